Context: an optimization exercise on an open-source flow, tuned for small area. The choices shown serve that exercise and are no tape-out recipe. RTL that was checked went through simulation tests only; none was proved equivalent to the original. The runs stand in the order in which they began. Some may have run side by side, so a run need not build on the results above it, and the first need not be the original design. Not every run is shown, and edits may drop behaviour that the tests do not exercise. The RTL of runs 4 to 6 was laid out without a check of its function. Power and IR drop assume default switching activity.

<file path="config.mk">
export PLATFORM = sky130hd
export DESIGN_NAME = lamppwm
export DESIGN_NICKNAME = lamppwm
export VERILOG_FILES = /design/flow/design.v
export SDC_FILE = /design/flow/constraint.sdc
export NUM_CORES = 4
export LEC_CHECK = 0
export CAP_MARGIN = 20
export CORE_MARGIN = 2
export CORE_UTILIZATION = 40
export PLACE_DENSITY = 0.6
export SLEW_MARGIN = 20
</file>
<file path="constraint.sdc">
create_clock -name core_clock -period 10.0 [get_ports {clk}]
set_input_delay 2.0000 -clock core_clock [delete_from_list [all_inputs] [get_ports {clk}]]
set_output_delay 2.0000 -clock core_clock [all_outputs]
set_load 0.01 [all_outputs]
</file>
<file path="design.v">
module lamppwm_pwm #(
    parameter PWM_TOP = 255,
    parameter PWM_DIV = 1
) (
    input  wire       clk,
    input  wire       por,
    input  wire       op_enable,    
    input  wire       op_disable,   
    input  wire       op_set_duty,  
    input  wire [7:0] duty,         
    output reg        pwm_en,
    output wire       pwm_out
);
    localparam PRE_W = (PWM_DIV > 1) ? $clog2(PWM_DIV) : 1;
    reg [PRE_W-1:0] pwm_pre;
    reg [7:0]       pwm_cnt;
    reg [7:0]       pwm_cmp_buf;
    reg [7:0]       pwm_cmp;
    wire pre_last = (pwm_pre == PWM_DIV - 1);
    wire cnt_last = (pwm_cnt == PWM_TOP - 1);
    always @(posedge clk) begin
        if (por) begin
            pwm_en      <= 1'b0;
            pwm_pre     <= {PRE_W{1'b0}};
            pwm_cnt     <= 8'd0;
            pwm_cmp_buf <= 8'd0;
            pwm_cmp     <= 8'd0;
        end else begin
            if (pwm_en) begin
                if (pre_last) begin
                    pwm_pre <= {PRE_W{1'b0}};
                    if (cnt_last) begin
                        pwm_cnt <= 8'd0;
                        pwm_cmp <= pwm_cmp_buf;
                    end else begin
                        pwm_cnt <= pwm_cnt + 8'd1;
                    end
                end else begin
                    pwm_pre <= pwm_pre + 1'b1;
                end
            end
            if (op_disable) begin
                pwm_en  <= 1'b0;
                pwm_pre <= {PRE_W{1'b0}};
                pwm_cnt <= 8'd0;
            end
            if (op_enable && !pwm_en) begin
                pwm_en  <= 1'b1;
                pwm_pre <= {PRE_W{1'b0}};
                pwm_cnt <= 8'd0;
                pwm_cmp <= pwm_cmp_buf;
            end
            if (op_set_duty)
                pwm_cmp_buf <= duty;
        end
    end
    assign pwm_out = pwm_en && (pwm_cnt < pwm_cmp);
endmodule
module lamppwm (
    input  wire        clk,
    input  wire        por,
    input  wire        btn,
    input  wire        bg_tick,
    output wire        led,
    output wire        pwm_en,
    output wire        bg_run,
    output wire [1:0]  sleep_o,
    output wire        periph_clk_en,
    output wire [12:0] op_trace
);
    localparam TICKS_PER_MS   = 32;
    localparam PWM_TOP        = 255;
    localparam PWM_DIV        = 1;
    localparam T_WAKE_IDLE    = 2;
    localparam T_WAKE_DEEP    = 16;
    localparam DEBOUNCE_TICKS = 100 * TICKS_PER_MS;
    localparam STARTUP_TICKS  = 500 * TICKS_PER_MS;
    localparam [7:0] FULL_BRIGHTNESS_DEFAULT = 8'd250;
    localparam DLY_W          = 14;  
    localparam [2:0] M_OFF = 3'd0, M_ON = 3'd1, M_SLOW = 3'd2, M_FAST = 3'd3, M_FADE = 3'd4;
    localparam [4:0]
        S_BOOT_BG     = 5'd0,
        S_SELFTEST_ON = 5'd1,
        S_SELFTEST_WT = 5'd2,
        S_BOOT_SEI    = 5'd3,
        S_POLL        = 5'd4,
        S_DEBOUNCE    = 5'd5,
        S_ADVANCE     = 5'd6,
        S_DISPATCH    = 5'd7,
        S_OFF_PWM     = 5'd8,
        S_OFF_REQ     = 5'd9,
        S_ON_PWM      = 5'd10,
        S_ON_DUTY     = 5'd11,
        S_ON_REQ      = 5'd12,
        S_ARM         = 5'd13,
        S_SELECT      = 5'd14,
        S_DEEP_BG     = 5'd15,
        S_DEEP_PWM    = 5'd16,
        S_SLEEP       = 5'd17,
        S_WAKEUP      = 5'd18,
        S_WAKE_CLI    = 5'd19,
        S_WAKE_CLRF   = 5'd20,
        S_WAKE_DISARM = 5'd21,
        S_WAKE_BG     = 5'd22,
        S_WAKE_SEI    = 5'd23;
    localparam [4:0]
        OP_BG_START      = 5'h01,
        OP_BG_STOP       = 5'h02,
        OP_BG_RESTART    = 5'h03,
        OP_SELFTEST_ON   = 5'h04,
        OP_SELFTEST_WAIT = 5'h05,
        OP_POLL          = 5'h06,
        OP_DEBOUNCE      = 5'h07,
        OP_ADVANCE       = 5'h08,
        OP_DISPATCH      = 5'h09,
        OP_PWM_ENABLE    = 5'h0A,
        OP_PWM_DISABLE   = 5'h0B,
        OP_SET_DUTY      = 5'h0C,
        OP_REQ_SLEEP     = 5'h0D,
        OP_ARM_WAKE      = 5'h0E,
        OP_SELECT        = 5'h0F,
        OP_SLEEP         = 5'h10,
        OP_WAKEUP        = 5'h11,
        OP_CLI           = 5'h12,
        OP_CLR_WAKE_FLAG = 5'h13,
        OP_DISARM_WAKE   = 5'h14,
        OP_SEI           = 5'h15;
    reg [4:0]       seq;
    reg [2:0]       mode;
    reg             led_force;
    reg             btn_raw;
    reg             pressed;
    reg             btn_prev;
    reg             pcie;
    reg             pcif;
    reg             gie;
    reg             bg_run_r;
    reg             pstate;
    reg [DLY_W-1:0] dly;
    wire [7:0] fullbright = FULL_BRIGHTNESS_DEFAULT;
    function [2:0] next_mode(input [2:0] m);
        case (m)
            M_OFF:   next_mode = M_ON;
            M_ON:    next_mode = M_SLOW;
            M_SLOW:  next_mode = M_FAST;
            M_FAST:  next_mode = M_FADE;
            default: next_mode = M_OFF;
        endcase
    endfunction
    reg [7:0] duty;
    always @(*) begin
        case (mode)
            M_ON:    duty = fullbright;
            M_FADE:  duty = fullbright >> 1;
            M_FAST:  duty = fullbright >> 2;
            M_SLOW:  duty = fullbright >> 3;
            default: duty = 8'd0;
        endcase
    end
    wire dly_running = (dly > 1);
    wire edge_seen = (btn != btn_prev);
    wire wake = gie && ((pcie && pcif) || (!pstate && bg_run_r && bg_tick));
    wire pwm_out;
    wire op_pwm_enable  = (seq == S_ON_PWM);
    wire op_pwm_disable = (seq == S_OFF_PWM) || (seq == S_DEEP_PWM);
    wire op_set_duty    = (seq == S_ON_DUTY);
    lamppwm_pwm #(
        .PWM_TOP (PWM_TOP),
        .PWM_DIV (PWM_DIV)
    ) u_pwm (
        .clk         (clk),
        .por         (por),
        .op_enable   (op_pwm_enable),
        .op_disable  (op_pwm_disable),
        .op_set_duty (op_set_duty),
        .duty        (duty),
        .pwm_en      (pwm_en),
        .pwm_out     (pwm_out)
    );
    always @(posedge clk) begin
        if (por) begin
            seq        <= S_BOOT_BG;
            mode       <= M_OFF;
            led_force  <= 1'b0;
            btn_raw    <= 1'b1;
            pressed    <= 1'b0;
            btn_prev   <= 1'b1;
            pcie       <= 1'b0;
            pcif       <= 1'b0;
            gie        <= 1'b0;
            bg_run_r   <= 1'b0;
            pstate     <= 1'b0;
            dly        <= {DLY_W{1'b0}};
        end else begin
            btn_prev <= btn;
            case (seq)
                S_BOOT_BG: begin
                    bg_run_r <= 1'b1;
                    seq      <= S_SELFTEST_ON;
                end
                S_SELFTEST_ON: begin
                    led_force <= 1'b1;
                    dly       <= STARTUP_TICKS;
                    seq       <= S_SELFTEST_WT;
                end
                S_SELFTEST_WT: begin
                    if (dly_running) begin
                        dly <= dly - 1'b1;
                    end else begin
                        dly       <= {DLY_W{1'b0}};
                        led_force <= 1'b0;
                        seq       <= S_BOOT_SEI;
                    end
                end
                S_BOOT_SEI: begin
                    gie <= 1'b1;
                    seq <= S_POLL;
                end
                S_POLL: begin
                    btn_raw <= btn;
                    pressed <= 1'b0;
                    if (!btn) begin
                        dly <= DEBOUNCE_TICKS;
                        seq <= S_DEBOUNCE;
                    end else begin
                        seq <= S_ADVANCE;
                    end
                end
                S_DEBOUNCE: begin
                    if (dly_running) begin
                        dly <= dly - 1'b1;
                    end else begin
                        dly     <= {DLY_W{1'b0}};
                        btn_raw <= btn;
                        pressed <= !btn;
                        seq     <= S_ADVANCE;
                    end
                end
                S_ADVANCE: begin
                    if (pressed)
                        mode <= next_mode(mode);
                    seq <= S_DISPATCH;
                end
                S_DISPATCH: begin
                    if (mode == M_OFF)
                        seq <= S_OFF_PWM;
                    else
                        seq <= S_ON_PWM;
                end
                S_OFF_PWM:     seq <= S_OFF_REQ;
                S_OFF_REQ: begin
                    pstate <= 1'b1;
                    seq    <= S_ARM;
                end
                S_ON_PWM:      seq <= S_ON_DUTY;
                S_ON_DUTY:     seq <= S_ON_REQ;
                S_ON_REQ: begin
                    pstate <= 1'b0;
                    seq    <= S_ARM;
                end
                S_ARM: begin
                    pcie <= 1'b1;
                    seq  <= S_SELECT;
                end
                S_SELECT: begin
                    if (pstate)
                        seq <= S_DEEP_BG;
                    else
                        seq <= S_SLEEP;
                end
                S_DEEP_BG: begin
                    bg_run_r <= 1'b0;
                    seq      <= S_DEEP_PWM;
                end
                S_DEEP_PWM:    seq <= S_SLEEP;
                S_SLEEP: begin
                    if (wake) begin
                        dly <= pstate ? T_WAKE_DEEP : T_WAKE_IDLE;
                        seq <= S_WAKEUP;
                    end
                end
                S_WAKEUP: begin
                    if (dly_running) begin
                        dly <= dly - 1'b1;
                    end else begin
                        dly <= {DLY_W{1'b0}};
                        seq <= S_WAKE_CLI;
                    end
                end
                S_WAKE_CLI: begin
                    gie <= 1'b0;
                    seq <= S_WAKE_CLRF;
                end
                S_WAKE_CLRF: begin
                    pcif <= 1'b0;
                    seq  <= S_WAKE_DISARM;
                end
                S_WAKE_DISARM: begin
                    pcie <= 1'b0;
                    seq  <= S_WAKE_BG;
                end
                S_WAKE_BG: begin
                    if (pstate)
                        bg_run_r <= 1'b1;
                    seq <= S_WAKE_SEI;
                end
                S_WAKE_SEI: begin
                    gie <= 1'b1;
                    seq <= S_POLL;
                end
                default:       seq <= S_BOOT_BG;
            endcase
            if (pcie && edge_seen)
                pcif <= 1'b1;
        end
    end
    reg [4:0] opc;
    always @(*) begin
        case (seq)
            S_BOOT_BG:     opc = OP_BG_START;
            S_SELFTEST_ON: opc = OP_SELFTEST_ON;
            S_SELFTEST_WT: opc = OP_SELFTEST_WAIT;
            S_BOOT_SEI:    opc = OP_SEI;
            S_POLL:        opc = OP_POLL;
            S_DEBOUNCE:    opc = OP_DEBOUNCE;
            S_ADVANCE:     opc = OP_ADVANCE;
            S_DISPATCH:    opc = OP_DISPATCH;
            S_OFF_PWM:     opc = OP_PWM_DISABLE;
            S_OFF_REQ:     opc = OP_REQ_SLEEP;
            S_ON_PWM:      opc = OP_PWM_ENABLE;
            S_ON_DUTY:     opc = OP_SET_DUTY;
            S_ON_REQ:      opc = OP_REQ_SLEEP;
            S_ARM:         opc = OP_ARM_WAKE;
            S_SELECT:      opc = OP_SELECT;
            S_DEEP_BG:     opc = OP_BG_STOP;
            S_DEEP_PWM:    opc = OP_PWM_DISABLE;
            S_SLEEP:       opc = OP_SLEEP;
            S_WAKEUP:      opc = OP_WAKEUP;
            S_WAKE_CLI:    opc = OP_CLI;
            S_WAKE_CLRF:   opc = OP_CLR_WAKE_FLAG;
            S_WAKE_DISARM: opc = OP_DISARM_WAKE;
            S_WAKE_BG:     opc = OP_BG_RESTART;
            S_WAKE_SEI:    opc = OP_SEI;
            default:       opc = 5'h00;
        endcase
    end
    reg [7:0] arg;
    always @(*) begin
        case (seq)
            S_ON_DUTY:          arg = duty;
            S_OFF_REQ:          arg = 8'h01;
            S_SLEEP, S_WAKEUP:  arg = {7'd0, pstate};
            default:            arg = 8'h00;
        endcase
    end
    wire sleeping = (seq == S_SLEEP) || (seq == S_WAKEUP);
    assign op_trace      = {opc, arg};
    assign led           = led_force || pwm_out;
    assign bg_run        = bg_run_r;
    assign sleep_o       = sleeping ? (pstate ? 2'b10 : 2'b01) : 2'b00;
    assign periph_clk_en = !(sleep_o == 2'b10);
endmodule
</file>
<file path="run.sh">
#!/bin/bash
# synth_recipe.tcl (not shown) runs the flow's synth.tcl, then flattens the netlist and writes it again
# the make line also repeats each setting of config.mk as NAME=value (left out here)
make -C /OpenROAD-flow-scripts/flow DESIGN_CONFIG=/design/flow/config.mk WORK_HOME=/design/flow/orfs CLKGATE_MAP_FILE= SYNTH_SCRIPT=/design/flow/synth_recipe.tcl finish
</file>
==> metrics.md, run 1 <==
| Metric | Value |
|---|---|
| FILL cells | `814` |
| Setup TNS | `0 ps` |
| Avg Cell Area, Syn | `7.95 um2` |
| Unrepaired setup endpoints after global routing | `no` |
| Mux cell area share after synthesis | `1.48%` |
| Clk Latency, worst-skew pair | `340 ps` |
| Maximum clock insertion buffer count | `2` |
| Skew final | `9.50 ps` |
| Final setup viols | `0` |
| Layout area overhead | `14.2%` |
| Critical Path Slowest Stage Cell | `dfxtp_1` |
| Max FO, Critical Path | `25` |
| First-pass GRT wire length | `13,100 um` |
| Worst reg2reg startpoint | `seq[2]` |
| Grt total ovfl | `0` |
| Die area | `0.00919 mm2` |
| IO buf count | `22` |
| GPL Wtd Cong | `0.826` |
| WP buf/inv | `1` |
| CTS buffer count | `9` |
| Clock Sinks | `58` |
| Hold WC Path Type | `flip-flop to flip-flop` |
| XOR/XNOR share of the synthesized area | `4.41%` |
| Synth Flop Type | `dfxtp_1` |
| Clk pin slew, worst setup/hold paths | `60 ps` |
| Final Hold Viols | `0` |
| VDD IR max | `0.0811 mV` |
| Final Max Tran Viols | `0` |
| Antenna Diode Count | `0` |
| Clock Power Share | `29.5%` |
| Simple-Gate Fraction of Synth Area | `28.4%` |
| Initial DRC Count | `150` |
| Worst Path Required | `8000 ps` |
| Cell depth of the worst setup path | `6` |
| Main combinational cell family by area after synthesis | `simple AND/OR/NAND/NOR gates` |
| Worst path cell trace | `nand2b_1 -> nor3b_1 -> nand2_1 -> nor4b_1 -> or2_2 -> clkdlybuf4s50_1` |
| Yosys top cell by area | `dfxtp_1` |
| Core ar. | `0.00822 mm2` |
| Hold slack | `469 ps` |
| Hold_buf cts | `0` |
| Crit start category | `flip-flop` |
| Post-synth EDFFs | `0` |
| NumNets Final | `453` |
| Final core occ | `46.9%` |
| Largest net degree at the start of global routing | `46` |
| Pwr/cell area | `229 mW/mm2` |
| Gate Count Post-Synth | `425` |
| Delay of the slowest cell on the worst path | `820 ps` |
| Max-Cap Viols | `0` |
| Count of cells resized by post-cts repair | `0` |
| Die W | `95.9 um` |
| Worst Tran Pin Value | `1010 ps` |
| CP Class | `flip-flop to output pin` |
| Rows | `33` |
| Sequential share of the synthesized area | `34.4%` |
| Yosys top cell area share | `34.4%` |
| Via density | `5.54` |
| Register area | `0.00116 mm2` |
| Worst Setup EP | `op_trace[3]` |
| CTS H-tree lvls | `3` |
| Synth warnings | `2` |
| Worst EP arrival | `3330 ps` |
| Antenna violations before repair | `0` |
| Flop and latch count out of synthesis | `58` |
| Static Leak | `1.39 nW` |
| Clock Tree Root | `clkbuf_8` |
| Reg2Reg Depth | `9` |
| Initial Util | `41.1%` |
| GRT Overall Usage | `18.3%` |
| Vias in the first global route | `2,782` |
| Remaining DRCs | `0` |
| Post-synth top cells | `70 x nor2_1, 58 x dfxtp_1, 35 x a21oi_1, 25 x nand2_1, 17 x inv_1` |
| Yosys cell types | `66` |
| Relative slew margins | `32.6%` |
| Power Internal | `557 uW` |
| WL/cell | `14.2 um` |
| Multi-input gate area | `0.00202 mm2` |
| Psw | `326 uW` |
| Antenna-violating nets left | `0` |
| Crit-path leading delay family | `simple AND/OR/NAND/NOR gates` |
| CTS tree | `done` |
| First-pass iteration count of the detailed router | `4` |
| Switching Share | `37.0%` |
| RR Endpoint | `opc[2]` |
| Most area-consuming cells after synthesis | `dfxtp_1 34%, nor2_1 7.8%, ha_1 5.6%` |
| FFs w/ async S/R, synth | `0%` |
| Critical path launch point | `seq[3]` |
| Layout cell share with drive strength beyond 1 | `6.83%` |
| Crit end category | `output pin` |
| Mapped Area | `0.00338 mm2` |
| IO Count | `23` |
| R2R Setup Slk | `6770 ps` |
| Logic pwr share | `35.7%` |
| Flop pwr share | `34.8%` |
| Hpwl dp | `5120 um` |
| Min Tclk post-route | `5330 ps` |
| Routed WL | `7700 um` |
| Top-count cell post-synth | `nor2_1` |
| Adder-cell area share of the yosys netlist | `5.56%` |
| Overall Power | `883 uW` |
| Die H | `95.9 um` |
| Fmax achieved | `187 MHz` |
| DR vias | `3,012` |
| Final Cycle Share | `53.3%` |
| Outcome | `complete, no violations` |
| Post-CTS Setup Inserts | `0` |
| Post-synthesis compound-gate area fraction | `20.0%` |
[worst reg2reg max path: cells and delay by family, from the launching register on]
| family | cells | cell delay (ps) |
|---|---|---|
| compound gates | 5 | 1390 |
| flops | 1 | 780 |
| simple gates | 3 | 730 |
| fa+ha+maj | 1 | 230 |
[kinds of logic after synthesis]
family                     count (synthesis)
DFF                                       58
AOI/OAI and AO/OA                        101
xor gates and xnor gates                  17
buffers and inverters                     44
muxes                                      5
adders and majority gates                 15
and+or+nand+nor                          185
[worst min path at each step]
stage	from	endpoint	depth (start not counted)
after floorplan	pressed	pressed	2
after global placement	pressed	pressed	2
after detailed placement	pressed	pressed	2
after CTS	pressed	pressed	2
after global routing	pressed	pressed	2
final	pressed	pressed	2
[metrics by stage]
stage                     area, um2  setup slack [ps]  cells
final                          3860              4670    544
after global routing           3860              4260    544
after CTS                      3860              4710    544
after detailed placement       3620              5100    528
after global placement         3620              5130    528
after floorplan                3380              5900    425
[routing by layer]
layer / global-route usage [%] / part of all wire (%) / up-vias
met5: 0 / 0 / -
met4: 8.10 / 2.2 / 0
met3: 5.01 / 4.6 / 12
met2: 27.7 / 43 / 57
met1: 24.2 / 51 / 1410
li1: - / - / 1533
[state kept, by name, summed over array words and instances (netlist names)]
signal and flops:
dly 14, seq 5, bg_run_r 1, pressed 1, pstate 1, u_pwm.pwm_cnt 8, u_pwm.pwm_cmp 7, u_pwm.pwm_cmp_buf 7
pcif 1, led_force 1, gie 1, pcie 1, mode 3, opc 5, btn_prev 1, u_pwm.pwm_en 1
[power by group through the flow]
stage          registers (mW)  clock network [mW]  logic [mW]
4_1_cts                 0.307               0.266       0.314
2_1_floorplan           0.299                   0       0.256
6_report                0.308               0.260       0.315
5_1_grt                 0.313               0.278       0.353
3_5_place_dp            0.312                   0       0.312
3_3_place_gp            0.311                   0       0.307
[placed cells by master (no fill, tap or decap), types with 6 or more instances in the layout]
cell type	n
nand2_1	25
inv_1	17
nand2b_1	7
dfxtp_1	58
nor4_1	6
xnor2_1	7
nand3_1	7
clkdlybuf4s50_1	22
clkbuf_8	12
nor3_1	14
nand3b_1	7
a31oi_1	6
a21oi_1	35
nor2b_1	14
ha_1	15
xor2_1	10
nor2_1	70
nand4_1	8
o21ai_0	14
[layout make-up]
class	instances	share of cell area [%]
multi-input combinational	323	52.4
clock buffer	12	4.28
sequential	58	30.1
tap	105	3.41
timing repair buffer	25	6.29
inverter	17	1.65
clock inverter	4	1.88
==> inputs of run 2 (changes only) <==
==> design.v (replaced) <==
module lamppwm (
    input  wire        clk,
    input  wire        por,
    input  wire        btn,
    input  wire        bg_tick,
    output wire        led,
    output wire        pwm_en,
    output wire        bg_run,
    output wire [1:0]  sleep_o,
    output wire        periph_clk_en,
    output wire [12:0] op_trace
);
    localparam [4:0]
        S_BOOT_BG     = 5'h01,
        S_SELFTEST_ON = 5'h04,
        S_SELFTEST_WT = 5'h05,
        S_SEI         = 5'h15,   
        S_POLL        = 5'h06,
        S_DEBOUNCE    = 5'h07,
        S_ADVANCE     = 5'h08,
        S_DISPATCH    = 5'h09,
        S_PWM_OFF     = 5'h0B,   
        S_REQ         = 5'h0D,   
        S_ON_PWM      = 5'h0A,
        S_ON_DUTY     = 5'h0C,
        S_ARM         = 5'h0E,
        S_SELECT      = 5'h0F,
        S_DEEP_BG     = 5'h02,
        S_SLEEP       = 5'h10,
        S_WAKEUP      = 5'h11,
        S_WAKE_CLI    = 5'h12,
        S_WAKE_CLRF   = 5'h13,
        S_WAKE_DISARM = 5'h14,
        S_WAKE_BG     = 5'h03;
    localparam [2:0] M_OFF = 3'd0, M_ON = 3'd1, M_SLOW = 3'd2, M_FAST = 3'd3, M_FADE = 3'd4;
    localparam [13:0] DLY_END   = 14'd53;
    localparam [13:0] DLY_16000 = 14'd272;
    localparam [13:0] DLY_3200  = 14'd18;
    localparam [13:0] DLY_16    = 14'd1370;
    localparam [13:0] DLY_2     = 14'd26;
    reg [4:0]  seq;
    reg [2:0]  mode;
    reg        pwm_en_r;
    reg [7:0]  pwm_cnt;
    reg [2:0]  pwm_buf;    
    reg [2:0]  pwm_cmp;    
    reg        pcif;
    reg        btn_prev;
    reg        bg_run_r;
    reg [13:0] dly;
    function [7:0] duty_of(input [2:0] m);
        case (m)
            M_ON:    duty_of = 8'd250;
            M_FADE:  duty_of = 8'd125;
            M_FAST:  duty_of = 8'd62;
            M_SLOW:  duty_of = 8'd31;
            default: duty_of = 8'd0;
        endcase
    endfunction
    function [2:0] next_mode(input [2:0] m);
        case (m)
            M_OFF:   next_mode = M_ON;
            M_ON:    next_mode = M_SLOW;
            M_SLOW:  next_mode = M_FAST;
            M_FAST:  next_mode = M_FADE;
            default: next_mode = M_OFF;
        endcase
    endfunction
    wire mode_off = (mode == M_OFF);    
    wire dly_done = (dly == DLY_END);
    wire pcie     = (seq[4] && seq != S_SEI) || seq == S_SELECT || seq == S_DEEP_BG
                    || (seq == S_PWM_OFF && !bg_run_r);
    wire wake     = pcif || (bg_run_r && bg_tick);
    wire pwm_load = (seq == S_ON_PWM) && !pwm_en_r;
    wire pwm_wrap = (pwm_cnt == 8'd254);
    always @(posedge clk) begin
        case (seq)
            S_SELFTEST_ON: dly <= DLY_16000;
            S_POLL:        dly <= DLY_3200;
            S_SLEEP:       dly <= mode_off ? DLY_16 : DLY_2;
            default:       dly <= {dly[12:0], dly[13] ^ dly[8] ^ dly[5] ^ dly[4]};
        endcase
    end
    always @(posedge clk) begin
        if (pwm_load || pwm_wrap) begin
            pwm_cnt <= 8'd0;
            pwm_cmp <= pwm_buf;
        end else begin
            pwm_cnt <= pwm_cnt + 8'd1;
        end
    end
    always @(posedge clk) begin
        btn_prev <= btn;
    end
    always @(posedge clk) begin
        if (por) begin
            seq      <= S_BOOT_BG;
            mode     <= M_OFF;
            pwm_en_r <= 1'b0;
            pwm_buf  <= M_OFF;
            pcif     <= 1'b0;
            bg_run_r <= 1'b0;
        end else begin
            case (seq)
                S_BOOT_BG: begin
                    bg_run_r <= 1'b1;
                    seq      <= S_SELFTEST_ON;
                end
                S_SELFTEST_ON: seq <= S_SELFTEST_WT;
                S_SELFTEST_WT: if (dly_done) seq <= S_SEI;
                S_SEI:         seq <= S_POLL;
                S_POLL:        seq <= btn ? S_ADVANCE : S_DEBOUNCE;
                S_DEBOUNCE: begin
                    if (dly_done) begin
                        if (!btn)
                            mode <= next_mode(mode);
                        seq <= S_ADVANCE;
                    end
                end
                S_ADVANCE:     seq <= S_DISPATCH;
                S_DISPATCH:    seq <= mode_off ? S_PWM_OFF : S_ON_PWM;
                S_PWM_OFF: begin
                    pwm_en_r <= 1'b0;
                    seq      <= bg_run_r ? S_REQ : S_SLEEP;
                end
                S_REQ:         seq <= S_ARM;
                S_ON_PWM: begin
                    pwm_en_r <= 1'b1;
                    seq      <= S_ON_DUTY;
                end
                S_ON_DUTY: begin
                    pwm_buf <= mode;
                    seq     <= S_REQ;
                end
                S_ARM:         seq <= S_SELECT;
                S_SELECT:      seq <= mode_off ? S_DEEP_BG : S_SLEEP;
                S_DEEP_BG: begin
                    bg_run_r <= 1'b0;
                    seq      <= S_PWM_OFF;
                end
                S_SLEEP:       if (wake) seq <= S_WAKEUP;
                S_WAKEUP:      if (dly_done) seq <= S_WAKE_CLI;
                S_WAKE_CLI:    seq <= S_WAKE_CLRF;
                S_WAKE_CLRF: begin
                    pcif <= 1'b0;
                    seq  <= S_WAKE_DISARM;
                end
                S_WAKE_DISARM: seq <= S_WAKE_BG;
                S_WAKE_BG: begin
                    bg_run_r <= 1'b1;
                    seq      <= S_SEI;
                end
                default:       seq <= S_BOOT_BG;
            endcase
            if (pcie && (btn != btn_prev))
                pcif <= 1'b1;
        end
    end
    wire sleeping = (seq == S_SLEEP) || (seq == S_WAKEUP);
    wire [7:0] arg = (seq == S_ON_DUTY) ? duty_of(mode)
                   : {7'd0, mode_off && (sleeping || seq == S_REQ)};
    assign op_trace      = {seq, arg};
    assign led           = (seq == S_SELFTEST_WT) || (pwm_en_r && (pwm_cnt < duty_of(pwm_cmp)));
    assign pwm_en        = pwm_en_r;
    assign bg_run        = bg_run_r;
    assign sleep_o       = sleeping ? (mode_off ? 2'b10 : 2'b01) : 2'b00;
    assign periph_clk_en = !(sleeping && mode_off);
endmodule
==> run 2 against run 1 <==
Sequential cell count decreased by 18. Final cell count decreased by 35%. Sequential power decreased by 11%. Global-route usage decreased by 1.7 points. Design area decreased by 32%. Synthesized cell count decreased by 36%. Worst setup slack improved by 260 ps. Critical endpoint is now op_trace[0]. Highest routed layer unchanged. Largest cell class unchanged. Core utilization increased by 0.85 points. Count of clock-buffer cells in the layout decreased by 7. Maximum frequency increased by 5.2%.
==> metrics.md, run 2 <==
| Metric | Value |
|---|---|
| Antenna-violating nets left | `0 (unchanged)` |
| Commonest non-fill, non-tap cell in the layout | `dfxtp_1` |
| Antenna violations before repair | `0 (unchanged)` |
| Flop and latch count out of synthesis | `40 (-31%)` |
| Yosys top cell by area | `dfxtp_1` |
| VDD IR max | `0.148 mV (+83%)` |
| Die W | `79.0 um (-18%)` |
| Clock Sinks | `40 (-31%)` |
| Post-CTS Setup Inserts | `0 (unchanged)` |
| Layout area overhead | `16.1%` |
| Max-Cap Viols | `0 (unchanged)` |
| First-pass iteration count of the detailed router | `5 (+1)` |
| FFs w/ async S/R, synth | `0% (unchanged)` |
| Initial Util | `41.2% (+0.053 points)` |
| Top-count cell post-synth | `dfxtp_1` |
| Hold WC Path Type | `flip-flop to flip-flop` |
| GRT met1 Usage | `22.6% (-1.6 points)` |
| CTS H-tree lvls | `2 (-1)` |
| Static Leak | `0.975 nW (-30%)` |
| Clock Tree Root | `clkbuf_8` |
| Max reg flops | `14 (unchanged)` |
| Max FO, Critical Path | `18 (-28%)` |
| Final non-filler cell total | `356 (-35%)` |
| Initial DRC Count | `99 (-34%)` |
| Count of cells resized by post-cts repair | `0 (unchanged)` |
| Relative slew margins | `48.5% (+16 points)` |
| Grt total ovfl | `0 (unchanged)` |
| Synth warnings | `1 (-1)` |
| Most frequent cells in the layout | `37 x dfxtp_1, 30 x nor2_1, 24 x nand2_1` |
| FILL cells | `556 (-32%)` |
| Met3 Resource Use GR | `3.98% (-1.0 points)` |
| Outcome | `complete, no violations` |
| Final Hold Viols | `0 (unchanged)` |
| Synth Flop Type | `dfxtp_1` |
| Post-synth EDFFs | `3 (+3)` |
| WL/cell | `14.0 um (-1.2%)` |
| Skew final | `10.6 ps (+1.08 ps)` |
| IO Count | `23 (unchanged)` |
| Final Cycle Share | `50.7% (-2.6 points)` |
| Worst Path Required | `8000 ps (about the same)` |
| Pwr/cell area | `265 mW/mm2 (+16%)` |
| Fmax achieved | `197 MHz (+5.2%)` |
| GRT busiest layer | `met2` |
| IO buf count | `22 (unchanged)` |
| Flop pwr share | `39.8% (+5.0 points)` |
| Crit start category | `flip-flop` |
| Final setup viols | `0 (unchanged)` |
| Avg Cell Area, Syn | `8.31 um2 (+4.6%)` |
| DR vias | `1,988 (-34%)` |
| Gate Count Post-Synth | `271 (-36%)` |
| Clk Latency, worst-skew pair | `300 ps (-40 ps)` |
| Largest net degree at the start of global routing | `26 (-43%)` |
| Switching Share | `38.4% (+1.5 points)` |
| Yosys top cell area share | `32.9% (-1.5 points)` |
| Routed WL | `4980 um (-35%)` |
| Logic pwr share | `40.8% (+5.1 points)` |
| Most area-consuming cells after synthesis | `dfxtp_1 33%, nor2_1 5.0%, ha_1 4.4%` |
| Die H | `79.0 um (-18%)` |
| GRT Overall Usage | `16.6% (-1.7 points)` |
| Top reg by flops | `dly` |
| Sequential share of the synthesized area | `36.9% (+2.5 points)` |
| Power Internal | `427 uW (-23%)` |
| Die area | `0.00625 mm2 (-32%)` |
| Remaining DRCs | `0 (unchanged)` |
| Yosys cell types | `52 (-21%)` |
| CTS tree | `done` |
| Hold_buf cts | `0 (unchanged)` |
| Setup TNS | `0 ps (unchanged)` |
| Clk pin slew, worst setup/hold paths | `80 ps (+20 ps)` |
| Antenna Diode Count | `0 (unchanged)` |
| Rows | `27 (-18%)` |
| Biggest regs | `dly (14), pwm_cnt (8), seq (5)` |
| Min Tclk post-route | `5070 ps (-263 ps)` |
| Layout cell share with drive strength beyond 1 | `7.75% (+0.91 points)` |
| CP Class | `flip-flop to output pin` |
| Core ar. | `0.00547 mm2 (-33%)` |
| Worst Tran Pin Value | `771 ps (-240 ps)` |
| Via density | `5.58 (+0.86%)` |
| Post-synth top cells | `37 x dfxtp_1, 30 x nor2_1, 24 x nand2_1, 15 x clkbuf_1` |
| Placed cells | `348 (-34%)` |
| Final Max Tran Viols | `0 (unchanged)` |
| Met2 Use GR | `25.5% (-2.2 points)` |
| Mapped Area | `0.00225 mm2 (-33%)` |
| Unrepaired setup endpoints after global routing | `no` |
| CTS buffer count | `5 (-4)` |
| Vias in the first global route | `1,688 (-39%)` |
| GPL Wtd Cong | `0.830 (+0.45%)` |
| Crit end category | `output pin` |
| Worst EP arrival | `3070 ps (-260 ps)` |
| Maximum clock insertion buffer count | `2 (unchanged)` |
| First-pass GRT wire length | `8160 um (-38%)` |
| Clock Power Share | `19.4% (-10 points)` |
| NumNets Final | `295 (-35%)` |
| Hpwl dp | `3590 um (-30%)` |
| Psw | `266 uW (-18%)` |
[run 2: cell count changes after synthesis, moves of 7 or more]
| cell | before | now |
|---|---|---|
| nor2_1 | 70 | 30 |
| a21oi_1 | 35 | 13 |
| dfxtp_1 | 58 | 37 |
| nor2b_1 | 14 | 1 |
| inv_1 | 17 | 6 |
| ha_1 | 15 | 8 |
| nand4_1 | 8 | 1 |
[run 2: final timing paths]
kind,startpoint,to,slack [ps],cells after the start
worst min-delay path,pwm_buf[0],pwm_cmp[0],440,0
worst max register to register,seq[1],mode[1],7410,5
worst max-delay path,seq[3],op_trace[0],4930,6
worst min register to register,pwm_buf[0],pwm_cmp[0],440,0
[run 2: power by group through the flow]
stage,Sequential (mW),Combinational [mW],Clock (mW)
final,0.275,0.283,0.135
after global routing,0.285,0.315,0.145
after CTS,0.276,0.283,0.140
after detailed placement,0.279,0.282,0
after global placement,0.279,0.282,0
after floorplan,0.252,0.225,0
[run 2: layer usage]
metal / routed length, um / vias up / part of all wire (%)
met5: 0 / - / 0
met4: 54 / 0 / 1.1
met3: 275 / 7 / 5.5
met2: 2340 / 66 / 47
met1: 2310 / 912 / 46
li1: - / 1003 / -
[run 2: worst max-delay path: stages, from the launching register on]
cell and delay (ps):
dfxtp_1 680, clkinv_1 430, or3_1 640, nor2_1 200, a311oi_1 70, nor3b_1 190, clkdlybuf4s50_1 560
[run 2: cell type report]
cell class	instances	area [um2]	share of cell area (%)
clock inverters	3	45.0	1.72
multi-input cells	205	1320	50.4
well taps	72	90.1	3.44
clock buffers	5	68.8	2.63
flip-flops and latches	40	831	31.8
repair buffers	24	235	9.00
inverters	7	26.3	1.00
[run 2: per-stage QoR]
stage / setup slack (ps) / cell area (um2) / power, mW / hold slack [ps] / util, %
6_report: 4930 / 2620 / 0.693 / 442 / 47.8
5_1_grt: 4690 / 2620 / 0.746 / 469 / 47.8
4_1_cts: 4940 / 2620 / 0.699 / 445 / 47.8
3_5_place_dp: 5290 / 2500 / 0.562 / 427 / 45.7
3_3_place_gp: 5330 / 2500 / 0.561 / 428 / 45.7
2_1_floorplan: 6050 / 2250 / 0.476 / 403 / -
[run 2: kinds of logic after synthesis]
kind of cell	synth area share (%)
compound gates	16.9
xor+xnor	5.44
fa+ha+maj	4.44
buf+inv	4.56
flops	36.9
mux	3.11
simple gates	28.6
==> inputs of run 3 (changes only) <==
--- a/config.mk
+++ b/config.mk
@@ -5,6 +5,7 @@
 export SDC_FILE = /design/flow/constraint.sdc
 export NUM_CORES = 4
 export LEC_CHECK = 0
+export ABC_AREA = 1
 export CAP_MARGIN = 20
 export CORE_MARGIN = 2
 export CORE_UTILIZATION = 40
==> run 3 against run 2 <==
Still clean on timing, DRC and antenna. First-iteration DRC count increased by 43%. Design area increased by 3.1%. Critical path depth increased by 8. Non-clock buffer count decreased by 2. Final cell count increased by 28%. Combinational power about the same. Largest power group unchanged. Highest routed layer unchanged.
==> metrics.md, run 3 <==
| Metric | Value |
|---|---|
| Hold path depth | `0 (unchanged)` |
| Metal-1 WL | `2600 um (+13%)` |
| Post-synth top cells | `81 x nand2_1, 68 x nor2_1, 52 x inv_1, 37 x dfxtp_1, 30 x nand3_1` |
| Setup TNS | `0 ps (unchanged)` |
| Most frequent cell on the critical path | `nand2_1` |
| Crit-path leading delay family | `buffers and inverters` |
| Worst Path Required | `8000 ps (about the same)` |
| Worst Tran Pin Value | `509 ps (-262 ps)` |
| Initial Util | `41.8% (+0.64 points)` |
| Core ar. | `0.00557 mm2 (+1.9%)` |
| Skew final | `5.46 ps (-5.12 ps)` |
| Hold_buf cts | `0 (unchanged)` |
| Critical path launch point | `pwm_cmp[2]` |
| FFs w/ async S/R, synth | `0% (unchanged)` |
| Die area | `0.00645 mm2 (+3.3%)` |
| GPL Wtd Cong | `1.01 (+21%)` |
| First-pass iteration count of the detailed router | `5 (unchanged)` |
| Hold WC Path Type | `flip-flop to flip-flop` |
| Overall Power | `656 uW (-5.3%)` |
| Worst Setup EP | `led` |
| Max reg flops | `14 (unchanged)` |
| Reg2Reg Depth | `4 (-1)` |
| Maximum clock insertion buffer count | `2 (unchanged)` |
| Sequential share of the synthesized area | `35.7% (-1.2 points)` |
| Layout cell share with drive strength beyond 1 | `6.27% (-1.5 points)` |
| Synth Flop Type | `dfxtp_1` |
| Antenna violations before repair | `0 (unchanged)` |
| FILL cells | `591 (+6.3%)` |
| Static Leak | `1.32 nW (+36%)` |
| Highest Signal Layer | `met4` |
| CTS tree | `done` |
| Biggest regs | `dly (14), pwm_cnt (8), seq (5)` |
| Critical Path Slowest Stage Cell | `clkdlybuf4s50_1` |
| Grt total ovfl | `0 (unchanged)` |
| GRT Overall Usage | `19.1% (+2.5 points)` |
| Die H | `80.3 um (+1.6%)` |
| Worst path cell trace | `inv_1 -> nand3_1 -> nand2_1 -> inv_1 -> ha_1 -> nand2_1 -> inv_1 -> nand2_1 -> o21bai_1 -> nor2_1 -> nand2_1 -> nand3_1 -> nand2_1 -> clkdlybuf4s50_1` |
| Hpwl dp | `4210 um (+17%)` |
| Fmax achieved | `229 MHz (+16%)` |
| Post-synth EDFFs | `3 (unchanged)` |
| Final Max Tran Viols | `0 (unchanged)` |
| Yosys top cell by area | `dfxtp_1` |
| Max-Cap Viols | `0 (unchanged)` |
| Max FO, Critical Path | `4 (-14)` |
| Antenna-violating nets left | `0 (unchanged)` |
| Routed WL | `5440 um (+9.2%)` |
| R2R Setup Slk | `8250 ps (+840 ps)` |
| Unrepaired setup endpoints after global routing | `no` |
| Final core occ | `48.4% (+0.59 points)` |
| CTS H-tree lvls | `2 (unchanged)` |
| Flop and latch count out of synthesis | `40 (unchanged)` |
| Clock Tree Root | `clkbuf_8` |
| Min Tclk post-route | `4370 ps (-701 ps)` |
| WP buf/inv | `4 (+2)` |
| Pre-CTS setup slack | `5940 ps (+651 ps)` |
| Remaining DRCs | `0 (unchanged)` |
| Antenna Diode Count | `0 (unchanged)` |
| Most frequent cells in the layout | `81 x nand2_1, 68 x nor2_1, 52 x inv_1` |
| Crit start category | `flip-flop` |
| Delay of the slowest cell on the worst path | `530 ps (-150 ps)` |
| Vias in the first global route | `2,120 (+26%)` |
| Final setup viols | `0 (unchanged)` |
| Most area-consuming cells after synthesis | `dfxtp_1 32%, nand2_1 13%, nor2_1 11%` |
| Worst EP arrival | `2370 ps (-700 ps)` |
| Via density | `4.85 (-13%)` |
| Crit end category | `output pin` |
| Post-CTS Setup Inserts | `0 (unchanged)` |
| VDD IR max | `0.120 mV (-19%)` |
| Outcome | `complete, no violations` |
| Final Hold Viols | `0 (unchanged)` |
| Met2 WL | `2470 um (+5.3%)` |
| Clk pin slew, worst setup/hold paths | `80 ps (about the same)` |
| Avg Cell Area, Syn | `6.51 um2 (-22%)` |
| Layout area overhead | `15.7%` |
| NumNets Final | `394 (+34%)` |
| Top reg by flops | `dly` |
| First-pass GRT wire length | `9620 um (+18%)` |
| Largest net degree at the start of global routing | `14 (-46%)` |
| Final Cycle Share | `43.7% (-7.0 points)` |
| DR vias | `2,207 (+11%)` |
| Gate Count Post-Synth | `358 (+32%)` |
| DR WL met3 | `292 um (+6.2%)` |
| Top-count cell post-synth | `nand2_1` |
| Count of cells resized by post-cts repair | `0 (unchanged)` |
| RR Endpoint | `pwm_cmp[0]` |
| IO buf count | `22 (unchanged)` |
| WL/cell | `12.0 um (-15%)` |
| Initial DRC Count | `142 (+43%)` |
| Yosys cell types | `35 (-33%)` |
| Commonest non-fill, non-tap cell in the layout | `nand2_1` |
| Pwr/cell area | `243 mW/mm2 (-8.2%)` |
| Relative slew margins | `66.1% (+18 points)` |
| Setup WS post-layout | `5630 ps (+701 ps)` |
| Clk Latency, worst-skew pair | `290 ps (about the same)` |
| Cell depth of the worst setup path | `14 (+8)` |
| CP Class | `flip-flop to output pin` |
| Worst reg2reg startpoint | `seq[1]` |
| Synth warnings | `1 (unchanged)` |
| Rows | `27 (unchanged)` |
| Clock Sinks | `40 (unchanged)` |
| Die W | `80.3 um (+1.6%)` |
| Yosys top cell area share | `31.8% (-1.1 points)` |
| CTS buffer count | `5 (unchanged)` |
| Mapped Area | `0.00233 mm2 (+3.4%)` |
| IO Count | `23 (unchanged)` |
-- run 3: layer usage --
metal	global-route usage, %	vias to the layer above
met2	31.1	73
met1	25.2	944
met3	3.71	8
met5	0	-
li1	-	1182
met4	6.44	0
-- run 3: final cells by class --
cell class,count,area (um2),share of cell area (%)
multi-input cells,255,1250,46.4
clock inverters,3,18.8,0.696
repair buffers,22,220,8.17
inverters,58,218,8.07
flip-flops and latches,40,831,30.8
well taps,72,90.1,3.34
clock buffers,5,68.8,2.55
-- run 3: logic make-up after synthesis --
logic type / synth area share, %
AOI/OAI and AO/OA: 9.29
xor gates and xnor gates: 3.01
adders and majority gates: 4.30
buffers and inverters: 10.7
DFF: 35.7
and+or+nand+nor: 37.1
-- run 3: worst register-to-register path, delay by kind of cell (launching register included) --
family / cells / cell delay (ps)
flops: 1 / 440
compound gates: 1 / 430
simple gates: 2 / 390
buf+inv: 1 / 130
-- run 3: through the flow --
stage	hold WS, ps	area (um2)	std cells
final	441	2700	455
after global routing	466	2700	455
after CTS	445	2700	455
after detailed placement	422	2610	447
after global placement	416	2610	447
after floorplan	409	2330	358
-- run 3: report_power, final --
part | internal (mW) | switching (mW)
combinational | 0.115 | 0.170
clock | 0.0482 | 0.0599
sequential | 0.214 | 0.0488
-- run 3: worst min-delay path by stage --
stage,startpoint,to
2_1_floorplan,pwm_buf[0],pwm_cmp[0]
3_3_place_gp,pwm_buf[0],pwm_cmp[0]
3_5_place_dp,pwm_buf[1],pwm_cmp[1]
4_1_cts,pwm_buf[1],pwm_cmp[1]
5_1_grt,pwm_buf[2],pwm_cmp[2]
6_report,pwm_buf[1],pwm_cmp[1]
==> inputs of run 4 (changes only) <==
--- a/design.v
+++ b/design.v
@@ -33,17 +33,13 @@
         S_WAKE_DISARM = 5'h14,
         S_WAKE_BG     = 5'h03;
     localparam [2:0] M_OFF = 3'd0, M_ON = 3'd1, M_SLOW = 3'd2, M_FAST = 3'd3, M_FADE = 3'd4;
-    localparam [13:0] DLY_END   = 14'd53;
-    localparam [13:0] DLY_16000 = 14'd272;
-    localparam [13:0] DLY_3200  = 14'd18;
-    localparam [13:0] DLY_16    = 14'd1370;
-    localparam [13:0] DLY_2     = 14'd26;
     reg [4:0]  seq;
     reg [2:0]  mode;
     reg        pwm_en_r;
     reg [7:0]  pwm_cnt;
     reg [2:0]  pwm_buf;    
     reg [2:0]  pwm_cmp;    
+    reg        pwm_hi;     
     reg        pcif;
     reg        btn_prev;
     reg        bg_run_r;
@@ -67,26 +63,37 @@
         endcase
     endfunction
     wire mode_off = (mode == M_OFF);    
-    wire dly_done = (dly == DLY_END);
+    wire dly_end_16000 = (!dly[0] && !dly[1] && dly[2] && !dly[3] && !dly[4] && dly[5] && !dly[6] && dly[8] && dly[9] && !dly[10] && dly[11] && !dly[12] && !dly[13]);
+    wire dly_end_3200  = (!dly[0] && dly[1] && dly[3] && dly[4] && !dly[5] && dly[9] && !dly[10] && dly[12] && dly[13]);
+    wire dly_end_16    = (!dly[2] && dly[12]);
+    wire dly_end_2     = (dly[0]);
     wire pcie     = (seq[4] && seq != S_SEI) || seq == S_SELECT || seq == S_DEEP_BG
                     || (seq == S_PWM_OFF && !bg_run_r);
     wire wake     = pcif || (bg_run_r && bg_tick);
     wire pwm_load = (seq == S_ON_PWM) && !pwm_en_r;
-    wire pwm_wrap = (pwm_cnt == 8'd254);
-    always @(posedge clk) begin
-        case (seq)
-            S_SELFTEST_ON: dly <= DLY_16000;
-            S_POLL:        dly <= DLY_3200;
-            S_SLEEP:       dly <= mode_off ? DLY_16 : DLY_2;
-            default:       dly <= {dly[12:0], dly[13] ^ dly[8] ^ dly[5] ^ dly[4]};
+    wire pwm_wrap = (!pwm_cnt[0] && !pwm_cnt[1] && !pwm_cnt[2] && !pwm_cnt[3] && !pwm_cnt[4] && !pwm_cnt[5] && !pwm_cnt[6] && pwm_cnt[7]);    
+    reg pwm_last;
+    always @(*) begin
+        case (pwm_cmp)
+            M_ON:    pwm_last = (!pwm_cnt[0] && !pwm_cnt[1] && pwm_cnt[2] && pwm_cnt[3] && !pwm_cnt[4] && pwm_cnt[5] && !pwm_cnt[6] && pwm_cnt[7]);
+            M_FADE:  pwm_last = (!pwm_cnt[0] && pwm_cnt[1] && !pwm_cnt[2] && !pwm_cnt[3] && pwm_cnt[4] && pwm_cnt[5]);
+            M_FAST:  pwm_last = (pwm_cnt[2] && !pwm_cnt[3] && !pwm_cnt[6] && pwm_cnt[7]);
+            default: pwm_last = (!pwm_cnt[0] && !pwm_cnt[1] && pwm_cnt[6]);
         endcase
     end
     always @(posedge clk) begin
+        if (seq == S_SELFTEST_ON || seq == S_POLL || seq == S_SLEEP)
+            dly <= 14'd0;
+        else
+            dly <= {dly[12:0], ~(dly[13] ^ dly[0] ^ dly[5] ^ dly[9])};
+    end
+    always @(posedge clk) begin
+        pwm_cnt <= pwm_load ? 8'd0 : {pwm_cnt[6:0], ~(pwm_cnt[7] ^ pwm_cnt[2] ^ pwm_cnt[4] ^ pwm_cnt[5])};
         if (pwm_load || pwm_wrap) begin
-            pwm_cnt <= 8'd0;
             pwm_cmp <= pwm_buf;
-        end else begin
-            pwm_cnt <= pwm_cnt + 8'd1;
+            pwm_hi  <= (pwm_buf != M_OFF);
+        end else if (pwm_last) begin
+            pwm_hi  <= 1'b0;
         end
     end
     always @(posedge clk) begin
@@ -107,11 +114,11 @@
                     seq      <= S_SELFTEST_ON;
                 end
                 S_SELFTEST_ON: seq <= S_SELFTEST_WT;
-                S_SELFTEST_WT: if (dly_done) seq <= S_SEI;
+                S_SELFTEST_WT: if (dly_end_16000) seq <= S_SEI;
                 S_SEI:         seq <= S_POLL;
                 S_POLL:        seq <= btn ? S_ADVANCE : S_DEBOUNCE;
                 S_DEBOUNCE: begin
-                    if (dly_done) begin
+                    if (dly_end_3200) begin
                         if (!btn)
                             mode <= next_mode(mode);
                         seq <= S_ADVANCE;
@@ -139,7 +146,7 @@
                     seq      <= S_PWM_OFF;
                 end
                 S_SLEEP:       if (wake) seq <= S_WAKEUP;
-                S_WAKEUP:      if (dly_done) seq <= S_WAKE_CLI;
+                S_WAKEUP:      if (mode_off ? dly_end_16 : dly_end_2) seq <= S_WAKE_CLI;
                 S_WAKE_CLI:    seq <= S_WAKE_CLRF;
                 S_WAKE_CLRF: begin
                     pcif <= 1'b0;
@@ -160,7 +167,7 @@
     wire [7:0] arg = (seq == S_ON_DUTY) ? duty_of(mode)
                    : {7'd0, mode_off && (sleeping || seq == S_REQ)};
     assign op_trace      = {seq, arg};
-    assign led           = (seq == S_SELFTEST_WT) || (pwm_en_r && (pwm_cnt < duty_of(pwm_cmp)));
+    assign led           = (seq == S_SELFTEST_WT) || (pwm_en_r && pwm_hi);
     assign pwm_en        = pwm_en_r;
     assign bg_run        = bg_run_r;
     assign sleep_o       = sleeping ? (mode_off ? 2'b10 : 2'b01) : 2'b00;
--- a/config.mk
+++ b/config.mk
@@ -5,7 +5,6 @@
 export SDC_FILE = /design/flow/constraint.sdc
 export NUM_CORES = 4
 export LEC_CHECK = 0
-export ABC_AREA = 1
 export CAP_MARGIN = 20
 export CORE_MARGIN = 2
 export CORE_UTILIZATION = 40
==> run 4 against run 3 <==
Synthesized area is 5.3% lower. Design area is 7.4% lower. Clock power hardly changed. Non-clock buffer count is 1 higher. Total power is 1.6% higher. Critical endpoint is now op_trace[0]. Largest cell class unchanged.
==> metrics.md, run 4 <==
| Metric | Value |
|---|---|
| Clock Sinks | `41 (+2.5%)` |
| Crit start category | `flip-flop` |
| Pwr/cell area | `267 mW/mm2 (+9.8%)` |
| Skew final | `3.83 ps (-1.63 ps)` |
| Routed WL | `4870 um (-11%)` |
| Outcome | `complete, no violations` |
| Maximum clock insertion buffer count | `2 (unchanged)` |
| IO Count | `23 (unchanged)` |
| Synth warnings | `1 (unchanged)` |
| NumNets Final | `266 (-32%)` |
| Clock Tree Root | `clkbuf_8` |
| Worst Tran Pin Value | `812 ps (+303 ps)` |
| Multi-input gate area | `0.00121 mm2 (-3.5%)` |
| Fmax achieved | `213 MHz (-6.8%)` |
| Worst EP arrival | `2690 ps (+320 ps)` |
| First-pass GRT wire length | `8110 um (-16%)` |
| Rows | `27 (unchanged)` |
| Top reg by flops | `dly` |
| Relative slew margins | `45.8% (-20 points)` |
| Hold WC Path Type | `flip-flop to flip-flop` |
| CTS tree | `done` |
| Post-CTS Setup Inserts | `0 (unchanged)` |
| Grt total ovfl | `0 (unchanged)` |
| Initial DRC Count | `134 (-5.6%)` |
| Final non-filler cell total | `335 (-26%)` |
| FFs w/ async S/R, synth | `0% (unchanged)` |
| Max reg flops | `14 (unchanged)` |
| Yosys cell types | `67 (+91%)` |
| Gate Count Post-Synth | `250 (-30%)` |
| Core ar. | `0.00541 mm2 (-3.0%)` |
| Overall Power | `667 uW (+1.6%)` |
| GPL Wtd Cong | `0.850 (-16%)` |
| Mapped Area | `0.00221 mm2 (-5.3%)` |
| Final setup viols | `0 (unchanged)` |
| Max-Cap Viols | `0 (unchanged)` |
| GRT Overall Usage | `16.7% (-2.4 points)` |
| Commonest non-fill, non-tap cell in the layout | `dfxtp_1` |
| Synth Flop Type | `dfxtp_1` |
| Hpwl dp | `3390 um (-20%)` |
| Final Hold Viols | `0 (unchanged)` |
| Biggest regs | `dly (14), pwm_cnt (8), seq (5)` |
| CP Class | `flip-flop to output pin` |
| Placed cells | `327 (-27%)` |
| Die H | `78.3 um (-2.6%)` |
| Avg Cell Area, Syn | `8.82 um2 (+36%)` |
| CTS buffer count | `5 (unchanged)` |
| Layout cell share with drive strength beyond 1 | `7.98% (+1.7 points)` |
| Initial Util | `40.8% (-0.99 points)` |
| First-pass iteration count of the detailed router | `4 (-1)` |
| Via density | `5.50 (+13%)` |
| Count of cells resized by post-cts repair | `0 (unchanged)` |
| Vias in the first global route | `1,708 (-19%)` |
| DR vias | `1,843 (-16%)` |
| IO buf count | `22 (unchanged)` |
| WL/cell | `14.5 um (+22%)` |
| Unrepaired setup endpoints after global routing | `no` |
| CTS H-tree lvls | `2 (unchanged)` |
| Hold slack | `443 ps (+1.79 ps)` |
| Remaining DRCs | `0 (unchanged)` |
| Clk pin slew, worst setup/hold paths | `80 ps (about the same)` |
| Setup TNS | `0 ps (unchanged)` |
| Antenna-violating nets left | `0 (unchanged)` |
| Hold_buf cts | `0 (unchanged)` |
| VDD IR max | `0.182 mV (+52%)` |
| Antenna violations before repair | `0 (unchanged)` |
| Most area-consuming cells after synthesis | `dfxtp_1 34%, and2_1 6.2%, edfxtp_1 5.4%` |
| Final Cycle Share | `46.9% (+3.2 points)` |
| Max FO, Critical Path | `25 (+21)` |
| Flop and latch count out of synthesis | `41 (+2.5%)` |
| Final Max Tran Viols | `0 (unchanged)` |
| Top-count cell post-synth | `dfxtp_1` |
| FILL cells | `551 (-6.8%)` |
| Die area | `0.00612 mm2 (-5.1%)` |
| Die W | `78.3 um (-2.6%)` |
| Post-synth top cells | `37 x dfxtp_1, 22 x and2_1, 21 x nor2_1, 15 x nand2_1, 14 x a21oi_1` |
| Static Leak | `0.893 nW (-33%)` |
| Worst Path Required | `8000 ps (about the same)` |
| Register area | `861 um2 (+3.6%)` |
| Yosys top cell by area | `dfxtp_1` |
| Sequential share of the synthesized area | `39.0% (+3.4 points)` |
| Crit end category | `output pin` |
| Most frequent cells in the layout | `37 x dfxtp_1, 22 x and2_1, 22 x clkdlybuf4s50_1` |
| Antenna Diode Count | `0 (unchanged)` |
| Min Tclk post-route | `4690 ps (+320 ps)` |
| Yosys top cell area share | `33.6% (+1.8 points)` |
| Post-synth EDFFs | `4 (+1)` |
| Largest net degree at the start of global routing | `29 (+15)` |
| Layout area overhead | `13.2%` |
| Clk Latency, worst-skew pair | `290 ps (about the same)` |
==> run 4: changes by cell type in the layout (fill, tap and decap cells not counted), moves of 6 or more <==
cell,before,now
ha_1,8,0
nand2b_1,0,7
nand2_1,81,15
inv_1,52,5
and2_1,1,22
nor2_1,68,21
nand3_1,30,4
nor2b_1,0,6
==> run 4: where the power goes <==
part	switching [mW]	total (mW)	internal [mW]
Combinational	0.118	0.257	0.139
Clock	0.0611	0.111	0.0498
Sequential	0.0756	0.299	0.223
Total	0.254	0.667	0.412
==> run 4: cell families after synthesis <==
family / share of synthesized area (%)
xor+xnor: 3.18
flops: 39.0
mux: 2.27
buf+inv: 6.30
simple gates: 30.2
compound gates: 19.1
==> run 4: layer usage <==
layer,up-vias,wire [um],part of all wire [%],track usage (%)
met5,-,0,0,0
met4,0,65,1.3,4.74
met3,8,156,3.2,4.14
met2,39,2300,47,27.2
met1,879,2340,48,21.9
li1,917,-,-,-
==> run 4: layout make-up <==
class	count	area share, %
timing repair buffer	23	9.12
clock buffer	5	2.76
tap	72	3.61
inverter	6	0.902
sequential	41	34.5
clock inverter	3	0.802
multi-input combinational	185	48.3
==> run 4: path summary, 6_finish.rpt <==
kind / startpoint / end / slack [ps] / cells after the start
max reg2reg: seq[1] / pwm_hi / 7740 / 5
min reg2reg: dly[7] / dly[8] / 440 / 1
min: dly[7] / dly[8] / 440 / 1
max: seq[2] / op_trace[0] / 5310 / 5
==> run 4: worst max-delay path, cell delays in order, from the launching register on <==
cell and delay [ps]:
dfxtp_1 860, nand3_1 560, a21oi_1 260, a21oi_1 60, nor2_1 100, clkdlybuf4s50_1 550
==> run 4: through the flow <==
step | cell area, um2 | utilization (%) | setup WS, ps
global placement | 2410 | 44.5 | 5650
finish | 2500 | 46.2 | 5310
detailed placement | 2410 | 44.5 | 5630
floorplan | 2210 | - | 6290
CTS | 2500 | 46.2 | 5290
global route | 2500 | 46.2 | 5040
==> inputs of run 5 (changes only) <==
==> design.v (replaced) <==
module lamppwm (
    input  wire        clk,
    input  wire        por,
    input  wire        btn,
    input  wire        bg_tick,
    output wire        led,
    output wire        pwm_en,
    output wire        bg_run,
    output wire [1:0]  sleep_o,
    output wire        periph_clk_en,
    output wire [12:0] op_trace
);
    localparam [4:0]
        S_BOOT_BG     = 5'h01,
        S_SELFTEST_ON = 5'h04,
        S_SELFTEST_WT = 5'h05,
        S_SEI         = 5'h15,
        S_POLL        = 5'h06,
        S_DEBOUNCE    = 5'h07,
        S_ADVANCE     = 5'h08,
        S_DISPATCH    = 5'h09,
        S_PWM_OFF     = 5'h0B,
        S_REQ         = 5'h0D,
        S_ON_PWM      = 5'h0A,
        S_ON_DUTY     = 5'h0C,
        S_ARM         = 5'h0E,
        S_SELECT      = 5'h0F,
        S_DEEP_BG     = 5'h02,
        S_SLEEP       = 5'h10,
        S_WAKEUP      = 5'h11,
        S_WAKE_CLI    = 5'h12,
        S_WAKE_CLRF   = 5'h13,
        S_WAKE_DISARM = 5'h14,
        S_WAKE_BG     = 5'h03;
    localparam [2:0] M_OFF = 3'b000, M_ON = 3'b001, M_SLOW = 3'b011, M_FAST = 3'b111, M_FADE = 3'b110;
    reg [4:0]  seq;
    reg [2:0]  mode;
    reg        pwm_en_r;
    reg [7:0]  pwm_cnt;
    reg [2:0]  pwm_buf;    
    reg [2:0]  pwm_cmp;    
    reg        pwm_hi;     
    reg        pcif;
    reg        btn_prev;
    reg        bg_run_r;
    reg [13:0] dly;
    wire mode_off = !mode[0] && !mode[1];    
    wire dly_end_16000 = (dly[0] && dly[1] && !dly[2] && !dly[3] && !dly[4] && dly[5] && dly[6] && dly[7] && !dly[8] && dly[9] && dly[10] && !dly[11] && !dly[12] && !dly[13]);
    wire dly_end_3200  = (dly[0] && !dly[1] && !dly[2] && dly[3] && !dly[4] && dly[6] && !dly[9] && !dly[10] && !dly[11] && !dly[13]);
    wire dly_end_16    = (dly[1] && dly[3] && !dly[4]);
    wire dly_end_2     = (dly[0]);
    wire wake     = pcif || (bg_run_r && bg_tick);
    wire pwm_wrap = (pwm_cnt[0] && pwm_cnt[1] && pwm_cnt[2] && pwm_cnt[3] && pwm_cnt[4] && pwm_cnt[5] && pwm_cnt[6] && !pwm_cnt[7]);    
    reg pwm_last;
    always @(*) begin
        if (!pwm_cmp[0])     pwm_last = (!pwm_cnt[0] && pwm_cnt[1] && pwm_cnt[2] && !pwm_cnt[4] && !pwm_cnt[6] && !pwm_cnt[7]);
        else if (!pwm_cmp[1]) pwm_last = (!pwm_cnt[0] && !pwm_cnt[1] && pwm_cnt[2] && !pwm_cnt[3] && !pwm_cnt[4] && pwm_cnt[5] && pwm_cnt[6] && !pwm_cnt[7]);
        else if (pwm_cmp[2]) pwm_last = (!pwm_cnt[0] && !pwm_cnt[1] && pwm_cnt[2] && !pwm_cnt[4] && pwm_cnt[5]);
        else                 pwm_last = (pwm_cnt[1] && !pwm_cnt[2] && pwm_cnt[3] && pwm_cnt[7]);
    end
    always @(posedge clk) begin
        dly <= st_dly_clr ? 14'd0 : {~dly[12:0], ~(dly[13] ^ dly[9] ^ dly[5] ^ dly[0])};
    end
    always @(posedge clk) begin
        pwm_cnt <= pwm_load ? 8'd0 : {~pwm_cnt[6:0], ~(pwm_cnt[7] ^ pwm_cnt[5] ^ pwm_cnt[4] ^ pwm_cnt[2])};
        if (pwm_load || pwm_wrap) begin
            pwm_cmp <= pwm_buf;
            pwm_hi  <= pwm_buf[0] || pwm_buf[1];    
        end else if (pwm_last) begin
            pwm_hi  <= 1'b0;
        end
    end
    always @(posedge clk) begin
        btn_prev <= btn;
    end
    wire wait_end = mode_off ? dly_end_16 : dly_end_2;
    wire seq_nxt0 = (!seq[0] && seq[2] && seq[3]) || (!seq[2] && mode_off && bg_run_r) || (!seq[0] && !seq[1] && seq[2]) || (!seq[0] && seq[1] && seq[4]) || (seq[1] && !seq[2] && !seq[3] && !seq[4]) || (!seq[0] && !seq[1] && wake) || (seq[0] && !seq[3] && !seq[4] && !dly_end_3200 && bg_run_r) || (!seq[0] && seq[2] && !btn) || (seq[0] && !seq[1] && !seq[2] && seq[4] && !wait_end) || (!seq[0] && !seq[1] && !seq[4]) || (!seq[1] && !seq[3] && !seq[4] && bg_run_r);
    wire seq_nxt1 = (!seq[0] && seq[1] && seq[2] && seq[3]) || (seq[0] && !seq[1] && seq[3]) || (seq[2] && seq[4]) || (seq[2] && seq[3] && mode_off) || (seq[0] && !seq[1] && seq[4] && wait_end) || (!seq[0] && seq[1] && !seq[2] && !seq[3]) || (!seq[0] && seq[1] && seq[2] && !btn) || (seq[0] && seq[1] && seq[2] && !seq[3] && !dly_end_3200);
    wire seq_nxt2 = (!seq[1] && seq[2] && !seq[4]) || (seq[0] && seq[1] && !seq[2] && !seq[3]) || (!seq[0] && seq[1] && seq[3]) || (!seq[1] && !seq[4] && !bg_run_r) || (seq[0] && !seq[1] && seq[2]) || (seq[1] && !seq[2] && seq[3] && bg_run_r) || (seq[0] && seq[2] && !seq[3] && !dly_end_3200) || (!seq[0] && seq[2] && !seq[4] && !btn);
    wire seq_nxt3 = (!seq[0] && !seq[2] && !seq[4]) || (!seq[2] && seq[3] && bg_run_r) || (!seq[1] && seq[3]) || (!seq[0] && seq[3]) || (seq[0] && seq[1] && seq[2] && !seq[3] && dly_end_3200) || (!seq[0] && seq[1] && !seq[4] && btn);
    wire seq_nxt4 = (seq[0] && seq[1] && seq[3] && !mode_off) || (!seq[2] && seq[4]) || (seq[1] && !bg_run_r) || (!seq[2] && !seq[3] && !mode_off) || (seq[0] && !seq[1] && !seq[3] && !seq[4] && dly_end_16000 && bg_run_r);
    wire st_dly_clr  = (!seq[0] && seq[2] && !seq[3] && !seq[4]) || (!seq[0] && !seq[1] && !seq[2] && !seq[3]);
    wire st_on_duty  = (!seq[0] && !seq[1] && seq[2] && seq[3]);
    wire st_debounce = (seq[0] && seq[1] && seq[2] && !seq[3]);
    wire st_selftest = (seq[0] && !seq[1] && seq[2] && !seq[3] && !seq[4]);
    wire st_clrf     = (seq[0] && seq[1] && seq[4]);
    wire sleeping    = (!seq[1] && !seq[2] && seq[4]);
    wire st_pstate   = (!seq[1] && !seq[2] && seq[4]) || (seq[0] && !seq[1] && seq[2] && seq[3]);
    wire pcie        = (!seq[0] && !seq[2] && !seq[3]) || (seq[3] && !bg_run_r) || (seq[0] && seq[1] && seq[2] && seq[3]) || (!seq[0] && seq[4]) || (!seq[2] && seq[4]);
    wire pwm_load    = (!seq[0] && seq[1] && !seq[2] && seq[3] && !pwm_en_r);
    wire pwm_en_nxt  = (!seq[3] && pwm_en_r) || (!seq[1] && pwm_en_r) || (!seq[0] && seq[1] && !seq[2] && seq[3]) || (seq[2] && pwm_en_r);
    wire bg_run_nxt  = (seq[4] && bg_run_r) || (seq[2] && bg_run_r) || (seq[3] && bg_run_r) || (seq[0] && !seq[3] && !seq[4]);
    always @(posedge clk) begin
        if (por) begin
            seq      <= S_BOOT_BG;
            mode     <= M_OFF;
            pwm_en_r <= 1'b0;
            pwm_buf  <= M_OFF;
            pcif     <= 1'b0;
            bg_run_r <= 1'b0;
        end else begin
            seq      <= {seq_nxt4, seq_nxt3, seq_nxt2, seq_nxt1, seq_nxt0};
            pwm_en_r <= pwm_en_nxt;
            bg_run_r <= bg_run_nxt;
            if (st_debounce && dly_end_3200 && !btn)
                mode <= {mode[1] & mode[0], mode[0], !mode[2]};
            if (st_on_duty)
                pwm_buf <= mode;
            pcif <= (pcie && (btn != btn_prev)) || (pcif && !st_clrf);
        end
    end
    wire [4:0] opc = seq;
    wire [7:0] duty = {!mode[1],                      
                       !(mode[1] && mode[0]),         
                       mode[2] || !mode[1],           
                       1'b1, 1'b1,                    
                       mode[1],                       
                       mode[0],                       
                       mode[1] && !(mode[2] && mode[0])};  
    wire [7:0] arg = st_on_duty ? duty : {7'd0, mode_off && st_pstate};
    assign op_trace      = {opc, arg};
    assign led           = st_selftest || (pwm_en_r && pwm_hi);
    assign pwm_en        = pwm_en_r;
    assign bg_run        = bg_run_r;
    assign sleep_o       = {sleeping && mode_off, sleeping && !mode_off};
    assign periph_clk_en = !(sleeping && mode_off);
endmodule
==> flow/run.sh (new file) <==
#!/bin/bash
# The standard layout flow (standard.sh) with two changes: the ports are
# buffered with the smallest buffer, and CTS uses no dummy loads.
export BUFFER_PORTS_ARGS="-buffer_cell sky130_fd_sc_hd__buf_1"
export CTS_ARGS="-sink_clustering_enable -repair_clock_nets -dont_use_dummy_load -buf_list sky130_fd_sc_hd__clkbuf_8"
bash standard.sh > standard.log 2>&1
==> standard.sh (new file) <==
#!/bin/bash
# synth_recipe.tcl (not shown) runs the flow's synth.tcl, then flattens the netlist and writes it again
# the make line also repeats each setting of config.mk as NAME=value (left out here)
make -C /OpenROAD-flow-scripts/flow DESIGN_CONFIG=/design/flow/config.mk WORK_HOME=/design/flow/orfs CLKGATE_MAP_FILE= SYNTH_SCRIPT=/design/flow/synth_recipe.tcl "${@:-finish}"
removed: run.sh
==> run 5 against run 4 <==
First-iteration DRC count shrank 58%. Sequential share of layout area is 7.2 points higher. Clock skew is 15 ps higher. Worst hold slack worse by 21 ps. Critical path depth up 2. Largest power group unchanged. Core utilization shrank 1.9 points. Largest cell class unchanged. Design area decreased by 17%.
==> metrics.md, run 5 <==
| Metric | Value |
|---|---|
| WP buf/inv | `2 (+1)` |
| Hold_buf cts | `0 (unchanged)` |
| FFs w/ async S/R, synth | `0% (unchanged)` |
| Crit-path leading delay family | `simple AND/OR/NAND/NOR gates` |
| Worst Path Required | `8000 ps (about the same)` |
| Critical Path Slowest Stage Cell | `dfxtp_1` |
| Remaining DRCs | `0 (unchanged)` |
| Clk Latency, worst-skew pair | `290 ps (about the same)` |
| Layout area overhead | `8.90%` |
| Outcome | `complete, no violations` |
| Sequential share of the synthesized area | `45.4% (+6.4 points)` |
| Die W | `72.9 um (-6.9%)` |
| Via density | `5.32 (-3.3%)` |
| Clk pin slew, worst setup/hold paths | `70 ps (about the same)` |
| Yosys top cell by area | `dfxtp_1` |
| Worst path cell trace | `nor2b_1 -> nand3_2 -> inv_1 -> and2_1 -> nor2_1 -> o21ai_1 -> buf_1` |
| Worst Tran Pin Value | `651 ps (-161 ps)` |
| Initial DRC Count | `56 (-58%)` |
| Routed WL | `3870 um (-21%)` |
| Maximum clock insertion buffer count | `2 (unchanged)` |
| Yosys top cell area share | `39.1% (+5.5 points)` |
| Post-CTS Setup Inserts | `0 (unchanged)` |
| Avg Cell Area, Syn | `8.74 um2 (-0.93%)` |
| GRT Overall Usage | `16.2% (-0.42 points)` |
| Min Tclk post-route | `4240 ps (-449 ps)` |
| Clock Sinks | `41 (unchanged)` |
| CTS H-tree lvls | `2 (unchanged)` |
| Most area-consuming cells after synthesis | `dfxtp_1 39%, nor2_1 7.1%, edfxtp_1 6.3%` |
| CTS buffer count | `5 (unchanged)` |
| Max-Cap Viols | `0 (unchanged)` |
| IO buf count | `22 (unchanged)` |
| DR vias | `1,527 (-17%)` |
| Post-synth top cells | `37 x dfxtp_1, 36 x nor2_1, 15 x a21oi_1, 13 x nand2_1, 9 x inv_1` |
| Relative slew margins | `56.6% (+11 points)` |
| Unrepaired setup endpoints after global routing | `no` |
| Cell depth of the worst setup path | `7 (+2)` |
| Die H | `72.9 um (-6.9%)` |
| Vias in the first global route | `1,410 (-17%)` |
| Crit end category | `output pin` |
| Post-synth EDFFs | `4 (unchanged)` |
| Final setup viols | `0 (unchanged)` |
| Skew final | `18.7 ps (+14.8 ps)` |
| Static Leak | `0.758 nW (-15%)` |
| Worst EP arrival | `2240 ps (-450 ps)` |
| Max FO, Critical Path | `18 (-28%)` |
| Antenna violations before repair | `0 (unchanged)` |
| Gate Count Post-Synth | `217 (-13%)` |
| CP Class | `flip-flop to output pin` |
| IO Count | `23 (unchanged)` |
| Antenna-violating nets left | `0 (unchanged)` |
| VDD IR max | `0.160 mV (-12%)` |
| Top reg by flops | `dly` |
| Max reg flops | `14 (unchanged)` |
| Clock Tree Root | `clkbuf_8` |
| Final Max Tran Viols | `0 (unchanged)` |
| Final Hold Viols | `0 (unchanged)` |
| Most frequent cells in the layout | `37 x dfxtp_1, 36 x nor2_1, 22 x buf_1` |
| NumNets Final | `239 (-10%)` |
| First-pass GRT wire length | `6780 um (-16%)` |
| Hold slack | `422 ps (-21.1 ps)` |
| Grt total ovfl | `0 (unchanged)` |
| WL/cell | `13.5 um (-7.2%)` |
| GPL Wtd Cong | `0.785 (-7.6%)` |
| Die area | `0.00531 mm2 (-13%)` |
| Setup TNS | `0 ps (unchanged)` |
| Mapped Area | `0.00190 mm2 (-14%)` |
| Hpwl dp | `2810 um (-17%)` |
| Hold WC Path Type | `flip-flop to flip-flop` |
| Crit start category | `flip-flop` |
| Final Cycle Share | `42.4% (-4.5 points)` |
| Top-count cell post-synth | `dfxtp_1` |
| Layout cell share with drive strength beyond 1 | `7.73% (-0.26 points)` |
| CTS tree | `done` |
| Fmax achieved | `236 MHz (+11%)` |
| Synth warnings | `1 (unchanged)` |
| Synth Flop Type | `dfxtp_1` |
| Count of cells resized by post-cts repair | `0 (unchanged)` |
| Core ar. | `0.00466 mm2 (-14%)` |
| Hold path depth | `1 (unchanged)` |
| Initial Util | `40.7% (-0.11 points)` |
| Yosys cell types | `52 (-22%)` |
| Antenna Diode Count | `0 (unchanged)` |
| Largest net degree at the start of global routing | `20 (-31%)` |
| Commonest non-fill, non-tap cell in the layout | `dfxtp_1` |
| First-pass iteration count of the detailed router | `4 (unchanged)` |
| Delay of the slowest cell on the worst path | `690 ps (-170 ps)` |
| Flop and latch count out of synthesis | `41 (unchanged)` |
| Biggest regs | `dly (14), pwm_cnt (8), seq (5)` |
| Reg2Reg Depth | `4 (-1)` |
| Pwr/cell area | `294 mW/mm2 (+10%)` |
| Rows | `25 (-7.4%)` |
run 5: changes by cell type after synthesis, moves of 4 or more:
cell,before,now
clkbuf_1,12,6
and2_1,22,3
nor3_1,8,3
inv_1,5,9
a21o_1,4,0
nor2_1,21,36
buf_2,0,4
run 5: final timing paths:
check | start | end | slack [ps]
worst max-delay path | seq[2] | op_trace[0] | 5760
worst min-delay path | dly[7] | dly[8] | 420
worst max register to register | seq[1] | pwm_hi | 7970
worst min register to register | dly[7] | dly[8] | 420
run 5: kinds of logic (layout without fill, tap and decap cells):
kind of cell / after synthesis / in the layout / share of synthesized area, %
flip-flops: 41 / 41 / 45.4
buffers and inverters: 21 / 37 / 4.81
AND/OR/NAND/NOR: 101 / 101 / 29.7
multiplexers: 2 / 2 / 1.06
XOR/XNOR: 7 / 7 / 3.23
AO/OA/AOI/OAI: 45 / 45 / 15.8
run 5: area by class of cell:
class	count	area [um2]
Clock buffer	5	68.8
Fill cell	484	2590
Inverter	9	33.8
Multi-Input combinational cell	155	945
Sequential cell	41	861
Tap cell	54	67.6
Timing Repair Buffer	23	90.1
run 5: where the power goes:
group / switching (mW) / total [mW] / leakage (nW) / internal, mW
Clock: 0.0481 / 0.0930 / 0.0359 / 0.0449
Sequential: 0.0854 / 0.314 / 0.344 / 0.228
Combinational: 0.0974 / 0.200 / 0.378 / 0.103
run 5: routing by layer:
layer	global-route usage (%)	vias to the layer above	wire length (um)
met1	23.5	707	2000
met4	4.32	0	40
met3	4.42	5	120
li1	-	791	-
met2	23.8	24	1710
met5	0	-	0
run 5: stage by stage:
step	cell area, um2	setup WS (ps)	std cells	util, %	total power [mW]
6_report	2070	5760	287	44.3	0.607
5_1_grt	2070	5550	287	44.3	0.662
4_1_cts	2070	5760	287	44.3	0.615
3_5_place_dp	2000	6100	282	42.8	0.520
3_3_place_gp	2000	6180	282	42.8	0.517
2_1_floorplan	1900	6490	217	-	0.463
==> inputs of run 6 (changes only) <==
==> flow/run.sh (replaced) <==
#!/bin/bash
# The standard layout flow (standard.sh) with two changes: the ports are
# buffered with the smallest buffer, and CTS uses no dummy loads.
export BUFFER_PORTS_ARGS="-buffer_cell sky130_fd_sc_hd__buf_1"
export CTS_ARGS="-sink_clustering_enable -repair_clock_nets -dont_use_dummy_load -buf_list sky130_fd_sc_hd__clkbuf_4 -sink_clustering_size 12"
bash standard.sh > standard.log 2>&1
==> run 6 against run 5 <==
Sequential power about the same. Global-route usage increased by 0.32 points. Clock power decreased by 25%. First-iteration DRC count increased by 7.1%. Clock skew increased by 12 ps. Die area unchanged. Still clean on timing, DRC and antenna. Design area decreased by 1.5%.
==> metrics.md, run 6 <==
| Metric | Value |
|---|---|
| Outcome | `complete, no violations` |
| Min Tclk post-route | `4320 ps (+82.0 ps)` |
| Final Max Tran Viols | `0 (unchanged)` |
| RR Endpoint | `pwm_hi` |
| Worst Tran Pin Value | `669 ps (+17.9 ps)` |
| Final Hold Viols | `0 (unchanged)` |
| Delay of the slowest cell on the worst path | `710 ps (+20 ps)` |
| Simple-Gate Fraction of Synth Area | `29.7% (unchanged)` |
| Worst EP arrival | `2320 ps (+80 ps)` |
| GPL Wtd Cong | `0.785 (unchanged)` |
| Antenna-violating nets left | `0 (unchanged)` |
| Die area | `0.00531 mm2 (unchanged)` |
| Placed cells | `282 (unchanged)` |
| Static Leak | `0.745 nW (-1.7%)` |
| Yosys cell types | `52 (unchanged)` |
| GRT Overall Usage | `16.6% (+0.32 points)` |
| First-pass GRT wire length | `6840 um (+0.91%)` |
| Routed WL | `3900 um (+0.67%)` |
| Gate Count Post-Synth | `217 (unchanged)` |
| Crit start category | `flip-flop` |
| Critical path launch point | `seq[2]` |
| Max FO, Critical Path | `18 (unchanged)` |
| Hold WC Path Type | `flip-flop to flip-flop` |
| Top-count cell post-synth | `dfxtp_1` |
| Mapped Area | `0.00190 mm2 (unchanged)` |
| Max reg flops | `14 (unchanged)` |
| WL/cell | `13.6 um (+0.67%)` |
| Grt total ovfl | `0 (unchanged)` |
| Hold_buf cts | `0 (unchanged)` |
| Commonest non-fill, non-tap cell in the layout | `dfxtp_1` |
| Skew final | `30.7 ps (+12.0 ps)` |
| Worst reg2reg startpoint | `seq[1]` |
| Yosys top cell by area | `dfxtp_1` |
| Setup WS post-layout | `5680 ps (-82.0 ps)` |
| Antenna Diode Count | `0 (unchanged)` |
| Layout cell share with drive strength beyond 1 | `7.73% (unchanged)` |
| Synth warnings | `1 (unchanged)` |
| Max-Cap Viols | `0 (unchanged)` |
| Final setup viols | `0 (unchanged)` |
| Largest net degree at the start of global routing | `20 (unchanged)` |
| CP Class | `flip-flop to output pin` |
| R2R Setup Slk | `7980 ps (about the same)` |
| Flop and latch count out of synthesis | `41 (unchanged)` |
| Mux cell area share after synthesis | `1.06% (unchanged)` |
| Maximum clock insertion buffer count | `2 (unchanged)` |
| Avg Cell Area, Syn | `8.74 um2 (unchanged)` |
| Clk pin slew, worst setup/hold paths | `110 ps (+40 ps)` |
| Worst path cell trace | `nor2b_1 -> nand3_2 -> inv_1 -> and2_1 -> nor2_1 -> o21ai_1 -> buf_1` |
| CTS H-tree lvls | `2 (unchanged)` |
| Main combinational cell family by area after synthesis | `simple AND/OR/NAND/NOR gates` |
| Most frequent cells in the layout | `37 x dfxtp_1, 36 x nor2_1, 22 x buf_1` |
| Fmax achieved | `231 MHz (-1.9%)` |
| Post-synth top cells | `37 x dfxtp_1, 36 x nor2_1, 15 x a21oi_1, 13 x nand2_1, 9 x inv_1` |
| Die H | `72.9 um (unchanged)` |
| XOR/XNOR share of the synthesized area | `3.23% (unchanged)` |
| Layout area overhead | `7.26%` |
| Yosys top cell area share | `39.1% (unchanged)` |
| Post-CTS Setup Inserts | `0 (unchanged)` |
| Post-synth EDFFs | `4 (unchanged)` |
| Overall Power | `583 uW (-3.9%)` |
| Vias in the first global route | `1,412 (+0.14%)` |
| Count of cells resized by post-cts repair | `0 (unchanged)` |
| Pwr/cell area | `287 mW/mm2 (-2.4%)` |
| Crit end category | `output pin` |
| Relative slew margins | `55.4% (-1.2 points)` |
| Antenna violations before repair | `0 (unchanged)` |
| Hpwl dp | `2810 um (unchanged)` |
| Final Cycle Share | `43.2% (+0.82 points)` |
| Setup TNS | `0 ps (unchanged)` |
| First-pass iteration count of the detailed router | `4 (unchanged)` |
| Reg2Reg Depth | `4 (unchanged)` |
| Final non-filler cell total | `287 (unchanged)` |
| NumNets Final | `239 (unchanged)` |
| Most area-consuming cells after synthesis | `dfxtp_1 39%, nor2_1 7.1%, edfxtp_1 6.3%` |
| IO Count | `23 (unchanged)` |
| Via density | `5.39 (+1.2%)` |
| VDD IR max | `0.178 mV (+11%)` |
| Worst Path Required | `8000 ps (about the same)` |
| IO buf count | `22 (unchanged)` |
| Initial DRC Count | `60 (+7.1%)` |
| Post-synthesis compound-gate area fraction | `15.8% (unchanged)` |
| Core ar. | `0.00466 mm2 (unchanged)` |
| CTS buffer count | `5 (unchanged)` |
| Initial Util | `40.7% (unchanged)` |
| Unrepaired setup endpoints after global routing | `no` |
| Synth Flop Type | `dfxtp_1` |
| Worst Setup EP | `op_trace[0]` |
| Critical Path Slowest Stage Cell | `dfxtp_1` |
| Die W | `72.9 um (unchanged)` |
| Remaining DRCs | `0 (unchanged)` |
| Adder-cell area share of the yosys netlist | `0% (unchanged)` |
| CTS tree | `done` |
| Placement-stage cell area | `0.00200 mm2 (unchanged)` |
| Clock Tree Root | `clkbuf_4` |
| Top reg by flops | `dly` |
| Design area | `0.00203 mm2 (-1.5%)` |
| Clock Sinks | `41 (unchanged)` |
| DR vias | `1,546 (+1.2%)` |
| Sequential share of the synthesized area | `45.4% (unchanged)` |
| Rows | `25 (unchanged)` |
| Pre-CTS setup slack | `6100 ps (unchanged)` |
| Clk Latency, worst-skew pair | `340 ps (+50 ps)` |
| Biggest regs | `dly (14), pwm_cnt (8), seq (5)` |
| FFs w/ async S/R, synth | `0% (unchanged)` |
-- run 6: metal layers --
metal / share of wire (%) / wire, um / GRT usage, %
met5: 0 / 0 / 0
met3: 3.9 / 153 / 4.42
met4: 1.7 / 65 / 6.17
met1: 50 / 1940 / 23.6
met2: 44 / 1730 / 23.9
-- run 6: worst min path at each step --
stage | from | endpoint | slack (ps) | depth (start not counted)
floorplan | dly[8] | dly[9] | 380 | 1
global placement | dly[8] | dly[9] | 400 | 1
detailed placement | dly[8] | dly[9] | 400 | 1
CTS | dly[12] | dly[13] | 430 | 1
global route | dly[12] | dly[13] | 440 | 1
finish | dly[7] | dly[8] | 430 | 1
-- run 6: kinds of logic after synthesis --
group | Yosys count
buffers and inverters | 21
flip-flops | 41
AND/OR/NAND/NOR | 101
XOR/XNOR | 7
AO/OA/AOI/OAI | 45
multiplexers | 2
-- run 6: final cells by class --
type / instances / area [um2]
clock buffers: 5 / 37.5
fillers: 481 / 2630
inverters: 9 / 33.8
multi-input cells: 155 / 945
flip-flops and latches: 41 / 861
well taps: 54 / 67.6
repair buffers: 23 / 90.1
-- run 6: metrics by stage --
stage,utilization (%),hold slack [ps]
after CTS,43.7,433
after detailed placement,42.8,404
final,43.7,429
after global routing,43.7,445
after floorplan,-,383
after global placement,42.8,397
-- run 6: worst max-delay path, delay by kind of cell (launching register included) --
| family | cells | cell delay, ps |
|---|---|---|
| simple gates | 4 | 780 |
| buf+inv | 2 | 370 |
| flops | 1 | 710 |
| compound gates | 1 | 120 |
-- run 6: report_power, final --
group	leakage, nW	switching, mW	internal, mW
logic	0.378	0.0975	0.103
clock network	0.0230	0.0461	0.0235
registers	0.344	0.0855	0.228
total	0.745	0.229	0.354
==> inputs of run 7 (changes only) <==
--- a/design.v
+++ b/design.v
@@ -32,40 +32,42 @@
         S_WAKE_CLRF   = 5'h13,
         S_WAKE_DISARM = 5'h14,
         S_WAKE_BG     = 5'h03;
-    localparam [2:0] M_OFF = 3'b000, M_ON = 3'b001, M_SLOW = 3'b011, M_FAST = 3'b111, M_FADE = 3'b110;
+    localparam [2:0] M_OFF = 3'b000, M_ON = 3'b100, M_SLOW = 3'b101, M_FAST = 3'b111, M_FADE = 3'b110;
     reg [4:0]  seq;
     reg [2:0]  mode;
     reg        pwm_en_r;
     reg [7:0]  pwm_cnt;
     reg [2:0]  pwm_buf;    
-    reg [2:0]  pwm_cmp;    
+    reg [1:0]  pwm_cmp;    
     reg        pwm_hi;     
     reg        pcif;
     reg        btn_prev;
     reg        bg_run_r;
-    reg [13:0] dly;
-    wire mode_off = !mode[0] && !mode[1];    
-    wire dly_end_16000 = (dly[0] && dly[1] && !dly[2] && !dly[3] && !dly[4] && dly[5] && dly[6] && dly[7] && !dly[8] && dly[9] && dly[10] && !dly[11] && !dly[12] && !dly[13]);
-    wire dly_end_3200  = (dly[0] && !dly[1] && !dly[2] && dly[3] && !dly[4] && dly[6] && !dly[9] && !dly[10] && !dly[11] && !dly[13]);
-    wire dly_end_16    = (dly[1] && dly[3] && !dly[4]);
+    reg [11:0] dly;
+    wire mode_off = !mode[2];    
+    wire dly_end_16000 = (dly[0] && dly[1] && !dly[2] && dly[3] && !dly[5] && !dly[6] && !dly[7] && !dly[8] && pwm_cnt[0] && !pwm_cnt[3] && pwm_cnt[4] && pwm_cnt[6]);
+    wire dly_end_3200  = (!dly[0] && !dly[1] && dly[2] && dly[3] && dly[4] && dly[5] && !dly[6] && !dly[7] && !dly[8] && dly[9] && dly[10] && !dly[11]);
+    wire dly_end_16    = (!dly[0] && dly[1] && dly[3]);
     wire dly_end_2     = (dly[0]);
     wire wake     = pcif || (bg_run_r && bg_tick);
     wire pwm_wrap = (pwm_cnt[0] && pwm_cnt[1] && pwm_cnt[2] && pwm_cnt[3] && pwm_cnt[4] && pwm_cnt[5] && pwm_cnt[6] && !pwm_cnt[7]);    
     reg pwm_last;
     always @(*) begin
-        if (!pwm_cmp[0])     pwm_last = (!pwm_cnt[0] && pwm_cnt[1] && pwm_cnt[2] && !pwm_cnt[4] && !pwm_cnt[6] && !pwm_cnt[7]);
-        else if (!pwm_cmp[1]) pwm_last = (!pwm_cnt[0] && !pwm_cnt[1] && pwm_cnt[2] && !pwm_cnt[3] && !pwm_cnt[4] && pwm_cnt[5] && pwm_cnt[6] && !pwm_cnt[7]);
-        else if (pwm_cmp[2]) pwm_last = (!pwm_cnt[0] && !pwm_cnt[1] && pwm_cnt[2] && !pwm_cnt[4] && pwm_cnt[5]);
-        else                 pwm_last = (pwm_cnt[1] && !pwm_cnt[2] && pwm_cnt[3] && pwm_cnt[7]);
+        case (pwm_cmp)
+            2'b00:   pwm_last = (!pwm_cnt[0] && !pwm_cnt[1] && pwm_cnt[2] && !pwm_cnt[3] && !pwm_cnt[4] && pwm_cnt[5] && pwm_cnt[6] && !pwm_cnt[7]);    
+            2'b10:   pwm_last = (!pwm_cnt[0] && pwm_cnt[1] && pwm_cnt[2] && !pwm_cnt[4] && !pwm_cnt[6] && !pwm_cnt[7]);    
+            2'b11:   pwm_last = (!pwm_cnt[0] && !pwm_cnt[1] && pwm_cnt[2] && !pwm_cnt[4] && pwm_cnt[5]);     
+            default: pwm_last = (pwm_cnt[1] && !pwm_cnt[2] && pwm_cnt[3] && pwm_cnt[7]);     
+        endcase
     end
     always @(posedge clk) begin
-        dly <= st_dly_clr ? 14'd0 : {~dly[12:0], ~(dly[13] ^ dly[9] ^ dly[5] ^ dly[0])};
+        dly <= st_dly_clr ? 12'd0 : {~dly[10:0], ~(dly[11] ^ dly[0] ^ dly[1] ^ dly[7])};
     end
     always @(posedge clk) begin
-        pwm_cnt <= pwm_load ? 8'd0 : {~pwm_cnt[6:0], ~(pwm_cnt[7] ^ pwm_cnt[5] ^ pwm_cnt[4] ^ pwm_cnt[2])};
+        pwm_cnt <= pwm_cnt_clr ? 8'd0 : {~pwm_cnt[6:0], ~(pwm_cnt[7] ^ pwm_cnt[5] ^ pwm_cnt[4] ^ pwm_cnt[2])};
         if (pwm_load || pwm_wrap) begin
-            pwm_cmp <= pwm_buf;
-            pwm_hi  <= pwm_buf[0] || pwm_buf[1];    
+            pwm_cmp <= pwm_buf[1:0];
+            pwm_hi  <= pwm_buf[2];    
         end else if (pwm_last) begin
             pwm_hi  <= 1'b0;
         end
@@ -87,6 +89,7 @@
     wire sleeping    = (!seq[1] && !seq[2] && seq[4]);
     wire st_pstate   = (!seq[1] && !seq[2] && seq[4]) || (seq[0] && !seq[1] && seq[2] && seq[3]);
     wire pcie        = (!seq[0] && !seq[2] && !seq[3]) || (seq[3] && !bg_run_r) || (seq[0] && seq[1] && seq[2] && seq[3]) || (!seq[0] && seq[4]) || (!seq[2] && seq[4]);
+    wire pwm_cnt_clr = (!seq[0] && seq[1] && !seq[2] && seq[3] && !pwm_en_r) || (!seq[0] && !seq[1] && !seq[3] && !seq[4]);
     wire pwm_load    = (!seq[0] && seq[1] && !seq[2] && seq[3] && !pwm_en_r);
     wire pwm_en_nxt  = (!seq[3] && pwm_en_r) || (!seq[1] && pwm_en_r) || (!seq[0] && seq[1] && !seq[2] && seq[3]) || (seq[2] && pwm_en_r);
     wire bg_run_nxt  = (seq[4] && bg_run_r) || (seq[2] && bg_run_r) || (seq[3] && bg_run_r) || (seq[0] && !seq[3] && !seq[4]);
@@ -103,20 +106,20 @@
             pwm_en_r <= pwm_en_nxt;
             bg_run_r <= bg_run_nxt;
             if (st_debounce && dly_end_3200 && !btn)
-                mode <= {mode[1] & mode[0], mode[0], !mode[2]};
+                mode <= {!(mode[1] && !mode[0]), mode[0], mode[2] && !mode[1]};
             if (st_on_duty)
                 pwm_buf <= mode;
             pcif <= (pcie && (btn != btn_prev)) || (pcif && !st_clrf);
         end
     end
     wire [4:0] opc = seq;
-    wire [7:0] duty = {!mode[1],                      
-                       !(mode[1] && mode[0]),         
-                       mode[2] || !mode[1],           
+    wire [7:0] duty = {!mode[1] && !mode[0],          
+                       !mode[0],                      
+                       mode[1] || !mode[0],           
                        1'b1, 1'b1,                    
-                       mode[1],                       
-                       mode[0],                       
-                       mode[1] && !(mode[2] && mode[0])};  
+                       mode[1] || mode[0],            
+                       !mode[1] || mode[0],           
+                       mode[1] ^ mode[0]};            
     wire [7:0] arg = st_on_duty ? duty : {7'd0, mode_off && st_pstate};
     assign op_trace      = {opc, arg};
     assign led           = st_selftest || (pwm_en_r && pwm_hi);
==> run 7 against run 6 <==
Still clean on timing, DRC and antenna. Clock power about the same. Via count up 2.4%. Maximum frequency is 2.4% higher. Worst hold slack worse by 7.2 ps. Register-to-register slack got worse by 40 ps. Global-route usage increased by 0.096 points. Synthesized cell count grew 0.46%. Highest routed layer unchanged.
==> metrics.md, run 7 <==
| Metric | Value |
|---|---|
| Outcome | `complete, no violations` |
| Clk Latency, worst-skew pair | `350 ps (about the same)` |
| Hold_buf cts | `0 (unchanged)` |
| Antenna violations before repair | `0 (unchanged)` |
| NumNets Final | `239 (unchanged)` |
| Flop pwr share | `53.6% (-0.2 points)` |
| Max FO, Critical Path | `21 (+3)` |
| Worst Tran Pin Value | `782 ps (+112 ps)` |
| WL/cell | `14.1 um (+4.2%)` |
| Final setup viols | `0 (unchanged)` |
| CTS tree | `done` |
| Initial DRC Count | `75 (+25%)` |
| Synth Flop Type | `dfxtp_1` |
| Post-synth EDFFs | `3 (-1)` |
| Die H | `71.9 um (-1.3%)` |
| Switching Share | `42.1% (+2.8 points)` |
| Grt total ovfl | `0 (unchanged)` |
| Max reg flops | `12 (-2)` |
| Maximum clock insertion buffer count | `2 (unchanged)` |
| Clk pin slew, worst setup/hold paths | `110 ps (about the same)` |
| Layout cell share with drive strength beyond 1 | `6.09% (-1.6 points)` |
| First-pass iteration count of the detailed router | `5 (+1)` |
| Core ar. | `0.00441 mm2 (-5.3%)` |
| Vias in the first global route | `1,396 (-1.1%)` |
| Die W | `71.9 um (-1.3%)` |
| Worst Path Required | `8000 ps (about the same)` |
| Top-count cell post-synth | `dfxtp_1` |
| Remaining DRCs | `0 (unchanged)` |
| Flop and latch count out of synthesis | `38 (-7.3%)` |
| Rows | `24 (-4.0%)` |
| GRT Overall Usage | `16.7% (+0.096 points)` |
| Biggest regs | `dly (12), pwm_cnt (8), seq (5)` |
| Yosys cell types | `46 (-12%)` |
| Crit start category | `flip-flop` |
| Sequential share of the synthesized area | `42.8% (-2.5 points)` |
| Static Leak | `0.724 nW (-2.9%)` |
| Yosys top cell area share | `38.0% (-1.1 points)` |
| First-pass GRT wire length | `6820 um (-0.29%)` |
| Top reg by flops | `dly` |
| FFs w/ async S/R, synth | `0% (unchanged)` |
| Crit end category | `output pin` |
| Count of cells resized by post-cts repair | `0 (unchanged)` |
| VDD IR max | `0.162 mV (-8.8%)` |
| Logic pwr share | `34.1% (-0.2 points)` |
| Hold WC Path Type | `flip-flop to flip-flop` |
| Delay of the slowest cell on the worst path | `770 ps (+60 ps)` |
| Final Hold Viols | `0 (unchanged)` |
| Most frequent cells in the layout | `35 x dfxtp_1, 31 x nor2_1, 22 x nand2_1, 22 x buf_1, 14 x a21oi_1` |
| Routed WL | `3990 um (+2.4%)` |
| Gate Count Post-Synth | `218 (+0.46%)` |
| CTS H-tree lvls | `2 (unchanged)` |
| GPL Wtd Cong | `0.782 (-0.43%)` |
| Most area-consuming cells after synthesis | `dfxtp_1 38%, nor2_1 6.3%, edfxtp_1 4.9%` |
| Worst path cell trace | `nor2b_1 -> nand3b_1 -> inv_2 -> nand2_1 -> o31ai_1 -> buf_1` |
| Largest net degree at the start of global routing | `24 (+20%)` |
| Pwr/cell area | `288 mW/mm2 (+0.45%)` |
| Synth warnings | `1 (unchanged)` |
| Power Internal | `328 uW (-7.4%)` |
| Antenna-violating nets left | `0 (unchanged)` |
| Final core occ | `44.5% (+0.88 points)` |
| DR vias | `1,583 (+2.4%)` |
| Unrepaired setup endpoints after global routing | `no` |
| Post-CTS Setup Inserts | `0 (unchanged)` |
| Yosys top cell by area | `dfxtp_1` |
| Final Max Tran Viols | `0 (unchanged)` |
| IO buf count | `22 (unchanged)` |
| Avg Cell Area, Syn | `8.47 um2 (-3.2%)` |
| Crit-path leading delay family | `flip-flops` |
| Mapped Area | `0.00185 mm2 (-2.7%)` |
| Commonest non-fill, non-tap cell in the layout | `dfxtp_1` |
| Layout area overhead | `6.51%` |
| Relative slew margins | `47.8% (-7.6 points)` |
| FILL cells | `440 (-8.5%)` |
| Hold slack | `422 ps (-7.17 ps)` |
| Clock Tree Root | `clkbuf_4` |
| Die area | `0.00517 mm2 (-2.6%)` |
| Critical Path Slowest Stage Cell | `dfxtp_1` |
| Final Cycle Share | `42.2% (-1.0 points)` |
| Clock Power Share | `12.3% (+0.4 points)` |
| Antenna Diode Count | `0 (unchanged)` |
| Post-synth top cells | `35 x dfxtp_1, 31 x nor2_1, 22 x nand2_1, 14 x a21oi_1, 11 x nand3_1` |
| Hpwl dp | `2830 um (+0.78%)` |
| Setup TNS | `0 ps (unchanged)` |
| Min Tclk post-route | `4220 ps (-103 ps)` |
| Via density | `5.61 (+4.2%)` |
| Max-Cap Viols | `0 (unchanged)` |
| Clock Sinks | `38 (-7.3%)` |
| Fmax achieved | `237 MHz (+2.4%)` |
| CTS buffer count | `5 (unchanged)` |
| Worst EP arrival | `2220 ps (-100 ps)` |
| Psw | `238 uW (+4.0%)` |
| Initial Util | `41.8% (+1.1 points)` |
| IO Count | `23 (unchanged)` |
| Skew final | `22.7 ps (-7.92 ps)` |
| CP Class | `flip-flop to output pin` |
| WP buf/inv | `2 (unchanged)` |
run 7: metal layers:
layer / wire (um) / GRT usage [%]
met1: 1980 / 24.2
met2: 1790 / 24.7
met3: 161 / 3.33
met4: 61 / 5.66
met5: 0 / 0
run 7: final cells by class:
| class | count | area [um2] | area share [%] |
|---|---|---|---|
| Multi-Input combinational cell | 154 | 948 | 48.2 |
| Sequential cell | 38 | 791 | 40.2 |
| Timing Repair Buffer | 22 | 82.6 | 4.20 |
| Tap cell | 52 | 65.1 | 3.31 |
| Inverter | 11 | 41.3 | 2.10 |
| Clock buffer | 5 | 37.5 | 1.91 |
run 7: worst register-to-register path, stage by stage (launching register included):
cell and delay, ps:
dfxtp_1 830, nand3b_1 250, or3_1 360, o41ai_1 130, or3_1 230
run 7: cells by family after synthesis:
family	synth area share (%)
adders and majority gates	2.03
AOI/OAI and AO/OA	15.9
buffers and inverters	6.44
and+or+nand+nor	29.5
xor gates and xnor gates	3.32
DFF	42.8
run 7: power by group through the flow:
stage          Combinational [mW]  Sequential (mW)  Clock [mW]
4_1_cts                     0.194            0.302      0.0708
6_report                    0.193            0.304      0.0698
3_3_place_gp                0.187            0.305           0
3_5_place_dp                0.193            0.305           0
5_1_grt                     0.223            0.316      0.0775
2_1_floorplan               0.189            0.258           0
run 7: path summary, 6_finish.rpt:
kind         depth (start not counted)  startpoint  slack (ps)           to
max reg2reg                          4      seq[1]        7940       pwm_hi
min                                  0  pwm_buf[0]         420   pwm_cmp[0]
min reg2reg                          0  pwm_buf[0]         420   pwm_cmp[0]
max                                  6      seq[2]        5780  op_trace[0]
run 7: stage by stage:
stage                     instances  instance area, um2  power (mW)  worst slack [ps]
after floorplan                 218                1850       0.447              6740
after global placement          277                1920       0.491              6280
after detailed placement        277                1930       0.498              6200
after CTS                       282                1970       0.567              5800
after global routing            282                1970       0.616              5620
final                           282                1970       0.566              5780
==> inputs of run 8 (changes only) <==
==> flow/run.sh (replaced) <==
#!/bin/bash
# The standard layout flow (standard.sh) with three changes:
# - synthesis maps the combinational logic for area (flow/synth.tcl);
# - the ports are buffered with the smallest buffer;
# - CTS inserts no dummy loads and uses small clock buffers.
# Each tool's full output goes to the ORFS logs; make's output to flow.log.
set -euo pipefail
sed "s#SYNTH_SCRIPT=[^ ]*#SYNTH_SCRIPT=$PWD/flow/synth.tcl#" standard.sh > own_standard.sh
grep -q "SYNTH_SCRIPT=$PWD/flow/synth.tcl" own_standard.sh
export BUFFER_PORTS_ARGS="-buffer_cell sky130_fd_sc_hd__buf_1"
export CTS_ARGS="-sink_clustering_enable -repair_clock_nets -dont_use_dummy_load -buf_list sky130_fd_sc_hd__clkbuf_4 -sink_clustering_size 12"
bash own_standard.sh > flow.log 2>&1
==> flow/area.abc (new file) <==
strash
dch
amap
topo
==> flow/synth.tcl (new file) <==
# The standard flow's synthesis script (synth_recipe.tcl) with two changes to the mapping
# of the combinational logic: ORFS's ABC step uses the area-oriented ABC
# script area.abc beside this file instead of ORFS's speed script, and
# adders are not extracted into half/full-adder cells first (ABC maps that
# logic itself). The registers, and everything else, are unchanged.
set own_abc_script [file join [file dirname [file normalize [info script]]] area.abc]
proc synth {args} { yosys synth -nofsm -noshare {*}$args }
proc abc {args} {
  set i [lsearch -exact $args -script]
  if { $i >= 0 } {
    lset args [expr { $i + 1 }] $::own_abc_script
  }
  yosys abc {*}$args
}
proc extract_fa {args} {}
source $::env(SCRIPTS_DIR)/synth.tcl
# left out here: clear keep_hierarchy, flatten, clean up, hide names made inside functions, write 1_2_yosys.v
==> run 8 against run 7 <==
Still clean. Sequential power fell by 12%. Via count down 1.8%. Sequential cell count did not move. Non-clock buffer count rose by 1. Die area shrank 8.0%. Count of clock-buffer cells in the layout is the same. Clock skew decreased by 9.0 ps. Worst hold slack worse by 5.3 ps. Register-to-register slack worse by 240 ps. Critical path type unchanged. Largest power group unchanged.
==> metrics.md, run 8 <==
| Metric | Value |
|---|---|
| CP Class | `flip-flop to output pin` |
| Setup TNS | `0 ps (unchanged)` |
| Relative slew margins | `49.2% (+1.3 points)` |
| Flop and latch count out of synthesis | `38 (unchanged)` |
| Unrepaired setup endpoints after global routing | `no` |
| Placement-stage cell area | `0.00183 mm2 (-5.3%)` |
| Static Leak | `0.666 nW (-8.0%)` |
| R2R Setup Slk | `7700 ps (-240 ps)` |
| Rows | `23 (-4.2%)` |
| Avg Cell Area, Syn | `7.82 um2 (-7.6%)` |
| FFs w/ async S/R, synth | `0% (unchanged)` |
| Count of cells resized by post-cts repair | `0 (unchanged)` |
| WL/cell | `13.3 um (-6.2%)` |
| Gate Count Post-Synth | `216 (-0.92%)` |
| Critical path launch point | `seq[3]` |
| Vias in the first global route | `1,416 (+1.4%)` |
| Post-synthesis compound-gate area fraction | `17.6% (+1.8 points)` |
| Layout cell share with drive strength beyond 1 | `2.48% (-3.6 points)` |
| Mux cell area share after synthesis | `0% (unchanged)` |
| Antenna Diode Count | `0 (unchanged)` |
| Yosys top cell by area | `dfxtp_1` |
| Yosys top cell area share | `41.5% (+3.5 points)` |
| Outcome | `complete, no violations` |
| Hold_buf cts | `0 (unchanged)` |
| CTS H-tree lvls | `2 (unchanged)` |
| Worst Path Required | `8000 ps (about the same)` |
| FILL cells | `421 (-4.3%)` |
| Worst Setup EP | `op_trace[0]` |
| Routed WL | `3880 um (-2.9%)` |
| Max FO, Critical Path | `13 (-38%)` |
| NumNets Final | `248 (+3.8%)` |
| Reg2Reg Depth | `6 (+2)` |
| Pre-CTS setup slack | `6380 ps (+185 ps)` |
| Synth warnings | `1 (unchanged)` |
| VDD IR max | `0.133 mV (-18%)` |
| Antenna-violating nets left | `0 (unchanged)` |
| Initial Util | `41.9% (+0.12 points)` |
| Max reg flops | `12 (unchanged)` |
| Final Hold Viols | `0 (unchanged)` |
| CTS buffer count | `5 (unchanged)` |
| First-pass GRT wire length | `6520 um (-4.5%)` |
| Simple-Gate Fraction of Synth Area | `28.1% (-1.3 points)` |
| Largest net degree at the start of global routing | `15 (-38%)` |
| Final Cycle Share | `40.0% (-2.2 points)` |
| Final Max Tran Viols | `0 (unchanged)` |
| Fmax achieved | `250 MHz (+5.5%)` |
| Adder-cell area share of the yosys netlist | `0% (-2.0 points)` |
| IO buf count | `22 (unchanged)` |
| Final setup viols | `0 (unchanged)` |
| First-pass iteration count of the detailed router | `4 (-1)` |
| DR vias | `1,555 (-1.8%)` |
| Clock Sinks | `38 (unchanged)` |
| Worst reg2reg startpoint | `dly[7]` |
| Hold WC Path Type | `flip-flop to flip-flop` |
| IO Count | `23 (unchanged)` |
| Biggest regs | `dly (12), pwm_cnt (8), seq (5)` |
| Worst EP arrival | `2000 ps (-220 ps)` |
| Die H | `69.0 um (-4.1%)` |
| XOR/XNOR share of the synthesized area | `0.519% (-2.8 points)` |
| GRT Overall Usage | `18.5% (+1.9 points)` |
| Antenna violations before repair | `0 (unchanged)` |
| Die W | `69.0 um (-4.1%)` |
| Core ar. | `0.00403 mm2 (-8.7%)` |
| Most frequent cells in the layout | `64 x nor2_1, 35 x dfxtp_1, 27 x clkinv_1` |
| Top-count cell post-synth | `nor2_1` |
| Hpwl dp | `2860 um (+0.83%)` |
| CTS tree | `done` |
| Grt total ovfl | `0 (unchanged)` |
| Sequential share of the synthesized area | `46.8% (+4.0 points)` |
| Design area | `0.00186 mm2 (-5.2%)` |
| Crit end category | `output pin` |
| Mapped Area | `0.00169 mm2 (-8.5%)` |
| Setup WS post-layout | `6000 ps (+220 ps)` |
| Synth Flop Type | `dfxtp_1` |
| Min Tclk post-route | `4000 ps (-220 ps)` |
| Placed cells | `287 (+3.6%)` |
| GPL Wtd Cong | `0.930 (+19%)` |
| Most area-consuming cells after synthesis | `dfxtp_1 41%, nor2_1 14%, clkinv_1 6.0%` |
| Main combinational cell family by area after synthesis | `simple AND/OR/NAND/NOR gates` |
| Final non-filler cell total | `292 (+3.5%)` |
| Die area | `0.00476 mm2 (-8.0%)` |
| Remaining DRCs | `0 (unchanged)` |
| RR Endpoint | `mode[1]` |
| Post-synth EDFFs | `3 (unchanged)` |
| Via density | `5.33 (-5.1%)` |
| Hold slack | `417 ps (-5.26 ps)` |
| Maximum clock insertion buffer count | `2 (unchanged)` |
| Max-Cap Viols | `0 (unchanged)` |
| Layout area overhead | `10.4%` |
| Post-synth top cells | `64 x nor2_1, 35 x dfxtp_1, 27 x clkinv_1, 13 x nand2_1, 9 x nor3_1` |
| Commonest non-fill, non-tap cell in the layout | `nor2_1` |
| Yosys cell types | `36 (-22%)` |
| Top reg by flops | `dly` |
| Initial DRC Count | `215 (+190%)` |
| Crit start category | `flip-flop` |
| Pwr/cell area | `298 mW/mm2 (+3.5%)` |
| Clk Latency, worst-skew pair | `350 ps (about the same)` |
| Skew final | `13.8 ps (-8.96 ps)` |
| Post-CTS Setup Inserts | `0 (unchanged)` |
| Clock Tree Root | `clkbuf_4` |
| Clk pin slew, worst setup/hold paths | `110 ps (about the same)` |
| Worst Tran Pin Value | `752 ps (-29.6 ps)` |
-- run 8: changes by cell type in the layout (fill, tap and decap cells not counted), moves of 4 or more --
cell      before  now
a21oi_1       14    7
clkinv_1       0   27
inv_1          8    0
nand2_1       22   13
nand3_1       11    2
nor2_1        31   64
nor3_1         2    9
o21ai_1        7    0
xnor2_1        4    0
-- run 8: layout make-up --
class                           instances  area, um2  area share [%]
Inverter                               27        101            5.44
Multi-Input combinational cell        149        782            41.9
Clock buffer                            5       37.5            2.01
Timing Repair Buffer                   23       90.1            4.83
Sequential cell                        38        791            42.4
Tap cell                               50       62.6            3.36
-- run 8: logic make-up after synthesis --
kind of cell | count (synthesis)
XOR/XNOR | 1
AO/OA/AOI/OAI | 41
buffers and inverters | 29
AND/OR/NAND/NOR | 107
flip-flops | 38
-- run 8: worst max-delay path, cell delays in order, from the launching register on --
cell	delay, ps
dfxtp_1	590
clkinv_1	290
nor2_1	190
nand2_1	200
o22ai_1	220
buf_1	170
-- run 8: metal layers --
| layer | global-route usage (%) | routed length, um | vias up |
|---|---|---|---|
| li1 | - | - | 809 |
| met3 | 4.06 | 182 | 13 |
| met4 | 8.58 | 104 | 0 |
| met2 | 27.5 | 1710 | 46 |
| met5 | 0 | 0 | - |
| met1 | 25.5 | 1880 | 687 |
-- run 8: worst min-delay path by stage --
stage	startpoint	endpoint	slack (ps)	cells after the start
floorplan	dly[6]	dly[7]	380	1
CTS	dly[6]	dly[7]	420	1
finish	dly[6]	dly[7]	420	1
detailed placement	dly[4]	dly[5]	400	1
global route	pwm_cnt[5]	pwm_cnt[6]	430	1
global placement	dly[6]	dly[7]	400	1
-- run 8: report_power, final --
| group | internal [mW] | switching, mW | total [mW] |
|---|---|---|---|
| Clock | 0.0235 | 0.0466 | 0.0701 |
| Sequential | 0.212 | 0.0556 | 0.267 |
| Combinational | 0.0833 | 0.135 | 0.218 |
| Total | 0.318 | 0.237 | 0.556 |
-- run 8: metrics by stage --
step / total power, mW / utilization, %
detailed placement: 0.489 / 45.3
floorplan: 0.421 / -
finish: 0.556 / 46.3
global placement: 0.490 / 45.3
global route: 0.607 / 46.3
CTS: 0.558 / 46.3
==> inputs of run 9 (changes only) <==
--- a/design.v
+++ b/design.v
@@ -45,26 +45,26 @@
     reg        bg_run_r;
     reg [11:0] dly;
     wire mode_off = !mode[2];    
-    wire dly_end_16000 = (dly[0] && dly[1] && !dly[2] && dly[3] && !dly[5] && !dly[6] && !dly[7] && !dly[8] && pwm_cnt[0] && !pwm_cnt[3] && pwm_cnt[4] && pwm_cnt[6]);
-    wire dly_end_3200  = (!dly[0] && !dly[1] && dly[2] && dly[3] && dly[4] && dly[5] && !dly[6] && !dly[7] && !dly[8] && dly[9] && dly[10] && !dly[11]);
-    wire dly_end_16    = (!dly[0] && dly[1] && dly[3]);
+    wire dly_end_16000 = (!dly[0] && !dly[2] && !dly[3] && !dly[5] && dly[6] && dly[9] && dly[10] && !pwm_cnt[2] && !pwm_cnt[4] && pwm_cnt[5] && !pwm_cnt[6] && pwm_cnt[7]);
+    wire dly_end_3200  = (dly[0] && !dly[2] && dly[3] && dly[4] && !dly[5] && dly[6] && !dly[7] && dly[9] && !dly[10] && dly[11]);
+    wire dly_end_16    = (!dly[4] && dly[9]);
     wire dly_end_2     = (dly[0]);
     wire wake     = pcif || (bg_run_r && bg_tick);
     wire pwm_wrap = (pwm_cnt[0] && pwm_cnt[1] && pwm_cnt[2] && pwm_cnt[3] && pwm_cnt[4] && pwm_cnt[5] && pwm_cnt[6] && !pwm_cnt[7]);    
     reg pwm_last;
     always @(*) begin
         case (pwm_cmp)
-            2'b00:   pwm_last = (!pwm_cnt[0] && !pwm_cnt[1] && pwm_cnt[2] && !pwm_cnt[3] && !pwm_cnt[4] && pwm_cnt[5] && pwm_cnt[6] && !pwm_cnt[7]);    
-            2'b10:   pwm_last = (!pwm_cnt[0] && pwm_cnt[1] && pwm_cnt[2] && !pwm_cnt[4] && !pwm_cnt[6] && !pwm_cnt[7]);    
-            2'b11:   pwm_last = (!pwm_cnt[0] && !pwm_cnt[1] && pwm_cnt[2] && !pwm_cnt[4] && pwm_cnt[5]);     
-            default: pwm_last = (pwm_cnt[1] && !pwm_cnt[2] && pwm_cnt[3] && pwm_cnt[7]);     
+            2'b00:   pwm_last = (!pwm_cnt[0] && !pwm_cnt[1] && pwm_cnt[2] && !pwm_cnt[3] && !pwm_cnt[4] && !pwm_cnt[5] && pwm_cnt[6] && pwm_cnt[7]);    
+            2'b10:   pwm_last = (pwm_cnt[1] && pwm_cnt[2] && !pwm_cnt[3] && !pwm_cnt[4] && !pwm_cnt[6] && pwm_cnt[7]);    
+            2'b11:   pwm_last = (pwm_cnt[1] && !pwm_cnt[4] && !pwm_cnt[6] && pwm_cnt[7]);     
+            default: pwm_last = (pwm_cnt[0] && pwm_cnt[3] && !pwm_cnt[4]);     
         endcase
     end
     always @(posedge clk) begin
-        dly <= st_dly_clr ? 12'd0 : {~dly[10:0], ~(dly[11] ^ dly[0] ^ dly[1] ^ dly[7])};
+        dly <= st_dly_clr ? 12'd0 : {~dly[10:0], ~(dly[11] ^ dly[3] ^ dly[4] ^ dly[9])};
     end
     always @(posedge clk) begin
-        pwm_cnt <= pwm_cnt_clr ? 8'd0 : {~pwm_cnt[6:0], ~(pwm_cnt[7] ^ pwm_cnt[5] ^ pwm_cnt[4] ^ pwm_cnt[2])};
+        pwm_cnt <= pwm_cnt_clr ? 8'd0 : {~pwm_cnt[6:0], ~(pwm_cnt[7] ^ pwm_cnt[1] ^ pwm_cnt[2] ^ pwm_cnt[5])};
         if (pwm_load || pwm_wrap) begin
             pwm_cmp <= pwm_buf[1:0];
             pwm_hi  <= pwm_buf[2];    
==> run 9 against run 8 <==
Still clean. Die area decreased by 2.0%. Synthesized cell count decreased by 0.93%. Worst setup slack got worse by 51 ps. Final cell count decreased by 1.0%. Non-clock buffer count decreased by 1.
==> metrics.md, run 9 <==
| Metric | Value |
|---|---|
| Fmax achieved | `247 MHz (-1.3%)` |
| Clock Sinks | `38 (unchanged)` |
| Top-count cell post-synth | `nor2_1` |
| Max-Cap Viols | `0 (unchanged)` |
| DR vias | `1,573 (+1.2%)` |
| Worst Path Required | `8000 ps (about the same)` |
| Max FO, Critical Path | `12 (-1)` |
| Hold path depth | `1 (unchanged)` |
| Layout cell share with drive strength beyond 1 | `2.09% (-0.39 points)` |
| Hold WC Path Type | `flip-flop to flip-flop` |
| Most frequent cells in the layout | `52 x nor2_1, 35 x dfxtp_1, 26 x clkinv_1` |
| Biggest regs | `dly (12), pwm_cnt (8), seq (5)` |
| First-pass GRT wire length | `6250 um (-4.1%)` |
| VDD IR max | `0.124 mV (-6.6%)` |
| Most area-consuming cells after synthesis | `dfxtp_1 42%, nor2_1 12%, clkinv_1 5.9%` |
| Final setup viols | `0 (unchanged)` |
| Yosys cell types | `31 (-14%)` |
| Largest net degree at the start of global routing | `15 (unchanged)` |
| IO buf count | `22 (unchanged)` |
| Logic pwr share | `36.9% (-2.4 points)` |
| Via density | `5.44 (+2.2%)` |
| Maximum clock insertion buffer count | `2 (unchanged)` |
| Yosys top cell area share | `42.4% (+0.91 points)` |
| RR Endpoint | `mode[2]` |
| Worst Tran Pin Value | `753 ps (+0.773 ps)` |
| Yosys top cell by area | `dfxtp_1` |
| Pwr/cell area | `287 mW/mm2 (-3.8%)` |
| Initial DRC Count | `183 (-15%)` |
| Vias in the first global route | `1,329 (-6.1%)` |
| Commonest non-fill, non-tap cell in the layout | `nor2_1` |
| Initial Util | `41.3% (-0.61 points)` |
| Antenna violations before repair | `0 (unchanged)` |
| Clk pin slew, worst setup/hold paths | `100 ps (about the same)` |
| Synth warnings | `1 (unchanged)` |
| Final Cycle Share | `40.5% (+0.51 points)` |
| Count of cells resized by post-cts repair | `0 (unchanged)` |
| Flop and latch count out of synthesis | `38 (unchanged)` |
| Hpwl dp | `2850 um (-0.47%)` |
| CP Class | `flip-flop to output pin` |
| Outcome | `complete, no violations` |
| Switching Share | `41.7% (-0.97 points)` |
| Crit end category | `output pin` |
| Worst Setup EP | `op_trace[7]` |
| CTS H-tree lvls | `2 (unchanged)` |
| Min Tclk post-route | `4050 ps (+50.9 ps)` |
| Top reg by flops | `dly` |
| Max reg flops | `12 (unchanged)` |
| Post-synth top cells | `52 x nor2_1, 35 x dfxtp_1, 26 x clkinv_1, 18 x nand2_1, 14 x a21oi_1` |
| Worst EP arrival | `2050 ps (+50 ps)` |
| Hold_buf cts | `0 (unchanged)` |
| First-pass iteration count of the detailed router | `7 (+3)` |
| Clk Latency, worst-skew pair | `330 ps (-20 ps)` |
| NumNets Final | `245 (-1.2%)` |
| Worst reg2reg startpoint | `dly[4]` |
| Die area | `0.00466 mm2 (-2.0%)` |
| Die H | `68.3 um (-1.0%)` |
| Setup TNS | `0 ps (unchanged)` |
| Sequential share of the synthesized area | `47.8% (+1.0 points)` |
| GPL Wtd Cong | `0.912 (-1.9%)` |
| Grt total ovfl | `0 (unchanged)` |
| Post-CTS Setup Inserts | `0 (unchanged)` |
| Skew final | `14.6 ps (+0.821 ps)` |
| CTS tree | `done` |
| CTS buffer count | `5 (unchanged)` |
| Static Leak | `0.641 nW (-3.7%)` |
| Antenna Diode Count | `0 (unchanged)` |
| Overall Power | `522 uW (-6.1%)` |
| Post-synth EDFFs | `3 (unchanged)` |
| Routed WL | `3850 um (-0.75%)` |
| Die W | `68.3 um (-1.0%)` |
| Rows | `23 (unchanged)` |
| Final Max Tran Viols | `0 (unchanged)` |
| Final Hold Viols | `0 (unchanged)` |
| Layout area overhead | `10.1%` |
| Remaining DRCs | `0 (unchanged)` |
| Clock Power Share | `12.9% (+0.3 points)` |
| Power Internal | `304 uW (-4.5%)` |
| Core ar. | `0.00400 mm2 (-0.71%)` |
| Mapped Area | `0.00165 mm2 (-2.1%)` |
| Relative slew margins | `49.4% (+0.19 points)` |
| Unrepaired setup endpoints after global routing | `no` |
| FFs w/ async S/R, synth | `0% (unchanged)` |
| GRT Overall Usage | `18.1% (-0.41 points)` |
| Critical path launch point | `seq[3]` |
| Gate Count Post-Synth | `214 (-0.93%)` |
| FILL cells | `413 (-1.9%)` |
| Final core occ | `45.5% (-0.76 points)` |
| Psw | `218 uW (-8.2%)` |
| IO Count | `23 (unchanged)` |
| Clock Tree Root | `clkbuf_4` |
| Crit start category | `flip-flop` |
| Antenna-violating nets left | `0 (unchanged)` |
| Reg2Reg Depth | `7 (+1)` |
| Flop pwr share | `50.1% (+2.0 points)` |
| Avg Cell Area, Syn | `7.72 um2 (-1.2%)` |
| WL/cell | `13.3 um (+0.28%)` |
| Synth Flop Type | `dfxtp_1` |
| R2R Setup Slk | `7540 ps (-160 ps)` |
==> run 9: through the flow <==
stage	setup slack, ps	instances	hold WS, ps	cell area [um2]
after global placement	6300	284	369	1780
after detailed placement	6290	284	371	1780
after floorplan	6520	214	368	1650
final	5950	289	386	1820
after CTS	5940	289	388	1820
after global routing	5700	289	408	1820
==> run 9: logic make-up after synthesis <==
| kind of cell | count (synthesis) | synth area share [%] |
|---|---|---|
| AO/OA/AOI/OAI | 51 | 19.9 |
| flip-flops | 38 | 47.8 |
| XOR/XNOR | 1 | 0.530 |
| AND/OR/NAND/NOR | 96 | 24.9 |
| buffers and inverters | 28 | 6.81 |
==> run 9: final cells by class <==
| cell class | instances | area [um2] | share of cell area, % |
|---|---|---|---|
| tap | 50 | 62.6 | 3.44 |
| multi-input combinational | 148 | 749 | 41.2 |
| clock buffer | 5 | 37.5 | 2.06 |
| inverter | 26 | 97.6 | 5.36 |
| timing repair buffer | 22 | 82.6 | 4.54 |
| sequential | 38 | 791 | 43.4 |
==> run 9: layer usage <==
metal | track usage, % | share of wire [%] | vias to the layer above
li1 | - | - | 804
met1 | 26.8 | 49 | 709
met2 | 24.9 | 43 | 56
met3 | 5.10 | 7.2 | 4
met4 | 6.00 | 0.73 | 0
met5 | 0 | 0 | -
==> run 9: worst max-delay path, cell delays in order, from the launching register on <==
cell and delay, ps:
dfxtp_1 560, clkinv_1 350, nor2_1 220, nand2_1 210
nor3_1 220, buf_1 170
==> run 9: how the worst min path moves through the flow <==
stage / startpoint / to / slack [ps]
finish: dly[1] / dly[2] / 390
global route: dly[1] / dly[2] / 410
CTS: dly[1] / dly[2] / 390
detailed placement: dly[1] / dly[2] / 370
global placement: dly[1] / dly[2] / 370
floorplan: dly[1] / dly[2] / 370
==> run 9: power groups by stage <==
stage          Clock [mW]  Combinational [mW]  Sequential (mW)
2_1_floorplan           0               0.144            0.254
3_3_place_gp            0               0.192            0.265
3_5_place_dp            0               0.190            0.264
4_1_cts            0.0700               0.192            0.261
5_1_grt            0.0765               0.221            0.271
6_report           0.0674               0.193            0.262
==> inputs of run 10 (changes only) <==
==> flow/area.abc (replaced) <==
strash
&get -n
&deepsyn -T 120
&put
dch
amap
topo
--- a/flow/synth.tcl
+++ b/flow/synth.tcl
@@ -2,7 +2,9 @@
 # of the combinational logic: ORFS's ABC step uses the area-oriented ABC
 # script area.abc beside this file instead of ORFS's speed script, and
 # adders are not extracted into half/full-adder cells first (ABC maps that
-# logic itself). The registers, and everything else, are unchanged.
+# logic itself). area.abc first restructures the logic with &deepsyn (a
+# 120-second search), then maps it for area. The registers, and everything
+# else, are unchanged.
 set own_abc_script [file join [file dirname [file normalize [info script]]] area.abc]
 proc synth {args} { yosys synth -nofsm -noshare {*}$args }
 proc abc {args} {
==> run 10 against run 9 <==
Sequential share of layout area grew 1.6 points. Routed wire length shrank 5.6%. Clock skew grew 14 ps.
==> metrics.md, run 10 <==
| Metric | Value |
|---|---|
| Routed WL | `3630 um (-5.6%)` |
| WL/cell | `13.4 um (+0.65%)` |
| GRT Overall Usage | `18.5% (+0.33 points)` |
| Critical path launch point | `seq[2]` |
| Core ar. | `0.00374 mm2 (-6.4%)` |
| Layout cell share with drive strength beyond 1 | `2.69% (+0.60 points)` |
| Setup TNS | `0 ps (unchanged)` |
| Min Tclk post-route | `3990 ps (-58.9 ps)` |
| Main combinational cell family by area after synthesis | `simple AND/OR/NAND/NOR gates` |
| Most frequent cells in the layout | `50 x nor2_1, 35 x dfxtp_1, 24 x clkinv_1` |
| Post-synthesis compound-gate area fraction | `17.7% (-2.2 points)` |
| Die area | `0.00447 mm2 (-4.1%)` |
| Top reg by flops | `dly` |
| Max-Cap Viols | `0 (unchanged)` |
| Hpwl dp | `2680 um (-5.9%)` |
| Clk Latency, worst-skew pair | `340 ps (about the same)` |
| Relative slew margins | `35.4% (-14 points)` |
| DR vias | `1,423 (-9.5%)` |
| Die W | `66.9 um (-2.1%)` |
| Clk pin slew, worst setup/hold paths | `90 ps (about the same)` |
| Outcome | `complete, no violations` |
| Hold path depth | `1 (unchanged)` |
| Worst Path Required | `8000 ps (about the same)` |
| Synth warnings | `1 (unchanged)` |
| Top-count cell post-synth | `nor2_1` |
| CP Class | `flip-flop to output pin` |
| Final Hold Viols | `0 (unchanged)` |
| Initial DRC Count | `100 (-45%)` |
| Flop and latch count out of synthesis | `38 (unchanged)` |
| Die H | `66.9 um (-2.1%)` |
| Initial Util | `42.2% (+0.93 points)` |
| Static Leak | `0.621 nW (-3.2%)` |
| Clock Sinks | `38 (unchanged)` |
| Max FO, Critical Path | `9 (-3)` |
| Antenna Diode Count | `0 (unchanged)` |
| Final Cycle Share | `39.9% (-0.59 points)` |
| Antenna violations before repair | `0 (unchanged)` |
| Worst EP arrival | `1990 ps (-60 ps)` |
| Vias in the first global route | `1,276 (-4.0%)` |
| Skew final | `29.0 ps (+14.4 ps)` |
| Hold_sp | `dly[1]` |
| Final setup viols | `0 (unchanged)` |
| Final core occ | `46.9% (+1.3 points)` |
| Maximum clock insertion buffer count | `2 (unchanged)` |
| IO Count | `23 (unchanged)` |
| Adder-cell area share of the yosys netlist | `0% (unchanged)` |
| Post-CTS Setup Inserts | `0 (unchanged)` |
| Hold WC Path Type | `flip-flop to flip-flop` |
| NumNets Final | `229 (-6.5%)` |
| Fmax achieved | `251 MHz (+1.5%)` |
| Overall Power | `513 uW (-1.7%)` |
| Grt total ovfl | `0 (unchanged)` |
| CTS tree | `done` |
| Sequential share of the synthesized area | `50.0% (+2.2 points)` |
| Max reg flops | `12 (unchanged)` |
| Post-synth EDFFs | `3 (unchanged)` |
| XOR/XNOR share of the synthesized area | `0.554% (+0.024 points)` |
| Crit end category | `output pin` |
| GPL Wtd Cong | `0.941 (+3.1%)` |
| Yosys top cell by area | `dfxtp_1` |
| Crit start category | `flip-flop` |
| Avg Cell Area, Syn | `8.03 um2 (+3.9%)` |
| Most area-consuming cells after synthesis | `dfxtp_1 44%, nor2_1 12%, clkinv_1 5.7%` |
| Layout area overhead | `10.9%` |
| Mux cell area share after synthesis | `0% (unchanged)` |
| Reg2Reg Depth | `8 (+1)` |
| CTS buffer count | `5 (unchanged)` |
| Via density | `5.25 (-3.5%)` |
| CTS H-tree lvls | `2 (unchanged)` |
| Pwr/cell area | `292 mW/mm2 (+2.0%)` |
| Final Max Tran Viols | `0 (unchanged)` |
| Hold_buf cts | `0 (unchanged)` |
| Post-synth top cells | `50 x nor2_1, 35 x dfxtp_1, 24 x clkinv_1, 17 x nand2_1` |
| First-pass GRT wire length | `6110 um (-2.3%)` |
| Synth Flop Type | `dfxtp_1` |
| Unrepaired setup endpoints after global routing | `no` |
| FILL cells | `394 (-4.6%)` |
| Clock Tree Root | `clkbuf_4` |
| IO buf count | `22 (unchanged)` |
| Mapped Area | `0.00158 mm2 (-4.3%)` |
| Gate Count Post-Synth | `197 (-7.9%)` |
| Rows | `22 (-4.3%)` |
| VDD IR max | `0.124 mV (+0.13%)` |
| FFs w/ async S/R, synth | `0% (unchanged)` |
| Yosys cell types | `30 (-3.2%)` |
| First-pass iteration count of the detailed router | `4 (-3)` |
| Worst reg2reg startpoint | `seq[0]` |
| Biggest regs | `dly (12), pwm_cnt (8), seq (5)` |
| Simple-Gate Fraction of Synth Area | `25.1% (+0.17 points)` |
| Count of cells resized by post-cts repair | `0 (unchanged)` |
| Largest net degree at the start of global routing | `13 (-2)` |
| Worst Tran Pin Value | `959 ps (+206 ps)` |
| Yosys top cell area share | `44.3% (+1.9 points)` |
| Remaining DRCs | `0 (unchanged)` |
| Antenna-violating nets left | `0 (unchanged)` |
| Commonest non-fill, non-tap cell in the layout | `nor2_1` |
## run 10: worst paths after layout
kind / end / slack (ps)
worst max-delay path: op_trace[2] / 6010
worst min register to register: dly[2] / 390
worst min-delay path: dly[2] / 390
worst max register to register: seq[0] / 7490
## run 10: cell type report
cell class	instances	area [um2]	share of cell area, %
Sequential cell	38	791	45.1
Tap cell	48	60.1	3.42
Timing Repair Buffer	23	90.1	5.14
Inverter	24	90.1	5.14
Clock buffer	5	37.5	2.14
Multi-Input combinational cell	133	686	39.1
## run 10: metal layers
| metal | up-vias | wire length (um) | GRT usage, % |
|---|---|---|---|
| met5 | - | 0 | 0 |
| met1 | 638 | 1790 | 26.1 |
| met4 | 0 | 52 | 8.42 |
| met2 | 47 | 1590 | 25.4 |
| li1 | 734 | - | - |
| met3 | 4 | 197 | 5.57 |
## run 10: power breakdown
| part | switching (mW) | internal, mW | total (mW) |
|---|---|---|---|
| Combinational | 0.111 | 0.0708 | 0.181 |
| Sequential | 0.0553 | 0.210 | 0.265 |
| Clock | 0.0425 | 0.0235 | 0.0660 |
| Total | 0.208 | 0.304 | 0.513 |
## run 10: worst max-delay path, cell delays in order (launching register included)
cell      delay, ps
dfxtp_1         520
clkinv_1        220
nor3_1          260
nand2_1         220
nor3_1          270
nor2_1           60
buf_1           130
## run 10: cells by family after synthesis
family / count (synthesis)
compound gates: 40
xor+xnor: 1
simple gates: 92
flops: 38
buf+inv: 26
## run 10: per-stage QoR
stage          cell area, um2  worst slack [ps]  hold slack, ps  std cells
2_1_floorplan            1580              6450             368        197
3_3_place_gp             1720              6380             370        266
3_5_place_dp             1720              6380             373        266
4_1_cts                  1750              6010             389        271
5_1_grt                  1750              5830             407        271
6_report                 1750              6010             388        271
==> inputs of run 11 (changes only) <==
--- a/config.mk
+++ b/config.mk
@@ -8,5 +8,6 @@
 export CAP_MARGIN = 20
 export CORE_MARGIN = 2
 export CORE_UTILIZATION = 40
+export GPL_TIMING_DRIVEN = 0
 export PLACE_DENSITY = 0.6
 export SLEW_MARGIN = 20
==> run 11 against run 10 <==
Combinational power grew 2%. Sequential share of layout area down 0.32 points. Final cell count rose by 2.6%. Synthesized cell count is 3.0% higher. Worst hold slack worse by 0.84 ps. First-iteration DRC count up 14%. Clock power about the same. Total power grew 0.49%. Routed wire length down 3.9%. Clock skew is 14 ps lower. Count of clock-buffer cells in the layout did not move. Largest cell class unchanged.
==> metrics.md, run 11 <==
| Metric | Value |
|---|---|
| Design area | `0.00177 mm2 (+0.71%)` |
| GRT Overall Usage | `17.4% (-1.1 points)` |
| WP buf/inv | `3 (+1)` |
| Worst path cell trace | `clkinv_1 -> nor2_1 -> clkinv_1 -> nor2_1 -> nand2_1 -> nor3_1 -> nor2_1 -> buf_1` |
| Vias in the first global route | `1,247 (-2.3%)` |
| GPL Wtd Cong | `0.886 (-5.8%)` |
| Worst Tran Pin Value | `881 ps (-78.0 ps)` |
| Hpwl dp | `2590 um (-3.1%)` |
| Setup WS post-layout | `5870 ps (-140 ps)` |
| Antenna Diode Count | `0 (unchanged)` |
| R2R Setup Slk | `6810 ps (-680 ps)` |
| CTS H-tree lvls | `2 (unchanged)` |
| Synth Flop Type | `dfxtp_1` |
| Relative slew margins | `40.6% (+5.3 points)` |
| Cell depth of the worst setup path | `8 (+2)` |
| Initial DRC Count | `114 (+14%)` |
| DR vias | `1,438 (+1.1%)` |
| Multi-input gate area | `683 um2 (-0.37%)` |
| Static Leak | `0.628 nW (+1.0%)` |
| Pre-CTS setup slack | `6260 ps (-123 ps)` |
| Grt total ovfl | `0 (unchanged)` |
| Hold_buf cts | `0 (unchanged)` |
| FILL cells | `399 (+1.3%)` |
| Antenna-violating nets left | `0 (unchanged)` |
| Max FO, Critical Path | `11 (+2)` |
| Unrepaired setup endpoints after global routing | `no` |
| Biggest regs | `dly (12), pwm_cnt (8), seq (5)` |
| Top-count cell post-synth | `nor2_1` |
| Via density | `5.17 (-1.5%)` |
| IO Count | `23 (unchanged)` |
| Outcome | `complete, no violations` |
| Most area-consuming cells after synthesis | `dfxtp_1 44%, nor2_1 13%, clkinv_1 6.2%` |
| Clock Tree Root | `clkbuf_4` |
| Antenna violations before repair | `0 (unchanged)` |
| Register area | `791 um2 (unchanged)` |
| Clock Sinks | `38 (unchanged)` |
| Synth warnings | `1 (unchanged)` |
| Most frequent cell on the critical path | `nor2_1` |
| Max-Cap Viols | `0 (unchanged)` |
| Die area | `0.00449 mm2 (+0.30%)` |
| Post-synth EDFFs | `3 (unchanged)` |
| Skew final | `15.0 ps (-14.0 ps)` |
| Final Hold Viols | `0 (unchanged)` |
| Final Cycle Share | `41.3% (+1.4 points)` |
| Yosys cell types | `30 (unchanged)` |
| Gate Count Post-Synth | `203 (+3.0%)` |
| Most frequent cells in the layout | `54 x nor2_1, 35 x dfxtp_1, 26 x clkinv_1` |
| Crit-path leading delay family | `simple AND/OR/NAND/NOR gates` |
| Worst Path Required | `8000 ps (about the same)` |
| Worst Setup EP | `op_trace[2]` |
| Core ar. | `0.00374 mm2 (unchanged)` |
| Die H | `67.0 um (+0.15%)` |
| Max reg flops | `12 (unchanged)` |
| Sequential share of the synthesized area | `49.8% (-0.16 points)` |
| Yosys top cell by area | `dfxtp_1` |
| Reg2Reg Depth | `10 (+2)` |
| Yosys top cell area share | `44.2% (-0.14 points)` |
| First-pass iteration count of the detailed router | `4 (unchanged)` |
| Mapped Area | `0.00159 mm2 (+0.32%)` |
| CTS buffer count | `5 (unchanged)` |
| Rows | `22 (unchanged)` |
| Post-CTS Setup Inserts | `0 (unchanged)` |
| Avg Cell Area, Syn | `7.82 um2 (-2.6%)` |
| Placement-stage cell area | `0.00173 mm2 (+0.73%)` |
| Layout cell share with drive strength beyond 1 | `3.04% (+0.35 points)` |
| Final setup viols | `0 (unchanged)` |
| CTS tree | `done` |
| Critical path launch point | `seq[2]` |
| Layout area overhead | `11.4%` |
| FFs w/ async S/R, synth | `0% (unchanged)` |
| Fmax achieved | `242 MHz (-3.4%)` |
| IO buf count | `22 (unchanged)` |
| Clk pin slew, worst setup/hold paths | `100 ps (about the same)` |
| Count of cells resized by post-cts repair | `0 (unchanged)` |
| Clk Latency, worst-skew pair | `330 ps (about the same)` |
| Pwr/cell area | `292 mW/mm2 (-0.22%)` |
| Remaining DRCs | `0 (unchanged)` |
| Critical Path Slowest Stage Cell | `dfxtp_1` |
| WL/cell | `12.6 um (-6.3%)` |
| Maximum clock insertion buffer count | `2 (unchanged)` |
| Top reg by flops | `dly` |
| Worst EP arrival | `2130 ps (+140 ps)` |
| Die W | `67.0 um (+0.15%)` |
| Routed WL | `3490 um (-3.9%)` |
| NumNets Final | `236 (+3.1%)` |
| Post-synth top cells | `54 x nor2_1, 35 x dfxtp_1, 26 x clkinv_1, 17 x nand2_1, 12 x o21ai_0` |
| VDD IR max | `0.130 mV (+4.5%)` |
| Delay of the slowest cell on the worst path | `540 ps (+20 ps)` |
| Commonest non-fill, non-tap cell in the layout | `nor2_1` |
| Crit start category | `flip-flop` |
| Worst reg2reg startpoint | `seq[0]` |
| Largest net degree at the start of global routing | `13 (unchanged)` |
| Flop and latch count out of synthesis | `38 (unchanged)` |
| First-pass GRT wire length | `5790 um (-5.2%)` |
| CP Class | `flip-flop to output pin` |
| Initial Util | `42.4% (+0.13 points)` |
| Hold WC Path Type | `flip-flop to flip-flop` |
| Final Max Tran Viols | `0 (unchanged)` |
| RR Endpoint | `seq[0]` |
| Setup TNS | `0 ps (unchanged)` |
| Crit end category | `output pin` |
| Min Tclk post-route | `4130 ps (+140 ps)` |
[run 11: changes by cell type after synthesis, moves of 2 or more]
cell / delta
nor2_1: +4
o22ai_1: +2
a2111oi_0: +2
clkinv_1: +2
nor3_1: -3
[run 11: report_power, final]
group	internal, mW	switching, mW	total [mW]
Combinational	0.0700	0.115	0.185
Clock	0.0235	0.0424	0.0659
Sequential	0.211	0.0528	0.264
Total	0.305	0.210	0.515
[run 11: per-layer routing]
metal | vias up | part of all wire, % | track usage, %
met4 | 0 | 1.1 | 6.38
li1 | 755 | - | -
met5 | - | 0 | 0
met1 | 630 | 49 | 24.7
met2 | 48 | 44 | 25.5
met3 | 5 | 5.8 | 4.05
[run 11: cell families after synthesis]
logic type	share of synthesized area [%]
AOI/OAI and AO/OA	17.4
DFF	49.8
buffers and inverters	7.10
and+or+nand+nor	25.1
xor gates and xnor gates	0.552
[run 11: cell type report]
cell class              count  area share, %
multi-input cells         137           38.7
well taps                  48           3.40
clock buffers               5           2.12
inverters                  26           5.52
plain buffers               2          0.850
repair buffers             22           4.67
flip-flops and latches     38           44.8
[run 11: how the worst min path moves through the flow]
stage	start	endpoint	slack, ps	depth (start not counted)
finish	dly[1]	dly[2]	390	1
global route	dly[8]	dly[9]	400	1
CTS	dly[1]	dly[2]	390	1
detailed placement	dly[8]	dly[9]	370	1
global placement	dly[1]	dly[2]	370	1
floorplan	dly[1]	dly[2]	370	1
[run 11: per-stage QoR]
stage	hold WS, ps	util, %	total power, mW	instances
4_1_cts	388	47.2	0.520	278
6_report	388	47.2	0.515	278
3_3_place_gp	368	46.2	0.455	273
3_5_place_dp	371	46.2	0.452	273
5_1_grt	401	47.2	0.564	278
2_1_floorplan	368	-	0.397	203
==> inputs of run 12 (changes only) <==
--- a/design.v
+++ b/design.v
@@ -35,16 +35,17 @@
     localparam [2:0] M_OFF = 3'b000, M_ON = 3'b100, M_SLOW = 3'b101, M_FAST = 3'b111, M_FADE = 3'b110;
     reg [4:0]  seq;
     reg [2:0]  mode;
-    reg        pwm_en_r;
+    reg        pressed;
     reg [7:0]  pwm_cnt;
-    reg [2:0]  pwm_buf;    
+    reg        buf_on;     
     reg [1:0]  pwm_cmp;    
     reg        pwm_hi;     
     reg        pcif;
     reg        btn_prev;
     reg        bg_run_r;
     reg [11:0] dly;
-    wire mode_off = !mode[2];    
+    wire mode_off   = !mode[2];    
+    wire mode_is_on = mode == M_ON;
     wire dly_end_16000 = (!dly[0] && !dly[2] && !dly[3] && !dly[5] && dly[6] && dly[9] && dly[10] && !pwm_cnt[2] && !pwm_cnt[4] && pwm_cnt[5] && !pwm_cnt[6] && pwm_cnt[7]);
     wire dly_end_3200  = (dly[0] && !dly[2] && dly[3] && dly[4] && !dly[5] && dly[6] && !dly[7] && dly[9] && !dly[10] && dly[11]);
     wire dly_end_16    = (!dly[4] && dly[9]);
@@ -66,14 +67,21 @@
     always @(posedge clk) begin
         pwm_cnt <= pwm_cnt_clr ? 8'd0 : {~pwm_cnt[6:0], ~(pwm_cnt[7] ^ pwm_cnt[1] ^ pwm_cnt[2] ^ pwm_cnt[5])};
         if (pwm_load || pwm_wrap) begin
-            pwm_cmp <= pwm_buf[1:0];
-            pwm_hi  <= pwm_buf[2];    
+            pwm_cmp <= buf_stale ? {!mode[0], mode[1]} : mode[1:0];
+            pwm_hi  <= buf_on;    
         end else if (pwm_last) begin
             pwm_hi  <= 1'b0;
         end
     end
     always @(posedge clk) begin
         btn_prev <= btn;
+    end
+    wire mode_step = st_debounce && dly_end_3200 && !btn;
+    always @(posedge clk) begin
+        if (mode_step)
+            pressed <= 1'b1;
+        else if (st_poll)
+            pressed <= 1'b0;
     end
     wire wait_end = mode_off ? dly_end_16 : dly_end_2;
     wire seq_nxt0 = (!seq[0] && seq[2] && seq[3]) || (!seq[2] && mode_off && bg_run_r) || (!seq[0] && !seq[1] && seq[2]) || (!seq[0] && seq[1] && seq[4]) || (seq[1] && !seq[2] && !seq[3] && !seq[4]) || (!seq[0] && !seq[1] && wake) || (seq[0] && !seq[3] && !seq[4] && !dly_end_3200 && bg_run_r) || (!seq[0] && seq[2] && !btn) || (seq[0] && !seq[1] && !seq[2] && seq[4] && !wait_end) || (!seq[0] && !seq[1] && !seq[4]) || (!seq[1] && !seq[3] && !seq[4] && bg_run_r);
@@ -89,26 +97,26 @@
     wire sleeping    = (!seq[1] && !seq[2] && seq[4]);
     wire st_pstate   = (!seq[1] && !seq[2] && seq[4]) || (seq[0] && !seq[1] && seq[2] && seq[3]);
     wire pcie        = (!seq[0] && !seq[2] && !seq[3]) || (seq[3] && !bg_run_r) || (seq[0] && seq[1] && seq[2] && seq[3]) || (!seq[0] && seq[4]) || (!seq[2] && seq[4]);
-    wire pwm_cnt_clr = (!seq[0] && seq[1] && !seq[2] && seq[3] && !pwm_en_r) || (!seq[0] && !seq[1] && !seq[3] && !seq[4]);
-    wire pwm_load    = (!seq[0] && seq[1] && !seq[2] && seq[3] && !pwm_en_r);
-    wire pwm_en_nxt  = (!seq[3] && pwm_en_r) || (!seq[1] && pwm_en_r) || (!seq[0] && seq[1] && !seq[2] && seq[3]) || (seq[2] && pwm_en_r);
+    assign pwm_en    = (!seq[3] && !mode_off) || (seq[2] && !mode_off) || (!mode_off && !pressed) || (!seq[2] && seq[3] && bg_run_r && pressed && !mode_is_on);
+    wire pwm_load    = (!seq[0] && seq[1] && !seq[2] && seq[3] && pressed && mode_is_on);
+    wire pwm_cnt_clr = (!seq[0] && !seq[1] && !seq[3] && !seq[4]) || (!seq[0] && seq[1] && !seq[2] && seq[3] && pressed && mode_is_on);
+    wire buf_stale   = mode_off || (!seq[2] && seq[3] && pressed) || (!seq[0] && !seq[1] && !seq[4] && pressed);
+    wire st_poll     = (!seq[0] && seq[1] && seq[2] && !seq[3]);
     wire bg_run_nxt  = (seq[4] && bg_run_r) || (seq[2] && bg_run_r) || (seq[3] && bg_run_r) || (seq[0] && !seq[3] && !seq[4]);
     always @(posedge clk) begin
         if (por) begin
             seq      <= S_BOOT_BG;
             mode     <= M_OFF;
-            pwm_en_r <= 1'b0;
-            pwm_buf  <= M_OFF;
+            buf_on   <= 1'b0;
             pcif     <= 1'b0;
             bg_run_r <= 1'b0;
         end else begin
             seq      <= {seq_nxt4, seq_nxt3, seq_nxt2, seq_nxt1, seq_nxt0};
-            pwm_en_r <= pwm_en_nxt;
             bg_run_r <= bg_run_nxt;
-            if (st_debounce && dly_end_3200 && !btn)
+            if (mode_step)
                 mode <= {!(mode[1] && !mode[0]), mode[0], mode[2] && !mode[1]};
             if (st_on_duty)
-                pwm_buf <= mode;
+                buf_on <= 1'b1;
             pcif <= (pcie && (btn != btn_prev)) || (pcif && !st_clrf);
         end
     end
@@ -122,8 +130,7 @@
                        mode[1] ^ mode[0]};            
     wire [7:0] arg = st_on_duty ? duty : {7'd0, mode_off && st_pstate};
     assign op_trace      = {opc, arg};
-    assign led           = st_selftest || (pwm_en_r && pwm_hi);
-    assign pwm_en        = pwm_en_r;
+    assign led           = st_selftest || (pwm_en && pwm_hi);
     assign bg_run        = bg_run_r;
     assign sleep_o       = {sleeping && mode_off, sleeping && !mode_off};
     assign periph_clk_en = !(sleeping && mode_off);
==> run 12 against run 11 <==
Design area fell by 0.57%. Worst hold slack got worse by 8.8 ps. Sequential cell count fell by 2. Clock skew fell by 3.8 ps. Maximum frequency fell by 6.3%. Sequential power barely moved. Global-route usage rose by 1.7 points. Critical path depth fell by 2. Non-clock buffer count did not move. Synthesized area fell by 1.1%. Routed wire length rose by 2.0%. Total power rose by 5.2%. Critical path type unchanged. Largest power group unchanged.
==> metrics.md, run 12 <==
| Metric | Value |
|---|---|
| Vias in the first global route | `1,357 (+8.8%)` |
| Final Cycle Share | `44.1% (+2.8 points)` |
| DR vias | `1,436 (-0.14%)` |
| Layout cell share with drive strength beyond 1 | `3.46% (+0.42 points)` |
| First-pass GRT wire length | `6300 um (+8.8%)` |
| Simple-Gate Fraction of Synth Area | `25.9% (+0.84 points)` |
| Delay of the slowest cell on the worst path | `580 ps (+40 ps)` |
| Antenna Diode Count | `0 (unchanged)` |
| Hpwl dp | `2720 um (+4.8%)` |
| Outcome | `complete, no violations` |
| NumNets Final | `237 (+0.42%)` |
| Crit end category | `output pin` |
| GPL Wtd Cong | `0.887 (+0.19%)` |
| Worst EP arrival | `2410 ps (+280 ps)` |
| Final setup viols | `0 (unchanged)` |
| Post-synth top cells | `54 x nor2_1, 33 x dfxtp_1, 22 x clkinv_1, 19 x nand2_1, 12 x a21oi_1` |
| Hold_buf cts | `0 (unchanged)` |
| Layout area overhead | `12.0%` |
| Setup TNS | `0 ps (unchanged)` |
| Critical Path Slowest Stage Cell | `dfxtp_1` |
| Yosys cell types | `32 (+6.7%)` |
| IO buf count | `22 (unchanged)` |
| IO Count | `23 (unchanged)` |
| Power Internal | `309 uW (+1.4%)` |
| Synth warnings | `1 (unchanged)` |
| Skew final | `11.2 ps (-3.79 ps)` |
| Reg2Reg Depth | `9 (-1)` |
| FILL cells | `395 (-1.0%)` |
| Switching Share | `42.9% (+2.1 points)` |
| Final non-filler cell total | `279 (+0.36%)` |
| Clock Sinks | `36 (-5.3%)` |
| Commonest non-fill, non-tap cell in the layout | `nor2_1` |
| Clk pin slew, worst setup/hold paths | `90 ps (about the same)` |
| Unrepaired setup endpoints after global routing | `no` |
| Rows | `22 (unchanged)` |
| Largest net degree at the start of global routing | `13 (unchanged)` |
| Sequential share of the synthesized area | `47.8% (-2.0 points)` |
| Gate Count Post-Synth | `204 (+0.49%)` |
| Relative slew margins | `46.3% (+5.6 points)` |
| Worst path cell trace | `clkinv_1 -> nor3_1 -> clkinv_1 -> nor3_1 -> nor2_1 -> buf_1` |
| Biggest regs | `dly (12), pwm_cnt (8), seq (5)` |
| Via density | `5.15 (-0.50%)` |
| Post-CTS Setup Inserts | `0 (unchanged)` |
| Post-synth EDFFs | `3 (unchanged)` |
| Final Hold Viols | `0 (unchanged)` |
| Static Leak | `0.637 nW (+1.5%)` |
| Adder-cell area share of the yosys netlist | `0% (unchanged)` |
| FFs w/ async S/R, synth | `0% (unchanged)` |
| XOR/XNOR share of the synthesized area | `0% (-0.55 points)` |
| Hold WC Path Type | `flip-flop to flip-flop` |
| Post-synthesis compound-gate area fraction | `20.0% (+2.6 points)` |
| R2R Setup Slk | `7440 ps (+630 ps)` |
| Crit-path leading delay family | `simple AND/OR/NAND/NOR gates` |
| CTS tree | `done` |
| VDD IR max | `0.134 mV (+2.7%)` |
| Initial Util | `42.2% (-0.16 points)` |
| First-pass iteration count of the detailed router | `4 (unchanged)` |
| Avg Cell Area, Syn | `7.69 um2 (-1.6%)` |
| RR Endpoint | `seq[0]` |
| Most frequent cells in the layout | `54 x nor2_1, 33 x dfxtp_1, 22 x clkinv_1, 22 x buf_1, 19 x nand2_1` |
| Hold_sp | `dly[1]` |
| WP buf/inv | `3 (unchanged)` |
| Worst Path Required | `8000 ps (about the same)` |
| Clock Power Share | `12.2% (-0.6 points)` |
| Die W | `66.6 um (-0.52%)` |
| Yosys top cell area share | `42.1% (-2.1 points)` |
| Initial DRC Count | `113 (-0.88%)` |
| Placed cells | `274 (+0.37%)` |
| Psw | `233 uW (+11%)` |
| Logic pwr share | `39.6% (+3.6 points)` |
| Die area | `0.00444 mm2 (-1.0%)` |
| Remaining DRCs | `0 (unchanged)` |
| Final Max Tran Viols | `0 (unchanged)` |
| CTS buffer count | `5 (unchanged)` |
| Min Tclk post-route | `4410 ps (+280 ps)` |
| Fmax achieved | `227 MHz (-6.3%)` |
| Core ar. | `0.00372 mm2 (-0.74%)` |
| GRT Overall Usage | `19.1% (+1.7 points)` |
| Max reg flops | `12 (unchanged)` |
| Final core occ | `47.3% (+0.080 points)` |
| Yosys top cell by area | `dfxtp_1` |
| Top-count cell post-synth | `nor2_1` |
| Clk Latency, worst-skew pair | `340 ps (about the same)` |
| Antenna violations before repair | `0 (unchanged)` |
| Hold path depth | `1 (unchanged)` |
| Main combinational cell family by area after synthesis | `simple AND/OR/NAND/NOR gates` |
| Antenna-violating nets left | `0 (unchanged)` |
| Mapped Area | `0.00157 mm2 (-1.1%)` |
| Worst Tran Pin Value | `806 ps (-75.1 ps)` |
| Max-Cap Viols | `0 (unchanged)` |
| Mux cell area share after synthesis | `0% (unchanged)` |
| WL/cell | `12.8 um (+1.7%)` |
| Grt total ovfl | `0 (unchanged)` |
| Top reg by flops | `dly` |
| Max FO, Critical Path | `11 (unchanged)` |
| Maximum clock insertion buffer count | `2 (unchanged)` |
| Crit start category | `flip-flop` |
| Pwr/cell area | `309 mW/mm2 (+5.8%)` |
| CTS H-tree lvls | `2 (unchanged)` |
| Clock Tree Root | `clkbuf_4` |
| Count of cells resized by post-cts repair | `0 (unchanged)` |
| Routed WL | `3560 um (+2.0%)` |
| Flop pwr share | `48.2% (-3.1 points)` |
| Worst hold path endpoint | `dly[2]` |
| Die H | `66.6 um (-0.52%)` |
| Flop and latch count out of synthesis | `36 (-5.3%)` |
| CP Class | `flip-flop to output pin` |
| Synth Flop Type | `dfxtp_1` |
| Worst reg2reg startpoint | `seq[1]` |
| Most area-consuming cells after synthesis | `dfxtp_1 42%, nor2_1 13%, edfxtp_1 5.7%` |
==> run 12: cell families after synthesis <==
kind of cell,count (synthesis)
DFF,36
and+or+nand+nor,95
buffers and inverters,24
AOI/OAI and AO/OA,49
==> run 12: worst max-delay path by stage <==
stage            from           to  slack, ps  cells after the start
2_1_floorplan  seq[3]  op_trace[2]       6200                      5
3_5_place_dp   seq[3]  op_trace[2]       5890                      6
6_report       seq[3]  op_trace[2]       5590                      6
3_3_place_gp   seq[3]  op_trace[2]       5950                      6
5_1_grt        seq[3]  op_trace[2]       5300                      6
4_1_cts        seq[3]  op_trace[2]       5510                      6
==> run 12: layout make-up <==
type / instances / area (um2) / area share [%]
sequential: 36 / 751 / 42.7
multi-input combinational: 144 / 728 / 41.5
timing repair buffer: 22 / 82.6 / 4.70
inverter: 22 / 82.6 / 4.70
tap: 48 / 60.1 / 3.42
clock buffer: 5 / 37.5 / 2.14
buffer: 2 / 15.0 / 0.855
==> run 12: power groups by stage <==
stage | Clock [mW] | Combinational, mW | Sequential (mW)
3_3_place_gp | 0 | 0.212 | 0.265
3_5_place_dp | 0 | 0.214 | 0.265
5_1_grt | 0.0756 | 0.251 | 0.272
4_1_cts | 0.0698 | 0.215 | 0.262
6_report | 0.0659 | 0.215 | 0.261
2_1_floorplan | 0 | 0.157 | 0.255
==> run 12: routing by layer <==
| metal | wire length (um) | global-route usage, % | vias up |
|---|---|---|---|
| li1 | - | - | 757 |
| met1 | 1770 | 26.9 | 622 |
| met2 | 1520 | 27.1 | 49 |
| met3 | 208 | 4.39 | 8 |
| met4 | 68 | 9.18 | 0 |
| met5 | 0 | 0 | - |
==> run 12: metrics by stage <==
step           worst slack (ps)  hold slack, ps  power, mW  instance area (um2)
2_1_floorplan              6200             368      0.412                 1570
3_3_place_gp               5950             370      0.477                 1710
3_5_place_dp               5890             378      0.479                 1720
4_1_cts                    5510             388      0.547                 1760
5_1_grt                    5300             405      0.599                 1760
6_report                   5590             379      0.542                 1760
==> inputs of run 13 (changes only) <==
--- a/design.v
+++ b/design.v
@@ -42,7 +42,6 @@
     reg        pwm_hi;     
     reg        pcif;
     reg        btn_prev;
-    reg        bg_run_r;
     reg [11:0] dly;
     wire mode_off   = !mode[2];    
     wire mode_is_on = mode == M_ON;
@@ -84,6 +83,7 @@
             pressed <= 1'b0;
     end
     wire wait_end = mode_off ? dly_end_16 : dly_end_2;
+    wire bg_deep  = !dly[0];    
     wire seq_nxt0 = (!seq[0] && seq[2] && seq[3]) || (!seq[2] && mode_off && bg_run_r) || (!seq[0] && !seq[1] && seq[2]) || (!seq[0] && seq[1] && seq[4]) || (seq[1] && !seq[2] && !seq[3] && !seq[4]) || (!seq[0] && !seq[1] && wake) || (seq[0] && !seq[3] && !seq[4] && !dly_end_3200 && bg_run_r) || (!seq[0] && seq[2] && !btn) || (seq[0] && !seq[1] && !seq[2] && seq[4] && !wait_end) || (!seq[0] && !seq[1] && !seq[4]) || (!seq[1] && !seq[3] && !seq[4] && bg_run_r);
     wire seq_nxt1 = (!seq[0] && seq[1] && seq[2] && seq[3]) || (seq[0] && !seq[1] && seq[3]) || (seq[2] && seq[4]) || (seq[2] && seq[3] && mode_off) || (seq[0] && !seq[1] && seq[4] && wait_end) || (!seq[0] && seq[1] && !seq[2] && !seq[3]) || (!seq[0] && seq[1] && seq[2] && !btn) || (seq[0] && seq[1] && seq[2] && !seq[3] && !dly_end_3200);
     wire seq_nxt2 = (!seq[1] && seq[2] && !seq[4]) || (seq[0] && seq[1] && !seq[2] && !seq[3]) || (!seq[0] && seq[1] && seq[3]) || (!seq[1] && !seq[4] && !bg_run_r) || (seq[0] && !seq[1] && seq[2]) || (seq[1] && !seq[2] && seq[3] && bg_run_r) || (seq[0] && seq[2] && !seq[3] && !dly_end_3200) || (!seq[0] && seq[2] && !seq[4] && !btn);
@@ -102,17 +102,15 @@
     wire pwm_cnt_clr = (!seq[0] && !seq[1] && !seq[3] && !seq[4]) || (!seq[0] && seq[1] && !seq[2] && seq[3] && pressed && mode_is_on);
     wire buf_stale   = mode_off || (!seq[2] && seq[3] && pressed) || (!seq[0] && !seq[1] && !seq[4] && pressed);
     wire st_poll     = (!seq[0] && seq[1] && seq[2] && !seq[3]);
-    wire bg_run_nxt  = (seq[4] && bg_run_r) || (seq[2] && bg_run_r) || (seq[3] && bg_run_r) || (seq[0] && !seq[3] && !seq[4]);
+    wire bg_run_r    = !mode_off || (!seq[0] && !seq[4]) || (seq[3] && !bg_deep) || (seq[0] && seq[2]) || (!seq[1] && seq[3]);
     always @(posedge clk) begin
         if (por) begin
             seq      <= S_BOOT_BG;
             mode     <= M_OFF;
             buf_on   <= 1'b0;
             pcif     <= 1'b0;
-            bg_run_r <= 1'b0;
         end else begin
             seq      <= {seq_nxt4, seq_nxt3, seq_nxt2, seq_nxt1, seq_nxt0};
-            bg_run_r <= bg_run_nxt;
             if (mode_step)
                 mode <= {!(mode[1] && !mode[0]), mode[0], mode[2] && !mode[1]};
             if (st_on_duty)
@@ -131,7 +129,7 @@
     wire [7:0] arg = st_on_duty ? duty : {7'd0, mode_off && st_pstate};
     assign op_trace      = {opc, arg};
     assign led           = st_selftest || (pwm_en && pwm_hi);
-    assign bg_run        = bg_run_r;
+    assign bg_run        = bg_run_r;    
     assign sleep_o       = {sleeping && mode_off, sleeping && !mode_off};
     assign periph_clk_en = !(sleeping && mode_off);
 endmodule
==> run 13 against run 12 <==
Count of clock-buffer cells in the layout did not move. Clock skew rose by 3.4 ps. Total power fell by 6.3%. Worst hold slack improved by 7.4 ps. Sequential share of layout area fell by 0.66 points. Critical path depth did not move. Sequential power fell by 3%. Combinational power fell by 11%. Sequential cell count fell by 1. Synthesized area fell by 1.1%. Register-to-register slack got worse by 190 ps. Maximum frequency fell by 8.5%. Highest routed layer unchanged.
==> metrics.md, run 13 <==
| Metric | Value |
|---|---|
| Routed WL | `3470 um (-2.5%)` |
| First-pass iteration count of the detailed router | `4 (unchanged)` |
| Clock Tree Root | `clkbuf_4` |
| Core ar. | `0.00369 mm2 (-0.74%)` |
| First-pass GRT wire length | `5720 um (-9.2%)` |
| Initial DRC Count | `91 (-19%)` |
| Hold WC Path Type | `flip-flop to flip-flop` |
| Yosys cell types | `33 (+3.1%)` |
| Clk pin slew, worst setup/hold paths | `90 ps (about the same)` |
| Die W | `66.3 um (-0.53%)` |
| Fmax achieved | `207 MHz (-8.5%)` |
| Worst Tran Pin Value | `751 ps (-55.0 ps)` |
| Setup WS post-layout | `5180 ps (-409 ps)` |
| Remaining DRCs | `0 (unchanged)` |
| Final non-filler cell total | `280 (+0.36%)` |
| Top reg by flops | `dly` |
| WL/cell | `12.4 um (-2.8%)` |
| Mapped Area | `0.00155 mm2 (-1.1%)` |
| IO buf count | `22 (unchanged)` |
| Yosys top cell by area | `dfxtp_1` |
| Initial Util | `42.1% (-0.16 points)` |
| Final setup viols | `0 (unchanged)` |
| Max reg flops | `12 (unchanged)` |
| Layout area overhead | `11.9% (about the same)` |
| Rows | `22 (unchanged)` |
| Layout cell share with drive strength beyond 1 | `3.45% (-0.015 points)` |
| Antenna Diode Count | `0 (unchanged)` |
| NumNets Final | `238 (+0.42%)` |
| Post-CTS Setup Inserts | `0 (unchanged)` |
| Outcome | `complete, no violations` |
| Commonest non-fill, non-tap cell in the layout | `nor2_1` |
| Most area-consuming cells after synthesis | `dfxtp_1 41%, nor2_1 15%, clkinv_1 6.5%` |
| Flop and latch count out of synthesis | `35 (-2.8%)` |
| Die H | `66.3 um (-0.53%)` |
| Crit end category | `output pin` |
| CTS tree | `done` |
| Avg Cell Area, Syn | `7.57 um2 (-1.6%)` |
| Overall Power | `508 uW (-6.3%)` |
| GRT Overall Usage | `17.6% (-1.4 points)` |
| Static Leak | `0.625 nW (-1.8%)` |
| CP Class | `flip-flop to output pin` |
| Sequential share of the synthesized area | `47.1% (-0.75 points)` |
| Max FO, Critical Path | `10 (-1)` |
| Gate Count Post-Synth | `205 (+0.49%)` |
| Biggest regs | `dly (12), pwm_cnt (8), seq (5)` |
| VDD IR max | `0.120 mV (-10%)` |
| Final Cycle Share | `48.2% (+4.1 points)` |
| Placed cells | `275 (+0.36%)` |
| Die area | `0.00439 mm2 (-1.0%)` |
| Via density | `5.19 (+0.89%)` |
| Count of cells resized by post-cts repair | `0 (unchanged)` |
| Largest net degree at the start of global routing | `14 (+1)` |
| Post-synth top cells | `64 x nor2_1, 32 x dfxtp_1, 27 x clkinv_1, 12 x nand2_1, 10 x nor3_1` |
| Max-Cap Viols | `0 (unchanged)` |
| CTS buffer count | `5 (unchanged)` |
| Worst EP arrival | `2820 ps (+410 ps)` |
| Hpwl dp | `2680 um (-1.3%)` |
| Hold_buf cts | `0 (unchanged)` |
| FFs w/ async S/R, synth | `0% (unchanged)` |
| Pwr/cell area | `292 mW/mm2 (-5.2%)` |
| Clk Latency, worst-skew pair | `330 ps (about the same)` |
| Worst Path Required | `8000 ps (about the same)` |
| Min Tclk post-route | `4820 ps (+409 ps)` |
| GPL Wtd Cong | `0.887 (about the same)` |
| Most frequent cells in the layout | `64 x nor2_1, 32 x dfxtp_1, 27 x clkinv_1` |
| Yosys top cell area share | `41.3% (-0.81 points)` |
| Final Hold Viols | `0 (unchanged)` |
| Pre-CTS setup slack | `5590 ps (-304 ps)` |
| Skew final | `14.5 ps (+3.37 ps)` |
| Setup TNS | `0 ps (unchanged)` |
| IO Count | `23 (unchanged)` |
| Crit start category | `flip-flop` |
| Relative slew margins | `49.7% (+3.4 points)` |
| Synth warnings | `1 (unchanged)` |
| CTS H-tree lvls | `2 (unchanged)` |
| DR vias | `1,454 (+1.3%)` |
| Clock Sinks | `35 (-2.8%)` |
| Antenna-violating nets left | `0 (unchanged)` |
| Post-synth EDFFs | `3 (unchanged)` |
| Unrepaired setup endpoints after global routing | `no` |
| Maximum clock insertion buffer count | `2 (unchanged)` |
| Synth Flop Type | `dfxtp_1` |
| Grt total ovfl | `0 (unchanged)` |
| Antenna violations before repair | `0 (unchanged)` |
| Hold slack | `386 ps (+7.40 ps)` |
| Top-count cell post-synth | `nor2_1` |
| Vias in the first global route | `1,274 (-6.1%)` |
| Final Max Tran Viols | `0 (unchanged)` |
## run 13: worst paths after layout
check	startpoint	endpoint	slack (ps)	cells after the start
worst min-delay path	dly[8]	dly[9]	390	1
worst max-delay path	seq[2]	op_trace[2]	5180	6
worst min register to register	dly[8]	dly[9]	390	1
worst max register to register	seq[2]	seq[1]	7250	9
## run 13: per-layer routing
layer,vias up,part of all wire [%],wire [um],track usage [%]
met5,-,0,0,0
met4,0,1.8,63,8.42
met3,7,4.7,165,4.77
met2,33,43,1500,26.6
met1,653,50,1740,23.1
li1,761,-,-,-
## run 13: worst max-delay path, stage by stage (launching register included)
cell and delay, ps:
dfxtp_1 580, clkinv_1 350, nor4_1 730, clkinv_1 350, nor3_1 300, nor2_1 60, buf_1 120
## run 13: layout make-up
type | count | area [um2]
clock buffer | 5 | 37.5
sequential | 35 | 731
inverter | 27 | 101
fill | 400 | 1950
multi-input combinational | 141 | 709
buffer | 2 | 15.0
tap | 48 | 60.1
timing repair buffer | 22 | 82.6
## run 13: cells by family (layout without fill, tap and decap cells)
group / after synthesis / count (layout) / share of synthesized area [%]
buf+inv: 29 / 56 / 7.50
flops: 35 / 35 / 47.1
xor+xnor: 1 / 1 / 0.565
simple gates: 102 / 102 / 27.9
compound gates: 38 / 38 / 16.9
## run 13: through the flow
stage	instance area, um2	util [%]
4_1_cts	1740	47.1
3_3_place_gp	1690	45.9
6_report	1740	47.1
2_1_floorplan	1550	-
3_5_place_dp	1700	46.1
5_1_grt	1740	47.1
## run 13: power by group
group / switching (mW) / internal (mW) / total [mW]
Combinational: 0.117 / 0.0741 / 0.191
Sequential: 0.0537 / 0.198 / 0.252
Clock: 0.0413 / 0.0235 / 0.0648
Total: 0.212 / 0.296 / 0.508
==> inputs of run 14 (changes only) <==
==> flow/run.sh (replaced) <==
#!/bin/bash
set -euo pipefail
sed "s#SYNTH_SCRIPT=[^ ]*#SYNTH_SCRIPT=$PWD/flow/synth.tcl#" standard.sh > own_standard.sh
grep -q "SYNTH_SCRIPT=$PWD/flow/synth.tcl" own_standard.sh
export REMOVE_ABC_BUFFERS=1
export BUFFER_PORTS_ARGS="-buffer_cell sky130_fd_sc_hd__buf_1"
export CTS_ARGS="-sink_clustering_enable -repair_clock_nets -dont_use_dummy_load -buf_list sky130_fd_sc_hd__clkbuf_4 -sink_clustering_size 12"
bash own_standard.sh > flow.log 2>&1
==> run 14 against run 13 <==
Still clean. Combinational power about the same. Die area unchanged. Sequential cell count stayed put. Critical path depth did not move. Routed wire length is 4.0% higher. Via count is 1.5% lower. First-iteration DRC count decreased by 38%. Largest cell class unchanged. Largest power group unchanged.
==> metrics.md, run 14 <==
| Metric | Value |
|---|---|
| Critical Path Slowest Stage Cell | `nor4_1` |
| Routed WL | `3610 um (+4.0%)` |
| Fmax achieved | `212 MHz (+2.3%)` |
| Grt total ovfl | `0 (unchanged)` |
| Mapped Area | `0.00155 mm2 (unchanged)` |
| Most frequent cell on the critical path | `clkinv_1` |
| Most frequent cells in the layout | `64 x nor2_1, 32 x dfxtp_1, 27 x clkinv_1` |
| Final non-filler cell total | `278 (-0.71%)` |
| Yosys cell types | `33 (unchanged)` |
| Max-Cap Viols | `0 (unchanged)` |
| Final Hold Viols | `0 (unchanged)` |
| Logic pwr share | `37.7% (about the same)` |
| Initial DRC Count | `56 (-38%)` |
| Initial Util | `42.1% (unchanged)` |
| Rows | `22 (unchanged)` |
| First-pass iteration count of the detailed router | `4 (unchanged)` |
| Clk Latency, worst-skew pair | `340 ps (about the same)` |
| Power Internal | `295 uW (-0.35%)` |
| Overall Power | `513 uW (+0.97%)` |
| FILL cells | `394 (-1.5%)` |
| Setup TNS | `0 ps (unchanged)` |
| Hold slack | `387 ps (+1.07 ps)` |
| Die H | `66.3 um (unchanged)` |
| Largest net degree at the start of global routing | `14 (unchanged)` |
| Antenna violations before repair | `0 (unchanged)` |
| Crit-path leading delay family | `simple AND/OR/NAND/NOR gates` |
| CP Class | `flip-flop to output pin` |
| Hold_sp | `dly[8]` |
| Crit end category | `output pin` |
| Outcome | `complete, no violations` |
| Synth warnings | `1 (unchanged)` |
| GRT Overall Usage | `18.7% (+1.0 points)` |
| Biggest regs | `dly (12), pwm_cnt (8), seq (5)` |
| Final setup viols | `0 (unchanged)` |
| Via density | `5.15 (-0.80%)` |
| Worst reg2reg startpoint | `seq[2]` |
| Worst Tran Pin Value | `767 ps (+15.9 ps)` |
| Die area | `0.00439 mm2 (unchanged)` |
| DR vias | `1,432 (-1.5%)` |
| Antenna Diode Count | `0 (unchanged)` |
| GPL Wtd Cong | `0.900 (+1.5%)` |
| Hold_buf cts | `0 (unchanged)` |
| Worst EP arrival | `2710 ps (-110 ps)` |
| Clock Sinks | `35 (unchanged)` |
| Most area-consuming cells after synthesis | `dfxtp_1 41%, nor2_1 15%, clkinv_1 6.5%` |
| WL/cell | `13.0 um (+4.7%)` |
| Vias in the first global route | `1,334 (+4.7%)` |
| Unrepaired setup endpoints after global routing | `no` |
| Flop pwr share | `49.2% (-0.5 points)` |
| Min Tclk post-route | `4710 ps (-108 ps)` |
| Remaining DRCs | `0 (unchanged)` |
| Layout area overhead | `11.0%` |
| Pre-CTS setup slack | `5610 ps (+22.7 ps)` |
| Crit start category | `flip-flop` |
| Placement-stage cell area | `0.00168 mm2 (-0.88%)` |
| Post-synth EDFFs | `3 (unchanged)` |
| Max FO, Critical Path | `10 (unchanged)` |
| Critical path launch point | `seq[2]` |
| Maximum clock insertion buffer count | `2 (unchanged)` |
| CTS tree | `done` |
| Sequential share of the synthesized area | `47.1% (unchanged)` |
| CTS H-tree lvls | `2 (unchanged)` |
| IO buf count | `22 (unchanged)` |
| Avg Cell Area, Syn | `7.57 um2 (unchanged)` |
| Core ar. | `0.00369 mm2 (unchanged)` |
| FFs w/ async S/R, synth | `0% (unchanged)` |
| Final Max Tran Viols | `0 (unchanged)` |
| Final core occ | `46.7% (-0.41 points)` |
| WP buf/inv | `3 (unchanged)` |
| Skew final | `33.6 ps (+19.0 ps)` |
| Delay of the slowest cell on the worst path | `670 ps (-60 ps)` |
| Setup WS post-layout | `5290 ps (+108 ps)` |
| Pwr/cell area | `298 mW/mm2 (+1.8%)` |
| Yosys top cell area share | `41.3% (unchanged)` |
| Final Cycle Share | `47.1% (-1.1 points)` |
| First-pass GRT wire length | `6160 um (+7.7%)` |
| Worst path cell trace | `clkinv_1 -> nor4_1 -> clkinv_1 -> nor3_1 -> nor2_1 -> buf_1` |
| Flop and latch count out of synthesis | `35 (unchanged)` |
| Placed cells | `273 (-0.73%)` |
| Antenna-violating nets left | `0 (unchanged)` |
| Gate Count Post-Synth | `205 (unchanged)` |
| Hold WC Path Type | `flip-flop to flip-flop` |
| Synth Flop Type | `dfxtp_1` |
| CTS buffer count | `5 (unchanged)` |
| Die W | `66.3 um (unchanged)` |
| Static Leak | `0.614 nW (-1.7%)` |
| Worst Path Required | `8000 ps (about the same)` |
| Commonest non-fill, non-tap cell in the layout | `nor2_1` |
| Max reg flops | `12 (unchanged)` |
| Switching Share | `42.5% (+0.76 points)` |
| Layout cell share with drive strength beyond 1 | `2.61% (-0.84 points)` |
| Post-CTS Setup Inserts | `0 (unchanged)` |
| Relative slew margins | `48.6% (-1.1 points)` |
| Design area | `0.00172 mm2 (-0.86%)` |
| VDD IR max | `0.135 mV (+13%)` |
| IO Count | `23 (unchanged)` |
| Hpwl dp | `2690 um (+0.39%)` |
| Yosys top cell by area | `dfxtp_1` |
| Count of cells resized by post-cts repair | `0 (unchanged)` |
| NumNets Final | `236 (-0.84%)` |
| Clock Tree Root | `clkbuf_4` |
| Top-count cell post-synth | `nor2_1` |
| Clk pin slew, worst setup/hold paths | `100 ps (about the same)` |
| Psw | `218 uW (+2.8%)` |
| Post-synth top cells | `64 x nor2_1, 32 x dfxtp_1, 27 x clkinv_1, 12 x nand2_1, 10 x nor3_1` |
| Top reg by flops | `dly` |
| Clock Power Share | `13.1% (+0.3 points)` |
-- run 14: worst paths after layout --
kind	end	slack, ps	depth (start not counted)
min reg2reg	dly[9]	390	1
max	op_trace[2]	5290	6
max reg2reg	seq[2]	7220	9
min	dly[9]	390	1
-- run 14: layer usage --
metal | GRT usage, % | wire length, um | vias up
met4 | 6.12 | 38 | 0
met1 | 25.8 | 1930 | 634
met5 | 0 | 0 | -
met3 | 5.62 | 167 | 5
li1 | - | - | 758
met2 | 27.6 | 1470 | 35
-- run 14: area by class of cell --
cell class | instances | area [um2] | area share (%)
sequential | 35 | 731 | 42.4
multi-input combinational | 141 | 709 | 41.2
inverter | 27 | 101 | 5.89
timing repair buffer | 22 | 82.6 | 4.80
tap | 48 | 60.1 | 3.49
clock buffer | 5 | 37.5 | 2.18
-- run 14: power by group through the flow --
stage / Combinational (mW) / Clock, mW / Sequential (mW)
after floorplan: 0.144 / 0 / 0.242
after global placement: 0.191 / 0 / 0.256
after detailed placement: 0.193 / 0 / 0.255
after CTS: 0.194 / 0.0694 / 0.252
after global routing: 0.225 / 0.0743 / 0.259
final: 0.193 / 0.0674 / 0.252
-- run 14: cells by family after synthesis --
group | Yosys count | synth area share, %
compound gates | 38 | 16.9
simple gates | 102 | 27.9
flops | 35 | 47.1
xor+xnor | 1 | 0.565
buf+inv | 29 | 7.50
==> inputs of run 15 (changes only) <==
--- a/design.v
+++ b/design.v
@@ -35,7 +35,6 @@
     localparam [2:0] M_OFF = 3'b000, M_ON = 3'b100, M_SLOW = 3'b101, M_FAST = 3'b111, M_FADE = 3'b110;
     reg [4:0]  seq;
     reg [2:0]  mode;
-    reg        pressed;
     reg [7:0]  pwm_cnt;
     reg        buf_on;     
     reg [1:0]  pwm_cmp;    
@@ -45,9 +44,9 @@
     reg [11:0] dly;
     wire mode_off   = !mode[2];    
     wire mode_is_on = mode == M_ON;
-    wire dly_end_16000 = (!dly[0] && !dly[2] && !dly[3] && !dly[5] && dly[6] && dly[9] && dly[10] && !pwm_cnt[2] && !pwm_cnt[4] && pwm_cnt[5] && !pwm_cnt[6] && pwm_cnt[7]);
-    wire dly_end_3200  = (dly[0] && !dly[2] && dly[3] && dly[4] && !dly[5] && dly[6] && !dly[7] && dly[9] && !dly[10] && dly[11]);
-    wire dly_end_16    = (!dly[4] && dly[9]);
+    wire dly_end_16000 = (dly[0] && dly[2] && !dly[3] && dly[4] && !dly[5] && dly[6] && dly[10] && !dly[11] && !pwm_cnt[1] && pwm_cnt[5] && !pwm_cnt[6] && pwm_cnt[7]);
+    wire dly_end_3200  = (dly[0] && dly[1] && dly[2] && !dly[3] && !dly[4] && !dly[5] && !dly[6] && dly[7] && dly[8] && dly[9] && dly[10] && !dly[11]);
+    wire dly_end_16    = (dly[1] && !dly[6]);
     wire dly_end_2     = (dly[0]);
     wire wake     = pcif || (bg_run_r && bg_tick);
     wire pwm_wrap = (pwm_cnt[0] && pwm_cnt[1] && pwm_cnt[2] && pwm_cnt[3] && pwm_cnt[4] && pwm_cnt[5] && pwm_cnt[6] && !pwm_cnt[7]);    
@@ -61,7 +60,7 @@
         endcase
     end
     always @(posedge clk) begin
-        dly <= st_dly_clr ? 12'd0 : {~dly[10:0], ~(dly[11] ^ dly[3] ^ dly[4] ^ dly[9])};
+        dly <= st_dly_clr ? 12'd0 : {~dly[10:0], ~(dly[11] ^ dly[4] ^ dly[7] ^ dly[8])};
     end
     always @(posedge clk) begin
         pwm_cnt <= pwm_cnt_clr ? 8'd0 : {~pwm_cnt[6:0], ~(pwm_cnt[7] ^ pwm_cnt[1] ^ pwm_cnt[2] ^ pwm_cnt[5])};
@@ -76,20 +75,15 @@
         btn_prev <= btn;
     end
     wire mode_step = st_debounce && dly_end_3200 && !btn;
-    always @(posedge clk) begin
-        if (mode_step)
-            pressed <= 1'b1;
-        else if (st_poll)
-            pressed <= 1'b0;
-    end
     wire wait_end = mode_off ? dly_end_16 : dly_end_2;
-    wire bg_deep  = !dly[0];    
+    wire bg_deep  = dly[4];    
+    wire dly_pb   = dly[7];    
     wire seq_nxt0 = (!seq[0] && seq[2] && seq[3]) || (!seq[2] && mode_off && bg_run_r) || (!seq[0] && !seq[1] && seq[2]) || (!seq[0] && seq[1] && seq[4]) || (seq[1] && !seq[2] && !seq[3] && !seq[4]) || (!seq[0] && !seq[1] && wake) || (seq[0] && !seq[3] && !seq[4] && !dly_end_3200 && bg_run_r) || (!seq[0] && seq[2] && !btn) || (seq[0] && !seq[1] && !seq[2] && seq[4] && !wait_end) || (!seq[0] && !seq[1] && !seq[4]) || (!seq[1] && !seq[3] && !seq[4] && bg_run_r);
     wire seq_nxt1 = (!seq[0] && seq[1] && seq[2] && seq[3]) || (seq[0] && !seq[1] && seq[3]) || (seq[2] && seq[4]) || (seq[2] && seq[3] && mode_off) || (seq[0] && !seq[1] && seq[4] && wait_end) || (!seq[0] && seq[1] && !seq[2] && !seq[3]) || (!seq[0] && seq[1] && seq[2] && !btn) || (seq[0] && seq[1] && seq[2] && !seq[3] && !dly_end_3200);
     wire seq_nxt2 = (!seq[1] && seq[2] && !seq[4]) || (seq[0] && seq[1] && !seq[2] && !seq[3]) || (!seq[0] && seq[1] && seq[3]) || (!seq[1] && !seq[4] && !bg_run_r) || (seq[0] && !seq[1] && seq[2]) || (seq[1] && !seq[2] && seq[3] && bg_run_r) || (seq[0] && seq[2] && !seq[3] && !dly_end_3200) || (!seq[0] && seq[2] && !seq[4] && !btn);
     wire seq_nxt3 = (!seq[0] && !seq[2] && !seq[4]) || (!seq[2] && seq[3] && bg_run_r) || (!seq[1] && seq[3]) || (!seq[0] && seq[3]) || (seq[0] && seq[1] && seq[2] && !seq[3] && dly_end_3200) || (!seq[0] && seq[1] && !seq[4] && btn);
     wire seq_nxt4 = (seq[0] && seq[1] && seq[3] && !mode_off) || (!seq[2] && seq[4]) || (seq[1] && !bg_run_r) || (!seq[2] && !seq[3] && !mode_off) || (seq[0] && !seq[1] && !seq[3] && !seq[4] && dly_end_16000 && bg_run_r);
-    wire st_dly_clr  = (!seq[0] && seq[2] && !seq[3] && !seq[4]) || (!seq[0] && !seq[1] && !seq[2] && !seq[3]);
+    wire st_dly_clr  = (seq[1] && seq[2] && !seq[3] && btn && dly_end_3200) || (!seq[0] && seq[2] && !seq[3] && !seq[4]) || (!seq[0] && !seq[1] && !seq[2] && !seq[3]);
     wire st_on_duty  = (!seq[0] && !seq[1] && seq[2] && seq[3]);
     wire st_debounce = (seq[0] && seq[1] && seq[2] && !seq[3]);
     wire st_selftest = (seq[0] && !seq[1] && seq[2] && !seq[3] && !seq[4]);
@@ -97,11 +91,10 @@
     wire sleeping    = (!seq[1] && !seq[2] && seq[4]);
     wire st_pstate   = (!seq[1] && !seq[2] && seq[4]) || (seq[0] && !seq[1] && seq[2] && seq[3]);
     wire pcie        = (!seq[0] && !seq[2] && !seq[3]) || (seq[3] && !bg_run_r) || (seq[0] && seq[1] && seq[2] && seq[3]) || (!seq[0] && seq[4]) || (!seq[2] && seq[4]);
-    assign pwm_en    = (!seq[3] && !mode_off) || (seq[2] && !mode_off) || (!mode_off && !pressed) || (!seq[2] && seq[3] && bg_run_r && pressed && !mode_is_on);
-    wire pwm_load    = (!seq[0] && seq[1] && !seq[2] && seq[3] && pressed && mode_is_on);
-    wire pwm_cnt_clr = (!seq[0] && !seq[1] && !seq[3] && !seq[4]) || (!seq[0] && seq[1] && !seq[2] && seq[3] && pressed && mode_is_on);
-    wire buf_stale   = mode_off || (!seq[2] && seq[3] && pressed) || (!seq[0] && !seq[1] && !seq[4] && pressed);
-    wire st_poll     = (!seq[0] && seq[1] && seq[2] && !seq[3]);
+    assign pwm_en    = (!seq[3] && !mode_off) || (seq[2] && !mode_off) || (!mode_off && !mode_is_on) || (!seq[0] && !mode_off && !dly_pb) || (seq[0] && !mode_off && dly_pb) || (!seq[0] && !seq[1] && seq[3] && mode_off && dly_pb) || (seq[0] && seq[1] && !seq[2] && bg_run_r && dly_pb) || (seq[0] && !seq[1] && !seq[2] && seq[3] && !dly_pb && !mode_is_on);
+    wire pwm_load    = (!seq[0] && seq[1] && !seq[2] && seq[3] && dly_pb && mode_is_on);
+    wire pwm_cnt_clr = (!seq[0] && !seq[1] && !seq[3] && !seq[4]) || (!seq[0] && seq[1] && !seq[2] && seq[3] && dly_pb && mode_is_on);
+    wire buf_stale   = mode_off || (!seq[0] && !seq[2] && seq[3] && dly_pb) || (seq[0] && !seq[2] && seq[3] && !dly_pb) || (!seq[0] && !seq[1] && seq[2] && seq[3] && !dly_pb);
     wire bg_run_r    = !mode_off || (!seq[0] && !seq[4]) || (seq[3] && !bg_deep) || (seq[0] && seq[2]) || (!seq[1] && seq[3]);
     always @(posedge clk) begin
         if (por) begin
==> run 15 against run 14 <==
Largest cell class is now multi-input gates. Count of clock-buffer cells in the layout stayed put. Synthesized area is 1.6% lower. Worst setup slack better by 240 ps. Final cell count is 2.2% lower. Combinational power hardly changed. Design area is 1.5% lower. Still clean. Largest power group unchanged. Sequential share of layout area is 0.55 points lower. Core utilization is 0.33 points lower. Global-route usage is 0.14 points lower. First-iteration DRC count is 20% higher. Critical path depth is 1 higher.
==> metrics.md, run 15 <==
| Metric | Value |
|---|---|
| Yosys cell types | `31 (-6.1%)` |
| Initial DRC Count | `67 (+20%)` |
| Worst Tran Pin Value | `831 ps (+64.4 ps)` |
| Worst hold path endpoint | `dly[3]` |
| Biggest regs | `dly (12), pwm_cnt (8), seq (5)` |
| GPL Wtd Cong | `0.982 (+9.1%)` |
| Layout cell share with drive strength beyond 1 | `2.68% (+0.070 points)` |
| Worst Path Required | `8000 ps (about the same)` |
| Worst EP arrival | `2470 ps (-240 ps)` |
| Post-synth EDFFs | `3 (unchanged)` |
| Clock Power Share | `12.6% (-0.5 points)` |
| IO Count | `23 (unchanged)` |
| CTS tree | `done` |
| RR Endpoint | `seq[0]` |
| CTS H-tree lvls | `2 (unchanged)` |
| Clk pin slew, worst setup/hold paths | `90 ps (about the same)` |
| Post-synth top cells | `59 x nor2_1, 31 x dfxtp_1, 24 x clkinv_1, 12 x a21oi_1, 9 x nand2_1` |
| Rows | `22 (unchanged)` |
| Initial Util | `41.7% (-0.37 points)` |
| Via density | `5.38 (+4.3%)` |
| Most area-consuming cells after synthesis | `dfxtp_1 41%, nor2_1 15%, clkinv_1 5.9%` |
| Final Cycle Share | `44.7% (-2.4 points)` |
| Sequential share of the synthesized area | `46.6% (-0.54 points)` |
| Most frequent cells in the layout | `59 x nor2_1, 31 x dfxtp_1, 24 x clkinv_1` |
| Worst path cell trace | `clkinv_1 -> nor2_1 -> o221ai_1 -> nor3_1 -> o22ai_1 -> a22o_1 -> buf_1` |
| Switching Share | `42.8% (+0.34 points)` |
| Yosys top cell area share | `40.7% (-0.63 points)` |
| FFs w/ async S/R, synth | `0% (unchanged)` |
| Avg Cell Area, Syn | `7.67 um2 (+1.4%)` |
| Max-Cap Viols | `0 (unchanged)` |
| Max reg flops | `12 (unchanged)` |
| Setup TNS | `0 ps (unchanged)` |
| Worst reg2reg startpoint | `seq[1]` |
| Hold slack | `408 ps (+21.1 ps)` |
| Die W | `65.8 um (-0.76%)` |
| Static Leak | `0.605 nW (-1.6%)` |
| Hold WC Path Type | `flip-flop to flip-flop` |
| Layout area overhead | `11.1%` |
| Hold path depth | `1 (unchanged)` |
| First-pass iteration count of the detailed router | `6 (+2)` |
| CTS buffer count | `5 (unchanged)` |
| Delay of the slowest cell on the worst path | `560 ps (-110 ps)` |
| Clock Sinks | `34 (-2.9%)` |
| Post-CTS Setup Inserts | `0 (unchanged)` |
| Hold_buf cts | `0 (unchanged)` |
| Min Tclk post-route | `4470 ps (-245 ps)` |
| Crit end category | `output pin` |
| Max FO, Critical Path | `11 (+1)` |
| First-pass GRT wire length | `6110 um (-0.78%)` |
| Flop and latch count out of synthesis | `34 (-2.9%)` |
| Reg2Reg Depth | `6 (-3)` |
| Top-count cell post-synth | `nor2_1` |
| Final Hold Viols | `0 (unchanged)` |
| CP Class | `flip-flop to output pin` |
| Final core occ | `46.3% (-0.33 points)` |
| Antenna Diode Count | `0 (unchanged)` |
| WL/cell | `13.3 um (+2.0%)` |
| Remaining DRCs | `0 (unchanged)` |
| Mapped Area | `0.00153 mm2 (-1.6%)` |
| Fmax achieved | `224 MHz (+5.5%)` |
| Hold_sp | `dly[2]` |
| Hpwl dp | `2700 um (+0.23%)` |
| Critical Path Slowest Stage Cell | `dfxtp_1` |
| Power Internal | `292 uW (-1.0%)` |
| R2R Setup Slk | `7550 ps (+330 ps)` |
| Relative slew margins | `44.2% (-4.3 points)` |
| Final setup viols | `0 (unchanged)` |
| WP buf/inv | `2 (-1)` |
| Flop pwr share | `49.4% (+0.2 points)` |
| DR vias | `1,462 (+2.1%)` |
| Count of cells resized by post-cts repair | `0 (unchanged)` |
| Die H | `65.8 um (-0.76%)` |
| IO buf count | `22 (unchanged)` |
| Antenna violations before repair | `0 (unchanged)` |
| Vias in the first global route | `1,302 (-2.4%)` |
| Clock Tree Root | `clkbuf_4` |
| NumNets Final | `230 (-2.5%)` |
| Routed WL | `3600 um (-0.25%)` |
| Maximum clock insertion buffer count | `2 (unchanged)` |
| Grt total ovfl | `0 (unchanged)` |
| VDD IR max | `0.127 mV (-6.1%)` |
| Pwr/cell area | `301 mW/mm2 (+1.0%)` |
| Final Max Tran Viols | `0 (unchanged)` |
| Core ar. | `0.00366 mm2 (-0.75%)` |
| Outcome | `complete, no violations` |
| Unrepaired setup endpoints after global routing | `no` |
| Synth warnings | `1 (unchanged)` |
| Crit-path leading delay family | `compound AO/OA/AOI/OAI gates` |
| GRT Overall Usage | `18.5% (-0.14 points)` |
| Clk Latency, worst-skew pair | `340 ps (about the same)` |
| Crit start category | `flip-flop` |
| Psw | `219 uW (+0.36%)` |
| Skew final | `16.6 ps (-16.9 ps)` |
| Commonest non-fill, non-tap cell in the layout | `nor2_1` |
| Antenna-violating nets left | `0 (unchanged)` |
| Logic pwr share | `38.0% (+0.3 points)` |
| Synth Flop Type | `dfxtp_1` |
| Largest net degree at the start of global routing | `17 (+3)` |
| Yosys top cell by area | `dfxtp_1` |
| Top reg by flops | `dly` |
| Gate Count Post-Synth | `199 (-2.9%)` |
| Die area | `0.00433 mm2 (-1.5%)` |
==> run 15: cells by family after synthesis <==
family                 after synthesis  share of synthesized area, %
buffers and inverters               26                          6.89
DFF                                 34                          46.6
AOI/OAI and AO/OA                   50                          21.6
and+or+nand+nor                     89                          25.0
==> run 15: how the worst max path moves through the flow <==
stage	from	end	depth (start not counted)
2_1_floorplan	seq[2]	op_trace[2]	7
3_3_place_gp	seq[0]	led	7
3_5_place_dp	seq[0]	led	7
4_1_cts	seq[0]	led	7
5_1_grt	seq[2]	op_trace[2]	8
6_report	seq[0]	led	7
==> run 15: metrics by stage <==
stage	cell area [um2]	setup WS, ps	std cells	power [mW]
after global placement	1650	5870	267	0.447
after CTS	1700	5560	272	0.512
after detailed placement	1660	5910	267	0.448
final	1700	5530	272	0.510
after global routing	1700	5300	272	0.557
after floorplan	1510	5930	197	0.385
==> run 15: per-layer routing <==
layer  share of wire [%]  vias to the layer above  global-route usage, %
met1                  49                      658                   25.2
met5                   0                        -                      0
met3                 6.4                        7                   5.79
met2                  43                       47                   27.1
met4                 1.5                        0                   7.29
li1                    -                      750                      -
==> run 15: final cells by class <==
type	instances	area [um2]
clock buffers	5	37.5
fillers	375	1960
repair buffers	22	82.6
inverters	24	90.1
well taps	48	60.1
flip-flops and latches	34	711
multi-input cells	139	716
==> run 15: worst register-to-register path: cells and delay by family (launching register included) <==
family / cells / cell delay (ps)
DFF: 1 / 680
AOI/OAI and AO/OA: 2 / 300
and+or+nand+nor: 4 / 1330
==> run 15: power by group through the flow <==
| stage | registers (mW) | clock network (mW) | logic [mW] |
|---|---|---|---|
| floorplan | 0.240 | 0 | 0.145 |
| global placement | 0.254 | 0 | 0.193 |
| detailed placement | 0.255 | 0 | 0.193 |
| CTS | 0.251 | 0.0667 | 0.194 |
| global route | 0.262 | 0.0732 | 0.222 |
| finish | 0.252 | 0.0643 | 0.194 |

port drivers added, routing unchanged:
In the flow no input, the clock included, has a driving cell. The finished layouts below were timed again as built, in two steps.
Step 1 assumes that a clkbuf_16 drives the clock port and a buf_2 every other input.
Step 2, shift: input delay + t, output delay - t, t = (earliest + latest rising clock arrival at the registers) / 2. This alone moves slack from input paths to output paths.
Slacks: no drivers / after step 1 / after step 2; pairs: no drivers / after step 1.
run | t, ns | setup slack, ns | hold WS [ns]
run 1 | 0.372 | 4.666 / 4.633 / 5.005 | 0.469 / 0.469 / 0.469
run 2 | 0.320 | 4.929 / 4.901 / 5.221 | 0.442 / 0.442 / 0.442
run 3 | 0.322 | 5.630 / 5.601 / 5.922 | 0.441 / 0.441 / 0.441
run 4 | 0.311 | 5.310 / 5.285 / 5.596 | 0.443 / 0.443 / 0.443
run 5 | 0.301 | 5.759 / 5.734 / 6.036 | 0.422 / 0.422 / 0.422
run 6 | 0.351 | 5.677 / 5.650 / 6.000 | 0.429 / 0.429 / 0.429
run 7 | 0.359 | 5.780 / 5.756 / 6.115 | 0.422 / 0.422 / 0.422
run 8 | 0.363 | 6.000 / 5.976 / 6.339 | 0.417 / 0.417 / 0.417
run 9 | 0.346 | 5.949 / 5.922 / 6.268 | 0.386 / 0.386 / 0.386
run 10 | 0.353 | 6.008 / 5.980 / 6.333 | 0.388 / 0.388 / 0.388
run 11 | 0.345 | 5.868 / 5.844 / 6.188 | 0.388 / 0.388 / 0.388
run 12 | 0.354 | 5.588 / 5.565 / 5.919 | 0.379 / 0.379 / 0.379
run 13 | 0.350 | 5.179 / 5.155 / 5.505 | 0.386 / 0.386 / 0.386
run 14 | 0.352 | 5.287 / 5.263 / 5.614 | 0.387 / 0.387 / 0.387
run 15 | 0.352 | 5.532 / 5.509 / 5.862 | 0.408 / 0.408 / 0.408
After both steps every run listed still meets setup and hold.
